This is an optimization exercise on Yosys and OpenROAD, whose aim is small area, a short achievable clock period and few clock cycles, not a production implementation. RTL that was checked went through simulation tests only; none was proved equivalent to the original. Order is by start time. A run may have started before the one above it ended, and the first run may already hold edits. Some runs may be left out. An edit can pass the tests and still lose a function that they never use. For runs 2, 3, 5 to 9, 12 and 13, only the layout was checked, not whether the RTL still works. No activity file was given, so power comes from the tool's default toggle rates.

<file path="run.sh">
#!/bin/bash
# synth_recipe.tcl (not shown) runs the flow's synth.tcl, then flattens the netlist and writes it again
# the make line also repeats each setting of config.mk as NAME=value (left out here)
make -C /OpenROAD-flow-scripts/flow DESIGN_CONFIG=/design/flow/config.mk WORK_HOME=/design/flow/orfs CLKGATE_MAP_FILE= SYNTH_SCRIPT=/design/flow/synth_recipe.tcl finish
</file>
<file path="constraint.sdc">
create_clock -name core_clock -period 17.0 [get_ports {clk}]
set_input_delay 3.4000 -clock core_clock [delete_from_list [all_inputs] [get_ports {clk}]]
set_output_delay 3.4000 -clock core_clock [all_outputs]
set_load 0.01 [all_outputs]
</file>
<file path="config.mk">
export PLATFORM = sky130hd
export DESIGN_NAME = stackmat_core
export DESIGN_NICKNAME = stackmat_core
export VERILOG_FILES = /design/flow/design.v
export SDC_FILE = /design/flow/constraint.sdc
export NUM_CORES = 4
export LEC_CHECK = 0
export CAP_MARGIN = 20
export CORE_MARGIN = 2
export CORE_UTILIZATION = 40
export SLEW_MARGIN = 20
</file>
<file path="design.v">
module stackmat_core (
    input  wire        clk,
    input  wire        rst,
    input  wire        cmd_valid,
    output wire        cmd_ready,
    input  wire [79:0] cmd,
    output wire        rsp_valid,
    output wire [7:0]  rsp_status,
    output wire        rsp_flag,
    output wire [63:0] rsp_val,
    output wire [7:0]  rsp_len,
    output wire        dat_valid,
    output wire [7:0]  dat_byte,
    output wire        tx_valid,
    output wire [3:0]  tx_len,
    output wire [71:0] tx_data,
    input  wire        tx_ack,
    input  wire        tx_err,
    input  wire [7:0]  tx_n
);
    localparam [7:0] OP_FMT   = 8'h01;
    localparam [7:0] OP_CONV  = 8'h02;
    localparam [7:0] OP_CSUM  = 8'h03;
    localparam [7:0] OP_MARK  = 8'h04;
    localparam [7:0] OP_ENC   = 8'h05;
    localparam [7:0] OP_RST   = 8'h10;
    localparam [7:0] OP_START = 8'h11;
    localparam [7:0] OP_STOP  = 8'h12;
    localparam [7:0] OP_TICK  = 8'h13;
    localparam [7:0] OP_ENCS  = 8'h14;
    localparam [7:0] OP_SEND  = 8'h20;
    localparam [7:0] OP_RXB   = 8'h21;
    localparam [7:0] OP_RXE   = 8'h22;
    localparam [7:0] OP_RD    = 8'h30;
    localparam [1:0] ST_UNKNOWN = 2'd0;
    localparam [1:0] ST_RESET   = 2'd1;
    localparam [1:0] ST_RUNNING = 2'd2;
    localparam [1:0] ST_STOPPED = 2'd3;
    localparam [7:0] STATUS_OK      = 8'd0;
    localparam [7:0] STATUS_TXERR   = 8'd1;
    localparam [7:0] STATUS_RXERR   = 8'd2;
    localparam [7:0] STATUS_ILLEGAL = 8'd3;
    localparam [71:0] IDLE_PKT = {8'h0D, 8'h40, 8'h30, 8'h30, 8'h30,
                                  8'h30, 8'h30, 8'h30, 8'h49};
    localparam [3:0] S_IDLE   = 4'd0;    
    localparam [3:0] S_EXEC   = 4'd1;    
    localparam [3:0] S_DIV    = 4'd2;    
    localparam [3:0] S_DIVEND = 4'd3;    
    localparam [3:0] S_STREAM = 4'd4;    
    localparam [3:0] S_RSP    = 4'd5;    
    localparam [3:0] S_SEND   = 4'd6;    
    localparam [1:0] J_CONV = 2'd0;      
    localparam [1:0] J_STOP = 2'd1;      
    localparam [1:0] J_TICK = 2'd2;      
    localparam [1:0] J_FMT  = 2'd3;      
    localparam [1:0] SRC_PKT = 2'd0;
    localparam [1:0] SRC_CAP = 2'd1;
    localparam [1:0] SRC_FMT = 2'd2;
    function [7:0] marker;
        input [1:0] st;
        begin
            case (st)
                ST_UNKNOWN: marker = 8'h00;
                ST_RESET:   marker = 8'h49;
                ST_RUNNING: marker = 8'h20;
                default:    marker = 8'h53;
            endcase
        end
    endfunction
    function [71:0] encode;
        input [1:0]  st;
        input [7:0]  m;
        input [7:0]  s;
        input [15:0] ms;
        reg   [3:0]  d1, d2, d3, d4, d5, d6;
        reg   [7:0]  sum;
        begin
            d1 = m % 10;
            d2 = (s / 10) % 10;
            d3 = s % 10;
            d4 = (ms / 100) % 10;
            d5 = (ms / 10) % 10;
            d6 = ms % 10;
            sum = 8'd64 + d1 + d2 + d3 + d4 + d5 + d6;
            encode = {8'h0D, sum,
                      4'h3, d6, 4'h3, d5, 4'h3, d4,
                      4'h3, d3, 4'h3, d2, 4'h3, d1,
                      marker(st)};
        end
    endfunction
    reg [1:0]  state_q;
    reg [63:0] start_time_q;
    reg [7:0]  min_q;
    reg [7:0]  sec_q;
    reg [15:0] ms_q;
    reg [71:0] pkt_q;
    reg [3:0]  txoff_q;
    reg [63:0] cap_q;
    reg [3:0]  caplen_q;
    reg [3:0]  ctl_q;
    reg [79:0] cw_q;
    reg [7:0]  r_status;
    reg        r_flag;
    reg [63:0] r_val;
    reg [7:0]  r_len;
    reg [1:0]  src_q;        
    reg [7:0]  idx_q;        
    reg [1:0]  job_q;        
    reg        pass_q;       
    reg [63:0] div_q;        
    reg [15:0] div_r;        
    reg [15:0] div_d;        
    reg [6:0]  div_cnt;      
    reg [7:0]  conv_min;     
    reg [4:0]  dig_cnt;      
    reg [4:0]  dig_need;     
    reg [79:0] digits;       
    wire [7:0]  op = cw_q[79:72];
    wire [7:0]  b  = cw_q[71:64];
    wire [63:0] a  = cw_q[63:0];
    reg legal;
    always @(*) begin
        case (op)
            OP_FMT:   legal = 1'b1;
            OP_CONV,
            OP_START,
            OP_STOP,
            OP_TICK:  legal = (b == 8'd0);
            OP_CSUM:  legal = (b == 8'd0) && (a[63:48] == 16'd0);
            OP_MARK:  legal = (b[7:2] == 6'd0) && (a == 64'd0);
            OP_ENC:   legal = (b[7:2] == 6'd0) && (a[63:32] == 32'd0);
            OP_RST,
            OP_ENCS,
            OP_SEND:  legal = (b == 8'd0) && (a == 64'd0);
            OP_RXB,
            OP_RXE:   legal = (a == 64'd0);
            OP_RD:    legal = (b[7:3] == 5'd0) && (a == 64'd0) && (b[2:0] != 3'd7);
            default:  legal = 1'b0;
        endcase
    end
    wire [63:0] elapsed = a - start_time_q;
    wire [7:0] csum = 8'd64 + (a[47:40] - 8'h30) + (a[39:32] - 8'h30)
                            + (a[31:24] - 8'h30) + (a[23:16] - 8'h30)
                            + (a[15:8]  - 8'h30) + (a[7:0]   - 8'h30);
    wire [4:0] fmt_need = (b > 8'd20) ? 5'd20 : b[4:0];
    wire [16:0] div_shift = {div_r, div_q[63]};
    wire        div_ge    = (div_shift >= {1'b0, div_d});
    wire [16:0] div_sub   = div_shift - {1'b0, div_d};
    wire [15:0] div_rnext = div_ge ? div_sub[15:0] : div_shift[15:0];
    wire [7:0] fmt_pos = r_len - 8'd1 - idx_q;
    wire [3:0] fmt_dig = digits[fmt_pos[4:0]*4 +: 4];
    reg [7:0] stream_byte;
    always @(*) begin
        case (src_q)
            SRC_PKT: stream_byte = pkt_q[idx_q[3:0]*8 +: 8];
            SRC_CAP: stream_byte = cap_q[idx_q[2:0]*8 +: 8];
            default: stream_byte = (fmt_pos < 8'd20) ? {4'h3, fmt_dig} : 8'h30;
        endcase
    end
    assign cmd_ready  = (ctl_q == S_IDLE);
    assign rsp_valid  = (ctl_q == S_RSP);
    assign rsp_status = r_status;
    assign rsp_flag   = r_flag;
    assign rsp_val    = r_val;
    assign rsp_len    = r_len;
    assign dat_valid  = (ctl_q == S_STREAM);
    assign dat_byte   = stream_byte;
    assign tx_valid   = (ctl_q == S_SEND);
    assign tx_len     = 4'd9 - txoff_q;
    assign tx_data    = pkt_q >> {txoff_q, 3'b000};
    wire [3:0] tx_left = 4'd9 - txoff_q;
    wire [3:0] tx_step = (tx_n > {4'd0, tx_left}) ? tx_left : tx_n[3:0];
    task start_div;
        input [63:0] dividend;
        input [15:0] divisor;
        begin
            div_q   <= dividend;
            div_r   <= 16'd0;
            div_d   <= divisor;
            div_cnt <= 7'd64;
            ctl_q   <= S_DIV;
        end
    endtask
    task respond;
        input [7:0]  status;
        input        flag;
        input [63:0] val;
        begin
            r_status <= status;
            r_flag   <= flag;
            r_val    <= val;
            r_len    <= 8'd0;
            ctl_q    <= S_RSP;
        end
    endtask
    task stream;
        input [1:0] src;
        input [7:0] len;
        input       flag;
        begin
            r_status <= STATUS_OK;
            r_flag   <= flag;
            r_val    <= 64'd0;
            r_len    <= len;
            src_q    <= src;
            idx_q    <= 8'd0;
            ctl_q    <= (len == 8'd0) ? S_RSP : S_STREAM;
        end
    endtask
    always @(posedge clk) begin
        if (rst) begin
            ctl_q        <= S_IDLE;
            state_q      <= ST_RESET;
            start_time_q <= 64'd0;
            min_q        <= 8'd0;
            sec_q        <= 8'd0;
            ms_q         <= 16'd0;
            pkt_q        <= IDLE_PKT;
            txoff_q      <= 4'd0;
            caplen_q     <= 4'd0;
        end else begin
            case (ctl_q)
                S_IDLE: begin
                    if (cmd_valid) begin
                        cw_q  <= cmd;
                        ctl_q <= S_EXEC;
                    end
                end
                S_EXEC: begin
                    if (!legal) begin
                        respond(STATUS_ILLEGAL, 1'b0, 64'd0);
                    end else begin
                        case (op)
                            OP_FMT: begin
                                job_q    <= J_FMT;
                                dig_cnt  <= 5'd0;
                                dig_need <= fmt_need;
                                if (fmt_need == 5'd0)
                                    stream(SRC_FMT, b, 1'b0);
                                else
                                    start_div(a, 16'd10);
                            end
                            OP_CONV: begin
                                job_q  <= J_CONV;
                                pass_q <= 1'b0;
                                start_div(a, 16'd60000);
                            end
                            OP_CSUM: respond(STATUS_OK, 1'b0, {56'd0, csum});
                            OP_MARK: respond(STATUS_OK, 1'b0, {56'd0, marker(b[1:0])});
                            OP_ENC: begin
                                pkt_q <= encode(b[1:0], a[31:24], a[23:16], a[15:0]);
                                stream(SRC_PKT, 8'd9, 1'b0);
                            end
                            OP_RST: begin
                                state_q <= ST_RESET;
                                min_q   <= 8'd0;
                                sec_q   <= 8'd0;
                                ms_q    <= 16'd0;
                                respond(STATUS_OK, 1'b1, 64'd0);
                            end
                            OP_START: begin
                                if (state_q == ST_RESET) begin
                                    start_time_q <= a;
                                    state_q      <= ST_RUNNING;
                                    respond(STATUS_OK, 1'b1, 64'd0);
                                end else begin
                                    respond(STATUS_OK, 1'b0, 64'd0);
                                end
                            end
                            OP_STOP: begin
                                if (state_q == ST_RUNNING) begin
                                    job_q  <= J_STOP;
                                    pass_q <= 1'b0;
                                    start_div(elapsed, 16'd60000);
                                end else begin
                                    respond(STATUS_OK, 1'b0, 64'd0);
                                end
                            end
                            OP_TICK: begin
                                job_q  <= J_TICK;
                                pass_q <= 1'b0;
                                start_div(elapsed, 16'd60000);
                            end
                            OP_ENCS: begin
                                pkt_q <= encode(state_q, min_q, sec_q, ms_q);
                                stream(SRC_PKT, 8'd9, 1'b0);
                            end
                            OP_SEND: begin
                                txoff_q <= 4'd0;
                                ctl_q   <= S_SEND;
                            end
                            OP_RXB: begin
                                if (b == 8'h00 || b == 8'h0D || caplen_q == 4'd8) begin
                                    caplen_q <= 4'd0;
                                    stream(SRC_CAP, {4'd0, caplen_q}, 1'b1);
                                end else begin
                                    cap_q[caplen_q[2:0]*8 +: 8] <= b;
                                    caplen_q <= caplen_q + 4'd1;
                                    respond(STATUS_OK, 1'b0, 64'd0);
                                end
                            end
                            OP_RXE: respond(STATUS_RXERR, 1'b0, {56'd0, b});
                            default: begin   
                                case (b[2:0])
                                    3'd0: respond(STATUS_OK, 1'b0, {62'd0, state_q});
                                    3'd1: respond(STATUS_OK, 1'b0, start_time_q);
                                    3'd2: respond(STATUS_OK, 1'b0,
                                                  {32'd0, min_q, sec_q, ms_q});
                                    3'd3: stream(SRC_PKT, 8'd9, 1'b0);
                                    3'd4: respond(STATUS_OK, 1'b0, {60'd0, txoff_q});
                                    3'd5: respond(STATUS_OK, 1'b0, {60'd0, caplen_q});
                                    default: stream(SRC_CAP, {4'd0, caplen_q}, 1'b0);
                                endcase
                            end
                        endcase
                    end
                end
                S_DIV: begin
                    div_q   <= {div_q[62:0], div_ge};
                    div_r   <= div_rnext;
                    div_cnt <= div_cnt - 7'd1;
                    if (div_cnt == 7'd1)
                        ctl_q <= S_DIVEND;
                end
                S_DIVEND: begin
                    if (job_q == J_FMT) begin
                        digits[dig_cnt*4 +: 4] <= div_r[3:0];
                        dig_cnt <= dig_cnt + 5'd1;
                        if (dig_cnt + 5'd1 == dig_need)
                            stream(SRC_FMT, b, 1'b0);
                        else
                            start_div(div_q, 16'd10);
                    end else if (!pass_q) begin
                        conv_min <= div_q[7:0];
                        pass_q   <= 1'b1;
                        start_div({48'd0, div_r}, 16'd1000);
                    end else begin
                        case (job_q)
                            J_CONV: respond(STATUS_OK, 1'b0,
                                            {32'd0, conv_min, div_q[7:0], div_r});
                            J_STOP: begin
                                min_q   <= conv_min;
                                sec_q   <= div_q[7:0];
                                ms_q    <= div_r;
                                state_q <= ST_STOPPED;
                                respond(STATUS_OK, 1'b1, 64'd0);
                            end
                            default: begin   
                                pkt_q <= encode(ST_RUNNING, conv_min, div_q[7:0], div_r);
                                stream(SRC_PKT, 8'd9, 1'b0);
                            end
                        endcase
                    end
                end
                S_STREAM: begin
                    idx_q <= idx_q + 8'd1;
                    if (idx_q + 8'd1 == r_len)
                        ctl_q <= S_RSP;
                end
                S_RSP: begin
                    ctl_q <= S_IDLE;
                end
                S_SEND: begin
                    if (tx_ack) begin
                        if (tx_err) begin
                            respond(STATUS_TXERR, 1'b0, {56'd0, tx_n});
                        end else begin
                            txoff_q <= txoff_q + tx_step;
                            if (txoff_q + tx_step == 4'd9)
                                respond(STATUS_OK, 1'b0, 64'd0);
                        end
                    end
                end
                default: ctl_q <= S_IDLE;
            endcase
        end
    end
endmodule
</file>
==> results of run 1 <==
[power by group through the flow]
stage	logic, mW	registers, mW	clock network, mW
after floorplan	5.70	1.61	0
after global placement	7.39	1.63	0
after detailed placement	7.45	1.63	0
after CTS	7.49	1.61	1.68
after global routing	8.47	1.61	1.73
final	7.59	1.61	1.65
[flip-flops by register name, summed over array words and instances (netlist names), 7 cells and up]
name,flops
cap_q,64
pkt_q,36
div_q,64
cw_q,80
div_cnt,7
div_r,16
min_q,8
ms_q,16
idx_q,8
start_time_q,64
sec_q,8
r_val,64
r_len,8
digits,80
conv_min,8
[timing repair]
| action | CTS | global route |
|---|---|---|
| gates resized for setup | 0 | 13 |
| setup buffers | 0 | 12 |
| endpoints found under the setup margin | 0 | 6 |
[worst max-delay path: cells and delay by family, from the launching register on]
kind | cells | cell delay [ns]
flip-flops | 1 | 0.45
buffers and inverters | 5 | 0.65
multiplexers | 2 | 0.70
adder cells (fa/ha/maj) | 4 | 1.89
XOR/XNOR | 1 | 0.14
AO/OA/AOI/OAI | 22 | 5.68
AND/OR/NAND/NOR | 18 | 6.39
[cells in the mapped netlist, types with 84 or more instances]
cell type,number
nand3_1,226
ha_1,169
xnor2_1,284
edfxtp_1,422
nor2_1,688
and2_1,84
mux2i_1,110
inv_1,346
nand2_1,893
a211oi_1,117
a21oi_1,604
a31oi_1,97
o21ai_0,538
nor3_1,280
xor2_1,87
dfxtp_1,145
clkbuf_1,384
[logic make-up after synthesis]
group                      Yosys count  synth area share (%)
other                                1              0.006350
buffers and inverters              861                 5.796
DFF                                567                 26.37
muxes                              248                 5.532
adders and majority gates          301                 7.148
AOI/OAI and AO/OA                 2359                 26.76
and+or+nand+nor                   2811                 22.80
xor gates and xnor gates           374                 5.585
[stage by stage]
step	instances	utilization [%]	TNS, ns
CTS	9497	44.68	0
global route	9509	44.79	-0.03968
global placement	9363	42.95	0
finish	9510	44.79	0
detailed placement	9363	42.95	0
floorplan	7532	-	0
[area by class of cell]
cell class | count | share of cell area (%)
Tap cell | 1930 | 3.664
Clock inverter | 53 | 1.016
Inverter | 364 | 2.073
Antenna cell | 1 | 0.003797
Multi-Input combinational cell | 6104 | 61.13
Timing Repair Buffer | 410 | 5.622
Sequential cell | 567 | 23.65
Clock buffer | 81 | 2.848
[path summary, 6_finish.rpt]
kind	start	to	slack [ns]	cells past startpoint
hold / removal	start_time_q[47]	start_time_q[47]	0.45	2
setup reg to reg	ms_q[1]	pkt_q[63]	0.90	52
setup / recovery	ms_q[1]	pkt_q[63]	0.90	52
hold reg to reg	start_time_q[47]	start_time_q[47]	0.45	2
[metal layers]
metal | up-vias | global-route usage, % | share of wire, %
li1 | 27820 | - | -
met1 | 28310 | 35.52 | 44
met2 | 2276 | 42.51 | 46
met3 | 370 | 3.338 | 7.0
met4 | 10 | 9.197 | 3.5
met5 | - | 0 | 0.032
==> results.json, run 1 <==
{
  "outcome": "timing/DRC/antenna clean",
  "power.density_nw_per_um2": 164.7,
  "hold_buffers": 0,
  "syn_inst": 7522,
  "ys.warnings.count": 1,
  "drive_gt1_share_pct": 8.801,
  "finalPower_mw": 10.85,
  "netlist.area_leader.share_pct": 21.46,
  "endpoint_kind": "flop",
  "fin_worst_skew_ns": 0.03324,
  "placed_area_um2": 63200,
  "syn_area_um2": 59060,
  "yosysUniqueCellTypes": 151,
  "die_area_um2": 150700,
  "finalCritPeriodShare_pct": 94.70,
  "avgRoutedWirePerCell_um": 21.60,
  "drc": 0,
  "synthArstFlopShare_pct": 0,
  "slowest_stage": "or4_1",
  "num_vias": 58780,
  "synth.avg_cell_area_um2": 7.852,
  "dr.pass1.iters": 6,
  "layout_common_cells": "893 x nand2_1, 680 x nor2_1, 603 x a21oi_1",
  "final_area_um2": 65900,
  "maxCapViolCount": 0,
  "yosys.area.top_type": "edfxtp_1",
  "worstPathArrival_ns": 16.61,
  "maxSlewHeadroom_pct": 24.94,
  "clkPwrFrac_pct": 15.2,
  "clock.fmax_mhz": 62.12,
  "ys_ff_latch": 567,
  "start_kind": "flop",
  "final_common_cell": "nand2_1",
  "fill_cells": 14560,
  "fin_ws_ns": 0.9011,
  "synthFlopType": "edfxtp_1",
  "cpPeakStageDelay_ns": 0.77,
  "cts_root_buf": "clkbuf_16",
  "hold_class": "flop to flop",
  "clk_pin_slew_ns": 0.07,
  "cts_buffers": 72,
  "cts_sinks": 567,
  "leakage_nw": 23.48,
  "grt_pass1_vias": 54420,
  "path_class": "flop to flop",
  "slew_violations": 0,
  "h-tree-depth": 3,
  "swShare_pct": 48.82,
  "post-place-ws_ns": 0.4293,
  "multiInputGateArea_um2": 40280,
  "via_per_inst": 6.181,
  "die_height_um": 388.3,
  "grt_antenna_before_repair": 10,
  "drtIter0Drc": 5815,
  "chipWidth_um": 388.3,
  "p_seq_share_pct": 14.8,
  "clkLatencyLatePin_ns": 0.69,
  "grt_max_degree": 83,
  "synth_area_leaders": "edfxtp_1 21%, nand2_1 5.7%, a21oi_1 5.1%",
  "p_int_mw": 5.553,
  "cp_max_fo": 12,
  "syn_to_final_growth_pct": 11.58,
  "synth_edf_count": 422,
  "row_count": 141,
  "ys_seq_area_share_pct": 26.37,
  "clk_path_buf_depth": 3,
  "overflow": 0,
  "grtUsageTotal_pct": 26.11,
  "comb_power_share_pct": 70.0,
  "wirelength_um": 205400,
  "place_congestion": 0.9392,
  "start_util_pct": 40.14,
  "ios": 262,
  "worstMarginPinSlew_ns": 1.126,
  "hold_viol": 0,
  "cts_tree": "done",
  "fp.coreArea_um2": 147100,
  "seqCellArea_um2": 15580,
  "ir_drop_v": 0.0005159,
  "fin_crit_ns": 16.10,
  "grt_pass1_wl_um": 317200,
  "holdWs_ns": 0.4536,
  "dpl.hpwl_um": 151800,
  "ant_nets": 0,
  "power.switching_mw": 5.298,
  "crit_required_ns": 17.51,
  "nNetsFinal": 7859,
  "place.port_buffers": 250,
  "setup_violations": 0
}
Testbench counts, summed over its fixed seeds: cycles 137,807.
==> run 2, diff against run 1 <==
==> design.v (replaced) <==
module stackmat_core (
    input  wire        clk,
    input  wire        rst,
    input  wire        cmd_valid,
    output wire        cmd_ready,
    input  wire [79:0] cmd,
    output wire        rsp_valid,
    output wire [7:0]  rsp_status,
    output wire        rsp_flag,
    output wire [63:0] rsp_val,
    output wire [7:0]  rsp_len,
    output wire        dat_valid,
    output wire [7:0]  dat_byte,
    output wire        tx_valid,
    output wire [3:0]  tx_len,
    output wire [71:0] tx_data,
    input  wire        tx_ack,
    input  wire        tx_err,
    input  wire [7:0]  tx_n
);
    localparam [7:0] OP_FMT   = 8'h01;
    localparam [7:0] OP_CONV  = 8'h02;
    localparam [7:0] OP_CSUM  = 8'h03;
    localparam [7:0] OP_MARK  = 8'h04;
    localparam [7:0] OP_ENC   = 8'h05;
    localparam [7:0] OP_RST   = 8'h10;
    localparam [7:0] OP_START = 8'h11;
    localparam [7:0] OP_STOP  = 8'h12;
    localparam [7:0] OP_TICK  = 8'h13;
    localparam [7:0] OP_ENCS  = 8'h14;
    localparam [7:0] OP_SEND  = 8'h20;
    localparam [7:0] OP_RXB   = 8'h21;
    localparam [7:0] OP_RXE   = 8'h22;
    localparam [7:0] OP_RD    = 8'h30;
    localparam [3:0] E_IDLE  = 4'd0;
    localparam [3:0] E_DIV   = 4'd1;
    localparam [3:0] E_WGO   = 4'd2;    
    localparam [3:0] E_PDIG  = 4'd3;    
    localparam [3:0] E_WRSP  = 4'd4;    
    localparam [3:0] E_SENDQ = 4'd5;    
    localparam [3:0] E_FPAD  = 4'd6;    
    localparam [3:0] E_FDIG  = 4'd7;    
    localparam [3:0] E_STOPF = 4'd8;    
    localparam [3:0] E_CONVF = 4'd9;    
    localparam [2:0] J_TICK  = 3'd0;
    localparam [2:0] J_ENC   = 3'd1;
    localparam [2:0] J_ENCS  = 3'd2;
    localparam [2:0] J_RD3   = 3'd3;
    localparam [2:0] J_FLUSH = 3'd4;
    localparam [2:0] J_RD6   = 3'd5;
    localparam [2:0] D_TICK = 3'd0;
    localparam [2:0] D_STOP = 3'd1;
    localparam [2:0] D_CONV = 3'd2;
    localparam [2:0] D_ENC  = 3'd3;
    localparam [2:0] D_ENCS = 3'd4;
    localparam [1:0] P_DIV = 2'd0;
    localparam [1:0] P_ENC = 2'd1;
    localparam [1:0] P_REG = 2'd2;
    localparam V_V8    = 0;
    localparam V_START = 1;
    localparam V_FLD   = 2;
    localparam V_CONV  = 3;
    localparam V_TXOFF = 4;
    localparam V_NQ    = 5;
    function [7:0] marker;
        input [1:0] st;
        begin
            case (st)
                2'd0:    marker = 8'h00;
                2'd1:    marker = 8'h49;
                2'd2:    marker = 8'h20;
                default: marker = 8'h53;
            endcase
        end
    endfunction
    function hold_op;
        input [7:0] o;
        begin
            hold_op = (o == OP_FMT) || (o == OP_CONV) || (o == OP_ENC) ||
                      (o == OP_STOP) || (o == OP_TICK);
        end
    endfunction
    function [7:0] dig2;
        input [7:0] v;
        integer i;
        reg [19:0] sh;
        begin
            sh = {12'd0, v};
            for (i = 0; i < 8; i = i + 1) begin
                if (sh[11:8]  >= 4'd5) sh[11:8]  = sh[11:8]  + 4'd3;
                if (sh[15:12] >= 4'd5) sh[15:12] = sh[15:12] + 4'd3;
                sh = sh << 1;
            end
            dig2 = sh[15:8];
        end
    endfunction
    function [4:0] dstep10;
        input [3:0] r;
        input       d;
        reg         q;
        reg   [2:0] h;
        begin
            q = r[3] | (r[2] & (r[1] | r[0]));
            h = {r[3] & r[0], r[3] ? ~r[0] : (r[1] & r[0]), ~r[0]};
            dstep10 = {q, q ? h : r[2:0], d};
        end
    endfunction
    function [6:0] dstep60;
        input [5:0] r;
        input       d;
        reg         q;
        reg   [4:0] h;
        begin
            q = r[5] | (r[4] & r[3] & r[2] & r[1]);
            h = r[5] ? (r[4:0] + 5'd2) : {4'd0, r[0]};
            dstep60 = {q, q ? h : r[4:0], d};
        end
    endfunction
    function [63:0] pow10;
        input [4:0] k;
        begin
            pow10 = ({64{k == 5'd0}}  & 64'h1)
                  | ({64{k == 5'd1}}  & 64'ha)
                  | ({64{k == 5'd2}}  & 64'h64)
                  | ({64{k == 5'd3}}  & 64'h3e8)
                  | ({64{k == 5'd4}}  & 64'h2710)
                  | ({64{k == 5'd5}}  & 64'h186a0)
                  | ({64{k == 5'd6}}  & 64'hf4240)
                  | ({64{k == 5'd7}}  & 64'h989680)
                  | ({64{k == 5'd8}}  & 64'h5f5e100)
                  | ({64{k == 5'd9}}  & 64'h3b9aca00)
                  | ({64{k == 5'd10}} & 64'h2540be400)
                  | ({64{k == 5'd11}} & 64'h174876e800)
                  | ({64{k == 5'd12}} & 64'he8d4a51000)
                  | ({64{k == 5'd13}} & 64'h9184e72a000)
                  | ({64{k == 5'd14}} & 64'h5af3107a4000)
                  | ({64{k == 5'd15}} & 64'h38d7ea4c68000)
                  | ({64{k == 5'd16}} & 64'h2386f26fc10000)
                  | ({64{k == 5'd17}} & 64'h16345785d8a0000)
                  | ({64{k == 5'd18}} & 64'hde0b6b3a7640000)
                  | ({64{k == 5'd19}} & 64'h8ac7230489e80000);
        end
    endfunction
    reg [1:0]  state_q;
    reg [63:0] start_q;
    reg [7:0]  min_q;
    reg [5:0]  sec_q;       
    reg [9:0]  ms_q;        
    reg [1:0]  pk_mk;       
    reg [23:0] pk_d;        
    reg [5:0]  pk_sum;      
    reg [9:0]  toh;         
    reg [63:0] cap_q;
    reg [3:0]  caplen_q;
    wire [3:0] txoff = {toh[8] | toh[9],
                        toh[4] | toh[5] | toh[6] | toh[7],
                        toh[2] | toh[3] | toh[6] | toh[7],
                        toh[1] | toh[3] | toh[5] | toh[7] | toh[9]};
    function [7:0] pktbyte;
        input [4:0] i;
        begin
            case (i)
                5'd0:    pktbyte = marker(pk_mk);
                5'd1:    pktbyte = {4'h3, pk_d[3:0]};
                5'd2:    pktbyte = {4'h3, pk_d[7:4]};
                5'd3:    pktbyte = {4'h3, pk_d[11:8]};
                5'd4:    pktbyte = {4'h3, pk_d[15:12]};
                5'd5:    pktbyte = {4'h3, pk_d[19:16]};
                5'd6:    pktbyte = {4'h3, pk_d[23:20]};
                5'd7:    pktbyte = {2'b01, pk_sum};
                5'd8:    pktbyte = 8'h0D;
                default: pktbyte = 8'h00;
            endcase
        end
    endfunction
    reg [79:0] cw;
    reg        cv;
    reg        pd_hold;
    reg [3:0]  es;
    reg [2:0]  jk;
    reg [2:0]  dk;
    reg [1:0]  pdsrc;
    reg [4:0]  cnt;         
    reg [3:0]  fd;          
    reg [3:0]  rA;          
    reg [3:0]  rB;          
    reg [3:0]  rC;          
    reg [5:0]  rD;          
    reg [7:0]  m_q;         
    reg [1:0]  p_status;
    reg        p_flag;
    reg [5:0]  p_vsel;
    reg [7:0]  v8_q;
    reg        o_strm;
    reg        o_src;       
    reg [7:0]  o_rem;
    reg [3:0]  o_idx;
    reg [7:0]  o_len;
    reg        o_flag;
    reg [2:0]  pq_cnt;
    reg        send_pend;
    reg        rsp_valid_q;
    reg [1:0]  rsp_status_q;
    reg        rsp_flag_q;
    reg [7:0]  rsp_len_q;
    reg [5:0]  rsp_vsel_q;
    reg        dat_valid_q;
    reg [7:0]  dat_byte_q;
    reg        tx_valid_q;
    reg        ack_q;
    reg        err_q;
    reg [7:0]  n_q;
    reg        sink_busy;
    reg        sink_err;
    wire [7:0]  op = cw[79:72];
    wire [7:0]  b  = cw[71:64];
    wire [63:0] a  = cw[63:0];
    wire a_z_hi  = ~|a[63:48];
    wire a_z_mid = ~|a[47:32];
    wire a_z_lo  = ~|a[31:0];
    wire a_z     = a_z_hi & a_z_mid & a_z_lo;
    wire b_z     = ~|b;
    reg legal;
    always @(*) begin
        case (op)
            OP_FMT:   legal = 1'b1;
            OP_CONV,
            OP_START,
            OP_STOP,
            OP_TICK:  legal = b_z;
            OP_CSUM:  legal = b_z & a_z_hi;
            OP_MARK:  legal = ~|b[7:2] & a_z;
            OP_ENC:   legal = ~|b[7:2] & a_z_hi & a_z_mid;
            OP_RST,
            OP_ENCS,
            OP_SEND:  legal = b_z & a_z;
            OP_RXB,
            OP_RXE:   legal = a_z;
            OP_RD:    legal = ~|b[7:3] & a_z & (b[2:0] != 3'd7);
            default:  legal = 1'b0;
        endcase
    end
    wire is_ts  = (op == OP_TICK) || (op == OP_STOP);
    wire is_fmt = (op == OP_FMT);
    wire is_enc = (op == OP_ENC);
    wire [7:0] csum = a[47:40] + a[39:32] + a[31:24] + a[23:16] + a[15:8] + a[7:0]
                    + 8'd32;
    wire [63:0] sub_b = is_ts ? start_q : (is_fmt ? pow10(cnt) : 64'd0);
    wire [64:0] sub   = {1'b0, a} - {1'b0, sub_b};
    wire [63:0] s     = sub[63:0];
    wire        s_ge  = ~sub[64];
    wire s_z_hi  = ~|s[63:28];
    wire s_z_mid = ~|s[27:16];
    wire opt48   = is_enc | (s_z_hi & s_z_mid);
    wire opt36   = s_z_hi;
    wire [63:0] s_load = opt48 ? {s[15:0], 32'd0, s[31:16]} :
                         opt36 ? {s[27:0], 36'd0} : s;
    wire [4:0]  cnt_load = opt48 ? 5'd4 : (opt36 ? 5'd7 : 5'd16);
    wire        div_ms = (dk == D_ENCS);
    reg  [3:0]  din;
    always @(*) begin
        if (!div_ms)           din = a[63:60];
        else if (cnt == 5'd3)  din = {2'b00, ms_q[9:8]};
        else if (cnt == 5'd2)  din = ms_q[7:4];
        else                   din = ms_q[3:0];
    end
    reg [3:0]  st_a, st_b, st_c;
    reg [5:0]  st_d;
    reg [3:0]  st_q;
    reg [4:0]  st_xa, st_xb, st_xc;
    reg [6:0]  st_xd;
    integer    si;
    always @(*) begin
        st_a = rA;
        st_b = rB;
        st_c = rC;
        st_d = rD;
        st_q = 4'd0;
        for (si = 0; si < 4; si = si + 1) begin
            st_xa = dstep10(st_a, din[3-si]);
            st_a  = st_xa[3:0];
            st_xb = dstep10(st_b, st_xa[4]);
            st_b  = st_xb[3:0];
            st_xc = dstep10(st_c, st_xb[4]);
            st_c  = st_xc[3:0];
            st_xd = dstep60(st_d, st_xc[4]);
            st_d  = st_xd[5:0];
            st_q[3-si] = st_xd[6];
        end
    end
    wire [9:0] ms_bin = {rC, 6'd0} + {rC, 5'd0} + {rC, 2'd0} + {rB, 3'd0} + {rB, 1'b0} + rA;
    reg [7:0] bm;
    reg [7:0] bs;
    always @(*) begin
        case (pdsrc)
            P_DIV:   begin bm = m_q;      bs = {2'b00, rD};    end
            P_ENC:   begin bm = a[31:24]; bs = a[23:16];       end
            default: begin bm = min_q;    bs = {2'b00, sec_q}; end
        endcase
    end
    wire [7:0]  dg_m  = dig2(bm);
    wire [7:0]  dg_s  = dig2(bs);
    wire [23:0] new_d = {rA, rB, rC, dg_s[3:0], dg_s[7:4], dg_m[3:0]};
    wire [5:0]  pk_dsum = {2'b00, pk_d[3:0]} + {2'b00, pk_d[7:4]} + {2'b00, pk_d[11:8]}
                        + {2'b00, pk_d[15:12]} + {2'b00, pk_d[19:16]} + {2'b00, pk_d[23:20]};
    wire out_idle = !o_strm && !send_pend && (pq_cnt == 3'd0);
    wire out_last = o_strm    ? ((o_rem == 8'd0) && !send_pend && (pq_cnt == 3'd0)) :
                    send_pend ? (!sink_busy && (pq_cnt == 3'd0)) :
                                (pq_cnt <= 3'd1);
    wire pq_pop   = !o_strm && !send_pend && (pq_cnt != 3'd0);
    assign cmd_ready  = !cv || ((es == E_IDLE) && !pd_hold);
    assign rsp_valid  = rsp_valid_q;
    assign rsp_status = {6'd0, rsp_status_q};
    assign rsp_flag   = rsp_flag_q;
    assign rsp_len    = rsp_len_q;
    assign rsp_val    = ({64{rsp_vsel_q[V_START]}} & start_q)
                      | ({64{rsp_vsel_q[V_FLD]}}   & {32'd0, min_q, 2'b00, sec_q, 6'd0, ms_q})
                      | ({64{rsp_vsel_q[V_CONV]}}  & {32'd0, m_q, 2'b00, rD, 6'd0, rC[1:0], rB, rA})
                      | {56'd0, ({8{rsp_vsel_q[V_V8]}}    & v8_q)
                              | ({8{rsp_vsel_q[V_TXOFF]}} & {4'd0, txoff})
                              | ({8{rsp_vsel_q[V_NQ]}}    & n_q)};
    assign dat_valid  = dat_valid_q;
    assign dat_byte   = dat_byte_q;
    assign tx_valid   = tx_valid_q;
    assign tx_len     = 4'd9 - txoff;
    wire [71:0] pkv = {8'h0D, 2'b01, pk_sum,
                       4'h3, pk_d[23:20], 4'h3, pk_d[19:16], 4'h3, pk_d[15:12],
                       4'h3, pk_d[11:8], 4'h3, pk_d[7:4], 4'h3, pk_d[3:0],
                       marker(pk_mk)};
    reg [71:0] txd;
    integer    ti, tk;
    always @(*) begin
        txd = 72'd0;
        for (ti = 0; ti < 9; ti = ti + 1)
            for (tk = 0; tk < 9; tk = tk + 1)
                if (ti + tk < 9)
                    txd[8*ti +: 8] = txd[8*ti +: 8] | ({8{toh[tk]}} & pkv[8*(ti+tk) +: 8]);
    end
    assign tx_data = txd;
    reg push;
    reg kick;
    task null_rsp;
        begin
            if (pq_cnt == 3'd7) begin
                p_status <= 2'd0;
                p_flag   <= 1'b0;
                p_vsel   <= 6'd0;
                es       <= E_WRSP;
            end else begin
                push = 1'b1;
            end
        end
    endtask
    task go_pkt;
        input [1:0] mk;
        input [1:0] src;
        begin
            o_strm <= 1'b1;
            o_idx  <= 4'd0;
            o_src  <= 1'b0;
            o_rem  <= 8'd8;
            o_len  <= 8'd9;
            o_flag <= 1'b0;
            pk_mk  <= mk;
            pdsrc  <= src;
            es     <= E_PDIG;
        end
    endtask
    always @(posedge clk) begin
        push = 1'b0;
        kick = 1'b0;
        if (cmd_ready) begin
            cw      <= cmd;
            pd_hold <= hold_op(cmd[79:72]);
        end
        rsp_valid_q <= 1'b0;
        dat_valid_q <= 1'b0;
        if (o_strm) begin
            dat_valid_q <= 1'b1;
            dat_byte_q  <= o_src ? cap_q[o_idx[2:0]*8 +: 8] : pktbyte({1'b0, o_idx});
            if (o_rem == 8'd0) begin
                rsp_valid_q  <= 1'b1;
                rsp_status_q <= 2'd0;
                rsp_flag_q   <= o_flag;
                rsp_len_q    <= o_len;
                rsp_vsel_q   <= 6'd0;
                o_strm       <= 1'b0;
            end else begin
                o_rem <= o_rem - 8'd1;
                o_idx <= o_idx + 4'd1;
            end
        end else if (send_pend) begin
            if (!sink_busy) begin
                rsp_valid_q  <= 1'b1;
                rsp_status_q <= {1'b0, sink_err};
                rsp_flag_q   <= 1'b0;
                rsp_len_q    <= 8'd0;
                rsp_vsel_q   <= sink_err ? (6'd1 << V_NQ) : 6'd0;
                send_pend    <= 1'b0;
            end
        end else if (pq_cnt != 3'd0) begin
            rsp_valid_q  <= 1'b1;
            rsp_status_q <= 2'd0;
            rsp_flag_q   <= 1'b0;
            rsp_len_q    <= 8'd0;
            rsp_vsel_q   <= 6'd0;
        end
        pk_sum <= pk_dsum;
        ack_q <= tx_valid_q & tx_ack;
        err_q <= tx_err;
        if (tx_valid_q) n_q <= tx_n;
        if (tx_valid_q && tx_ack) tx_valid_q <= 1'b0;
        if (ack_q) begin
            if (err_q) begin
                sink_busy <= 1'b0;
                sink_err  <= 1'b1;
            end else if (n_q >= {4'd0, 4'd9 - txoff}) begin
                toh       <= 10'd1 << 9;
                sink_busy <= 1'b0;
                sink_err  <= 1'b0;
            end else begin
                toh        <= 10'd1 << (txoff + n_q[3:0]);
                tx_valid_q <= 1'b1;
            end
        end
        case (es)
            E_IDLE: begin
                if (cv) begin
                    if (!legal) begin
                        p_status <= 2'd3;
                        p_flag   <= 1'b0;
                        p_vsel   <= 6'd0;
                        es       <= E_WRSP;
                        if (pd_hold) cv <= 1'b0;
                    end else begin
                        case (op)
                            OP_FMT: begin
                                if (out_idle) begin
                                    if (b_z) begin
                                        null_rsp;
                                        cv <= 1'b0;
                                    end else begin
                                        cnt <= 5'd19;
                                        fd  <= 4'd0;
                                        if (b > 8'd20) begin
                                            o_rem <= b - 8'd20;
                                            es    <= E_FPAD;
                                        end else begin
                                            es <= E_FDIG;
                                        end
                                    end
                                end
                            end
                            OP_CONV, OP_TICK, OP_ENC: begin
                                cw[63:0] <= s_load;
                                cnt  <= cnt_load;
                                rA   <= 4'd0;
                                rB   <= 4'd0;
                                rC   <= 4'd0;
                                rD   <= 6'd0;
                                m_q  <= 8'd0;
                                dk   <= (op == OP_CONV) ? D_CONV : (op == OP_TICK) ? D_TICK : D_ENC;
                                es   <= E_DIV;
                            end
                            OP_STOP: begin
                                if (state_q == 2'd2) begin
                                    cw[63:0] <= s_load;
                                    cnt  <= cnt_load;
                                    rA   <= 4'd0;
                                    rB   <= 4'd0;
                                    rC   <= 4'd0;
                                    rD   <= 6'd0;
                                    m_q  <= 8'd0;
                                    dk   <= D_STOP;
                                    es   <= E_DIV;
                                end else begin
                                    null_rsp;
                                    cv <= 1'b0;
                                end
                            end
                            OP_CSUM: begin
                                v8_q     <= csum;
                                p_status <= 2'd0;
                                p_flag   <= 1'b0;
                                p_vsel   <= 6'd1 << V_V8;
                                es       <= E_WRSP;
                            end
                            OP_MARK: begin
                                v8_q     <= marker(b[1:0]);
                                p_status <= 2'd0;
                                p_flag   <= 1'b0;
                                p_vsel   <= 6'd1 << V_V8;
                                es       <= E_WRSP;
                            end
                            OP_RST: begin
                                state_q  <= 2'd1;
                                min_q    <= 8'd0;
                                sec_q    <= 6'd0;
                                ms_q     <= 10'd0;
                                p_status <= 2'd0;
                                p_flag   <= 1'b1;
                                p_vsel   <= 6'd0;
                                es       <= E_WRSP;
                            end
                            OP_START: begin
                                if (state_q == 2'd1) begin
                                    start_q  <= a;
                                    state_q  <= 2'd2;
                                    p_status <= 2'd0;
                                    p_flag   <= 1'b1;
                                    p_vsel   <= 6'd0;
                                    es       <= E_WRSP;
                                end else begin
                                    null_rsp;
                                end
                            end
                            OP_ENCS: begin
                                cnt  <= 5'd3;
                                rA   <= 4'd0;
                                rB   <= 4'd0;
                                rC   <= 4'd0;
                                rD   <= 6'd0;
                                dk   <= D_ENCS;
                                es   <= E_DIV;
                            end
                            OP_SEND: begin
                                if (!send_pend && (pq_cnt == 3'd0))
                                    kick = 1'b1;
                                else
                                    es <= E_SENDQ;
                            end
                            OP_RXB: begin
                                if (b_z || (b == 8'h0D) || (caplen_q == 4'd8)) begin
                                    if (caplen_q == 4'd0) begin
                                        p_status <= 2'd0;
                                        p_flag   <= 1'b1;
                                        p_vsel   <= 6'd0;
                                        es       <= E_WRSP;
                                    end else begin
                                        jk <= J_FLUSH;
                                        es <= E_WGO;
                                    end
                                end else begin
                                    cap_q[caplen_q[2:0]*8 +: 8] <= b;
                                    caplen_q <= caplen_q + 4'd1;
                                    null_rsp;
                                end
                            end
                            OP_RXE: begin
                                v8_q     <= b;
                                p_status <= 2'd2;
                                p_flag   <= 1'b0;
                                p_vsel   <= 6'd1 << V_V8;
                                es       <= E_WRSP;
                            end
                            default: begin   
                                p_status <= 2'd0;
                                p_flag   <= 1'b0;
                                case (b[2:0])
                                    3'd0: begin
                                        v8_q   <= {6'd0, state_q};
                                        p_vsel <= 6'd1 << V_V8;
                                        es     <= E_WRSP;
                                    end
                                    3'd1: begin
                                        p_vsel <= 6'd1 << V_START;
                                        es     <= E_WRSP;
                                    end
                                    3'd2: begin
                                        p_vsel <= 6'd1 << V_FLD;
                                        es     <= E_WRSP;
                                    end
                                    3'd3: begin
                                        jk <= J_RD3;
                                        es <= E_WGO;
                                    end
                                    3'd4: begin
                                        p_vsel <= 6'd1 << V_TXOFF;
                                        es     <= E_WRSP;
                                    end
                                    3'd5: begin
                                        v8_q   <= {4'd0, caplen_q};
                                        p_vsel <= 6'd1 << V_V8;
                                        es     <= E_WRSP;
                                    end
                                    default: begin
                                        if (caplen_q == 4'd0) begin
                                            null_rsp;
                                        end else begin
                                            jk <= J_RD6;
                                            es <= E_WGO;
                                        end
                                    end
                                endcase
                            end
                        endcase
                    end
                end
            end
            E_DIV: begin
                if (!div_ms) cw[63:0] <= {a[59:0], 4'd0};
                rA       <= st_a;
                rB       <= st_b;
                rC       <= st_c;
                rD       <= st_d;
                m_q      <= {m_q[3:0], st_q};
                cnt      <= cnt - 5'd1;
                if (cnt == 5'd1) begin
                    case (dk)
                        D_TICK: begin
                            cv <= 1'b0;
                            if (out_last) begin
                                go_pkt(2'd2, P_DIV);
                            end else begin
                                jk <= J_TICK;
                                es <= E_WGO;
                            end
                        end
                        D_ENC: begin
                            if (out_last) begin
                                go_pkt(b[1:0], P_ENC);
                            end else begin
                                jk <= J_ENC;
                                es <= E_WGO;
                            end
                        end
                        D_ENCS: begin
                            if (out_last) begin
                                go_pkt(state_q, P_REG);
                            end else begin
                                jk <= J_ENCS;
                                es <= E_WGO;
                            end
                        end
                        D_STOP: begin
                            cv <= 1'b0;
                            es <= E_STOPF;
                        end
                        default: begin   
                            cv <= 1'b0;
                            es <= E_CONVF;
                        end
                    endcase
                end
            end
            E_WGO: begin
                if (out_last) begin
                    o_strm <= 1'b1;
                    o_idx  <= 4'd0;
                    case (jk)
                        J_FLUSH, J_RD6: begin
                            o_src    <= 1'b1;
                            o_rem    <= {4'd0, caplen_q} - 8'd1;
                            o_len    <= {4'd0, caplen_q};
                            o_flag   <= (jk == J_FLUSH);
                            if (jk == J_FLUSH) caplen_q <= 4'd0;
                            es       <= E_IDLE;
                        end
                        J_TICK: go_pkt(2'd2, P_DIV);
                        J_ENC:  go_pkt(b[1:0], P_ENC);
                        J_ENCS: go_pkt(state_q, P_REG);
                        default: begin   
                            o_src  <= 1'b0;
                            o_rem  <= 8'd8;
                            o_len  <= 8'd9;
                            o_flag <= 1'b0;
                            es     <= E_IDLE;
                        end
                    endcase
                end
            end
            E_PDIG: begin
                pk_d   <= new_d;
                if (pdsrc == P_ENC) cv <= 1'b0;
                es <= E_IDLE;
            end
            E_WRSP: begin
                if (out_idle) begin
                    rsp_valid_q  <= 1'b1;
                    rsp_status_q <= p_status;
                    rsp_flag_q   <= p_flag;
                    rsp_len_q    <= 8'd0;
                    rsp_vsel_q   <= p_vsel;
                    es           <= E_IDLE;
                end
            end
            E_SENDQ: begin
                if (!send_pend && (pq_cnt == 3'd0)) begin
                    kick = 1'b1;
                    es <= E_IDLE;
                end
            end
            E_CONVF: begin
                {rC, rB, rA} <= {2'b00, ms_bin};
                p_status <= 2'd0;
                p_flag   <= 1'b0;
                p_vsel   <= 6'd1 << V_CONV;
                es       <= E_WRSP;
            end
            E_STOPF: begin
                min_q    <= m_q;
                sec_q    <= rD;
                ms_q     <= ms_bin;
                state_q  <= 2'd3;
                p_status <= 2'd0;
                p_flag   <= 1'b1;
                p_vsel   <= 6'd0;
                es       <= E_WRSP;
            end
            E_FPAD: begin
                dat_valid_q <= 1'b1;
                dat_byte_q  <= 8'h30;
                o_rem       <= o_rem - 8'd1;
                if (o_rem == 8'd1) es <= E_FDIG;
            end
            E_FDIG: begin
                if (s_ge) begin
                    cw[63:0] <= s;
                    fd       <= fd + 4'd1;
                end else begin
                    if ({3'd0, cnt} < b) begin
                        dat_valid_q <= 1'b1;
                        dat_byte_q  <= {4'h3, fd};
                    end
                    fd <= 4'd0;
                    if (cnt == 5'd0) begin
                        rsp_valid_q  <= 1'b1;
                        rsp_status_q <= 2'd0;
                        rsp_flag_q   <= 1'b0;
                        rsp_len_q    <= b;
                        rsp_vsel_q   <= 6'd0;
                        cv           <= 1'b0;
                        es           <= E_IDLE;
                    end else begin
                        cnt <= cnt - 5'd1;
                    end
                end
            end
            default: es <= E_IDLE;
        endcase
        if (cmd_ready) cv <= cmd_valid;
        if (kick) begin
            toh        <= 10'd1;
            tx_valid_q <= 1'b1;
            sink_busy  <= 1'b1;
            send_pend  <= 1'b1;
        end
        pq_cnt <= pq_cnt + {2'd0, push} - {2'd0, pq_pop};
        if (rst) begin
            cv          <= 1'b0;
            es          <= E_IDLE;
            o_strm      <= 1'b0;
            pq_cnt      <= 3'd0;
            send_pend   <= 1'b0;
            rsp_valid_q <= 1'b0;
            dat_valid_q <= 1'b0;
            tx_valid_q  <= 1'b0;
            ack_q       <= 1'b0;
            sink_busy   <= 1'b0;
            state_q     <= 2'd1;
            start_q     <= 64'd0;
            min_q       <= 8'd0;
            sec_q       <= 6'd0;
            ms_q        <= 10'd0;
            pk_mk       <= 2'd1;
            pk_d        <= 24'd0;
            pk_sum      <= 6'd0;
            toh         <= 10'd1;
            caplen_q    <= 4'd0;
        end
    end
endmodule
==> run 2 against run 1 <==
Compared with the run above: die area decreased by 42%; still clean; clock power decreased by about 30%; combinational power decreased by 26%; clock skew increased by 0.010 ns; clock-buffer cell count decreased by 16; first-iteration DRC count decreased by 20%; via count decreased by 37%.
==> results.json, run 2 <==
{
  "endpoint_kind": "flop",
  "grtUsageTotal_pct": 36.28,
  "wirelength_um": 164800,
  "syn_area_um2": 34210,
  "globalRouteMet3Util_pct": 8.264,
  "setup_violations": 0,
  "post-cts-setup-buffers": 0,
  "clkLatencyLatePin_ns": 0.64,
  "fin_crit_ns": 9.083,
  "synth.avg_cell_area_um2": 7.804,
  "path_class": "flop to flop",
  "overflow": 0,
  "yosys.area.top_type": "dfxtp_1",
  "outcome": "timing/DRC/antenna clean",
  "dp_cells": 5577,
  "drive_gt1_share_pct": 6.870,
  "rsz0062_at_grt": "no",
  "fp.coreArea_um2": 85010,
  "start_kind": "flop",
  "top_register": "cw",
  "synth_most_common_cell": "nand2_1",
  "final_common_cell": "nand2_1",
  "fill_cells": 8518,
  "cts_tree": "done",
  "row_count": 107,
  "ant_nets": 0,
  "maxSlewHeadroom_pct": 18.45,
  "clk_path_buf_depth": 3,
  "dr.pass1.iters": 10,
  "synth_edf_count": 156,
  "grt_max_degree": 85,
  "hold_viol": 0,
  "drtIter0Drc": 4624,
  "timing.setup.tns_ns": 0,
  "syn_inst": 4384,
  "multiInputGateArea_um2": 22540,
  "cp_max_fo": 17,
  "use_met2_pct": 53.32,
  "largest_register_ff_count": 80,
  "yosys-top-cells-count": "557 x nand2_1, 486 x a21oi_1, 397 x nor2_1, 255 x o21ai_0, 253 x dfxtp_1",
  "ios": 262,
  "hold_buffers": 0,
  "h-tree-depth": 2,
  "hold_class": "flop to flop",
  "via_per_inst": 6.494,
  "crit_required_ns": 17.42,
  "fin_worst_skew_ns": 0.04356,
  "nNetsFinal": 4792,
  "cts_sinks": 409,
  "yosysUniqueCellTypes": 103,
  "clock.fmax_mhz": 110.1,
  "start_util_pct": 40.25,
  "crit_path_frequent_cell": "nand2_1",
  "slew_violations": 0,
  "layout_common_cells": "556 x nand2_1, 486 x a21oi_1, 392 x nor2_1",
  "r2r_setup_slack_ns": 7.92,
  "synthArstFlopShare_pct": 0,
  "finalPower_mw": 8.274,
  "finalCritPeriodShare_pct": 53.43,
  "holdWs_ns": 0.4796,
  "maxCapViolCount": 0,
  "synth_area_leaders": "dfxtp_1 15%, edfxtp_1 14%, a21oi_1 7.1%",
  "netlist.area_leader.share_pct": 14.80,
  "chipWidth_um": 296.5,
  "drc": 0,
  "die_height_um": 296.5,
  "place_congestion": 1.084,
  "cts_buffers": 50,
  "worstMarginPinSlew_ns": 1.215,
  "avgRoutedWirePerCell_um": 29.04,
  "power.density_nw_per_um2": 209.5,
  "leakage_nw": 15.08,
  "cp_cell_sequence": "inv_1, nor2_1, nand2_1, nand2_1, nand2_1, a21oi_1, a211oi_1, ha_1, nand2_1, nor2_1, nand2_1, a311oi_1, or2_1, xor2_1, a311o_1, nor4_1, and4b_1, and4b_1, a31oi_2, a21oi_1, o221ai_1",
  "layout.cells.non_filler": 5674,
  "num_vias": 36850,
  "seqCellArea_um2": 9751,
  "place.port_buffers": 242,
  "ys.warnings.count": 1,
  "ctsResizeCount": 0,
  "synthFlopType": "dfxtp_1",
  "grt_pass1_wl_um": 235300,
  "grt_use_met1_pct": 49.81,
  "worstPathArrival_ns": 9.50,
  "ys_ff_latch": 409,
  "ir_drop_v": 0.0003534,
  "globalRoute.busiestLayer": "met2",
  "ys_seq_area_share_pct": 28.50,
  "dpl.hpwl_um": 127100,
  "clk_pin_slew_ns": 0.06,
  "cts_root_buf": "clkbuf_16",
  "grt_pass1_vias": 33600,
  "die_area_um2": 87890,
  "cpPeakStageDelay_ns": 0.93,
  "syn_to_final_growth_pct": 15.40,
  "grt_antenna_before_repair": 5,
  "slowest_stage": "a21oi_1"
}
[run 2: final timing paths]
check                  endpoint           from  cells after the start
setup / recovery         cw[36]         cnt[3]                     21
hold / removal    dat_byte_q[7]  dat_byte_q[7]                      2
setup reg to reg         cw[36]         cnt[3]                     21
hold reg to reg   dat_byte_q[7]  dat_byte_q[7]                      2
[run 2: cell families (layout without fill, tap and decap cells)]
| family | Yosys count | in the layout | synth area share, % |
|---|---|---|---|
| DFF | 409 | 409 | 28.50 |
| adders and majority gates | 215 | 215 | 9.018 |
| and+or+nand+nor | 1510 | 1510 | 20.34 |
| muxes | 128 | 128 | 4.290 |
| buffers and inverters | 508 | 633 | 6.114 |
| other | 1 | 22 | 0.01096 |
| AOI/OAI and AO/OA | 1488 | 1488 | 28.53 |
| xor gates and xnor gates | 125 | 125 | 3.200 |
[run 2: final cells by class]
type | count | area share [%]
repair buffers | 368 | 8.524
clock inverters | 29 | 0.9126
flip-flops and latches | 409 | 24.70
multi-input cells | 3485 | 57.08
inverters | 171 | 1.626
clock buffers | 65 | 3.514
diodes | 3 | 0.01901
well taps | 1144 | 3.625
[run 2: routing by layer]
layer	share of wire, %	vias to the layer above	routed length [um]
met5	0.0055	-	9
li1	-	16350	-
met1	41	17650	67430
met3	11	466	18820
met2	42	2385	68530
met4	6.1	2	9968
[run 2: worst max-delay path, delay by kind of cell, from the launching register on]
kind | cells | cell delay, ns
XOR/XNOR | 1 | 0.27
buffers and inverters | 1 | 0.26
adder cells (fa/ha/maj) | 1 | 0.59
flip-flops | 1 | 0.76
AO/OA/AOI/OAI | 7 | 3.55
AND/OR/NAND/NOR | 11 | 3.41
[run 2: through the flow]
step                      cell area [um2]  setup WS [ns]  utilization (%)
after floorplan                     34280          10.51                -
after global placement              37720          8.346            44.37
after detailed placement            37720          8.355            44.37
after CTS                           39470          8.233            46.43
after global routing                39480          7.505            46.44
final                               39480          7.917            46.44
[run 2: power breakdown]
part	internal [mW]	switching (mW)
registers	1.21	0.320
clock network	0.672	0.481
logic	1.95	3.64
==> run 3, diff against run 2 <==
--- a/design.v
+++ b/design.v
@@ -52,7 +52,6 @@
     localparam [2:0] D_STOP = 3'd1;
     localparam [2:0] D_CONV = 3'd2;
     localparam [2:0] D_ENC  = 3'd3;
-    localparam [2:0] D_ENCS = 3'd4;
     localparam [1:0] P_DIV = 2'd0;
     localparam [1:0] P_ENC = 2'd1;
     localparam [1:0] P_REG = 2'd2;
@@ -80,18 +79,28 @@
                       (o == OP_STOP) || (o == OP_TICK);
         end
     endfunction
-    function [7:0] dig2;
+    function [3:0] mod10_8;
         input [7:0] v;
-        integer i;
-        reg [19:0] sh;
+        reg   [4:0] t;
+        reg   [4:0] w;
+        reg   [2:0] r;
         begin
-            sh = {12'd0, v};
-            for (i = 0; i < 8; i = i + 1) begin
-                if (sh[11:8]  >= 4'd5) sh[11:8]  = sh[11:8]  + 4'd3;
-                if (sh[15:12] >= 4'd5) sh[15:12] = sh[15:12] + 4'd3;
-                sh = sh << 1;
-            end
-            dig2 = sh[15:8];
+            t = {1'b0, v[7:4]} + {1'b0, v[3:0]};
+            w = {4'd0, t[4]} + {1'b0, t[3:0]};
+            r = (w >= 5'd15) ? w - 5'd15 : (w >= 5'd10) ? w - 5'd10 :
+                (w >= 5'd5)  ? w - 5'd5  : w;
+            mod10_8 = {1'b0, r} + ((r[0] ^ v[0]) ? 4'd5 : 4'd0);
+        end
+    endfunction
+    function [7:0] dig60;
+        input [5:0] v;
+        reg   [2:0] t;
+        reg   [5:0] u;
+        begin
+            t = (v >= 6'd50) ? 3'd5 : (v >= 6'd40) ? 3'd4 : (v >= 6'd30) ? 3'd3 :
+                (v >= 6'd20) ? 3'd2 : (v >= 6'd10) ? 3'd1 : 3'd0;
+            u = v - {t, 3'b000} - {2'b00, t, 1'b0};
+            dig60 = {1'b0, t, u[3:0]};
         end
     endfunction
     function [4:0] dstep10;
@@ -146,6 +155,7 @@
     reg [7:0]  min_q;
     reg [5:0]  sec_q;       
     reg [9:0]  ms_q;        
+    reg [11:0] ms_bcd;      
     reg [1:0]  pk_mk;       
     reg [23:0] pk_d;        
     reg [5:0]  pk_sum;      
@@ -176,6 +186,12 @@
     reg [79:0] cw;
     reg        cv;
     reg        pd_hold;
+    reg        pd_ts;       
+    reg        pd_fmt;      
+    reg        pd_enc;      
+    reg        fsign;       
+    reg        frst;        
+    reg        rdy_q;       
     reg [3:0]  es;
     reg [2:0]  jk;
     reg [2:0]  dk;
@@ -245,25 +261,44 @@
     wire is_enc = (op == OP_ENC);
     wire [7:0] csum = a[47:40] + a[39:32] + a[31:24] + a[23:16] + a[15:8] + a[7:0]
                     + 8'd32;
-    wire [63:0] sub_b = is_ts ? start_q : (is_fmt ? pow10(cnt) : 64'd0);
-    wire [64:0] sub   = {1'b0, a} - {1'b0, sub_b};
-    wire [63:0] s     = sub[63:0];
-    wire        s_ge  = ~sub[64];
-    wire s_z_hi  = ~|s[63:28];
-    wire s_z_mid = ~|s[27:16];
-    wire opt48   = is_enc | (s_z_hi & s_z_mid);
-    wire opt36   = s_z_hi;
-    wire [63:0] s_load = opt48 ? {s[15:0], 32'd0, s[31:16]} :
-                         opt36 ? {s[27:0], 36'd0} : s;
-    wire [4:0]  cnt_load = opt48 ? 5'd4 : (opt36 ? 5'd7 : 5'd16);
-    wire        div_ms = (dk == D_ENCS);
-    reg  [3:0]  din;
+    wire [63:0] sub_b = ({64{pd_ts}} & start_q) | ({64{pd_fmt}} & pow10(cnt));
+    wire [64:0] ad_a = {fsign, a};
+    wire [64:0] ad_b = {1'b0, sub_b} ^ {65{~fsign}};
+    wire        ad_ci = ~fsign;
+    reg  [64:0] ad_g, ad_p, ad_G, ad_P, ad_gn, ad_pn;
+    integer     adi, adl;
     always @(*) begin
-        if (!div_ms)           din = a[63:60];
-        else if (cnt == 5'd3)  din = {2'b00, ms_q[9:8]};
-        else if (cnt == 5'd2)  din = ms_q[7:4];
-        else                   din = ms_q[3:0];
+        ad_g = ad_a & ad_b;
+        ad_p = ad_a ^ ad_b;
+        ad_G = ad_g;
+        ad_P = ad_p;
+        ad_G[0] = ad_g[0] | (ad_p[0] & ad_ci);
+        for (adl = 1; adl < 128; adl = adl * 2) begin
+            ad_gn = ad_G;
+            ad_pn = ad_P;
+            for (adi = 0; adi < 65; adi = adi + 1)
+                if ((adi / adl) % 2 == 1) begin
+                    ad_gn[adi] = ad_G[adi] | (ad_P[adi] & ad_G[(adi / adl) * adl - 1]);
+                    ad_pn[adi] = ad_P[adi] & ad_P[(adi / adl) * adl - 1];
+                end
+            ad_G = ad_gn;
+            ad_P = ad_pn;
+        end
     end
+    wire [64:0] sub = ad_p ^ {ad_G[63:0], ad_ci};
+    wire [63:0] s     = sub[63:0];
+    wire        s_neg = sub[64];
+    wire [35:0] sk_a = a[63:28];
+    wire [35:0] sk_b = sub_b[63:28];
+    wire [35:0] sk_nb = ~sk_b;
+    wire sk_b28  = ~ad_G[27];    
+    wire sk_z0   = (sk_a == sk_b);
+    wire sk_z1   = ((sk_a ^ sk_nb) == {(sk_a[34:0] | sk_nb[34:0]), 1'b0});
+    wire opt36   = sk_b28 ? sk_z1 : sk_z0;
+    wire [63:0] s_load = pd_enc ? {s[23:0], 32'd0, s[31:24]} :
+                         opt36  ? {s[27:0], 36'd0} : s;
+    wire [4:0]  cnt_load = pd_enc ? 5'd6 : (opt36 ? 5'd7 : 5'd16);
+    wire [3:0]  din = a[63:60];
     reg [3:0]  st_a, st_b, st_c;
     reg [5:0]  st_d;
     reg [3:0]  st_q;
@@ -290,17 +325,20 @@
     end
     wire [9:0] ms_bin = {rC, 6'd0} + {rC, 5'd0} + {rC, 2'd0} + {rB, 3'd0} + {rB, 1'b0} + rA;
     reg [7:0] bm;
-    reg [7:0] bs;
+    reg [5:0] bs;
     always @(*) begin
         case (pdsrc)
-            P_DIV:   begin bm = m_q;      bs = {2'b00, rD};    end
-            P_ENC:   begin bm = a[31:24]; bs = a[23:16];       end
-            default: begin bm = min_q;    bs = {2'b00, sec_q}; end
+            P_DIV:   begin bm = m_q;      bs = rD;    end
+            P_ENC:   begin bm = a[31:24]; bs = rD;    end
+            default: begin bm = min_q;    bs = sec_q; end
         endcase
     end
-    wire [7:0]  dg_m  = dig2(bm);
-    wire [7:0]  dg_s  = dig2(bs);
-    wire [23:0] new_d = {rA, rB, rC, dg_s[3:0], dg_s[7:4], dg_m[3:0]};
+    wire [3:0]  dg_m1 = mod10_8(bm);
+    wire [7:0]  dg_s6 = dig60(bs);
+    wire [7:0]  dg_m  = {4'd0, dg_m1};
+    wire [7:0]  dg_s  = (pdsrc == P_ENC) ? m_q : dg_s6;
+    wire [11:0] dg_ms = (pdsrc == P_REG) ? ms_bcd : {rA, rB, rC};
+    wire [23:0] new_d = {dg_ms, dg_s[3:0], dg_s[7:4], dg_m[3:0]};
     wire [5:0]  pk_dsum = {2'b00, pk_d[3:0]} + {2'b00, pk_d[7:4]} + {2'b00, pk_d[11:8]}
                         + {2'b00, pk_d[15:12]} + {2'b00, pk_d[19:16]} + {2'b00, pk_d[23:20]};
     wire out_idle = !o_strm && !send_pend && (pq_cnt == 3'd0);
@@ -372,6 +410,9 @@
         if (cmd_ready) begin
             cw      <= cmd;
             pd_hold <= hold_op(cmd[79:72]);
+            pd_ts   <= (cmd[79:72] == OP_TICK) || (cmd[79:72] == OP_STOP);
+            pd_fmt  <= (cmd[79:72] == OP_FMT);
+            pd_enc  <= (cmd[79:72] == OP_ENC);
         end
         rsp_valid_q <= 1'b0;
         dat_valid_q <= 1'b0;
@@ -497,6 +538,7 @@
                                 min_q    <= 8'd0;
                                 sec_q    <= 6'd0;
                                 ms_q     <= 10'd0;
+                                ms_bcd   <= 12'd0;
                                 p_status <= 2'd0;
                                 p_flag   <= 1'b1;
                                 p_vsel   <= 6'd0;
@@ -515,13 +557,8 @@
                                 end
                             end
                             OP_ENCS: begin
-                                cnt  <= 5'd3;
-                                rA   <= 4'd0;
-                                rB   <= 4'd0;
-                                rC   <= 4'd0;
-                                rD   <= 6'd0;
-                                dk   <= D_ENCS;
-                                es   <= E_DIV;
+                                jk <= J_ENCS;
+                                es <= E_WGO;
                             end
                             OP_SEND: begin
                                 if (!send_pend && (pq_cnt == 3'd0))
@@ -598,13 +635,20 @@
                 end
             end
             E_DIV: begin
-                if (!div_ms) cw[63:0] <= {a[59:0], 4'd0};
+                cw[63:0] <= {a[59:0], 4'd0};
                 rA       <= st_a;
                 rB       <= st_b;
                 rC       <= st_c;
                 rD       <= st_d;
-                m_q      <= {m_q[3:0], st_q};
+                if (dk != D_ENC) m_q <= {m_q[3:0], st_q};
                 cnt      <= cnt - 5'd1;
+                if ((dk == D_ENC) && (cnt == 5'd5)) begin
+                    m_q <= {st_b, st_a};
+                    rA  <= 4'd0;
+                    rB  <= 4'd0;
+                    rC  <= 4'd0;
+                    rD  <= 6'd0;
+                end
                 if (cnt == 5'd1) begin
                     case (dk)
                         D_TICK: begin
@@ -624,14 +668,6 @@
                                 es <= E_WGO;
                             end
                         end
-                        D_ENCS: begin
-                            if (out_last) begin
-                                go_pkt(state_q, P_REG);
-                            end else begin
-                                jk <= J_ENCS;
-                                es <= E_WGO;
-                            end
-                        end
                         D_STOP: begin
                             cv <= 1'b0;
                             es <= E_STOPF;
@@ -701,6 +737,7 @@
                 min_q    <= m_q;
                 sec_q    <= rD;
                 ms_q     <= ms_bin;
+                ms_bcd   <= {rA, rB, rC};
                 state_q  <= 2'd3;
                 p_status <= 2'd0;
                 p_flag   <= 1'b1;
@@ -714,13 +751,17 @@
                 if (o_rem == 8'd1) es <= E_FDIG;
             end
             E_FDIG: begin
-                if (s_ge) begin
-                    cw[63:0] <= s;
-                    fd       <= fd + 4'd1;
+                cw[63:0] <= s;
+                fsign    <= s_neg;
+                if (frst) begin
+                    frst <= 1'b0;
+                    cnt  <= cnt - 5'd1;
+                end else if (s_neg == fsign) begin
+                    fd <= fd + 4'd1;
                 end else begin
                     if ({3'd0, cnt} < b) begin
                         dat_valid_q <= 1'b1;
-                        dat_byte_q  <= {4'h3, fd};
+                        dat_byte_q  <= {4'h3, fsign ? (4'd9 - fd) : fd};
                     end
                     fd <= 4'd0;
                     if (cnt == 5'd0) begin
@@ -730,7 +771,10 @@
                         rsp_len_q    <= b;
                         rsp_vsel_q   <= 6'd0;
                         cv           <= 1'b0;
+                        fsign        <= 1'b0;
                         es           <= E_IDLE;
+                    end else if (!fsign && (fd == 4'd0)) begin
+                        frst <= 1'b1;
                     end else begin
                         cnt <= cnt - 5'd1;
                     end
@@ -748,6 +792,8 @@
         pq_cnt <= pq_cnt + {2'd0, push} - {2'd0, pq_pop};
         if (rst) begin
             cv          <= 1'b0;
+            fsign       <= 1'b0;
+            frst        <= 1'b0;
             es          <= E_IDLE;
             o_strm      <= 1'b0;
             pq_cnt      <= 3'd0;
@@ -762,6 +808,7 @@
             min_q       <= 8'd0;
             sec_q       <= 6'd0;
             ms_q        <= 10'd0;
+            ms_bcd      <= 12'd0;
             pk_mk       <= 2'd1;
             pk_d        <= 24'd0;
             pk_sum      <= 6'd0;
==> run 3 against run 2 <==
Compared with the run above: non-clock buffer count down 47; synthesized cell count is 8.5% lower; synthesized area fell by 2.4%; highest routed layer unchanged.
==> results.json, run 3 <==
{
  "hold_buffers": 0,
  "maxSlewHeadroom_pct": 20.29,
  "row_count": 105,
  "clk_pin_slew_ns": 0.06,
  "grt_pass1_vias": 30840,
  "dr.pass1.iters": 7,
  "grtUsageTotal_pct": 32.52,
  "final_common_cell": "nand2_1",
  "syn_inst": 4010,
  "via_per_inst": 6.342,
  "synth.avg_cell_area_um2": 8.323,
  "wl_met3_um": 14440,
  "fin_worst_skew_ns": 0.04508,
  "r2r_start": "cnt[2]",
  "ctsResizeCount": 0,
  "m1WireLength_um": 60740,
  "r2r_cells": 18,
  "crit_required_ns": 17.27,
  "dpl.hpwl_um": 108800,
  "drc": 0,
  "cts_tree": "done",
  "place.port_buffers": 242,
  "synth_most_common_cell": "nand2_1",
  "setup_violations": 0,
  "clock.fmax_mhz": 145.3,
  "wirelength_um": 143700,
  "die_area_um2": 85770,
  "num_vias": 33090,
  "ys.warnings.count": 1,
  "start_kind": "flop",
  "place_congestion": 1.029,
  "die_height_um": 292.9,
  "clkLatencyLatePin_ns": 0.67,
  "clk_path_buf_depth": 3,
  "ir_drop_v": 0.0002340,
  "maxCapViolCount": 0,
  "slew_violations": 0,
  "topRoutingLayerUsed": "met5",
  "worstPathArrival_ns": 7.15,
  "avgRoutedWirePerCell_um": 27.53,
  "worstMarginPinSlew_ns": 1.194,
  "hold_class": "flop to flop",
  "synth_area_leaders": "dfxtp_1 16%, edfxtp_1 14%, ha_1 7.3%",
  "ant_nets": 0,
  "netlist.area_leader.share_pct": 15.95,
  "syn_area_um2": 33380,
  "hold_viol": 0,
  "yosys-top-cells-count": "515 x nand2_1, 290 x a21oi_1, 285 x nor2_1, 266 x dfxtp_1, 232 x clkbuf_1",
  "synthFlopType": "dfxtp_1",
  "ios": 262,
  "overflow": 0,
  "synthArstFlopShare_pct": 0,
  "drtIter0Drc": 4527,
  "grt_max_degree": 82,
  "layout_common_cells": "515 x nand2_1, 289 x a21oi_1, 282 x nor2_1",
  "rsz0062_at_grt": "no",
  "hold_depth": 2,
  "nNetsFinal": 4453,
  "diodes": 0,
  "start_util_pct": 40.52,
  "drive_gt1_share_pct": 5.714,
  "cts_sinks": 424,
  "leakage_nw": 15.23,
  "grt_pass1_wl_um": 210400,
  "fin_crit_ns": 6.881,
  "finalCritPeriodShare_pct": 40.48,
  "fin_util_pct": 46.53,
  "yosysUniqueCellTypes": 91,
  "post-cts-setup-buffers": 0,
  "cts_buffers": 52,
  "yosys.area.top_type": "dfxtp_1",
  "synth_edf_count": 158,
  "largest_register_ff_count": 80,
  "grt_antenna_before_repair": 7,
  "ys_seq_area_share_pct": 30.17,
  "path_class": "flop to flop",
  "timing.setup.tns_ns": 0,
  "fp.coreArea_um2": 82370,
  "endpoint_kind": "flop",
  "cp_max_fo": 29,
  "chipWidth_um": 292.9,
  "met2WireLength_um": 60310,
  "outcome": "timing/DRC/antenna clean",
  "ys_ff_latch": 424,
  "hp-start": "start_q[34]",
  "cts_root_buf": "clkbuf_16",
  "power.density_nw_per_um2": 127.4,
  "syn_to_final_growth_pct": 14.83,
  "top_register": "cw",
  "critPathLaunch": "cnt[2]",
  "h-tree-depth": 2
}
-- run 3: changes by cell type after synthesis, moves of 20 or more --
cell	before	now
a21oi_1	486	290
a211oi_1	61	41
a22oi_1	81	107
nor3_1	91	66
nand2_1	557	515
nor2_1	397	285
o21ai_0	255	169
ha_1	161	195
inv_1	170	196
o21ai_1	27	3
xnor2_1	82	149
xor2_1	43	72
buf_2	31	8
-- run 3: logic make-up after synthesis --
| kind of cell | share of synthesized area, % |
|---|---|
| fa+ha+maj | 10.91 |
| compound gates | 24.27 |
| mux | 4.229 |
| xor+xnor | 5.799 |
| flops | 30.17 |
| buf+inv | 5.938 |
| other cells | 0.01124 |
| simple gates | 18.68 |
-- run 3: layout make-up --
class                      instances  area (um2)
clock buffer                      70        1441
clock inverter                    26       277.8
fill                            8028       44050
inverter                         199       749.5
multi-input combinational       3108       21430
sequential                       424       10070
tap                             1070        1339
timing repair buffer             321        3010
-- run 3: report_power, final --
| group | switching [mW] | internal (mW) |
|---|---|---|
| clock | 0.505 | 0.646 |
| combinational | 1.51 | 0.861 |
| sequential | 0.222 | 1.13 |
| total | 2.24 | 2.64 |
-- run 3: routing by layer --
| layer | global-route usage (%) | vias to the layer above |
|---|---|---|
| met2 | 47.62 | 1904 |
| li1 | - | 14860 |
| met3 | 6.958 | 381 |
| met1 | 45.10 | 15940 |
| met4 | 16.10 | 8 |
| met5 | 0 | - |
-- run 3: through the flow --
step           area, um2  hold WS (ns)  cells  total power, mW  worst slack, ns
2_1_floorplan      33440        0.4225   4028            2.726            10.94
3_3_place_gp       36590        0.4509   5121            3.657            10.38
3_5_place_dp       36600        0.4587   5122            3.646            10.29
4_1_cts            38320        0.4696   5218            4.805            10.28
5_1_grt            38330        0.4852   5218            5.076            9.670
6_report           38330        0.4666   5218            4.883            10.12
-- run 3: worst paths after layout --
| kind | to | slack, ns |
|---|---|---|
| hold / removal | start_q[34] | 0.47 |
| hold reg to reg | start_q[34] | 0.47 |
| setup reg to reg | cnt[1] | 10.12 |
| setup / recovery | cnt[1] | 10.12 |
-- run 3: worst max-delay path, stage by stage, from the launching register on --
cell and delay, ns:
edfxtp_1 0.90, nor2_1 0.40, and3_1 0.35, a21o_1 0.17, nand2_1 0.20, nand2_1 0.14, a211o_1 0.34, xnor2_1 0.15
ha_1 0.42, and3_1 0.19, nand3_1 0.10, a211o_1 0.28, a31oi_1 0.48, o21ai_0 0.33, and4_1 0.26, or4_1 0.90
a21oi_2 0.27, a211oi_1 0.09, nor3_1 0.53
==> run 4, diff against run 3 <==
--- a/design.v
+++ b/design.v
@@ -41,7 +41,6 @@
     localparam [3:0] E_FPAD  = 4'd6;    
     localparam [3:0] E_FDIG  = 4'd7;    
     localparam [3:0] E_STOPF = 4'd8;    
-    localparam [3:0] E_CONVF = 4'd9;    
     localparam [2:0] J_TICK  = 3'd0;
     localparam [2:0] J_ENC   = 3'd1;
     localparam [2:0] J_ENCS  = 3'd2;
@@ -126,35 +125,34 @@
         end
     endfunction
     function [63:0] pow10;
-        input [4:0] k;
+        input [19:0] k;
         begin
-            pow10 = ({64{k == 5'd0}}  & 64'h1)
-                  | ({64{k == 5'd1}}  & 64'ha)
-                  | ({64{k == 5'd2}}  & 64'h64)
-                  | ({64{k == 5'd3}}  & 64'h3e8)
-                  | ({64{k == 5'd4}}  & 64'h2710)
-                  | ({64{k == 5'd5}}  & 64'h186a0)
-                  | ({64{k == 5'd6}}  & 64'hf4240)
-                  | ({64{k == 5'd7}}  & 64'h989680)
-                  | ({64{k == 5'd8}}  & 64'h5f5e100)
-                  | ({64{k == 5'd9}}  & 64'h3b9aca00)
-                  | ({64{k == 5'd10}} & 64'h2540be400)
-                  | ({64{k == 5'd11}} & 64'h174876e800)
-                  | ({64{k == 5'd12}} & 64'he8d4a51000)
-                  | ({64{k == 5'd13}} & 64'h9184e72a000)
-                  | ({64{k == 5'd14}} & 64'h5af3107a4000)
-                  | ({64{k == 5'd15}} & 64'h38d7ea4c68000)
-                  | ({64{k == 5'd16}} & 64'h2386f26fc10000)
-                  | ({64{k == 5'd17}} & 64'h16345785d8a0000)
-                  | ({64{k == 5'd18}} & 64'hde0b6b3a7640000)
-                  | ({64{k == 5'd19}} & 64'h8ac7230489e80000);
+            pow10 = ({64{k[0]}}  & 64'h1)
+                  | ({64{k[1]}}  & 64'ha)
+                  | ({64{k[2]}}  & 64'h64)
+                  | ({64{k[3]}}  & 64'h3e8)
+                  | ({64{k[4]}}  & 64'h2710)
+                  | ({64{k[5]}}  & 64'h186a0)
+                  | ({64{k[6]}}  & 64'hf4240)
+                  | ({64{k[7]}}  & 64'h989680)
+                  | ({64{k[8]}}  & 64'h5f5e100)
+                  | ({64{k[9]}}  & 64'h3b9aca00)
+                  | ({64{k[10]}} & 64'h2540be400)
+                  | ({64{k[11]}} & 64'h174876e800)
+                  | ({64{k[12]}} & 64'he8d4a51000)
+                  | ({64{k[13]}} & 64'h9184e72a000)
+                  | ({64{k[14]}} & 64'h5af3107a4000)
+                  | ({64{k[15]}} & 64'h38d7ea4c68000)
+                  | ({64{k[16]}} & 64'h2386f26fc10000)
+                  | ({64{k[17]}} & 64'h16345785d8a0000)
+                  | ({64{k[18]}} & 64'hde0b6b3a7640000)
+                  | ({64{k[19]}} & 64'h8ac7230489e80000);
         end
     endfunction
     reg [1:0]  state_q;
     reg [63:0] start_q;
     reg [7:0]  min_q;
     reg [5:0]  sec_q;       
-    reg [9:0]  ms_q;        
     reg [11:0] ms_bcd;      
     reg [1:0]  pk_mk;       
     reg [23:0] pk_d;        
@@ -197,6 +195,7 @@
     reg [2:0]  dk;
     reg [1:0]  pdsrc;
     reg [4:0]  cnt;         
+    reg [19:0] fk;          
     reg [3:0]  fd;          
     reg [3:0]  rA;          
     reg [3:0]  rB;          
@@ -211,7 +210,7 @@
     reg        o_src;       
     reg [7:0]  o_rem;
     reg [3:0]  o_idx;
-    reg [7:0]  o_len;
+    reg [3:0]  o_len;
     reg        o_flag;
     reg [2:0]  pq_cnt;
     reg        send_pend;
@@ -219,10 +218,13 @@
     reg [1:0]  rsp_status_q;
     reg        rsp_flag_q;
     reg [7:0]  rsp_len_q;
-    reg [5:0]  rsp_vsel_q;
+    reg [63:0] rv_q;
     reg        dat_valid_q;
     reg [7:0]  dat_byte_q;
     reg        tx_valid_q;
+    reg        s_ld;        
+    reg [71:0] sp_q;        
+    reg [3:0]  tl_q;        
     reg        ack_q;
     reg        err_q;
     reg [7:0]  n_q;
@@ -261,7 +263,7 @@
     wire is_enc = (op == OP_ENC);
     wire [7:0] csum = a[47:40] + a[39:32] + a[31:24] + a[23:16] + a[15:8] + a[7:0]
                     + 8'd32;
-    wire [63:0] sub_b = ({64{pd_ts}} & start_q) | ({64{pd_fmt}} & pow10(cnt));
+    wire [63:0] sub_b = ({64{pd_ts}} & start_q) | ({64{pd_fmt}} & pow10(fk));
     wire [64:0] ad_a = {fsign, a};
     wire [64:0] ad_b = {1'b0, sub_b} ^ {65{~fsign}};
     wire        ad_ci = ~fsign;
@@ -299,6 +301,9 @@
                          opt36  ? {s[27:0], 36'd0} : s;
     wire [4:0]  cnt_load = pd_enc ? 5'd6 : (opt36 ? 5'd7 : 5'd16);
     wire [3:0]  din = a[63:60];
+    reg  [19:0] fk_out;
+    integer     fki;
+    always @(*) for (fki = 0; fki < 20; fki = fki + 1) fk_out[fki] = (b > fki);
     reg [3:0]  st_a, st_b, st_c;
     reg [5:0]  st_d;
     reg [3:0]  st_q;
@@ -323,7 +328,9 @@
             st_q[3-si] = st_xd[6];
         end
     end
-    wire [9:0] ms_bin = {rC, 6'd0} + {rC, 5'd0} + {rC, 2'd0} + {rB, 3'd0} + {rB, 1'b0} + rA;
+    wire [11:0] msb_src = p_vsel[V_FLD] ? ms_bcd : {rA, rB, rC};
+    wire [9:0]  ms_bin  = {msb_src[3:0], 6'd0} + {msb_src[3:0], 5'd0} + {msb_src[3:0], 2'd0}
+                        + {msb_src[7:4], 3'd0} + {msb_src[7:4], 1'b0} + msb_src[11:8];
     reg [7:0] bm;
     reg [5:0] bs;
     always @(*) begin
@@ -346,21 +353,21 @@
                     send_pend ? (!sink_busy && (pq_cnt == 3'd0)) :
                                 (pq_cnt <= 3'd1);
     wire pq_pop   = !o_strm && !send_pend && (pq_cnt != 3'd0);
-    assign cmd_ready  = !cv || ((es == E_IDLE) && !pd_hold);
+    assign cmd_ready  = rdy_q;
     assign rsp_valid  = rsp_valid_q;
     assign rsp_status = {6'd0, rsp_status_q};
     assign rsp_flag   = rsp_flag_q;
     assign rsp_len    = rsp_len_q;
-    assign rsp_val    = ({64{rsp_vsel_q[V_START]}} & start_q)
-                      | ({64{rsp_vsel_q[V_FLD]}}   & {32'd0, min_q, 2'b00, sec_q, 6'd0, ms_q})
-                      | ({64{rsp_vsel_q[V_CONV]}}  & {32'd0, m_q, 2'b00, rD, 6'd0, rC[1:0], rB, rA})
-                      | {56'd0, ({8{rsp_vsel_q[V_V8]}}    & v8_q)
-                              | ({8{rsp_vsel_q[V_TXOFF]}} & {4'd0, txoff})
-                              | ({8{rsp_vsel_q[V_NQ]}}    & n_q)};
+    assign rsp_val    = rv_q;
+    wire [63:0] p_val = ({64{p_vsel[V_START]}} & start_q)
+                      | ({64{p_vsel[V_FLD]}}   & {32'd0, min_q, 2'b00, sec_q, 6'd0, ms_bin})
+                      | ({64{p_vsel[V_CONV]}}  & {32'd0, m_q, 2'b00, rD, 6'd0, ms_bin})
+                      | {56'd0, ({8{p_vsel[V_V8]}}    & v8_q)
+                              | ({8{p_vsel[V_TXOFF]}} & {4'd0, txoff})};
     assign dat_valid  = dat_valid_q;
     assign dat_byte   = dat_byte_q;
     assign tx_valid   = tx_valid_q;
-    assign tx_len     = 4'd9 - txoff;
+    assign tx_len     = tl_q;
     wire [71:0] pkv = {8'h0D, 2'b01, pk_sum,
                        4'h3, pk_d[23:20], 4'h3, pk_d[19:16], 4'h3, pk_d[15:12],
                        4'h3, pk_d[11:8], 4'h3, pk_d[7:4], 4'h3, pk_d[3:0],
@@ -374,16 +381,19 @@
                 if (ti + tk < 9)
                     txd[8*ti +: 8] = txd[8*ti +: 8] | ({8{toh[tk]}} & pkv[8*(ti+tk) +: 8]);
     end
-    assign tx_data = txd;
+    assign tx_data = sp_q;
     reg push;
     reg kick;
+    reg [3:0] es_n;
+    reg       cv_n;
+    reg       pdh_n;
     task null_rsp;
         begin
             if (pq_cnt == 3'd7) begin
                 p_status <= 2'd0;
                 p_flag   <= 1'b0;
                 p_vsel   <= 6'd0;
-                es       <= E_WRSP;
+                es_n       = E_WRSP;
             end else begin
                 push = 1'b1;
             end
@@ -397,19 +407,22 @@
             o_idx  <= 4'd0;
             o_src  <= 1'b0;
             o_rem  <= 8'd8;
-            o_len  <= 8'd9;
+            o_len  <= 4'd9;
             o_flag <= 1'b0;
             pk_mk  <= mk;
             pdsrc  <= src;
-            es     <= E_PDIG;
+            es_n     = E_PDIG;
         end
     endtask
     always @(posedge clk) begin
-        push = 1'b0;
-        kick = 1'b0;
+        push  = 1'b0;
+        kick  = 1'b0;
+        es_n  = es;
+        cv_n  = cv;
+        pdh_n = pd_hold;
         if (cmd_ready) begin
             cw      <= cmd;
-            pd_hold <= hold_op(cmd[79:72]);
+            pdh_n = hold_op(cmd[79:72]);
             pd_ts   <= (cmd[79:72] == OP_TICK) || (cmd[79:72] == OP_STOP);
             pd_fmt  <= (cmd[79:72] == OP_FMT);
             pd_enc  <= (cmd[79:72] == OP_ENC);
@@ -423,8 +436,8 @@
                 rsp_valid_q  <= 1'b1;
                 rsp_status_q <= 2'd0;
                 rsp_flag_q   <= o_flag;
-                rsp_len_q    <= o_len;
-                rsp_vsel_q   <= 6'd0;
+                rsp_len_q    <= {4'd0, o_len};
+                rv_q         <= 64'd0;
                 o_strm       <= 1'b0;
             end else begin
                 o_rem <= o_rem - 8'd1;
@@ -436,7 +449,7 @@
                 rsp_status_q <= {1'b0, sink_err};
                 rsp_flag_q   <= 1'b0;
                 rsp_len_q    <= 8'd0;
-                rsp_vsel_q   <= sink_err ? (6'd1 << V_NQ) : 6'd0;
+                rv_q         <= {56'd0, sink_err ? n_q : 8'd0};
                 send_pend    <= 1'b0;
             end
         end else if (pq_cnt != 3'd0) begin
@@ -444,7 +457,7 @@
             rsp_status_q <= 2'd0;
             rsp_flag_q   <= 1'b0;
             rsp_len_q    <= 8'd0;
-            rsp_vsel_q   <= 6'd0;
+            rv_q         <= 64'd0;
         end
         pk_sum <= pk_dsum;
         ack_q <= tx_valid_q & tx_ack;
@@ -461,9 +474,15 @@
                 sink_err  <= 1'b0;
             end else begin
                 toh        <= 10'd1 << (txoff + n_q[3:0]);
-                tx_valid_q <= 1'b1;
+                s_ld       <= 1'b1;
             end
         end
+        if (s_ld) begin
+            sp_q       <= txd;
+            tl_q       <= 4'd9 - txoff;
+            tx_valid_q <= 1'b1;
+            s_ld       <= 1'b0;
+        end
         case (es)
             E_IDLE: begin
                 if (cv) begin
@@ -471,23 +490,23 @@
                         p_status <= 2'd3;
                         p_flag   <= 1'b0;
                         p_vsel   <= 6'd0;
-                        es       <= E_WRSP;
-                        if (pd_hold) cv <= 1'b0;
+                        es_n       = E_WRSP;
+                        if (pd_hold) cv_n = 1'b0;
                     end else begin
                         case (op)
                             OP_FMT: begin
                                 if (out_idle) begin
                                     if (b_z) begin
                                         null_rsp;
-                                        cv <= 1'b0;
+                                        cv_n = 1'b0;
                                     end else begin
-                                        cnt <= 5'd19;
+                                        fk  <= 20'h80000;
                                         fd  <= 4'd0;
                                         if (b > 8'd20) begin
                                             o_rem <= b - 8'd20;
-                                            es    <= E_FPAD;
+                                            es_n    = E_FPAD;
                                         end else begin
-                                            es <= E_FDIG;
+                                            es_n = E_FDIG;
                                         end
                                     end
                                 end
@@ -501,7 +520,7 @@
                                 rD   <= 6'd0;
                                 m_q  <= 8'd0;
                                 dk   <= (op == OP_CONV) ? D_CONV : (op == OP_TICK) ? D_TICK : D_ENC;
-                                es   <= E_DIV;
+                                es_n   = E_DIV;
                             end
                             OP_STOP: begin
                                 if (state_q == 2'd2) begin
@@ -513,10 +532,10 @@
                                     rD   <= 6'd0;
                                     m_q  <= 8'd0;
                                     dk   <= D_STOP;
-                                    es   <= E_DIV;
+                                    es_n   = E_DIV;
                                 end else begin
                                     null_rsp;
-                                    cv <= 1'b0;
+                                    cv_n = 1'b0;
                                 end
                             end
                             OP_CSUM: begin
@@ -524,25 +543,24 @@
                                 p_status <= 2'd0;
                                 p_flag   <= 1'b0;
                                 p_vsel   <= 6'd1 << V_V8;
-                                es       <= E_WRSP;
+                                es_n       = E_WRSP;
                             end
                             OP_MARK: begin
                                 v8_q     <= marker(b[1:0]);
                                 p_status <= 2'd0;
                                 p_flag   <= 1'b0;
                                 p_vsel   <= 6'd1 << V_V8;
-                                es       <= E_WRSP;
+                                es_n       = E_WRSP;
                             end
                             OP_RST: begin
                                 state_q  <= 2'd1;
                                 min_q    <= 8'd0;
                                 sec_q    <= 6'd0;
-                                ms_q     <= 10'd0;
                                 ms_bcd   <= 12'd0;
                                 p_status <= 2'd0;
                                 p_flag   <= 1'b1;
                                 p_vsel   <= 6'd0;
-                                es       <= E_WRSP;
+                                es_n       = E_WRSP;
                             end
                             OP_START: begin
                                 if (state_q == 2'd1) begin
@@ -551,20 +569,20 @@
                                     p_status <= 2'd0;
                                     p_flag   <= 1'b1;
                                     p_vsel   <= 6'd0;
-                                    es       <= E_WRSP;
+                                    es_n       = E_WRSP;
                                 end else begin
                                     null_rsp;
                                 end
                             end
                             OP_ENCS: begin
                                 jk <= J_ENCS;
-                                es <= E_WGO;
+                                es_n = E_WGO;
                             end
                             OP_SEND: begin
                                 if (!send_pend && (pq_cnt == 3'd0))
                                     kick = 1'b1;
                                 else
-                                    es <= E_SENDQ;
+                                    es_n = E_SENDQ;
                             end
                             OP_RXB: begin
                                 if (b_z || (b == 8'h0D) || (caplen_q == 4'd8)) begin
@@ -572,10 +590,10 @@
                                         p_status <= 2'd0;
                                         p_flag   <= 1'b1;
                                         p_vsel   <= 6'd0;
-                                        es       <= E_WRSP;
+                                        es_n       = E_WRSP;
                                     end else begin
                                         jk <= J_FLUSH;
-                                        es <= E_WGO;
+                                        es_n = E_WGO;
                                     end
                                 end else begin
                                     cap_q[caplen_q[2:0]*8 +: 8] <= b;
@@ -588,7 +606,7 @@
                                 p_status <= 2'd2;
                                 p_flag   <= 1'b0;
                                 p_vsel   <= 6'd1 << V_V8;
-                                es       <= E_WRSP;
+                                es_n       = E_WRSP;
                             end
                             default: begin   
                                 p_status <= 2'd0;
@@ -597,35 +615,35 @@
                                     3'd0: begin
                                         v8_q   <= {6'd0, state_q};
                                         p_vsel <= 6'd1 << V_V8;
-                                        es     <= E_WRSP;
+                                        es_n     = E_WRSP;
                                     end
                                     3'd1: begin
                                         p_vsel <= 6'd1 << V_START;
-                                        es     <= E_WRSP;
+                                        es_n     = E_WRSP;
                                     end
                                     3'd2: begin
                                         p_vsel <= 6'd1 << V_FLD;
-                                        es     <= E_WRSP;
+                                        es_n     = E_WRSP;
                                     end
                                     3'd3: begin
                                         jk <= J_RD3;
-                                        es <= E_WGO;
+                                        es_n = E_WGO;
                                     end
                                     3'd4: begin
                                         p_vsel <= 6'd1 << V_TXOFF;
-                                        es     <= E_WRSP;
+                                        es_n     = E_WRSP;
                                     end
                                     3'd5: begin
                                         v8_q   <= {4'd0, caplen_q};
                                         p_vsel <= 6'd1 << V_V8;
-                                        es     <= E_WRSP;
+                                        es_n     = E_WRSP;
                                     end
                                     default: begin
                                         if (caplen_q == 4'd0) begin
                                             null_rsp;
                                         end else begin
                                             jk <= J_RD6;
-                                            es <= E_WGO;
+                                            es_n = E_WGO;
                                         end
                                     end
                                 endcase
@@ -652,12 +670,12 @@
                 if (cnt == 5'd1) begin
                     case (dk)
                         D_TICK: begin
-                            cv <= 1'b0;
+                            cv_n = 1'b0;
                             if (out_last) begin
                                 go_pkt(2'd2, P_DIV);
                             end else begin
                                 jk <= J_TICK;
-                                es <= E_WGO;
+                                es_n = E_WGO;
                             end
                         end
                         D_ENC: begin
@@ -665,16 +683,19 @@
                                 go_pkt(b[1:0], P_ENC);
                             end else begin
                                 jk <= J_ENC;
-                                es <= E_WGO;
+                                es_n = E_WGO;
                             end
                         end
                         D_STOP: begin
-                            cv <= 1'b0;
-                            es <= E_STOPF;
+                            cv_n = 1'b0;
+                            es_n = E_STOPF;
                         end
                         default: begin   
-                            cv <= 1'b0;
-                            es <= E_CONVF;
+                            cv_n     = 1'b0;
+                            p_status <= 2'd0;
+                            p_flag   <= 1'b0;
+                            p_vsel   <= 6'd1 << V_CONV;
+                            es_n     = E_WRSP;
                         end
                     endcase
                 end
@@ -687,10 +708,10 @@
                         J_FLUSH, J_RD6: begin
                             o_src    <= 1'b1;
                             o_rem    <= {4'd0, caplen_q} - 8'd1;
-                            o_len    <= {4'd0, caplen_q};
+                            o_len    <= caplen_q;
                             o_flag   <= (jk == J_FLUSH);
                             if (jk == J_FLUSH) caplen_q <= 4'd0;
-                            es       <= E_IDLE;
+                            es_n       = E_IDLE;
                         end
                         J_TICK: go_pkt(2'd2, P_DIV);
                         J_ENC:  go_pkt(b[1:0], P_ENC);
@@ -698,17 +719,17 @@
                         default: begin   
                             o_src  <= 1'b0;
                             o_rem  <= 8'd8;
-                            o_len  <= 8'd9;
+                            o_len  <= 4'd9;
                             o_flag <= 1'b0;
-                            es     <= E_IDLE;
+                            es_n     = E_IDLE;
                         end
                     endcase
                 end
             end
             E_PDIG: begin
                 pk_d   <= new_d;
-                if (pdsrc == P_ENC) cv <= 1'b0;
-                es <= E_IDLE;
+                if (pdsrc == P_ENC) cv_n = 1'b0;
+                es_n = E_IDLE;
             end
             E_WRSP: begin
                 if (out_idle) begin
@@ -716,98 +737,90 @@
                     rsp_status_q <= p_status;
                     rsp_flag_q   <= p_flag;
                     rsp_len_q    <= 8'd0;
-                    rsp_vsel_q   <= p_vsel;
-                    es           <= E_IDLE;
+                    rv_q         <= p_val;
+                    es_n           = E_IDLE;
                 end
             end
             E_SENDQ: begin
                 if (!send_pend && (pq_cnt == 3'd0)) begin
                     kick = 1'b1;
-                    es <= E_IDLE;
+                    es_n = E_IDLE;
                 end
             end
-            E_CONVF: begin
-                {rC, rB, rA} <= {2'b00, ms_bin};
-                p_status <= 2'd0;
-                p_flag   <= 1'b0;
-                p_vsel   <= 6'd1 << V_CONV;
-                es       <= E_WRSP;
-            end
             E_STOPF: begin
                 min_q    <= m_q;
                 sec_q    <= rD;
-                ms_q     <= ms_bin;
                 ms_bcd   <= {rA, rB, rC};
                 state_q  <= 2'd3;
                 p_status <= 2'd0;
                 p_flag   <= 1'b1;
                 p_vsel   <= 6'd0;
-                es       <= E_WRSP;
+                es_n       = E_WRSP;
             end
             E_FPAD: begin
                 dat_valid_q <= 1'b1;
                 dat_byte_q  <= 8'h30;
                 o_rem       <= o_rem - 8'd1;
-                if (o_rem == 8'd1) es <= E_FDIG;
+                if (o_rem == 8'd1) es_n = E_FDIG;
             end
             E_FDIG: begin
                 cw[63:0] <= s;
                 fsign    <= s_neg;
                 if (frst) begin
                     frst <= 1'b0;
-                    cnt  <= cnt - 5'd1;
+                    fk   <= fk >> 1;
                 end else if (s_neg == fsign) begin
                     fd <= fd + 4'd1;
                 end else begin
-                    if ({3'd0, cnt} < b) begin
+                    if (|(fk & fk_out)) begin
                         dat_valid_q <= 1'b1;
                         dat_byte_q  <= {4'h3, fsign ? (4'd9 - fd) : fd};
                     end
                     fd <= 4'd0;
-                    if (cnt == 5'd0) begin
+                    if (fk[0]) begin
                         rsp_valid_q  <= 1'b1;
                         rsp_status_q <= 2'd0;
                         rsp_flag_q   <= 1'b0;
                         rsp_len_q    <= b;
-                        rsp_vsel_q   <= 6'd0;
-                        cv           <= 1'b0;
+                        rv_q         <= 64'd0;
+                        cv_n           = 1'b0;
                         fsign        <= 1'b0;
-                        es           <= E_IDLE;
+                        es_n           = E_IDLE;
                     end else if (!fsign && (fd == 4'd0)) begin
                         frst <= 1'b1;
                     end else begin
-                        cnt <= cnt - 5'd1;
+                        fk <= fk >> 1;
                     end
                 end
             end
-            default: es <= E_IDLE;
+            default: es_n = E_IDLE;
         endcase
-        if (cmd_ready) cv <= cmd_valid;
+        if (cmd_ready) cv_n = cmd_valid;
         if (kick) begin
             toh        <= 10'd1;
-            tx_valid_q <= 1'b1;
+            s_ld       <= 1'b1;
             sink_busy  <= 1'b1;
             send_pend  <= 1'b1;
         end
         pq_cnt <= pq_cnt + {2'd0, push} - {2'd0, pq_pop};
         if (rst) begin
-            cv          <= 1'b0;
+            cv_n          = 1'b0;
             fsign       <= 1'b0;
             frst        <= 1'b0;
-            es          <= E_IDLE;
+            es_n          = E_IDLE;
             o_strm      <= 1'b0;
             pq_cnt      <= 3'd0;
             send_pend   <= 1'b0;
             rsp_valid_q <= 1'b0;
             dat_valid_q <= 1'b0;
             tx_valid_q  <= 1'b0;
+            s_ld        <= 1'b0;
             ack_q       <= 1'b0;
             sink_busy   <= 1'b0;
             state_q     <= 2'd1;
             start_q     <= 64'd0;
             min_q       <= 8'd0;
             sec_q       <= 6'd0;
-            ms_q        <= 10'd0;
             ms_bcd      <= 12'd0;
             pk_mk       <= 2'd1;
             pk_d        <= 24'd0;
@@ -815,5 +828,9 @@
             toh         <= 10'd1;
             caplen_q    <= 4'd0;
         end
+        es      <= es_n;
+        cv      <= cv_n;
+        pd_hold <= pdh_n;
+        rdy_q   <= !cv_n || ((es_n == E_IDLE) && !pdh_n);
     end
 endmodule
==> run 4 against run 3 <==
Compared with the run above: still clean on timing, DRC and antenna; worst setup slack improved by 0.19 ns; combinational power fell by 46%; total power fell by 11%; sequential power rose by 13%; synthesized cell count rose by 2.4%; clock power rose by 32%; via count rose by 2.3%; largest cell class unchanged; highest routed layer unchanged.
==> results.json, run 4 <==
{
  "crit_required_ns": 17.50,
  "yosys-top-cells-count": "495 x nand2_1, 318 x dfxtp_1, 293 x nor2_1, 291 x a21oi_1, 236 x edfxtp_1",
  "cts_buffers": 69,
  "diodes": 0,
  "drc": 0,
  "hold_class": "flop to flop",
  "placed_area_um2": 40000,
  "synth_area_leaders": "edfxtp_1 19%, dfxtp_1 17%, ha_1 6.4%",
  "post-place-ws_ns": 10.42,
  "via_per_inst": 6.219,
  "slew_violations": 0,
  "setup_violations": 0,
  "dpl.hpwl_um": 107300,
  "cpPeakStageDelay_ns": 0.93,
  "grt_pass1_vias": 31880,
  "cp_cell_sequence": "buf_4, inv_1, xnor2_1, ha_1, nand4_1, nor3_1, o2111ai_1, a211oi_2, o2111ai_1, a21oi_2, o211ai_1, a21oi_2, nor3_4, buf_4, a22o_1",
  "fin_crit_ns": 6.695,
  "ys.warnings.count": 1,
  "ctsResizeCount": 0,
  "num_vias": 33860,
  "post-cts-setup-buffers": 0,
  "slowest_stage": "a21oi_2",
  "wirelength_um": 143600,
  "fill_cells": 8934,
  "fin_worst_skew_ns": 0.02631,
  "syn_inst": 4106,
  "outcome": "timing/DRC/antenna clean",
  "synth_most_common_cell": "nand2_1",
  "clkLatencyLatePin_ns": 0.63,
  "hold_buffers": 0,
  "yosysUniqueCellTypes": 101,
  "netlist.area_leader.share_pct": 19.29,
  "r2r_cells": 15,
  "rsz0062_at_grt": "no",
  "worstPathArrival_ns": 7.19,
  "ir_drop_v": 0.0001130,
  "grtUsageTotal_pct": 29.65,
  "hold_viol": 0,
  "fp.coreArea_um2": 91390,
  "ys_ff_latch": 554,
  "nNetsFinal": 4543,
  "avgRoutedWirePerCell_um": 26.38,
  "ys_seq_area_share_pct": 36.62,
  "grt_max_degree": 74,
  "clk_path_buf_depth": 3,
  "h-tree-depth": 3,
  "power.density_nw_per_um2": 102.6,
  "drtIter0Drc": 4168,
  "top_register": "cw",
  "ios": 262,
  "worstMarginPinSlew_ns": 1.167,
  "finalCritPeriodShare_pct": 39.38,
  "fin_ws_ns": 10.31,
  "clock.fmax_mhz": 149.4,
  "place_congestion": 0.9990,
  "cts_root_buf": "clkbuf_16",
  "die_height_um": 307.0,
  "maxCapViolCount": 0,
  "final_common_cell": "nand2_1",
  "synth.avg_cell_area_um2": 8.947,
  "layout_common_cells": "495 x nand2_1, 315 x dfxtp_1, 291 x nor2_1",
  "start_kind": "flop",
  "synth_edf_count": 236,
  "endpoint_kind": "flop",
  "largest_register_ff_count": 80,
  "cts_tree": "done",
  "r2r_start": "fsign",
  "drive_gt1_share_pct": 6.457,
  "chipWidth_um": 307.0,
  "timing.setup.tns_ns": 0,
  "cp_max_fo": 56,
  "ant_nets": 0,
  "yosys.area.top_type": "edfxtp_1",
  "place.port_buffers": 242,
  "synthFlopType": "dfxtp_1",
  "die_area_um2": 94280,
  "clk_pin_slew_ns": 0.06,
  "grt_pass1_wl_um": 211500,
  "leakage_nw": 15.92,
  "cts_sinks": 554,
  "syn_area_um2": 36740,
  "critPathLaunch": "fsign",
  "r2r_setup_slack_ns": 10.31,
  "overflow": 0,
  "dr.pass1.iters": 10,
  "maxSlewHeadroom_pct": 21.61,
  "setup.worst_path.end": "rv_q[45]",
  "synthArstFlopShare_pct": 0,
  "row_count": 111,
  "start_util_pct": 40.20,
  "timing.rr.end": "rv_q[45]",
  "path_class": "flop to flop",
  "grt_antenna_before_repair": 3,
  "final_area_um2": 42310,
  "syn_to_final_growth_pct": 15.19
}
## run 4: changes by cell type after synthesis, sizes merged, moves of 14 or more
| cell | before | now |
|---|---|---|
| o21ai | 173 | 198 |
| and3 | 34 | 20 |
| dfxtp | 266 | 318 |
| nand2 | 515 | 495 |
| xnor2 | 149 | 171 |
| nand2b | 59 | 37 |
| edfxtp | 158 | 236 |
| a221o | 40 | 22 |
| and2 | 80 | 49 |
| o2bb2ai | 5 | 19 |
| buf | 64 | 79 |
| inv | 197 | 164 |
| a22o | 91 | 125 |
## run 4: how the worst min path moves through the flow
stage	slack (ns)	start	endpoint	cells past startpoint
2_1_floorplan	0.41	toh[6]	tx_data[14]	0
3_3_place_gp	0.45	rv_q[17]	rv_q[17]	1
3_5_place_dp	0.45	rv_q[24]	rv_q[24]	1
4_1_cts	0.47	rv_q[24]	rv_q[24]	1
5_1_grt	0.48	rv_q[24]	rv_q[24]	1
6_report	0.46	rv_q[28]	rv_q[28]	1
## run 4: cells by family after synthesis
group	synth area share (%)
flip-flops	36.62
other	0.01021
buffers and inverters	5.157
XOR/XNOR	5.484
multiplexers	4.370
AND/OR/NAND/NOR	15.96
AO/OA/AOI/OAI	22.78
adder cells (fa/ha/maj)	9.612
## run 4: cell type report
| class | count | area [um2] | area share (%) |
|---|---|---|---|
| repair buffers | 308 | 2915 | 6.890 |
| flip-flops and latches | 554 | 13460 | 31.81 |
| multi-input cells | 3105 | 21530 | 50.87 |
| well taps | 1186 | 1484 | 3.507 |
| inverters | 166 | 623.1 | 1.473 |
| clock buffers | 95 | 1938 | 4.580 |
| clock inverters | 31 | 367.9 | 0.8693 |
## run 4: worst max-delay path: cells and delay by family (launching register included)
family	cells	cell delay (ns)
AO/OA/AOI/OAI	7	3.06
XOR/XNOR	1	0.35
adder cells (fa/ha/maj)	1	0.41
buffers and inverters	3	1.80
flip-flops	1	0.31
AND/OR/NAND/NOR	3	0.55
## run 4: routing by layer
metal	routed length (um)	global-route usage [%]	vias up	share of wire [%]
met1	58060	38.73	16300	40
met5	24	0	-	0.017
met2	64980	47.50	1861	45
met4	8216	15.12	4	5.7
li1	-	-	15330	-
met3	12340	4.693	362	8.6
## run 4: stage by stage
stage	hold WS (ns)	utilization (%)	cells	power (mW)
floorplan	0.4064	-	4124	2.304
global placement	0.4484	43.77	5319	2.794
detailed placement	0.4479	43.77	5319	2.792
CTS	0.4661	46.30	5445	4.320
global route	0.4779	46.30	5445	4.496
finish	0.4634	46.30	5445	4.340
## run 4: power by group
| group | leakage [nW] | internal, mW | switching (mW) |
|---|---|---|---|
| clock | 1.12 | 0.908 | 0.615 |
| sequential | 4.68 | 1.42 | 0.116 |
| combinational | 10.1 | 0.466 | 0.812 |
Testbench counts for the RTL of run 4, summed over its fixed seeds: cycles 13,891.
==> run 5, diff against run 4 <==
--- a/design.v
+++ b/design.v
@@ -185,6 +185,7 @@
     reg        cv;
     reg        pd_hold;
     reg        pd_ts;       
+    reg        pd_tk;       
     reg        pd_fmt;      
     reg        pd_enc;      
     reg        fsign;       
@@ -195,6 +196,9 @@
     reg [2:0]  dk;
     reg [1:0]  pdsrc;
     reg [4:0]  cnt;         
+    reg        dv_busy;     
+    reg        dv_done;     
+    reg        dv_pf;       
     reg [19:0] fk;          
     reg [3:0]  fd;          
     reg [3:0]  rA;          
@@ -301,6 +305,9 @@
                          opt36  ? {s[27:0], 36'd0} : s;
     wire [4:0]  cnt_load = pd_enc ? 5'd6 : (opt36 ? 5'd7 : 5'd16);
     wire [3:0]  din = a[63:60];
+    wire        a_z_16  = ~|a[31:16];
+    wire [19:0] fmt_k0  = (a_z_hi & a_z_mid) ? (a_z_16 ? 20'h00010 : 20'h00200) : 20'h80000;
+    wire [7:0]  fmt_n0  = (a_z_hi & a_z_mid) ? (a_z_16 ? 8'd5 : 8'd10) : 8'd20;
     reg  [19:0] fk_out;
     integer     fki;
     always @(*) for (fki = 0; fki < 20; fki = fki + 1) fk_out[fki] = (b > fki);
@@ -399,6 +406,54 @@
             end
         end
     endtask
+    task div_load;
+        begin
+            cw[63:0] <= s_load;
+            cnt      <= cnt_load;
+            rA       <= 4'd0;
+            rB       <= 4'd0;
+            rC       <= 4'd0;
+            rD       <= 6'd0;
+            m_q      <= 8'd0;
+            dv_busy  <= 1'b1;
+        end
+    endtask
+    task div_finish;
+        begin
+            dv_done <= 1'b0;
+            dv_pf   <= 1'b0;
+            case (dk)
+                D_TICK: begin
+                    cv_n = 1'b0;
+                    if (out_last) begin
+                        go_pkt(2'd2, P_DIV);
+                    end else begin
+                        jk <= J_TICK;
+                        es_n = E_WGO;
+                    end
+                end
+                D_ENC: begin
+                    if (out_last) begin
+                        go_pkt(b[1:0], P_ENC);
+                    end else begin
+                        jk <= J_ENC;
+                        es_n = E_WGO;
+                    end
+                end
+                D_STOP: begin
+                    cv_n = 1'b0;
+                    es_n = E_STOPF;
+                end
+                default: begin   
+                    cv_n     = 1'b0;
+                    p_status <= 2'd0;
+                    p_flag   <= 1'b0;
+                    p_vsel   <= 6'd1 << V_CONV;
+                    es_n     = E_WRSP;
+                end
+            endcase
+        end
+    endtask
     task go_pkt;
         input [1:0] mk;
         input [1:0] src;
@@ -424,6 +479,7 @@
             cw      <= cmd;
             pdh_n = hold_op(cmd[79:72]);
             pd_ts   <= (cmd[79:72] == OP_TICK) || (cmd[79:72] == OP_STOP);
+            pd_tk   <= (cmd[79:72] == OP_TICK);
             pd_fmt  <= (cmd[79:72] == OP_FMT);
             pd_enc  <= (cmd[79:72] == OP_ENC);
         end
@@ -500,11 +556,11 @@
                                         null_rsp;
                                         cv_n = 1'b0;
                                     end else begin
-                                        fk  <= 20'h80000;
+                                        fk  <= fmt_k0;
                                         fd  <= 4'd0;
-                                        if (b > 8'd20) begin
-                                            o_rem <= b - 8'd20;
-                                            es_n    = E_FPAD;
+                                        if (b > fmt_n0) begin
+                                            o_rem <= b - fmt_n0;
+                                            es_n  = E_FPAD;
                                         end else begin
                                             es_n = E_FDIG;
                                         end
@@ -512,27 +568,20 @@
                                 end
                             end
                             OP_CONV, OP_TICK, OP_ENC: begin
-                                cw[63:0] <= s_load;
-                                cnt  <= cnt_load;
-                                rA   <= 4'd0;
-                                rB   <= 4'd0;
-                                rC   <= 4'd0;
-                                rD   <= 6'd0;
-                                m_q  <= 8'd0;
-                                dk   <= (op == OP_CONV) ? D_CONV : (op == OP_TICK) ? D_TICK : D_ENC;
-                                es_n   = E_DIV;
+                                if (dv_pf) begin
+                                    if (dv_done) div_finish;
+                                    else         es_n = E_DIV;
+                                end else begin
+                                    div_load;
+                                    dk   <= (op == OP_CONV) ? D_CONV : (op == OP_TICK) ? D_TICK : D_ENC;
+                                    es_n = E_DIV;
+                                end
                             end
                             OP_STOP: begin
                                 if (state_q == 2'd2) begin
-                                    cw[63:0] <= s_load;
-                                    cnt  <= cnt_load;
-                                    rA   <= 4'd0;
-                                    rB   <= 4'd0;
-                                    rC   <= 4'd0;
-                                    rD   <= 6'd0;
-                                    m_q  <= 8'd0;
+                                    div_load;
                                     dk   <= D_STOP;
-                                    es_n   = E_DIV;
+                                    es_n = E_DIV;
                                 end else begin
                                     null_rsp;
                                     cv_n = 1'b0;
@@ -653,52 +702,7 @@
                 end
             end
             E_DIV: begin
-                cw[63:0] <= {a[59:0], 4'd0};
-                rA       <= st_a;
-                rB       <= st_b;
-                rC       <= st_c;
-                rD       <= st_d;
-                if (dk != D_ENC) m_q <= {m_q[3:0], st_q};
-                cnt      <= cnt - 5'd1;
-                if ((dk == D_ENC) && (cnt == 5'd5)) begin
-                    m_q <= {st_b, st_a};
-                    rA  <= 4'd0;
-                    rB  <= 4'd0;
-                    rC  <= 4'd0;
-                    rD  <= 6'd0;
-                end
-                if (cnt == 5'd1) begin
-                    case (dk)
-                        D_TICK: begin
-                            cv_n = 1'b0;
-                            if (out_last) begin
-                                go_pkt(2'd2, P_DIV);
-                            end else begin
-                                jk <= J_TICK;
-                                es_n = E_WGO;
-                            end
-                        end
-                        D_ENC: begin
-                            if (out_last) begin
-                                go_pkt(b[1:0], P_ENC);
-                            end else begin
-                                jk <= J_ENC;
-                                es_n = E_WGO;
-                            end
-                        end
-                        D_STOP: begin
-                            cv_n = 1'b0;
-                            es_n = E_STOPF;
-                        end
-                        default: begin   
-                            cv_n     = 1'b0;
-                            p_status <= 2'd0;
-                            p_flag   <= 1'b0;
-                            p_vsel   <= 6'd1 << V_CONV;
-                            es_n     = E_WRSP;
-                        end
-                    endcase
-                end
+                if (dv_done || (dv_busy && (cnt == 5'd1))) div_finish;
             end
             E_WGO: begin
                 if (out_last) begin
@@ -795,6 +799,33 @@
             end
             default: es_n = E_IDLE;
         endcase
+        if (dv_busy) begin
+            cw[63:0] <= {a[59:0], 4'd0};
+            rA       <= st_a;
+            rB       <= st_b;
+            rC       <= st_c;
+            rD       <= st_d;
+            if (dk != D_ENC) m_q <= {m_q[3:0], st_q};
+            cnt      <= cnt - 5'd1;
+            if ((dk == D_ENC) && (cnt == 5'd5)) begin
+                m_q <= {st_b, st_a};
+                rA  <= 4'd0;
+                rB  <= 4'd0;
+                rC  <= 4'd0;
+                rD  <= 6'd0;
+            end
+            if (cnt == 5'd1) begin
+                dv_busy <= 1'b0;
+                if (es != E_DIV) dv_done <= 1'b1;
+            end
+        end else if (cv && pd_tk && b_z && !dv_done &&
+                     (((es == E_WGO) && (jk != J_TICK) && (jk != J_ENC)) ||
+                      ((es == E_WRSP) && !p_vsel[V_CONV]) ||
+                      (es == E_SENDQ))) begin
+            div_load;
+            dk    <= D_TICK;
+            dv_pf <= 1'b1;
+        end
         if (cmd_ready) cv_n = cmd_valid;
         if (kick) begin
             toh        <= 10'd1;
@@ -807,6 +838,9 @@
             cv_n          = 1'b0;
             fsign       <= 1'b0;
             frst        <= 1'b0;
+            dv_busy     <= 1'b0;
+            dv_done     <= 1'b0;
+            dv_pf       <= 1'b0;
             es_n          = E_IDLE;
             o_strm      <= 1'b0;
             pq_cnt      <= 3'd0;
==> run 5 against run 4 <==
Compared with the run above: cell area grew 1.7%; global-route usage fell by 0.11 points; synthesized cell count is 0.58% higher.
==> results.json, run 5 <==
{
  "whs_endpoint": "rv_q[30]",
  "clock.fmax_mhz": 152.6,
  "endpoint_kind": "flop",
  "start_kind": "flop",
  "clk_path_buf_depth": 3,
  "chipWidth_um": 309.8,
  "timing.setup.tns_ns": 0,
  "syn_inst": 4130,
  "timing.rr.end": "rv_q[11]",
  "final_common_cell": "nand2_1",
  "fin_crit_ns": 6.554,
  "hp-start": "rv_q[30]",
  "synth_edf_count": 227,
  "num_vias": 34050,
  "p_int_mw": 2.647,
  "yosys.area.top_type": "edfxtp_1",
  "yosysUniqueCellTypes": 110,
  "ios": 262,
  "fp.coreArea_um2": 93050,
  "place_congestion": 0.9727,
  "ant_nets": 0,
  "power.density_nw_per_um2": 90.58,
  "wirelength_um": 145000,
  "ir_drop_v": 0.00006501,
  "cts_sinks": 559,
  "grtUsageTotal_pct": 29.54,
  "ys_ff_latch": 559,
  "finalCritPeriodShare_pct": 38.55,
  "fill_cells": 9041,
  "ctsResizeCount": 0,
  "cts_root_buf": "clkbuf_16",
  "netlist.area_leader.share_pct": 18.23,
  "cts_tree": "done",
  "drive_gt1_share_pct": 6.181,
  "clkLatencyLatePin_ns": 0.64,
  "top_register": "cw",
  "slew_violations": 0,
  "avgRoutedWirePerCell_um": 26.17,
  "die_area_um2": 95960,
  "syn_area_um2": 37400,
  "synthArstFlopShare_pct": 0,
  "ys.warnings.count": 1,
  "r2r_start": "fk[18]",
  "grt_max_degree": 80,
  "die_height_um": 309.8,
  "largest_register_ff_count": 80,
  "clk_pin_slew_ns": 0.06,
  "post-place-ws_ns": 10.62,
  "r2r_setup_slack_ns": 10.45,
  "r2r_cells": 16,
  "p_seq_share_pct": 39.0,
  "worstMarginPinSlew_ns": 1.117,
  "hold_viol": 0,
  "fin_ws_ns": 10.45,
  "h-tree-depth": 3,
  "nNetsFinal": 4570,
  "worstPathArrival_ns": 7.06,
  "grt_antenna_before_repair": 0,
  "place.port_buffers": 242,
  "post-cts-setup-buffers": 0,
  "dpl.hpwl_um": 108200,
  "grt_pass1_wl_um": 212600,
  "grt_pass1_vias": 31570,
  "synth.avg_cell_area_um2": 9.056,
  "outcome": "timing/DRC/antenna clean",
  "synthFlopType": "dfxtp_1",
  "comb_power_share_pct": 22.5,
  "row_count": 112,
  "cts_buffers": 68,
  "maxSlewHeadroom_pct": 24.99,
  "setup_violations": 0,
  "hold_class": "flop to flop",
  "swShare_pct": 32.05,
  "yosys-top-cells-count": "374 x nand2_1, 367 x nor2_1, 332 x dfxtp_1, 231 x a21oi_1, 227 x edfxtp_1",
  "overflow": 0,
  "maxCapViolCount": 0,
  "clkPwrFrac_pct": 38.5,
  "syn_to_final_growth_pct": 15.01,
  "drc": 0,
  "layout_common_cells": "373 x nand2_1, 364 x nor2_1, 328 x dfxtp_1",
  "synth_area_leaders": "edfxtp_1 18%, dfxtp_1 18%, ha_1 6.2%",
  "fin_worst_skew_ns": 0.02837,
  "hold_buffers": 0,
  "via_per_inst": 6.146,
  "ys_seq_area_share_pct": 36.00,
  "power.switching_mw": 1.249,
  "rsz0062_at_grt": "no",
  "leakage_nw": 16.49,
  "crit_required_ns": 17.51,
  "cp_max_fo": 54,
  "path_class": "flop to flop",
  "diodes": 0,
  "dr.pass1.iters": 9,
  "drtIter0Drc": 4350,
  "hold_depth": 1,
  "start_util_pct": 40.19,
  "synth_most_common_cell": "nand2_1"
}
==> run 5: changes by cell type after synthesis, sizes merged, moves of 15 or more <==
cell and change:
nor2 +76, mux2i +76, xor2 +15, nand2 -120, a21oi -65, inv +20
==> run 5: kinds of logic (layout without fill, tap and decap cells) <==
| logic type | count (synthesis) | in the layout | synth area share, % |
|---|---|---|---|
| and+or+nand+nor | 1268 | 1268 | 16.06 |
| AOI/OAI and AO/OA | 1136 | 1136 | 21.68 |
| DFF | 559 | 559 | 36.00 |
| buffers and inverters | 478 | 617 | 5.169 |
| adders and majority gates | 250 | 250 | 9.541 |
| xor gates and xnor gates | 233 | 233 | 5.456 |
| muxes | 205 | 205 | 6.085 |
| other | 1 | 19 | 0.01003 |
==> run 5: worst max-delay path by stage <==
stage | from | endpoint | slack [ns] | depth (start not counted)
after detailed placement | fk[17] | rv_q[33] | 10.62 | 16
after floorplan | fsign | fk[10] | 11.20 | 15
after global placement | fk[17] | rv_q[60] | 10.73 | 16
after CTS | fk[17] | rv_q[23] | 10.64 | 16
after global routing | fk[17] | rv_q[44] | 10.24 | 16
final | fk[18] | rv_q[11] | 10.45 | 16
==> run 5: worst max-delay path, cell delays in order (launching register included) <==
cell and delay, ns:
edfxtp_1 0.56, or2_2 0.40, o21ai_0 0.45, nand3_1 0.23, xnor2_1 0.18, ha_1 0.37, a21oi_1 0.15, o21ai_0 0.17
a221oi_1 0.80, o311ai_0 0.43, nor2_1 0.33, and2_1 0.30, a221o_1 0.66, nand2_1 0.41, and2_2 0.29, buf_4 0.30
a22o_1 0.29
==> run 5: cell type report <==
type / instances / area [um2] / share of cell area, %
flip-flops and latches: 559 / 13470 / 31.32
clock buffers: 90 / 1888 / 4.389
inverters: 186 / 698.2 / 1.623
well taps: 1254 / 1569 / 3.648
multi-input cells: 3111 / 22130 / 51.44
repair buffers: 305 / 2893 / 6.725
clock inverters: 36 / 365.4 / 0.8494
==> run 5: per-layer routing <==
metal	track usage, %	vias up	wire length [um]
li1	-	15480	-
met1	41.95	16480	62790
met2	44.76	1832	62740
met3	5.157	256	13800
met4	10.94	0	5692
met5	0	-	0
==> run 5: through the flow <==
step / hold WS (ns) / cell area [um2] / total power, mW / instances / utilization, %
detailed placement: 0.4503 / 40750 / 2.403 / 5415 / 43.79
global placement: 0.4482 / 40750 / 2.399 / 5415 / 43.79
floorplan: 0.4064 / 37470 / 2.101 / 4148 / -
finish: 0.4589 / 43020 / 3.896 / 5541 / 46.23
CTS: 0.4666 / 43000 / 3.899 / 5541 / 46.21
global route: 0.4823 / 43020 / 4.054 / 5541 / 46.23
==> run 5: power groups by stage <==
stage	clock (mW)	sequential (mW)	combinational [mW]
2_1_floorplan	0	1.50	0.600
3_3_place_gp	0	1.54	0.855
3_5_place_dp	0	1.54	0.860
4_1_cts	1.52	1.51	0.862
5_1_grt	1.58	1.52	0.956
6_report	1.50	1.52	0.877
==> run 6, diff against run 5 <==
--- a/design.v
+++ b/design.v
@@ -78,28 +78,41 @@
                       (o == OP_STOP) || (o == OP_TICK);
         end
     endfunction
+    function [2:0] mod5_4;
+        input [3:0] n;
+        begin
+            mod5_4 = (n >= 4'd10) ? n - 4'd10 : (n >= 4'd5) ? n - 4'd5 : n[2:0];
+        end
+    endfunction
+    function [2:0] add5;
+        input [2:0] x;
+        input [2:0] y;
+        reg   [3:0] t;
+        begin
+            t = {1'b0, x} + {1'b0, y};
+            add5 = (t >= 4'd5) ? t - 4'd5 : t[2:0];
+        end
+    endfunction
+    function [3:0] crt10;
+        input [2:0] r;
+        input       p;
+        begin
+            crt10 = (r[0] ^ p) ? {1'b0, r} + 4'd5 : {1'b0, r};
+        end
+    endfunction
     function [3:0] mod10_8;
         input [7:0] v;
-        reg   [4:0] t;
-        reg   [4:0] w;
-        reg   [2:0] r;
-        begin
-            t = {1'b0, v[7:4]} + {1'b0, v[3:0]};
-            w = {4'd0, t[4]} + {1'b0, t[3:0]};
-            r = (w >= 5'd15) ? w - 5'd15 : (w >= 5'd10) ? w - 5'd10 :
-                (w >= 5'd5)  ? w - 5'd5  : w;
-            mod10_8 = {1'b0, r} + ((r[0] ^ v[0]) ? 4'd5 : 4'd0);
+        begin
+            mod10_8 = crt10(add5(mod5_4(v[7:4]), mod5_4(v[3:0])), v[0]);
         end
     endfunction
     function [7:0] dig60;
         input [5:0] v;
         reg   [2:0] t;
-        reg   [5:0] u;
         begin
             t = (v >= 6'd50) ? 3'd5 : (v >= 6'd40) ? 3'd4 : (v >= 6'd30) ? 3'd3 :
                 (v >= 6'd20) ? 3'd2 : (v >= 6'd10) ? 3'd1 : 3'd0;
-            u = v - {t, 3'b000} - {2'b00, t, 1'b0};
-            dig60 = {1'b0, t, u[3:0]};
+            dig60 = {1'b0, t, crt10(add5({1'b0, v[5:4]}, mod5_4(v[3:0])), v[0])};
         end
     endfunction
     function [4:0] dstep10;
@@ -124,31 +137,6 @@
             dstep60 = {q, q ? h : r[4:0], d};
         end
     endfunction
-    function [63:0] pow10;
-        input [19:0] k;
-        begin
-            pow10 = ({64{k[0]}}  & 64'h1)
-                  | ({64{k[1]}}  & 64'ha)
-                  | ({64{k[2]}}  & 64'h64)
-                  | ({64{k[3]}}  & 64'h3e8)
-                  | ({64{k[4]}}  & 64'h2710)
-                  | ({64{k[5]}}  & 64'h186a0)
-                  | ({64{k[6]}}  & 64'hf4240)
-                  | ({64{k[7]}}  & 64'h989680)
-                  | ({64{k[8]}}  & 64'h5f5e100)
-                  | ({64{k[9]}}  & 64'h3b9aca00)
-                  | ({64{k[10]}} & 64'h2540be400)
-                  | ({64{k[11]}} & 64'h174876e800)
-                  | ({64{k[12]}} & 64'he8d4a51000)
-                  | ({64{k[13]}} & 64'h9184e72a000)
-                  | ({64{k[14]}} & 64'h5af3107a4000)
-                  | ({64{k[15]}} & 64'h38d7ea4c68000)
-                  | ({64{k[16]}} & 64'h2386f26fc10000)
-                  | ({64{k[17]}} & 64'h16345785d8a0000)
-                  | ({64{k[18]}} & 64'hde0b6b3a7640000)
-                  | ({64{k[19]}} & 64'h8ac7230489e80000);
-        end
-    endfunction
     reg [1:0]  state_q;
     reg [63:0] start_q;
     reg [7:0]  min_q;
@@ -199,7 +187,11 @@
     reg        dv_busy;     
     reg        dv_done;     
     reg        dv_pf;       
-    reg [19:0] fk;          
+    reg [19:0] fkp;         
+    reg [19:0] fkn;         
+    wire [19:0] fk = fkp | fkn;
+    reg [19:0] fk_nx;
+    reg        f_fin;
     reg [3:0]  fd;          
     reg [3:0]  rA;          
     reg [3:0]  rB;          
@@ -267,10 +259,18 @@
     wire is_enc = (op == OP_ENC);
     wire [7:0] csum = a[47:40] + a[39:32] + a[31:24] + a[23:16] + a[15:8] + a[7:0]
                     + 8'd32;
-    wire [63:0] sub_b = ({64{pd_ts}} & start_q) | ({64{pd_fmt}} & pow10(fk));
+    localparam [1279:0] P10 = {64'h8ac7230489e80000, 64'hde0b6b3a7640000, 64'h16345785d8a0000, 64'h2386f26fc10000, 64'h38d7ea4c68000, 64'h5af3107a4000, 64'h9184e72a000, 64'he8d4a51000, 64'h174876e800, 64'h2540be400, 64'h3b9aca00, 64'h5f5e100, 64'h989680, 64'hf4240, 64'h186a0, 64'h2710, 64'h3e8, 64'h64, 64'ha, 64'h1};
+    reg  [63:0] ftab;
+    integer     fti, ftk;
+    always @(*) begin
+        ftab = 64'd0;
+        for (ftk = 0; ftk < 20; ftk = ftk + 1)
+            for (fti = 0; fti < 64; fti = fti + 1)
+                ftab[fti] = ftab[fti] | (P10[64*ftk + fti] ? fkp[ftk] : fkn[ftk]);
+    end
     wire [64:0] ad_a = {fsign, a};
-    wire [64:0] ad_b = {1'b0, sub_b} ^ {65{~fsign}};
-    wire        ad_ci = ~fsign;
+    wire [64:0] ad_b = {pd_ts | (|fkn), ({64{pd_ts}} & ~start_q) | ftab};
+    wire        ad_ci = pd_ts | (|fkn);
     reg  [64:0] ad_g, ad_p, ad_G, ad_P, ad_gn, ad_pn;
     integer     adi, adl;
     always @(*) begin
@@ -295,9 +295,9 @@
     wire [63:0] s     = sub[63:0];
     wire        s_neg = sub[64];
     wire [35:0] sk_a = a[63:28];
-    wire [35:0] sk_b = sub_b[63:28];
+    wire [35:0] sk_b = {36{pd_ts}} & start_q[63:28];
     wire [35:0] sk_nb = ~sk_b;
-    wire sk_b28  = ~ad_G[27];    
+    wire sk_b28  = pd_ts & ~ad_G[27];    
     wire sk_z0   = (sk_a == sk_b);
     wire sk_z1   = ((sk_a ^ sk_nb) == {(sk_a[34:0] | sk_nb[34:0]), 1'b0});
     wire opt36   = sk_b28 ? sk_z1 : sk_z0;
@@ -556,8 +556,13 @@
                                         null_rsp;
                                         cv_n = 1'b0;
                                     end else begin
-                                        fk  <= fmt_k0;
+                                        fkp <= 20'd0;
+                                        fkn <= fmt_k0;
                                         fd  <= 4'd0;
+                                        rv_q         <= 64'd0;
+                                        rsp_status_q <= 2'd0;
+                                        rsp_flag_q   <= 1'b0;
+                                        rsp_len_q    <= b;
                                         if (b > fmt_n0) begin
                                             o_rem <= b - fmt_n0;
                                             es_n  = E_FPAD;
@@ -770,9 +775,11 @@
             E_FDIG: begin
                 cw[63:0] <= s;
                 fsign    <= s_neg;
+                fk_nx    = fk;
+                f_fin    = 1'b0;
                 if (frst) begin
-                    frst <= 1'b0;
-                    fk   <= fk >> 1;
+                    frst  <= 1'b0;
+                    fk_nx = fk >> 1;
                 end else if (s_neg == fsign) begin
                     fd <= fd + 4'd1;
                 end else begin
@@ -782,20 +789,24 @@
                     end
                     fd <= 4'd0;
                     if (fk[0]) begin
-                        rsp_valid_q  <= 1'b1;
-                        rsp_status_q <= 2'd0;
-                        rsp_flag_q   <= 1'b0;
-                        rsp_len_q    <= b;
-                        rv_q         <= 64'd0;
-                        cv_n           = 1'b0;
-                        fsign        <= 1'b0;
-                        es_n           = E_IDLE;
+                        rsp_valid_q <= 1'b1;
+                        cv_n        = 1'b0;
+                        f_fin       = 1'b1;
+                        es_n        = E_IDLE;
                     end else if (!fsign && (fd == 4'd0)) begin
                         frst <= 1'b1;
                     end else begin
-                        fk <= fk >> 1;
+                        fk_nx = fk >> 1;
                     end
                 end
+                if (f_fin) begin
+                    fsign <= 1'b0;
+                    fkp   <= 20'd0;
+                    fkn   <= 20'd0;
+                end else begin
+                    fkp <= s_neg ? fk_nx : 20'd0;
+                    fkn <= s_neg ? 20'd0 : fk_nx;
+                end
             end
             default: es_n = E_IDLE;
         endcase
@@ -838,6 +849,8 @@
             cv_n          = 1'b0;
             fsign       <= 1'b0;
             frst        <= 1'b0;
+            fkp         <= 20'd0;
+            fkn         <= 20'd0;
             dv_busy     <= 1'b0;
             dv_done     <= 1'b0;
             dv_pf       <= 1'b0;
==> run 6 against run 5 <==
Compared with the run above: still clean on timing, DRC and antenna; routed wire length grew 14%; clock skew increased by 0.0084 ns; combinational power increased by 22%.
==> results.json, run 6 <==
{
  "outcome": "timing/DRC/antenna clean",
  "h-tree-depth": 3,
  "placed_area_um2": 42240,
  "clkLatencyLatePin_ns": 0.67,
  "cts_buffers": 71,
  "netlist.area_leader.share_pct": 19.21,
  "ir_drop_v": 0.00008069,
  "fp.coreArea_um2": 96420,
  "top_register": "cw",
  "whs_endpoint": "rv_q[16]",
  "grtUsageTotal_pct": 32.31,
  "ys.warnings.count": 1,
  "crit_required_ns": 17.55,
  "hold_viol": 0,
  "dpl.hpwl_um": 124900,
  "ys_ff_latch": 578,
  "synth_most_common_cell": "nand2_1",
  "yosys-top-cells-count": "446 x nand2_1, 372 x dfxtp_1, 356 x nor2_1, 280 x a21oi_1, 240 x clkbuf_1",
  "num_vias": 37490,
  "syn_area_um2": 38770,
  "syn_inst": 4418,
  "slew_violations": 0,
  "fin_worst_skew_ns": 0.03680,
  "cp_max_fo": 16,
  "finalCritPeriodShare_pct": 44.81,
  "synthFlopType": "dfxtp_1",
  "drc": 0,
  "layout.cells.non_filler": 5853,
  "worstMarginPinSlew_ns": 1.244,
  "wirelength_um": 165500,
  "via_per_inst": 6.405,
  "hp-start": "rv_q[16]",
  "syn_to_final_growth_pct": 15.35,
  "clk_pin_slew_ns": 0.06,
  "dp_cells": 5719,
  "dr.pass1.iters": 9,
  "die_area_um2": 99430,
  "grt_pass1_wl_um": 238900,
  "endpoint_kind": "flop",
  "row_count": 114,
  "post-cts-setup-buffers": 0,
  "grt_antenna_before_repair": 9,
  "leakage_nw": 17.63,
  "rsz0062_at_grt": "no",
  "ctsResizeCount": 0,
  "r2r_setup_slack_ns": 9.38,
  "hold_buffers": 0,
  "worstPathArrival_ns": 8.17,
  "nNetsFinal": 4859,
  "drive_gt1_share_pct": 6.884,
  "start_util_pct": 40.21,
  "place.port_buffers": 242,
  "final_area_um2": 44720,
  "yosys.area.top_type": "dfxtp_1",
  "setup_violations": 0,
  "synth.avg_cell_area_um2": 8.775,
  "cts_sinks": 578,
  "overflow": 0,
  "layout_common_cells": "446 x nand2_1, 369 x dfxtp_1, 352 x nor2_1",
  "grt_max_degree": 124,
  "die_height_um": 315.3,
  "maxCapViolCount": 0,
  "path_class": "flop to flop",
  "clk_path_buf_depth": 3,
  "fin_crit_ns": 7.617,
  "yosysUniqueCellTypes": 105,
  "timing.rr.end": "fkp[11]",
  "cts_root_buf": "clkbuf_16",
  "synth_area_leaders": "dfxtp_1 19%, edfxtp_1 16%, ha_1 6.0%",
  "r2r_start": "fkn[1]",
  "ios": 262,
  "timing.setup.tns_ns": 0,
  "hold_depth": 2,
  "final_common_cell": "nand2_1",
  "clock.fmax_mhz": 131.3,
  "drtIter0Drc": 5115,
  "power.density_nw_per_um2": 95.27,
  "chipWidth_um": 315.3,
  "synth_edf_count": 206,
  "r2r_cells": 20,
  "hold_class": "flop to flop",
  "fin_util_pct": 46.38,
  "cts_tree": "done",
  "grt_pass1_vias": 34180,
  "ys_seq_area_share_pct": 35.16,
  "synthArstFlopShare_pct": 0,
  "avgRoutedWirePerCell_um": 28.27,
  "start_kind": "flop",
  "ant_nets": 0,
  "maxSlewHeadroom_pct": 16.00,
  "place_congestion": 1.011,
  "largest_register_ff_count": 80
}
[run 6: cell types whose count changed after synthesis, sizes merged, moves of 36 or more]
cell,change
xnor2,-69
nand2,+72
a21oi,+49
mux2i,-54
dfxtp,+40
o21ai,+36
[run 6: layer usage]
| metal | track usage (%) | wire length, um | vias to the layer above |
|---|---|---|---|
| met5 | 0 | 56 | - |
| met2 | 47.06 | 69780 | 2137 |
| li1 | - | - | 16670 |
| met1 | 47.06 | 71790 | 18380 |
| met3 | 6.657 | 17870 | 295 |
| met4 | 11.35 | 5965 | 8 |
[run 6: worst max-delay path by stage]
stage / end / startpoint / cells after the start / slack [ns]
floorplan: fkn[11] / fkn[17] / 18 / 11.44
global placement: fkp[15] / fkn[1] / 20 / 9.65
detailed placement: fkp[11] / fkn[1] / 20 / 9.58
CTS: fkp[11] / fkn[1] / 20 / 9.57
global route: fkp[17] / fkn[1] / 20 / 9.11
finish: fkp[11] / fkn[1] / 20 / 9.38
[run 6: kinds of logic (layout without fill, tap and decap cells)]
family | Yosys count | after routing | share of synthesized area [%]
simple gates | 1473 | 1473 | 18.33
flops | 578 | 578 | 35.16
mux | 171 | 171 | 5.099
xor+xnor | 154 | 154 | 3.479
compound gates | 1289 | 1289 | 23.47
fa+ha+maj | 251 | 251 | 9.288
other cells | 1 | 20 | 0.009673
buf+inv | 501 | 641 | 5.160
[run 6: critical path, stage by stage (launching register included)]
cell and delay [ns]:
dfxtp_1 0.37, nor3_1 0.55, nand2_1 0.28, or3_1 0.52, or3_1 0.41, nor2_1 0.52, nand3_1 0.22, nor3_1 0.37
o21ai_0 0.19, ha_1 0.39, nand2_1 0.08, o21ai_0 0.08, o41ai_1 0.59, o21ai_0 0.29, a31o_2 0.29, or3_1 0.36
nand3_1 0.50, a31o_1 0.58, buf_4 0.36, mux2_2 0.36, a22o_1 0.18
[run 6: cell type report]
type | count | area, um2
well taps | 1276 | 1597
fillers | 9387 | 51700
multi-input cells | 3357 | 23300
clock inverters | 41 | 519.2
inverters | 193 | 724.4
flip-flops and latches | 578 | 13640
repair buffers | 316 | 2995
diodes | 1 | 2.502
clock buffers | 91 | 1942
[run 6: report_power, final]
part / internal [mW] / total [mW] / leakage (nW) / switching, mW
logic: 0.392 / 1.07 / 11.7 / 0.675
clock network: 0.944 / 1.62 / 1.20 / 0.674
registers: 1.48 / 1.57 / 4.74 / 0.0971
total: 2.81 / 4.26 / 17.6 / 1.45
[run 6: through the flow]
stage          total power, mW  hold slack [ns]  setup slack (ns)
6_report                 4.260           0.4496             9.383
2_1_floorplan            2.197           0.4064             11.44
3_5_place_dp             2.630           0.4448             9.576
3_3_place_gp             2.623           0.4406             9.649
5_1_grt                  4.408           0.4718             9.108
4_1_cts                  4.239           0.4585             9.567
==> run 7, diff against run 6 <==
--- a/design.v
+++ b/design.v
@@ -178,6 +178,8 @@
     reg        pd_enc;      
     reg        fsign;       
     reg        frst;        
+    reg        fph;         
+    reg        sn_q;        
     reg        rdy_q;       
     reg [3:0]  es;
     reg [2:0]  jk;
@@ -773,14 +775,17 @@
                 if (o_rem == 8'd1) es_n = E_FDIG;
             end
             E_FDIG: begin
+                fph    <= ~fph;
+                sn_q   <= s_neg;
+                fk_nx  = fk;
+                f_fin  = 1'b0;
+                if (fph) begin
                 cw[63:0] <= s;
-                fsign    <= s_neg;
-                fk_nx    = fk;
-                f_fin    = 1'b0;
+                fsign    <= sn_q;
                 if (frst) begin
                     frst  <= 1'b0;
                     fk_nx = fk >> 1;
-                end else if (s_neg == fsign) begin
+                end else if (sn_q == fsign) begin
                     fd <= fd + 4'd1;
                 end else begin
                     if (|(fk & fk_out)) begin
@@ -804,8 +809,9 @@
                     fkp   <= 20'd0;
                     fkn   <= 20'd0;
                 end else begin
-                    fkp <= s_neg ? fk_nx : 20'd0;
-                    fkn <= s_neg ? 20'd0 : fk_nx;
+                    fkp <= sn_q ? fk_nx : 20'd0;
+                    fkn <= sn_q ? 20'd0 : fk_nx;
+                end
                 end
             end
             default: es_n = E_IDLE;
@@ -851,6 +857,7 @@
             frst        <= 1'b0;
             fkp         <= 20'd0;
             fkn         <= 20'd0;
+            fph         <= 1'b0;
             dv_busy     <= 1'b0;
             dv_done     <= 1'b0;
             dv_pf       <= 1'b0;
==> run 7 against run 6 <==
Compared with the run above: via count down 2.5%; global-route usage shrank 1.7 points; worst setup slack better by 0.32 ns; cell area decreased by 1.2%; largest power group unchanged; routed wire length shrank 5.9%; hold slack improved by 0.0091 ns.
==> results.json, run 7 <==
{
  "outcome": "timing/DRC/antenna clean",
  "ir_drop_v": 0.00007024,
  "setup_violations": 0,
  "drtIter0Drc": 4523,
  "swShare_pct": 31.76,
  "path_depth": 20,
  "setup.worst_path.end": "cw[16]",
  "slowest_stage": "nor4_1",
  "ys.warnings.count": 1,
  "p_seq_share_pct": 39.1,
  "fin_crit_ns": 7.300,
  "clock.fmax_mhz": 137.0,
  "clk_pin_slew_ns": 0.06,
  "hold_class": "flop to flop",
  "place.port_buffers": 242,
  "dp_cells": 5724,
  "synth_area_leaders": "dfxtp_1 19%, edfxtp_1 16%, ha_1 6.2%",
  "crit_family": "simple AND/OR/NAND/NOR gates",
  "cts_root_buf": "clkbuf_16",
  "chipWidth_um": 314.3,
  "comb_power_share_pct": 20.8,
  "grtUsageTotal_pct": 30.66,
  "synth_edf_count": 207,
  "yosys.area.top_type": "dfxtp_1",
  "nNetsFinal": 4880,
  "dr.pass1.iters": 7,
  "grt_pass1_wl_um": 228000,
  "syn_to_final_growth_pct": 14.74,
  "rsz0062_at_grt": "no",
  "layout.cells.non_filler": 5857,
  "placed_area_um2": 41730,
  "cts_sinks": 580,
  "clkLatencyLatePin_ns": 0.66,
  "fin_worst_skew_ns": 0.03080,
  "layout_common_cells": "461 x nand2_1, 388 x nor2_1, 369 x dfxtp_1",
  "maxCapViolCount": 0,
  "critPathLaunch": "fkn[1]",
  "yosys-top-cells-count": "463 x nand2_1, 392 x nor2_1, 373 x dfxtp_1, 328 x a21oi_1, 246 x clkbuf_1",
  "synth.avg_cell_area_um2": 8.629,
  "syn_area_um2": 38500,
  "worstMarginPinSlew_ns": 1.132,
  "grt_max_degree": 70,
  "fp.coreArea_um2": 95150,
  "via_per_inst": 6.239,
  "finalCritPeriodShare_pct": 42.94,
  "power.switching_mw": 1.262,
  "ios": 262,
  "power.density_nw_per_um2": 89.95,
  "cp_cell_sequence": "or3_1, or4_1, or3_1, or3_1, nor4_1, o211ai_1, ha_1, a21oi_1, o21ai_0, a221o_1, o211a_1, o21ai_2, a41o_1, o21a_1, buf_4, nand2_1, nor2_1, nor2_1, buf_4, o221ai_1",
  "largest_register_ff_count": 80,
  "start_kind": "flop",
  "wirelength_um": 155700,
  "row_count": 113,
  "crit_required_ns": 17.56,
  "worstPathArrival_ns": 7.86,
  "hold_buffers": 0,
  "die_area_um2": 98760,
  "place_congestion": 1.030,
  "grt_antenna_before_repair": 2,
  "synthArstFlopShare_pct": 0,
  "final_area_um2": 44180,
  "cts_buffers": 71,
  "path_class": "flop to flop",
  "synth_most_common_cell": "nand2_1",
  "ys_seq_area_share_pct": 35.54,
  "hold_viol": 0,
  "timing.setup.tns_ns": 0,
  "ys_ff_latch": 580,
  "drc": 0,
  "r2r_cells": 20,
  "synthFlopType": "dfxtp_1",
  "crit_path_frequent_cell": "or3_1",
  "cts_tree": "done",
  "slew_violations": 0,
  "fin_ws_ns": 9.700,
  "netlist.area_leader.share_pct": 19.39,
  "start_util_pct": 40.47,
  "final_common_cell": "nand2_1",
  "syn_inst": 4462,
  "p_int_mw": 2.712,
  "clkPwrFrac_pct": 40.0,
  "dpl.hpwl_um": 115700,
  "avgRoutedWirePerCell_um": 26.58,
  "overflow": 0,
  "post-cts-setup-buffers": 0,
  "ant_nets": 0,
  "top_register": "cw",
  "post-place-ws_ns": 9.989,
  "yosysUniqueCellTypes": 108,
  "finalPower_mw": 3.974,
  "maxSlewHeadroom_pct": 24.24,
  "drive_gt1_share_pct": 6.360,
  "timing.rr.end": "cw[16]",
  "r2r_start": "fkn[1]",
  "ctsResizeCount": 0,
  "r2r_setup_slack_ns": 9.70,
  "die_height_um": 314.3,
  "grt_pass1_vias": 33870,
  "leakage_nw": 17.27,
  "endpoint_kind": "flop",
  "critPathBufInv": 2,
  "cpPeakStageDelay_ns": 0.73,
  "clk_path_buf_depth": 3,
  "h-tree-depth": 3,
  "cp_max_fo": 29,
  "num_vias": 36540
}
run 7: cell types whose count changed in the layout (fill, tap and decap cells not counted), moves of 15 or more:
cell	delta
xnor2_1	+36
nor2_1	+36
nor2b_1	-17
o21ai_1	+23
nor3_1	+35
xor2_1	-20
nand2_1	+15
a22o_1	-27
a21oi_1	+49
mux2i_1	-20
run 7: power by group through the flow:
stage / registers [mW] / logic [mW] / clock network, mW
6_report: 1.55 / 0.828 / 1.59
5_1_grt: 1.56 / 0.886 / 1.66
4_1_cts: 1.55 / 0.802 / 1.61
3_5_place_dp: 1.58 / 0.796 / 0
3_3_place_gp: 1.58 / 0.795 / 0
2_1_floorplan: 1.54 / 0.504 / 0
run 7: layout make-up:
type | count | area (um2)
Antenna cell | 1 | 2.502
Clock buffer | 96 | 1994
Clock inverter | 34 | 412.9
Fill cell | 9264 | 50970
Inverter | 194 | 728.2
Multi-Input combinational cell | 3375 | 22800
Sequential cell | 580 | 13690
Tap cell | 1265 | 1583
Timing Repair Buffer | 312 | 2967
run 7: stage by stage:
step / utilization (%) / hold WS, ns
after floorplan: - / 0.4064
after global placement: 43.86 / 0.4414
after detailed placement: 43.86 / 0.4473
after CTS: 46.39 / 0.4628
after global routing: 46.43 / 0.4883
final: 46.43 / 0.4586
run 7: worst min path at each step:
stage / startpoint / end / slack, ns / cells past startpoint
finish: rv_q[17] / rv_q[17] / 0.46 / 2
global route: dat_byte_q[7] / dat_byte_q[7] / 0.49 / 2
CTS: rv_q[20] / rv_q[20] / 0.46 / 2
detailed placement: rv_q[20] / rv_q[20] / 0.45 / 2
global placement: rv_q[16] / rv_q[16] / 0.44 / 2
floorplan: toh[6] / tx_data[14] / 0.41 / 0
run 7: layer usage:
layer	track usage, %	part of all wire [%]
met5	0	0
met2	46.56	44
met4	11.44	3.9
met3	6.397	9.5
met1	42.79	43
run 7: logic make-up after synthesis:
logic type,count (synthesis),synth area share [%]
compound gates,1295,22.90
xor+xnor,171,3.909
fa+ha+maj,254,9.456
buf+inv,525,5.560
flops,580,35.54
mux,143,4.384
other cells,1,0.009739
simple gates,1493,18.24
run 7: worst reg2reg max path: cells and delay by family, from the launching register on:
family | cells | cell delay [ns]
flops | 1 | 0.36
compound gates | 9 | 2.14
simple gates | 8 | 3.70
buf+inv | 2 | 0.61
fa+ha+maj | 1 | 0.41
==> run 8, diff against run 7 <==
--- a/design.v
+++ b/design.v
@@ -81,23 +81,32 @@
     function [2:0] mod5_4;
         input [3:0] n;
         begin
-            mod5_4 = (n >= 4'd10) ? n - 4'd10 : (n >= 4'd5) ? n - 4'd5 : n[2:0];
+            mod5_4 = {(n == 4'd4) | (n == 4'd9) | (n == 4'd14),
+                      (n == 4'd2) | (n == 4'd3) | (n == 4'd7) | (n == 4'd8) | (n == 4'd12) | (n == 4'd13),
+                      (n == 4'd1) | (n == 4'd3) | (n == 4'd6) | (n == 4'd8) | (n == 4'd11) | (n == 4'd13)};
         end
     endfunction
     function [2:0] add5;
         input [2:0] x;
         input [2:0] y;
-        reg   [3:0] t;
+        reg   [5:0] xy;
         begin
-            t = {1'b0, x} + {1'b0, y};
-            add5 = (t >= 4'd5) ? t - 4'd5 : t[2:0];
+            xy   = {x, y};
+            add5 = {(xy == 6'd4) | (xy == 6'd11) | (xy == 6'd18) | (xy == 6'd25) | (xy == 6'd32),
+                    (xy == 6'd2) | (xy == 6'd3) | (xy == 6'd9) | (xy == 6'd10) | (xy == 6'd16) | (xy == 6'd17) | (xy == 6'd24) | (xy == 6'd28) | (xy == 6'd35) | (xy == 6'd36),
+                    (xy == 6'd1) | (xy == 6'd3) | (xy == 6'd8) | (xy == 6'd10) | (xy == 6'd17) | (xy == 6'd20) | (xy == 6'd24) | (xy == 6'd27) | (xy == 6'd34) | (xy == 6'd36)};
         end
     endfunction
     function [3:0] crt10;
         input [2:0] r;
         input       p;
+        reg   [3:0] rp;
         begin
-            crt10 = (r[0] ^ p) ? {1'b0, r} + 4'd5 : {1'b0, r};
+            rp    = {r, p};
+            crt10 = {(rp == 4'd6) | (rp == 4'd9),
+                     (rp == 4'd1) | (rp == 4'd2) | (rp == 4'd5) | (rp == 4'd8),
+                     (rp == 4'd2) | (rp == 4'd4) | (rp == 4'd5) | (rp == 4'd7),
+                     (rp == 4'd1) | (rp == 4'd3) | (rp == 4'd5) | (rp == 4'd7) | (rp == 4'd9)};
         end
     endfunction
     function [3:0] mod10_8;
@@ -189,9 +198,7 @@
     reg        dv_busy;     
     reg        dv_done;     
     reg        dv_pf;       
-    reg [19:0] fkp;         
-    reg [19:0] fkn;         
-    wire [19:0] fk = fkp | fkn;
+    reg [19:0] fk;          
     reg [19:0] fk_nx;
     reg        f_fin;
     reg [3:0]  fd;          
@@ -228,6 +235,8 @@
     reg [7:0]  n_q;
     reg        sink_busy;
     reg        sink_err;
+    wire [3:0] tx_off = ack_q ? (txoff + n_q[3:0]) : txoff;
+    wire [9:0] tx_oh  = 10'd1 << tx_off;
     wire [7:0]  op = cw[79:72];
     wire [7:0]  b  = cw[71:64];
     wire [63:0] a  = cw[63:0];
@@ -262,17 +271,20 @@
     wire [7:0] csum = a[47:40] + a[39:32] + a[31:24] + a[23:16] + a[15:8] + a[7:0]
                     + 8'd32;
     localparam [1279:0] P10 = {64'h8ac7230489e80000, 64'hde0b6b3a7640000, 64'h16345785d8a0000, 64'h2386f26fc10000, 64'h38d7ea4c68000, 64'h5af3107a4000, 64'h9184e72a000, 64'he8d4a51000, 64'h174876e800, 64'h2540be400, 64'h3b9aca00, 64'h5f5e100, 64'h989680, 64'hf4240, 64'h186a0, 64'h2710, 64'h3e8, 64'h64, 64'ha, 64'h1};
-    reg  [63:0] ftab;
-    integer     fti, ftk;
-    always @(*) begin
-        ftab = 64'd0;
-        for (ftk = 0; ftk < 20; ftk = ftk + 1)
-            for (fti = 0; fti < 64; fti = fti + 1)
-                ftab[fti] = ftab[fti] | (P10[64*ftk + fti] ? fkp[ftk] : fkn[ftk]);
-    end
+    function [63:0] pow10oh;
+        input [19:0] k;
+        integer pi, pk;
+        begin
+            pow10oh = 64'd0;
+            for (pk = 0; pk < 20; pk = pk + 1)
+                for (pi = 0; pi < 64; pi = pi + 1)
+                    if (P10[64*pk + pi]) pow10oh[pi] = pow10oh[pi] | k[pk];
+        end
+    endfunction
+    wire        f_sub = pd_fmt & ~fsign;
     wire [64:0] ad_a = {fsign, a};
-    wire [64:0] ad_b = {pd_ts | (|fkn), ({64{pd_ts}} & ~start_q) | ftab};
-    wire        ad_ci = pd_ts | (|fkn);
+    wire [64:0] ad_b = {pd_ts | f_sub, ({64{pd_ts}} & ~start_q) | ({64{pd_fmt}} & rv_q)};
+    wire        ad_ci = pd_ts | f_sub;
     reg  [64:0] ad_g, ad_p, ad_G, ad_P, ad_gn, ad_pn;
     integer     adi, adl;
     always @(*) begin
@@ -362,6 +374,8 @@
                     send_pend ? (!sink_busy && (pq_cnt == 3'd0)) :
                                 (pq_cnt <= 3'd1);
     wire pq_pop   = !o_strm && !send_pend && (pq_cnt != 3'd0);
+    wire [2:0] pq_inc = pq_cnt + 3'd1;
+    wire [2:0] pq_dec = pq_cnt - 3'd1;
     assign cmd_ready  = rdy_q;
     assign rsp_valid  = rsp_valid_q;
     assign rsp_status = {6'd0, rsp_status_q};
@@ -388,7 +402,7 @@
         for (ti = 0; ti < 9; ti = ti + 1)
             for (tk = 0; tk < 9; tk = tk + 1)
                 if (ti + tk < 9)
-                    txd[8*ti +: 8] = txd[8*ti +: 8] | ({8{toh[tk]}} & pkv[8*(ti+tk) +: 8]);
+                    txd[8*ti +: 8] = txd[8*ti +: 8] | ({8{tx_oh[tk]}} & pkv[8*(ti+tk) +: 8]);
     end
     assign tx_data = sp_q;
     reg push;
@@ -531,13 +545,15 @@
                 sink_busy <= 1'b0;
                 sink_err  <= 1'b0;
             end else begin
-                toh        <= 10'd1 << (txoff + n_q[3:0]);
-                s_ld       <= 1'b1;
+                toh        <= tx_oh;
+                sp_q       <= txd;
+                tl_q       <= 4'd9 - tx_off;
+                tx_valid_q <= 1'b1;
             end
         end
         if (s_ld) begin
             sp_q       <= txd;
-            tl_q       <= 4'd9 - txoff;
+            tl_q       <= 4'd9 - tx_off;
             tx_valid_q <= 1'b1;
             s_ld       <= 1'b0;
         end
@@ -558,10 +574,9 @@
                                         null_rsp;
                                         cv_n = 1'b0;
                                     end else begin
-                                        fkp <= 20'd0;
-                                        fkn <= fmt_k0;
+                                        fk  <= fmt_k0;
                                         fd  <= 4'd0;
-                                        rv_q         <= 64'd0;
+                                        rv_q         <= ~pow10oh(fmt_k0);
                                         rsp_status_q <= 2'd0;
                                         rsp_flag_q   <= 1'b0;
                                         rsp_len_q    <= b;
@@ -806,11 +821,11 @@
                 end
                 if (f_fin) begin
                     fsign <= 1'b0;
-                    fkp   <= 20'd0;
-                    fkn   <= 20'd0;
+                    fk    <= 20'd0;
+                    rv_q  <= 64'd0;
                 end else begin
-                    fkp <= sn_q ? fk_nx : 20'd0;
-                    fkn <= sn_q ? 20'd0 : fk_nx;
+                    fk    <= fk_nx;
+                    rv_q  <= sn_q ? pow10oh(fk_nx) : ~pow10oh(fk_nx);
                 end
                 end
             end
@@ -850,13 +865,13 @@
             sink_busy  <= 1'b1;
             send_pend  <= 1'b1;
         end
-        pq_cnt <= pq_cnt + {2'd0, push} - {2'd0, pq_pop};
+        if (push && !pq_pop)      pq_cnt <= pq_inc;
+        else if (!push && pq_pop) pq_cnt <= pq_dec;
         if (rst) begin
             cv_n          = 1'b0;
             fsign       <= 1'b0;
             frst        <= 1'b0;
-            fkp         <= 20'd0;
-            fkn         <= 20'd0;
+            fk          <= 20'd0;
             fph         <= 1'b0;
             dv_busy     <= 1'b0;
             dv_done     <= 1'b0;
==> run 8 against run 7 <==
Compared with the run above: still clean on timing, DRC and antenna; non-clock buffer count grew 21; combinational power is 11% higher; first-iteration DRC count up 28%; clock skew about the same; hold slack improved by 0.011 ns; largest power group is now registers; highest routed layer is now met5.
==> results.json, run 8 <==
{
  "outcome": "timing/DRC/antenna clean",
  "clk_pin_slew_ns": 0.06,
  "post-place-ws_ns": 10.20,
  "cts_sinks": 560,
  "timing.setup.tns_ns": 0,
  "setup_violations": 0,
  "netlist.area_leader.share_pct": 17.89,
  "rsz0062_at_grt": "no",
  "leakage_nw": 17.47,
  "h-tree-depth": 3,
  "ys_seq_area_share_pct": 33.76,
  "ios": 262,
  "syn_inst": 4703,
  "r2r_start": "pd_ts",
  "dp_cells": 6004,
  "synth_edf_count": 208,
  "hold_class": "flop to flop",
  "fin_crit_ns": 6.706,
  "synth_area_leaders": "dfxtp_1 18%, edfxtp_1 16%, nand2_1 5.8%",
  "die_area_um2": 101000,
  "cts_root_buf": "clkbuf_16",
  "clk_path_buf_depth": 3,
  "yosys.area.top_type": "dfxtp_1",
  "ys_ff_latch": 560,
  "layout.cells.non_filler": 6135,
  "endpoint_kind": "flop",
  "hold_buffers": 0,
  "layout_common_cells": "610 x nand2_1, 408 x nor2_1, 356 x a21oi_1",
  "cp_max_fo": 50,
  "multiInputGateArea_um2": 24190,
  "synthArstFlopShare_pct": 0,
  "place_congestion": 1.021,
  "grt_pass1_wl_um": 256400,
  "cts_buffers": 68,
  "yosys-top-cells-count": "610 x nand2_1, 413 x nor2_1, 356 x a21oi_1, 352 x dfxtp_1, 296 x o21ai_0",
  "drive_gt1_share_pct": 6.646,
  "chipWidth_um": 317.8,
  "final_common_cell": "nand2_1",
  "die_height_um": 317.8,
  "fill_cells": 9511,
  "nNetsFinal": 5112,
  "start_kind": "flop",
  "grt_pass1_vias": 36550,
  "wirelength_um": 178100,
  "place.port_buffers": 242,
  "worstMarginPinSlew_ns": 1.205,
  "clkLatencyLatePin_ns": 0.65,
  "top_register": "cw",
  "maxSlewHeadroom_pct": 19.65,
  "grtUsageTotal_pct": 33.93,
  "synth.avg_cell_area_um2": 8.373,
  "largest_register_ff_count": 80,
  "avgRoutedWirePerCell_um": 29.02,
  "start_util_pct": 40.19,
  "syn_area_um2": 39380,
  "overflow": 0,
  "power.density_nw_per_um2": 88.48,
  "syn_to_final_growth_pct": 14.56,
  "fin_worst_skew_ns": 0.03042,
  "row_count": 115,
  "finalCritPeriodShare_pct": 39.45,
  "grt_antenna_before_repair": 6,
  "worstPathArrival_ns": 7.19,
  "num_vias": 39880,
  "cts_tree": "done",
  "dpl.hpwl_um": 134400,
  "hold_viol": 0,
  "clock.fmax_mhz": 149.1,
  "fp.coreArea_um2": 97990,
  "dr.pass1.iters": 10,
  "crit_required_ns": 17.49,
  "ir_drop_v": 0.00006933,
  "ctsResizeCount": 0,
  "seqCellArea_um2": 13300,
  "maxCapViolCount": 0,
  "yosysUniqueCellTypes": 99,
  "fin_ws_ns": 10.29,
  "ys.warnings.count": 1,
  "post-cts-setup-buffers": 0,
  "grt_max_degree": 98,
  "hp-start": "dat_byte_q[7]",
  "synthFlopType": "dfxtp_1",
  "synth_most_common_cell": "nand2_1",
  "path_class": "flop to flop",
  "drtIter0Drc": 5772,
  "via_per_inst": 6.501,
  "ant_nets": 0,
  "drc": 0,
  "critPathLaunch": "pd_ts",
  "slew_violations": 0
}
[run 8: through the flow]
stage	hold WS [ns]	total power [mW]	utilization, %	instance area [um2]
floorplan	0.4225	2.054	-	39450
global placement	0.4578	2.437	43.65	42770
detailed placement	0.4544	2.440	43.65	42780
CTS	0.4723	3.957	45.99	45070
global route	0.4887	4.096	46.03	45110
finish	0.4694	3.992	46.04	45110
[run 8: final cells by class]
class / instances / area share (%)
multi-input cells: 3665 / 53.63
inverters: 161 / 1.340
clock inverters: 44 / 1.029
repair buffers: 333 / 6.892
clock buffers: 82 / 4.046
diodes: 3 / 0.01664
well taps: 1287 / 3.569
flip-flops and latches: 560 / 29.48
[run 8: worst paths after layout]
kind	to	slack (ns)	cells past startpoint
worst min-delay path	dat_byte_q[7]	0.47	2
worst min register to register	dat_byte_q[7]	0.47	2
worst max-delay path	cw[54]	10.29	17
worst max register to register	cw[54]	10.29	17
[run 8: cell families after synthesis]
family / share of synthesized area (%)
and+or+nand+nor: 18.69
AOI/OAI and AO/OA: 24.77
DFF: 33.76
buffers and inverters: 5.166
adders and majority gates: 8.483
xor gates and xnor gates: 4.671
muxes: 4.461
other: 0.009523
[run 8: per-layer routing]
| layer | GRT usage, % | routed length, um |
|---|---|---|
| met2 | 49.50 | 73900 |
| met4 | 16.50 | 10170 |
| met5 | 0 | 12 |
| met3 | 8.254 | 20180 |
| met1 | 46.81 | 73780 |
[run 8: worst max-delay path, cell delays in order, from the launching register on]
cell and delay, ns:
edfxtp_1 0.35, buf_4 0.27, inv_1 0.32, buf_4 0.48, o21ai_0 0.21, fa_1 0.44
fa_1 0.44, a211oi_1 0.27, o21ai_0 0.25, o311ai_2 0.66, a211oi_1 0.22, nor4_2 0.46
nor2_2 0.05, buf_4 0.23, nand2_1 0.66, nor2_2 0.19, nor2_2 0.72, o221ai_1 0.25
[run 8: where the power goes]
part	total (mW)	switching [mW]	internal [mW]
clock network	1.53	0.664	0.870
logic	0.920	0.589	0.331
registers	1.54	0.109	1.43
==> run 9, diff against run 8 <==
--- a/design.v
+++ b/design.v
@@ -198,8 +198,10 @@
     reg        dv_busy;     
     reg        dv_done;     
     reg        dv_pf;       
-    reg [19:0] fk;          
-    reg [19:0] fk_nx;
+    reg        dv_sk;       
+    reg        dv_first;    
+    reg [4:0]  fk;          
+    reg [4:0]  fk_nx;
     reg        f_fin;
     reg [3:0]  fd;          
     reg [3:0]  rA;          
@@ -272,13 +274,13 @@
                     + 8'd32;
     localparam [1279:0] P10 = {64'h8ac7230489e80000, 64'hde0b6b3a7640000, 64'h16345785d8a0000, 64'h2386f26fc10000, 64'h38d7ea4c68000, 64'h5af3107a4000, 64'h9184e72a000, 64'he8d4a51000, 64'h174876e800, 64'h2540be400, 64'h3b9aca00, 64'h5f5e100, 64'h989680, 64'hf4240, 64'h186a0, 64'h2710, 64'h3e8, 64'h64, 64'ha, 64'h1};
     function [63:0] pow10oh;
-        input [19:0] k;
+        input [4:0] k;
         integer pi, pk;
         begin
             pow10oh = 64'd0;
             for (pk = 0; pk < 20; pk = pk + 1)
                 for (pi = 0; pi < 64; pi = pi + 1)
-                    if (P10[64*pk + pi]) pow10oh[pi] = pow10oh[pi] | k[pk];
+                    if (P10[64*pk + pi]) pow10oh[pi] = pow10oh[pi] | (k == pk);
         end
     endfunction
     wire        f_sub = pd_fmt & ~fsign;
@@ -309,22 +311,20 @@
     wire [63:0] s     = sub[63:0];
     wire        s_neg = sub[64];
     wire [35:0] sk_a = a[63:28];
-    wire [35:0] sk_b = {36{pd_ts}} & start_q[63:28];
+    wire [35:0] sk_b = start_q[63:28];
     wire [35:0] sk_nb = ~sk_b;
-    wire sk_b28  = pd_ts & ~ad_G[27];    
+    wire sk_b28  = (a[27:0] < start_q[27:0]);    
     wire sk_z0   = (sk_a == sk_b);
     wire sk_z1   = ((sk_a ^ sk_nb) == {(sk_a[34:0] | sk_nb[34:0]), 1'b0});
-    wire opt36   = sk_b28 ? sk_z1 : sk_z0;
-    wire [63:0] s_load = pd_enc ? {s[23:0], 32'd0, s[31:24]} :
-                         opt36  ? {s[27:0], 36'd0} : s;
+    wire sk_zz   = ~|sk_a;
+    wire opt36   = pd_ts ? (sk_b28 ? sk_z1 : sk_z0) : sk_zz;
+    wire [63:0] s_load = pd_enc ? {s[23:0], 32'd0, s[31:24]} : s;
     wire [4:0]  cnt_load = pd_enc ? 5'd6 : (opt36 ? 5'd7 : 5'd16);
-    wire [3:0]  din = a[63:60];
+    wire [3:0]  din = dv_sk ? a[27:24] : a[63:60];
     wire        a_z_16  = ~|a[31:16];
-    wire [19:0] fmt_k0  = (a_z_hi & a_z_mid) ? (a_z_16 ? 20'h00010 : 20'h00200) : 20'h80000;
+    wire [4:0]  fmt_k0  = (a_z_hi & a_z_mid) ? (a_z_16 ? 5'd4 : 5'd9) : 5'd19;
     wire [7:0]  fmt_n0  = (a_z_hi & a_z_mid) ? (a_z_16 ? 8'd5 : 8'd10) : 8'd20;
-    reg  [19:0] fk_out;
-    integer     fki;
-    always @(*) for (fki = 0; fki < 20; fki = fki + 1) fk_out[fki] = (b > fki);
+    wire        fk_out = ({3'd0, fk} < b);
     reg [3:0]  st_a, st_b, st_c;
     reg [5:0]  st_d;
     reg [3:0]  st_q;
@@ -332,10 +332,10 @@
     reg [6:0]  st_xd;
     integer    si;
     always @(*) begin
-        st_a = rA;
-        st_b = rB;
-        st_c = rC;
-        st_d = rD;
+        st_a = dv_first ? 4'd0 : rA;
+        st_b = dv_first ? 4'd0 : rB;
+        st_c = dv_first ? 4'd0 : rC;
+        st_d = dv_first ? 6'd0 : rD;
         st_q = 4'd0;
         for (si = 0; si < 4; si = si + 1) begin
             st_xa = dstep10(st_a, din[3-si]);
@@ -426,11 +426,8 @@
         begin
             cw[63:0] <= s_load;
             cnt      <= cnt_load;
-            rA       <= 4'd0;
-            rB       <= 4'd0;
-            rC       <= 4'd0;
-            rD       <= 6'd0;
-            m_q      <= 8'd0;
+            dv_sk    <= opt36 & ~pd_enc;
+            dv_first <= 1'b1;
             dv_busy  <= 1'b1;
         end
     endtask
@@ -799,16 +796,16 @@
                 fsign    <= sn_q;
                 if (frst) begin
                     frst  <= 1'b0;
-                    fk_nx = fk >> 1;
+                    fk_nx = fk - 5'd1;
                 end else if (sn_q == fsign) begin
                     fd <= fd + 4'd1;
                 end else begin
-                    if (|(fk & fk_out)) begin
+                    if (fk_out) begin
                         dat_valid_q <= 1'b1;
                         dat_byte_q  <= {4'h3, fsign ? (4'd9 - fd) : fd};
                     end
                     fd <= 4'd0;
-                    if (fk[0]) begin
+                    if (fk == 5'd0) begin
                         rsp_valid_q <= 1'b1;
                         cv_n        = 1'b0;
                         f_fin       = 1'b1;
@@ -816,12 +813,12 @@
                     end else if (!fsign && (fd == 4'd0)) begin
                         frst <= 1'b1;
                     end else begin
-                        fk_nx = fk >> 1;
+                        fk_nx = fk - 5'd1;
                     end
                 end
                 if (f_fin) begin
                     fsign <= 1'b0;
-                    fk    <= 20'd0;
+                    fk    <= 5'd0;
                     rv_q  <= 64'd0;
                 end else begin
                     fk    <= fk_nx;
@@ -832,7 +829,9 @@
             default: es_n = E_IDLE;
         endcase
         if (dv_busy) begin
-            cw[63:0] <= {a[59:0], 4'd0};
+            cw[63:0] <= dv_sk ? {a[23:0], 40'd0} : {a[59:0], 4'd0};
+            dv_sk    <= 1'b0;
+            dv_first <= 1'b0;
             rA       <= st_a;
             rB       <= st_b;
             rC       <= st_c;
@@ -840,11 +839,8 @@
             if (dk != D_ENC) m_q <= {m_q[3:0], st_q};
             cnt      <= cnt - 5'd1;
             if ((dk == D_ENC) && (cnt == 5'd5)) begin
-                m_q <= {st_b, st_a};
-                rA  <= 4'd0;
-                rB  <= 4'd0;
-                rC  <= 4'd0;
-                rD  <= 6'd0;
+                m_q      <= {st_b, st_a};
+                dv_first <= 1'b1;
             end
             if (cnt == 5'd1) begin
                 dv_busy <= 1'b0;
@@ -871,7 +867,7 @@
             cv_n          = 1'b0;
             fsign       <= 1'b0;
             frst        <= 1'b0;
-            fk          <= 20'd0;
+            fk          <= 5'd0;
             fph         <= 1'b0;
             dv_busy     <= 1'b0;
             dv_done     <= 1'b0;
==> run 9 against run 8 <==
Compared with the run above: non-clock buffer count up 27; via count shrank 2.7%; sequential power fell by 5%; die area decreased by 0.56%; hold slack gained 0.0085 ns.
==> results.json, run 9 <==
{
  "outcome": "timing/DRC/antenna clean",
  "synth.avg_cell_area_um2": 8.475,
  "hold_buffers": 0,
  "clkLatencyLatePin_ns": 0.67,
  "syn_to_final_growth_pct": 15.44,
  "overflow": 0,
  "slew_violations": 0,
  "post-cts-setup-buffers": 0,
  "top_register": "cw",
  "maxSlewHeadroom_pct": 25.71,
  "nNetsFinal": 5117,
  "hold_viol": 0,
  "hp-start": "rsp_len_q[6]",
  "cts_tree": "done",
  "dp_cells": 5966,
  "syn_inst": 4620,
  "comb_power_share_pct": 22.3,
  "ctsResizeCount": 0,
  "ys.warnings.count": 1,
  "grt_antenna_before_repair": 7,
  "grt_pass1_wl_um": 243100,
  "yosys.area.top_type": "dfxtp_1",
  "dpl.hpwl_um": 125700,
  "critPathBufInv": 1,
  "ys_seq_area_share_pct": 33.51,
  "wirelength_um": 167900,
  "grt_pass1_vias": 36260,
  "yosys-top-cells-count": "592 x nand2_1, 389 x nor2_1, 341 x o21ai_0, 333 x a21oi_1, 330 x dfxtp_1",
  "via_per_inst": 6.365,
  "multiInputGateArea_um2": 24140,
  "num_vias": 38800,
  "hold_depth": 1,
  "netlist.area_leader.share_pct": 16.87,
  "layout.cells.non_filler": 6095,
  "syn_area_um2": 39160,
  "ys_ff_latch": 547,
  "cpPeakStageDelay_ns": 0.91,
  "h-tree-depth": 3,
  "fin_worst_skew_ns": 0.04162,
  "crit_required_ns": 13.60,
  "path_class": "flop to output port",
  "worstPathArrival_ns": 2.26,
  "layout_common_cells": "592 x nand2_1, 385 x nor2_1, 341 x o21ai_0",
  "final_common_cell": "nand2_1",
  "endpoint_kind": "output port",
  "final_area_um2": 45200,
  "power.density_nw_per_um2": 85.41,
  "synth_most_common_cell": "nand2_1",
  "fp.coreArea_um2": 96850,
  "swShare_pct": 32.77,
  "grt_max_degree": 71,
  "holdWs_ns": 0.4779,
  "synthArstFlopShare_pct": 0,
  "cts_buffers": 70,
  "leakage_nw": 17.10,
  "seqCellArea_um2": 13130,
  "yosysUniqueCellTypes": 105,
  "row_count": 114,
  "ant_nets": 0,
  "ios": 262,
  "r2r_cells": 13,
  "slowest_stage": "dfxtp_4",
  "ir_drop_v": 0.00006185,
  "avgRoutedWirePerCell_um": 27.55,
  "fin_crit_ns": 5.657,
  "p_int_mw": 2.596,
  "synthFlopType": "dfxtp_1",
  "grtUsageTotal_pct": 32.59,
  "setup_violations": 0,
  "placed_area_um2": 42880,
  "start_kind": "flop",
  "clkPwrFrac_pct": 39.6,
  "place_congestion": 1.045,
  "cts_root_buf": "clkbuf_16",
  "fin_util_pct": 46.67,
  "drtIter0Drc": 5015,
  "finalCritPeriodShare_pct": 33.28,
  "cp_max_fo": 51,
  "r2r_setup_slack_ns": 11.41,
  "whs_endpoint": "rsp_len_q[6]",
  "clk_pin_slew_ns": 0.05,
  "die_area_um2": 100400,
  "power.switching_mw": 1.265,
  "cts_sinks": 547,
  "timing.setup.tns_ns": 0,
  "clk_path_buf_depth": 3,
  "dr.pass1.iters": 10,
  "p_seq_share_pct": 38.2,
  "synth_area_leaders": "dfxtp_1 17%, edfxtp_1 17%, ha_1 6.5%",
  "rsz0062_at_grt": "no",
  "timing.rr.end": "caplen_q[2]",
  "r2r_start": "cw[28]",
  "start_util_pct": 40.43,
  "maxCapViolCount": 0,
  "place.port_buffers": 242,
  "drive_gt1_share_pct": 7.683,
  "cp_cell_sequence": "clkdlybuf4s50_1",
  "hold_class": "flop to flop",
  "worstMarginPinSlew_ns": 1.112,
  "largest_register_ff_count": 80,
  "path_depth": 1,
  "chipWidth_um": 316.9,
  "synth_edf_count": 217,
  "fill_cells": 9456,
  "drc": 0,
  "die_height_um": 316.9,
  "clock.fmax_mhz": 176.8,
  "crit_family": "flip-flops"
}
==> run 9: cell count changes after synthesis, sizes merged, moves of 18 or more <==
cell and delta:
and2 -47, o21ai +43, xor2 -34, ha +32
xnor2 +31, clkbuf -30, inv +29, a21oi -23
dfxtp -22, nor2 -21, mux2i +20, nand2 -18
==> run 9: per-stage QoR <==
stage	worst slack, ns	power [mW]
CTS	11.29	3.840
finish	11.34	3.861
global placement	11.75	2.314
floorplan	11.43	1.950
global route	11.28	3.969
detailed placement	11.55	2.319
==> run 9: power groups by stage <==
stage               clock, mW  sequential [mW]  combinational [mW]
CTS                      1.54             1.47               0.826
floorplan                   0             1.47               0.483
global route             1.59             1.48               0.903
finish                   1.53             1.47               0.860
detailed placement          0             1.50               0.821
global placement            0             1.50               0.816
==> run 9: worst max-delay path by stage <==
| stage | slack, ns | start | end |
|---|---|---|---|
| floorplan | 11.43 | cw[72] | caplen_q[0] |
| global placement | 11.75 | cw[28] | caplen_q[0] |
| detailed placement | 11.55 | cw[28] | caplen_q[3] |
| CTS | 11.29 | rdy_q | cmd_ready |
| global route | 11.28 | rdy_q | cmd_ready |
| finish | 11.34 | rdy_q | cmd_ready |
==> run 9: final cells by class <==
cell class	instances	share of cell area [%]
diodes	3	0.01661
repair buffers	360	7.307
inverters	192	1.594
well taps	1276	3.532
clock buffers	99	4.523
flip-flops and latches	547	29.04
multi-input cells	3591	53.40
clock inverters	27	0.5785
==> run 9: cell families (layout without fill, tap and decap cells) <==
kind of cell    Yosys count  in the layout  share of synthesized area, %
simple gates           1490           1490                         17.36
compound gates         1425           1425                         24.33
flops                   547            547                         33.51
buf+inv                 500            678                         5.202
fa+ha+maj               265            265                         9.580
xor+xnor                207            207                         4.630
mux                     185            185                         5.371
other cells               1             22                      0.009577
==> run 9: per-layer routing <==
metal  vias up  global-route usage, %  routed length, um
met5         -                      0                 73
met4        10                  20.19              12480
met3       588                  6.065              16350
met2      2370                  49.96              72330
met1     18540                  42.45              66690
li1      17290                      -                  -
==> run 10, diff against run 9 <==
--- a/design.v
+++ b/design.v
@@ -40,6 +40,7 @@
     localparam [3:0] E_SENDQ = 4'd5;    
     localparam [3:0] E_FPAD  = 4'd6;    
     localparam [3:0] E_FDIG  = 4'd7;    
+    localparam [3:0] E_FST   = 4'd9;    
     localparam [3:0] E_STOPF = 4'd8;    
     localparam [2:0] J_TICK  = 3'd0;
     localparam [2:0] J_ENC   = 3'd1;
@@ -51,6 +52,7 @@
     localparam [2:0] D_STOP = 3'd1;
     localparam [2:0] D_CONV = 3'd2;
     localparam [2:0] D_ENC  = 3'd3;
+    localparam [2:0] D_FMT  = 3'd4;
     localparam [1:0] P_DIV = 2'd0;
     localparam [1:0] P_ENC = 2'd1;
     localparam [1:0] P_REG = 2'd2;
@@ -185,10 +187,8 @@
     reg        pd_tk;       
     reg        pd_fmt;      
     reg        pd_enc;      
-    reg        fsign;       
-    reg        frst;        
-    reg        fph;         
-    reg        sn_q;        
+    reg [2:0]  fpass;       
+    reg [4:0]  fidx;        
     reg        rdy_q;       
     reg [3:0]  es;
     reg [2:0]  jk;
@@ -200,9 +200,6 @@
     reg        dv_pf;       
     reg        dv_sk;       
     reg        dv_first;    
-    reg [4:0]  fk;          
-    reg [4:0]  fk_nx;
-    reg        f_fin;
     reg [3:0]  fd;          
     reg [3:0]  rA;          
     reg [3:0]  rB;          
@@ -272,21 +269,9 @@
     wire is_enc = (op == OP_ENC);
     wire [7:0] csum = a[47:40] + a[39:32] + a[31:24] + a[23:16] + a[15:8] + a[7:0]
                     + 8'd32;
-    localparam [1279:0] P10 = {64'h8ac7230489e80000, 64'hde0b6b3a7640000, 64'h16345785d8a0000, 64'h2386f26fc10000, 64'h38d7ea4c68000, 64'h5af3107a4000, 64'h9184e72a000, 64'he8d4a51000, 64'h174876e800, 64'h2540be400, 64'h3b9aca00, 64'h5f5e100, 64'h989680, 64'hf4240, 64'h186a0, 64'h2710, 64'h3e8, 64'h64, 64'ha, 64'h1};
-    function [63:0] pow10oh;
-        input [4:0] k;
-        integer pi, pk;
-        begin
-            pow10oh = 64'd0;
-            for (pk = 0; pk < 20; pk = pk + 1)
-                for (pi = 0; pi < 64; pi = pi + 1)
-                    if (P10[64*pk + pi]) pow10oh[pi] = pow10oh[pi] | (k == pk);
-        end
-    endfunction
-    wire        f_sub = pd_fmt & ~fsign;
-    wire [64:0] ad_a = {fsign, a};
-    wire [64:0] ad_b = {pd_ts | f_sub, ({64{pd_ts}} & ~start_q) | ({64{pd_fmt}} & rv_q)};
-    wire        ad_ci = pd_ts | f_sub;
+    wire [64:0] ad_a = {1'b0, a};
+    wire [64:0] ad_b = {pd_ts, {64{pd_ts}} & ~start_q};
+    wire        ad_ci = pd_ts;
     reg  [64:0] ad_g, ad_p, ad_G, ad_P, ad_gn, ad_pn;
     integer     adi, adl;
     always @(*) begin
@@ -321,13 +306,14 @@
     wire [63:0] s_load = pd_enc ? {s[23:0], 32'd0, s[31:24]} : s;
     wire [4:0]  cnt_load = pd_enc ? 5'd6 : (opt36 ? 5'd7 : 5'd16);
     wire [3:0]  din = dv_sk ? a[27:24] : a[63:60];
-    wire        a_z_16  = ~|a[31:16];
-    wire [4:0]  fmt_k0  = (a_z_hi & a_z_mid) ? (a_z_16 ? 5'd4 : 5'd9) : 5'd19;
-    wire [7:0]  fmt_n0  = (a_z_hi & a_z_mid) ? (a_z_16 ? 8'd5 : 8'd10) : 8'd20;
-    wire        fk_out = ({3'd0, fk} < b);
+    wire [4:0]  f_n    = (rsp_len_q > 8'd20) ? 5'd20 : rsp_len_q[4:0];
+    wire [4:0]  f_have = {fpass, 1'b0} + {2'd0, fpass};
+    wire [83:0] fstore = {fd, cw[79:64], rv_q};
+    wire [3:0]  fnib   = fstore[4*fidx +: 4];
     reg [3:0]  st_a, st_b, st_c;
     reg [5:0]  st_d;
     reg [3:0]  st_q;
+    reg [3:0]  st_qc;    
     reg [4:0]  st_xa, st_xb, st_xc;
     reg [6:0]  st_xd;
     integer    si;
@@ -344,6 +330,7 @@
             st_b  = st_xb[3:0];
             st_xc = dstep10(st_c, st_xb[4]);
             st_c  = st_xc[3:0];
+            st_qc[3-si] = st_xc[4];
             st_xd = dstep60(st_d, st_xc[4]);
             st_d  = st_xd[5:0];
             st_q[3-si] = st_xd[6];
@@ -457,6 +444,7 @@
                     cv_n = 1'b0;
                     es_n = E_STOPF;
                 end
+                D_FMT: es_n = E_FST;
                 default: begin   
                     cv_n     = 1'b0;
                     p_status <= 2'd0;
@@ -571,18 +559,13 @@
                                         null_rsp;
                                         cv_n = 1'b0;
                                     end else begin
-                                        fk  <= fmt_k0;
-                                        fd  <= 4'd0;
-                                        rv_q         <= ~pow10oh(fmt_k0);
                                         rsp_status_q <= 2'd0;
                                         rsp_flag_q   <= 1'b0;
                                         rsp_len_q    <= b;
-                                        if (b > fmt_n0) begin
-                                            o_rem <= b - fmt_n0;
-                                            es_n  = E_FPAD;
-                                        end else begin
-                                            es_n = E_FDIG;
-                                        end
+                                        fpass        <= 3'd0;
+                                        div_load;
+                                        dk           <= D_FMT;
+                                        es_n         = E_DIV;
                                     end
                                 end
                             end
@@ -780,6 +763,22 @@
                 p_vsel   <= 6'd0;
                 es_n       = E_WRSP;
             end
+            E_FST: begin
+                {fd, cw[79:64], rv_q} <= {rC, rB, rA, fstore[83:12]};
+                fpass <= fpass + 3'd1;
+                if (f_have + 5'd3 >= f_n) begin
+                    fidx <= f_n + 5'd17 - f_have;
+                    if (rsp_len_q > 8'd20) begin
+                        o_rem <= rsp_len_q - 8'd20;
+                        es_n  = E_FPAD;
+                    end else begin
+                        es_n = E_FDIG;
+                    end
+                end else begin
+                    div_load;
+                    es_n = E_DIV;
+                end
+            end
             E_FPAD: begin
                 dat_valid_q <= 1'b1;
                 dat_byte_q  <= 8'h30;
@@ -787,49 +786,20 @@
                 if (o_rem == 8'd1) es_n = E_FDIG;
             end
             E_FDIG: begin
-                fph    <= ~fph;
-                sn_q   <= s_neg;
-                fk_nx  = fk;
-                f_fin  = 1'b0;
-                if (fph) begin
-                cw[63:0] <= s;
-                fsign    <= sn_q;
-                if (frst) begin
-                    frst  <= 1'b0;
-                    fk_nx = fk - 5'd1;
-                end else if (sn_q == fsign) begin
-                    fd <= fd + 4'd1;
-                end else begin
-                    if (fk_out) begin
-                        dat_valid_q <= 1'b1;
-                        dat_byte_q  <= {4'h3, fsign ? (4'd9 - fd) : fd};
-                    end
-                    fd <= 4'd0;
-                    if (fk == 5'd0) begin
-                        rsp_valid_q <= 1'b1;
-                        cv_n        = 1'b0;
-                        f_fin       = 1'b1;
-                        es_n        = E_IDLE;
-                    end else if (!fsign && (fd == 4'd0)) begin
-                        frst <= 1'b1;
-                    end else begin
-                        fk_nx = fk - 5'd1;
-                    end
-                end
-                if (f_fin) begin
-                    fsign <= 1'b0;
-                    fk    <= 5'd0;
-                    rv_q  <= 64'd0;
-                end else begin
-                    fk    <= fk_nx;
-                    rv_q  <= sn_q ? pow10oh(fk_nx) : ~pow10oh(fk_nx);
-                end
+                dat_valid_q <= 1'b1;
+                dat_byte_q  <= {4'h3, fnib};
+                fidx        <= fidx - 5'd1;
+                if (fidx == 5'd21 - f_have) begin
+                    rsp_valid_q <= 1'b1;
+                    rv_q        <= 64'd0;
+                    cv_n        = 1'b0;
+                    es_n        = E_IDLE;
                 end
             end
             default: es_n = E_IDLE;
         endcase
         if (dv_busy) begin
-            cw[63:0] <= dv_sk ? {a[23:0], 40'd0} : {a[59:0], 4'd0};
+            cw[63:0] <= dv_sk ? {a[23:0], 36'd0, st_qc} : {a[59:0], st_qc};
             dv_sk    <= 1'b0;
             dv_first <= 1'b0;
             rA       <= st_a;
@@ -865,10 +835,6 @@
         else if (!push && pq_pop) pq_cnt <= pq_dec;
         if (rst) begin
             cv_n          = 1'b0;
-            fsign       <= 1'b0;
-            frst        <= 1'b0;
-            fk          <= 5'd0;
-            fph         <= 1'b0;
             dv_busy     <= 1'b0;
             dv_done     <= 1'b0;
             dv_pf       <= 1'b0;
==> run 10 against run 9 <==
Compared with the run above: still clean; clock power is 3% lower; combinational power is 25% lower; synthesized cell count is 8.0% lower; cell area is 4.1% lower; clock skew is 0.0083 ns lower; sequential share of layout area is 1.5 points higher; largest cell class unchanged.
==> results.json, run 10 <==
{
  "clk_pin_slew_ns": 0.06,
  "placed_area_um2": 41080,
  "power.density_nw_per_um2": 83.05,
  "comb_power_share_pct": 18.0,
  "largest_register_ff_count": 80,
  "cpPeakStageDelay_ns": 0.72,
  "grtUsageTotal_pct": 30.65,
  "fp.coreArea_um2": 93330,
  "synth_most_common_cell": "nand2_1",
  "yosysUniqueCellTypes": 112,
  "synth_area_leaders": "edfxtp_1 18%, dfxtp_1 17%, ha_1 6.8%",
  "syn_to_final_growth_pct": 15.16,
  "use_met2_pct": 46.33,
  "place.port_buffers": 242,
  "leakage_nw": 16.96,
  "p_seq_share_pct": 40.8,
  "cts_sinks": 545,
  "fill_cells": 9120,
  "ys_ff_latch": 545,
  "path_class": "flop to output port",
  "clock.fmax_mhz": 184.3,
  "cts_root_buf": "clkbuf_16",
  "p_int_mw": 2.504,
  "setup_violations": 0,
  "critPathBufInv": 1,
  "clk_path_buf_depth": 3,
  "globalRouteMet3Util_pct": 5.005,
  "top_register": "cw",
  "die_height_um": 310.8,
  "h-tree-depth": 3,
  "chipWidth_um": 310.8,
  "syn_inst": 4250,
  "clkLatencyLatePin_ns": 0.63,
  "cts_tree": "done",
  "timing.setup.tns_ns": 0,
  "drtIter0Drc": 4755,
  "synthArstFlopShare_pct": 0,
  "overflow": 0,
  "diodes": 0,
  "via_per_inst": 6.220,
  "slew_violations": 0,
  "dr.pass1.iters": 10,
  "row_count": 112,
  "rsz0062_at_grt": "no",
  "wirelength_um": 153300,
  "nNetsFinal": 4733,
  "grt_use_met1_pct": 41.99,
  "grt_pass1_wl_um": 223300,
  "power.switching_mw": 1.095,
  "ir_drop_v": 0.00005901,
  "yosys-top-cells-count": "564 x nand2_1, 314 x dfxtp_1, 310 x nor2_1, 268 x a21oi_1, 251 x o21ai_0",
  "place_congestion": 1.020,
  "crit_required_ns": 13.60,
  "grt_max_degree": 85,
  "outcome": "timing/DRC/antenna clean",
  "dpl.hpwl_um": 114100,
  "yosys.area.top_type": "edfxtp_1",
  "num_vias": 35360,
  "synthFlopType": "dfxtp_1",
  "syn_area_um2": 37640,
  "ant_nets": 0,
  "die_area_um2": 96570,
  "grt_pass1_vias": 33010,
  "hold_buffers": 0,
  "layout_common_cells": "564 x nand2_1, 311 x dfxtp_1, 306 x nor2_1",
  "drc": 0,
  "cp_max_fo": 30,
  "netlist.area_leader.share_pct": 18.43,
  "seqCellArea_um2": 13230,
  "hold_viol": 0,
  "finalCritPeriodShare_pct": 31.92,
  "worstMarginPinSlew_ns": 1.213,
  "start_util_pct": 40.33,
  "cp_cell_sequence": "clkdlybuf4s50_1",
  "globalRoute.busiestLayer": "met2",
  "final_common_cell": "nand2_1",
  "endpoint_kind": "output port",
  "synth.avg_cell_area_um2": 8.856,
  "ctsResizeCount": 0,
  "final_area_um2": 43350,
  "ios": 262,
  "avgRoutedWirePerCell_um": 26.97,
  "cts_buffers": 68,
  "worstPathArrival_ns": 2.03,
  "fin_crit_ns": 5.426,
  "fin_worst_skew_ns": 0.03335,
  "synth_edf_count": 231,
  "ys_seq_area_share_pct": 35.13,
  "swShare_pct": 30.43,
  "start_kind": "flop",
  "maxCapViolCount": 0,
  "slowest_stage": "dfxtp_4",
  "crit_family": "flip-flops",
  "grt_antenna_before_repair": 5,
  "maxSlewHeadroom_pct": 18.29,
  "ys.warnings.count": 1,
  "clkPwrFrac_pct": 41.1,
  "drive_gt1_share_pct": 6.998,
  "hold_class": "flop to flop",
  "multiInputGateArea_um2": 22390,
  "post-cts-setup-buffers": 0
}
==> run 10: cell count changes in the layout (fill, tap and decap cells not counted), moves of 36 or more <==
| cell | before | now |
|---|---|---|
| a21oi_1 | 332 | 268 |
| o21ai_0 | 341 | 250 |
| nor2b_1 | 39 | 97 |
| buf_4 | 118 | 71 |
| xnor2_1 | 154 | 109 |
| a222oi_1 | 34 | 70 |
| nor2_1 | 385 | 306 |
| inv_1 | 184 | 250 |
| nor3_1 | 98 | 60 |
==> run 10: stage by stage <==
stage	power [mW]	hold slack, ns	setup WS [ns]	util [%]	std cells
global route	3.713	0.4846	11.52	46.44	5684
CTS	3.591	0.4635	11.52	46.42	5684
detailed placement	2.124	0.4464	11.13	44.01	5558
floorplan	1.869	0.4225	11.63	-	4268
finish	3.600	0.4674	11.57	46.44	5684
global placement	2.118	0.4305	11.20	44.00	5556
==> run 10: worst paths after layout <==
check                             from          to  slack (ns)  cells after the start
worst max-delay path             rdy_q   cmd_ready       11.57                      1
worst min-delay path            o_flag  rsp_flag_q        0.47                      2
worst max register to register   pd_ts      cw[58]       11.90                     16
worst min register to register  o_flag  rsp_flag_q        0.47                      2
==> run 10: per-layer routing <==
metal / part of all wire (%) / vias to the layer above / routed length, um
met1: 41 / 17090 / 62870
li1: - / 15810 / -
met4: 6.2 / 2 / 9534
met2: 43 / 2068 / 65670
met5: 0.0085 / - / 13
met3: 9.9 / 381 / 15240
==> run 10: kinds of logic after synthesis <==
family / after synthesis / synth area share (%)
other: 1 / 0.009963
xor gates and xnor gates: 164 / 3.816
AOI/OAI and AO/OA: 1162 / 21.45
muxes: 188 / 6.455
adders and majority gates: 267 / 10.07
buffers and inverters: 534 / 5.767
and+or+nand+nor: 1389 / 17.31
DFF: 545 / 35.13
==> run 10: area by class of cell <==
| class | count | share of cell area, % |
|---|---|---|
| multi-input combinational | 3189 | 51.65 |
| sequential | 545 | 30.52 |
| timing repair buffer | 313 | 6.806 |
| clock buffer | 99 | 4.454 |
| tap | 1254 | 3.620 |
| inverter | 257 | 2.225 |
| clock inverter | 27 | 0.7245 |
==> run 10: power groups by stage <==
| stage | logic (mW) | clock network, mW | registers (mW) |
|---|---|---|---|
| 2_1_floorplan | 0.417 | 0 | 1.45 |
| 3_3_place_gp | 0.626 | 0 | 1.49 |
| 3_5_place_dp | 0.633 | 0 | 1.49 |
| 4_1_cts | 0.637 | 1.49 | 1.46 |
| 5_1_grt | 0.700 | 1.54 | 1.47 |
| 6_report | 0.649 | 1.48 | 1.47 |
Testbench counts for the RTL of run 10, summed over its fixed seeds: cycles 13,079.
==> run 11, diff against run 10 <==
--- a/config.mk
+++ b/config.mk
@@ -5,7 +5,7 @@
 export SDC_FILE = /design/flow/constraint.sdc
 export NUM_CORES = 4
 export LEC_CHECK = 0
-export CAP_MARGIN = 20
+export CAP_MARGIN = 80
 export CORE_MARGIN = 2
 export CORE_UTILIZATION = 40
-export SLEW_MARGIN = 20
+export SLEW_MARGIN = 80
==> run 11 against run 10 <==
Compared with the run above: die area did not move; total power up 3.3%; critical path depth up 20; synthesized cell count unchanged; sequential power is essentially flat; worst setup slack improved by 0.021 ns; final cell count increased by 5.4%.
==> results.json, run 11 <==
{
  "grt_pass1_wl_um": 231800,
  "synth_edf_count": 231,
  "chipWidth_um": 310.8,
  "synth_most_common_cell": "nand2_1",
  "ctsResizeCount": 0,
  "drive_gt1_share_pct": 21.73,
  "synthFlopType": "dfxtp_1",
  "fill_cells": 8548,
  "yosys.area.top_type": "edfxtp_1",
  "ys_ff_latch": 545,
  "cts_tree": "done",
  "finalPower_mw": 3.718,
  "grtUsageTotal_pct": 31.58,
  "post-cts-setup-buffers": 0,
  "syn_to_final_growth_pct": 30.68,
  "grt_max_degree": 41,
  "fin_crit_ns": 5.405,
  "h-tree-depth": 3,
  "ys_seq_area_share_pct": 35.13,
  "crit_family": "buffers and inverters",
  "worstPathArrival_ns": 5.92,
  "clk_path_buf_depth": 3,
  "crit_required_ns": 17.52,
  "power.switching_mw": 1.159,
  "yosysUniqueCellTypes": 112,
  "die_height_um": 310.8,
  "start_kind": "flop",
  "cts_buffers": 68,
  "maxCapViolCount": 0,
  "die_area_um2": 96570,
  "critPathBufInv": 6,
  "ant_nets": 0,
  "comb_power_share_pct": 20.6,
  "rsz0062_at_grt": "no",
  "clock.fmax_mhz": 185.0,
  "yosys-top-cells-count": "564 x nand2_1, 314 x dfxtp_1, 310 x nor2_1, 268 x a21oi_1, 251 x o21ai_0",
  "fp.coreArea_um2": 93330,
  "synth_comb_area_leader": "compound AO/OA/AOI/OAI gates",
  "crit_path_frequent_cell": "clkdlybuf4s50_1",
  "timing.setup.tns_ns": 0,
  "synth-xor-area-share_pct": 3.816,
  "ir_drop_v": 0.00007051,
  "place_congestion": 1.020,
  "dr.pass1.iters": 9,
  "start_util_pct": 40.33,
  "avgRoutedWirePerCell_um": 26.39,
  "finalCritPeriodShare_pct": 31.79,
  "dpl.hpwl_um": 121800,
  "netlist.area_leader.share_pct": 18.43,
  "multiInputGateArea_um2": 25090,
  "largest_register_ff_count": 80,
  "syn_area_um2": 37640,
  "overflow": 0,
  "layout_common_cells": "540 x nand2_1, 265 x clkdlybuf4s50_1, 251 x nor2_1",
  "via_per_inst": 6.182,
  "clkLatencyLatePin_ns": 0.65,
  "swShare_pct": 31.18,
  "synth.avg_cell_area_um2": 8.856,
  "synth_compound_area_share_pct": 21.45,
  "num_vias": 37030,
  "drc": 0,
  "nNetsFinal": 5038,
  "row_count": 112,
  "cp_cell_sequence": "inv_1, ha_1, nand2b_1, a21oi_1, nor4_2, clkdlybuf4s50_1, clkdlybuf4s50_1, clkdlybuf4s50_1, and2_1, ha_1, a21boi_0, o21ai_0, a21oi_1, a211oi_4, nand2_2, o211a_4, buf_6, nor2_4, a221oi_1, clkdlybuf4s50_1, o211ai_1",
  "ys.warnings.count": 1,
  "synthMuxAreaShare_pct": 6.455,
  "synthSimpleGateAreaFrac_pct": 17.31,
  "leakage_nw": 19.07,
  "synth_area_leaders": "edfxtp_1 18%, dfxtp_1 17%, ha_1 6.8%",
  "synthArstFlopShare_pct": 0,
  "path_class": "flop to flop",
  "p_int_mw": 2.559,
  "hold_viol": 0,
  "power.density_nw_per_um2": 75.59,
  "cp_max_fo": 8,
  "grt_antenna_before_repair": 1,
  "clk_pin_slew_ns": 0.06,
  "drtIter0Drc": 5011,
  "p_seq_share_pct": 39.5,
  "setup_violations": 0,
  "wirelength_um": 158100,
  "place.port_buffers": 242,
  "ios": 262,
  "slew_violations": 0,
  "cpPeakStageDelay_ns": 0.55,
  "clkPwrFrac_pct": 39.9,
  "hold_buffers": 0,
  "hold_class": "flop to flop",
  "seqCellArea_um2": 13490,
  "cts_sinks": 545,
  "slowest_stage": "clkdlybuf4s50_1",
  "top_register": "cw",
  "synth_fa_ha_area_share_pct": 10.07,
  "final_common_cell": "nand2_1",
  "outcome": "timing/DRC/antenna clean",
  "grt_pass1_vias": 35220,
  "syn_inst": 4250,
  "cts_root_buf": "clkbuf_16",
  "endpoint_kind": "flop",
  "fin_worst_skew_ns": 0.04345
}
[run 11: worst reg2reg max path, cell delays in order (launching register included)]
cell,delay (ns)
dfxtp_1,0.42
inv_1,0.11
ha_1,0.24
nand2b_1,0.16
a21oi_1,0.16
nor4_2,0.05
clkdlybuf4s50_1,0.46
clkdlybuf4s50_1,0.48
clkdlybuf4s50_1,0.45
and2_1,0.18
ha_1,0.29
a21boi_0,0.16
o21ai_0,0.09
a21oi_1,0.26
a211oi_4,0.09
nand2_2,0.18
o211a_4,0.31
buf_6,0.21
nor2_4,0.09
a221oi_1,0.30
clkdlybuf4s50_1,0.55
o211ai_1,0.08
[run 11: worst paths after layout]
check | startpoint | to | slack, ns | depth (start not counted)
min reg2reg | rsp_status_q[1] | rsp_status_q[1] | 0.47 | 1
max | rsp_len_q[2] | cw[59] | 11.60 | 21
max reg2reg | rsp_len_q[2] | cw[59] | 11.60 | 21
min | rsp_status_q[1] | rsp_status_q[1] | 0.47 | 1
[run 11: power groups by stage]
stage                     sequential [mW]  clock, mW  combinational (mW)
after floorplan                      1.45          0               0.417
after global placement               1.49          0               0.626
after detailed placement             1.49          0               0.732
after CTS                            1.46       1.49               0.737
after global routing                 1.47       1.55               0.820
final                                1.47       1.48               0.766
[run 11: cell families after synthesis]
| kind of cell | Yosys count |
|---|---|
| AND/OR/NAND/NOR | 1389 |
| AO/OA/AOI/OAI | 1162 |
| flip-flops | 545 |
| buffers and inverters | 534 |
| adder cells (fa/ha/maj) | 267 |
| multiplexers | 188 |
| XOR/XNOR | 164 |
| other | 1 |
[run 11: layout make-up]
cell class	count	area share (%)
multi-input combinational	3189	51.01
sequential	545	27.43
timing repair buffer	618	11.76
clock buffer	99	3.976
tap	1254	3.190
inverter	257	2.015
clock inverter	27	0.6080
antenna	1	0.005088
[run 11: per-layer routing]
layer | up-vias | GRT usage, % | share of wire (%)
met5 | - | 0 | 0
met2 | 2258 | 48.56 | 44
met4 | 0 | 17.00 | 6.1
met1 | 17930 | 42.57 | 40
met3 | 394 | 5.099 | 10
li1 | 16450 | - | -
[run 11: per-stage QoR]
| stage | hold slack [ns] | utilization (%) | cell area (um2) | setup slack (ns) | instances |
|---|---|---|---|---|---|
| 6_report | 0.4736 | 52.70 | 49190 | 11.60 | 5990 |
| 5_1_grt | 0.5049 | 52.70 | 49180 | 11.26 | 5989 |
| 4_1_cts | 0.4627 | 51.87 | 48410 | 11.61 | 5969 |
| 3_5_place_dp | 0.4381 | 49.46 | 46160 | 11.61 | 5843 |
| 3_3_place_gp | 0.4305 | 44.00 | 41070 | 11.20 | 5556 |
| 2_1_floorplan | 0.4225 | - | 37710 | 11.63 | 4268 |
==> run 12, diff against run 11 <==
--- a/design.v
+++ b/design.v
@@ -185,6 +185,10 @@
     reg        pd_hold;
     reg        pd_ts;       
     reg        pd_tk;       
+    reg        pd_azh;      
+    reg        pd_azm;      
+    reg        pd_azl;      
+    reg        pd_bz;       
     reg        pd_fmt;      
     reg        pd_enc;      
     reg [2:0]  fpass;       
@@ -239,11 +243,10 @@
     wire [7:0]  op = cw[79:72];
     wire [7:0]  b  = cw[71:64];
     wire [63:0] a  = cw[63:0];
-    wire a_z_hi  = ~|a[63:48];
-    wire a_z_mid = ~|a[47:32];
-    wire a_z_lo  = ~|a[31:0];
-    wire a_z     = a_z_hi & a_z_mid & a_z_lo;
-    wire b_z     = ~|b;
+    wire a_z_hi  = pd_azh;
+    wire a_z_mid = pd_azm;
+    wire a_z     = pd_azh & pd_azm & pd_azl;
+    wire b_z     = pd_bz;
     reg legal;
     always @(*) begin
         case (op)
@@ -455,6 +458,63 @@
             endcase
         end
     endtask
+    task wgo_act;
+        input [2:0] kind;
+        begin
+            o_strm <= 1'b1;
+            o_idx  <= 4'd0;
+            case (kind)
+                J_FLUSH, J_RD6: begin
+                    o_src    <= 1'b1;
+                    o_rem    <= {4'd0, caplen_q} - 8'd1;
+                    o_len    <= caplen_q;
+                    o_flag   <= (kind == J_FLUSH);
+                    if (kind == J_FLUSH) caplen_q <= 4'd0;
+                    es_n     = E_IDLE;
+                end
+                J_TICK: go_pkt(2'd2, P_DIV);
+                J_ENC:  go_pkt(b[1:0], P_ENC);
+                J_ENCS: go_pkt(state_q, P_REG);
+                default: begin   
+                    o_src  <= 1'b0;
+                    o_rem  <= 8'd8;
+                    o_len  <= 4'd9;
+                    o_flag <= 1'b0;
+                    es_n   = E_IDLE;
+                end
+            endcase
+        end
+    endtask
+    task job;
+        input [2:0] kind;
+        begin
+            if (out_last) begin
+                wgo_act(kind);
+            end else begin
+                jk <= kind;
+                es_n = E_WGO;
+            end
+        end
+    endtask
+    task rsp_plain;
+        input [1:0] st;
+        input       fl;
+        begin
+            if (out_idle) begin
+                rsp_valid_q  <= 1'b1;
+                rsp_status_q <= st;
+                rsp_flag_q   <= fl;
+                rsp_len_q    <= 8'd0;
+                rv_q         <= 64'd0;
+                es_n         = E_IDLE;
+            end else begin
+                p_status <= st;
+                p_flag   <= fl;
+                p_vsel   <= 6'd0;
+                es_n     = E_WRSP;
+            end
+        end
+    endtask
     task go_pkt;
         input [1:0] mk;
         input [1:0] src;
@@ -481,6 +541,10 @@
             pdh_n = hold_op(cmd[79:72]);
             pd_ts   <= (cmd[79:72] == OP_TICK) || (cmd[79:72] == OP_STOP);
             pd_tk   <= (cmd[79:72] == OP_TICK);
+            pd_azh  <= ~|cmd[63:48];
+            pd_azm  <= ~|cmd[47:32];
+            pd_azl  <= ~|cmd[31:0];
+            pd_bz   <= ~|cmd[71:64];
             pd_fmt  <= (cmd[79:72] == OP_FMT);
             pd_enc  <= (cmd[79:72] == OP_ENC);
         end
@@ -546,10 +610,7 @@
             E_IDLE: begin
                 if (cv) begin
                     if (!legal) begin
-                        p_status <= 2'd3;
-                        p_flag   <= 1'b0;
-                        p_vsel   <= 6'd0;
-                        es_n       = E_WRSP;
+                        rsp_plain(2'd3, 1'b0);
                         if (pd_hold) cv_n = 1'b0;
                     end else begin
                         case (op)
@@ -608,27 +669,18 @@
                                 min_q    <= 8'd0;
                                 sec_q    <= 6'd0;
                                 ms_bcd   <= 12'd0;
-                                p_status <= 2'd0;
-                                p_flag   <= 1'b1;
-                                p_vsel   <= 6'd0;
-                                es_n       = E_WRSP;
+                                rsp_plain(2'd0, 1'b1);
                             end
                             OP_START: begin
                                 if (state_q == 2'd1) begin
                                     start_q  <= a;
                                     state_q  <= 2'd2;
-                                    p_status <= 2'd0;
-                                    p_flag   <= 1'b1;
-                                    p_vsel   <= 6'd0;
-                                    es_n       = E_WRSP;
+                                    rsp_plain(2'd0, 1'b1);
                                 end else begin
                                     null_rsp;
                                 end
                             end
-                            OP_ENCS: begin
-                                jk <= J_ENCS;
-                                es_n = E_WGO;
-                            end
+                            OP_ENCS: job(J_ENCS);
                             OP_SEND: begin
                                 if (!send_pend && (pq_cnt == 3'd0))
                                     kick = 1'b1;
@@ -637,15 +689,8 @@
                             end
                             OP_RXB: begin
                                 if (b_z || (b == 8'h0D) || (caplen_q == 4'd8)) begin
-                                    if (caplen_q == 4'd0) begin
-                                        p_status <= 2'd0;
-                                        p_flag   <= 1'b1;
-                                        p_vsel   <= 6'd0;
-                                        es_n       = E_WRSP;
-                                    end else begin
-                                        jk <= J_FLUSH;
-                                        es_n = E_WGO;
-                                    end
+                                    if (caplen_q == 4'd0) rsp_plain(2'd0, 1'b1);
+                                    else                  job(J_FLUSH);
                                 end else begin
                                     cap_q[caplen_q[2:0]*8 +: 8] <= b;
                                     caplen_q <= caplen_q + 4'd1;
@@ -707,30 +752,7 @@
                 if (dv_done || (dv_busy && (cnt == 5'd1))) div_finish;
             end
             E_WGO: begin
-                if (out_last) begin
-                    o_strm <= 1'b1;
-                    o_idx  <= 4'd0;
-                    case (jk)
-                        J_FLUSH, J_RD6: begin
-                            o_src    <= 1'b1;
-                            o_rem    <= {4'd0, caplen_q} - 8'd1;
-                            o_len    <= caplen_q;
-                            o_flag   <= (jk == J_FLUSH);
-                            if (jk == J_FLUSH) caplen_q <= 4'd0;
-                            es_n       = E_IDLE;
-                        end
-                        J_TICK: go_pkt(2'd2, P_DIV);
-                        J_ENC:  go_pkt(b[1:0], P_ENC);
-                        J_ENCS: go_pkt(state_q, P_REG);
-                        default: begin   
-                            o_src  <= 1'b0;
-                            o_rem  <= 8'd8;
-                            o_len  <= 4'd9;
-                            o_flag <= 1'b0;
-                            es_n     = E_IDLE;
-                        end
-                    endcase
-                end
+                if (out_last) wgo_act(jk);
             end
             E_PDIG: begin
                 pk_d   <= new_d;
@@ -758,10 +780,7 @@
                 sec_q    <= rD;
                 ms_bcd   <= {rA, rB, rC};
                 state_q  <= 2'd3;
-                p_status <= 2'd0;
-                p_flag   <= 1'b1;
-                p_vsel   <= 6'd0;
-                es_n       = E_WRSP;
+                rsp_plain(2'd0, 1'b1);
             end
             E_FST: begin
                 {fd, cw[79:64], rv_q} <= {rC, rB, rA, fstore[83:12]};
--- a/config.mk
+++ b/config.mk
@@ -5,7 +5,7 @@
 export SDC_FILE = /design/flow/constraint.sdc
 export NUM_CORES = 4
 export LEC_CHECK = 0
-export CAP_MARGIN = 80
+export CAP_MARGIN = 20
 export CORE_MARGIN = 2
 export CORE_UTILIZATION = 40
-export SLEW_MARGIN = 80
+export SLEW_MARGIN = 20
==> run 12 against run 11 <==
Compared with the run above: sequential power grew 5%; hold slack gained 0.022 ns; die area grew 3.0%; maximum frequency grew 0.29%; synthesized area grew 3.0%; first-iteration DRC count grew 0.66%; non-clock buffer count shrank 290; critical endpoint is now rsp_val[37]; largest power group is now registers; cell area shrank 9.4%.
==> results.json, run 12 <==
{
  "outcome": "timing/DRC/antenna clean",
  "grtUsageTotal_pct": 30.69,
  "h-tree-depth": 3,
  "syn_to_final_growth_pct": 14.88,
  "power.switching_mw": 1.456,
  "finalPower_mw": 4.190,
  "swShare_pct": 34.76,
  "grt_antenna_before_repair": 4,
  "grt_max_degree": 78,
  "maxSlewHeadroom_pct": 22.61,
  "dr.pass1.iters": 10,
  "clkPwrFrac_pct": 35.0,
  "comb_power_share_pct": 28.0,
  "drive_gt1_share_pct": 7.650,
  "cpPeakStageDelay_ns": 0.70,
  "cp_max_fo": 4,
  "fill_cells": 9463,
  "synthFlopType": "dfxtp_1",
  "endpoint_kind": "output port",
  "finalCritPeriodShare_pct": 31.70,
  "cts_root_buf": "clkbuf_16",
  "fin_worst_skew_ns": 0.01853,
  "post-cts-setup-buffers": 0,
  "p_seq_share_pct": 37.1,
  "timing.setup.tns_ns": 0,
  "largest_register_ff_count": 80,
  "place.port_buffers": 242,
  "ys_seq_area_share_pct": 34.41,
  "grt_pass1_vias": 34390,
  "power.density_nw_per_um2": 94.06,
  "overflow": 0,
  "worstMarginPinSlew_ns": 1.158,
  "slew_violations": 0,
  "avgRoutedWirePerCell_um": 26.66,
  "nNetsFinal": 4897,
  "cts_tree": "done",
  "clkLatencyLatePin_ns": 0.63,
  "syn_inst": 4410,
  "cts_sinks": 549,
  "fp.coreArea_um2": 96420,
  "cts_buffers": 66,
  "yosys-top-cells-count": "531 x nand2_1, 376 x nor2_1, 314 x dfxtp_1, 298 x a21oi_1, 235 x edfxtp_1",
  "clk_path_buf_depth": 3,
  "drc": 0,
  "netlist.area_leader.share_pct": 18.20,
  "leakage_nw": 17.79,
  "row_count": 114,
  "yosys.area.top_type": "edfxtp_1",
  "start_kind": "flop",
  "worstPathArrival_ns": 1.99,
  "fin_crit_ns": 5.389,
  "place_congestion": 1.015,
  "clk_pin_slew_ns": 0.06,
  "critPathBufInv": 1,
  "dpl.hpwl_um": 117900,
  "synth.avg_cell_area_um2": 8.792,
  "via_per_inst": 6.258,
  "hold_buffers": 0,
  "drtIter0Drc": 5044,
  "die_area_um2": 99440,
  "ir_drop_v": 0.00007980,
  "setup_violations": 0,
  "post-place-ws_ns": 11.28,
  "ys_ff_latch": 549,
  "chipWidth_um": 315.3,
  "die_height_um": 315.3,
  "p_int_mw": 2.733,
  "path_class": "flop to output port",
  "hold_class": "flop to flop",
  "start_util_pct": 40.21,
  "syn_area_um2": 38770,
  "yosysUniqueCellTypes": 112,
  "top_register": "cw",
  "clock.fmax_mhz": 185.6,
  "rsz0062_at_grt": "no",
  "ant_nets": 0,
  "synth_edf_count": 235,
  "ctsResizeCount": 0,
  "hold_viol": 0,
  "fin_ws_ns": 11.61,
  "slowest_stage": "dfxtp_1",
  "num_vias": 36700,
  "synth_area_leaders": "edfxtp_1 18%, dfxtp_1 16%, ha_1 6.7%",
  "cp_cell_sequence": "clkdlybuf4s50_1",
  "ys.warnings.count": 1,
  "fin_util_pct": 46.20,
  "grt_pass1_wl_um": 228800,
  "synthArstFlopShare_pct": 0,
  "final_common_cell": "nand2_1",
  "wirelength_um": 156300,
  "holdWs_ns": 0.4952,
  "ios": 262,
  "synth_most_common_cell": "nand2_1",
  "layout_common_cells": "531 x nand2_1, 368 x nor2_1, 311 x dfxtp_1",
  "crit_required_ns": 13.60,
  "crit_family": "flip-flops",
  "maxCapViolCount": 0
}
-- run 12: changes by cell type after synthesis, sizes merged, moves of 17 or more --
| cell | before | now |
|---|---|---|
| a222oi | 70 | 43 |
| inv | 251 | 227 |
| a21o | 40 | 99 |
| o21ai | 267 | 235 |
| a22oi | 57 | 84 |
| a22o | 66 | 105 |
| nor2 | 312 | 385 |
| a31oi | 42 | 25 |
| a21oi | 269 | 303 |
| nand2 | 566 | 532 |
-- run 12: cell families after synthesis --
family          Yosys count  share of synthesized area (%)
simple gates           1441                          17.21
compound gates         1263                          22.68
flops                   549                          34.41
buf+inv                 521                          5.505
fa+ha+maj               272                          9.920
mux                     193                          6.425
xor+xnor                170                          3.840
other cells               1                       0.009672
-- run 12: power by group through the flow --
stage               Combinational (mW)  Clock, mW  Sequential [mW]
global route                      1.26       1.53             1.56
floorplan                        0.771          0             1.51
CTS                               1.15       1.48             1.55
global placement                  1.13          0             1.58
detailed placement                1.14          0             1.58
finish                            1.17       1.46             1.55
-- run 12: metrics by stage --
step                      cells  area [um2]
after global routing       5864       44540
after floorplan            4428       38840
final                      5865       44540
after detailed placement   5742       42320
after global placement     5741       42300
after CTS                  5863       44540
-- run 12: worst paths after layout --
path | startpoint | end | slack, ns | depth (start not counted)
worst min-delay path | cw[40] | start_q[40] | 0.50 | 2
worst max-delay path | rv_q[37] | rsp_val[37] | 11.61 | 1
worst min register to register | cw[40] | start_q[40] | 0.50 | 2
worst max register to register | fpass[0] | cw[34] | 11.66 | 15
-- run 12: final cells by class --
cell class	instances	area, um2	area share [%]
inverter	232	872.1	1.958
sequential	549	13350	29.97
multi-input combinational	3358	23440	52.61
timing repair buffer	328	3070	6.893
clock inverter	30	279.0	0.6264
clock buffer	91	1939	4.354
tap	1276	1597	3.584
antenna	1	2.502	0.005618
-- run 12: routing by layer --
| metal | track usage, % | wire length [um] | vias up |
|---|---|---|---|
| met4 | 17.26 | 10070 | 0 |
| li1 | - | - | 16460 |
| met5 | 0 | 0 | - |
| met1 | 40.49 | 62190 | 17670 |
| met3 | 5.267 | 14970 | 435 |
| met2 | 47.71 | 69110 | 2140 |
==> run 13, diff against run 12 <==
--- a/design.v
+++ b/design.v
@@ -298,14 +298,7 @@
     wire [64:0] sub = ad_p ^ {ad_G[63:0], ad_ci};
     wire [63:0] s     = sub[63:0];
     wire        s_neg = sub[64];
-    wire [35:0] sk_a = a[63:28];
-    wire [35:0] sk_b = start_q[63:28];
-    wire [35:0] sk_nb = ~sk_b;
-    wire sk_b28  = (a[27:0] < start_q[27:0]);    
-    wire sk_z0   = (sk_a == sk_b);
-    wire sk_z1   = ((sk_a ^ sk_nb) == {(sk_a[34:0] | sk_nb[34:0]), 1'b0});
-    wire sk_zz   = ~|sk_a;
-    wire opt36   = pd_ts ? (sk_b28 ? sk_z1 : sk_z0) : sk_zz;
+    wire opt36   = ~|s[63:28];
     wire [63:0] s_load = pd_enc ? {s[23:0], 32'd0, s[31:24]} : s;
     wire [4:0]  cnt_load = pd_enc ? 5'd6 : (opt36 ? 5'd7 : 5'd16);
     wire [3:0]  din = dv_sk ? a[27:24] : a[63:60];
==> run 13 against run 12 <==
Compared with the run above: final cell count down 2.3%; die area down 3.3%; sequential share of layout area grew 0.95 points; highest routed layer is now met5; total power shrank 0.97%; worst setup slack got worse by 0.66 ns; clock-buffer cell count up 2; core utilization increased by 0.20 points; cell area down 3.1%; sequential power about the same.
==> results.json, run 13 <==
{
  "hold_class": "flop to flop",
  "drive_gt1_share_pct": 7.596,
  "start_util_pct": 40.28,
  "r2r_cells": 19,
  "leakage_nw": 16.95,
  "synth_area_leaders": "edfxtp_1 19%, dfxtp_1 17%, nand2_1 5.5%",
  "clkLatencyLatePin_ns": 0.64,
  "fill_cells": 9106,
  "start_kind": "flop",
  "grt_max_degree": 66,
  "maxSlewHeadroom_pct": 15.80,
  "place_congestion": 1.011,
  "post-cts-setup-buffers": 0,
  "dr.pass1.iters": 12,
  "netlist.area_leader.share_pct": 18.83,
  "slowest_stage": "or4_4",
  "power.density_nw_per_um2": 96.12,
  "layout_common_cells": "549 x nand2_1, 361 x nor2_1, 329 x a21oi_1",
  "num_vias": 36120,
  "grtUsageTotal_pct": 31.67,
  "path_depth": 19,
  "cpPeakStageDelay_ns": 0.61,
  "post-place-ws_ns": 11.03,
  "slew_violations": 0,
  "ios": 262,
  "hold_buffers": 0,
  "fp.coreArea_um2": 93050,
  "ctsResizeCount": 0,
  "clock.fmax_mhz": 165.4,
  "maxCapViolCount": 0,
  "cts_tree": "done",
  "synthFlopType": "dfxtp_1",
  "overflow": 0,
  "grt_pass1_vias": 33710,
  "cts_buffers": 67,
  "ys_ff_latch": 549,
  "syn_inst": 4307,
  "finalCritPeriodShare_pct": 35.57,
  "dpl.hpwl_um": 117100,
  "r2r_setup_slack_ns": 10.95,
  "synth_edf_count": 235,
  "yosys-top-cells-count": "549 x nand2_1, 368 x nor2_1, 329 x a21oi_1, 314 x dfxtp_1, 235 x edfxtp_1",
  "cp_max_fo": 65,
  "worstMarginPinSlew_ns": 1.263,
  "fin_util_pct": 46.39,
  "drc": 0,
  "fin_worst_skew_ns": 0.02557,
  "die_area_um2": 96150,
  "syn_area_um2": 37480,
  "hold_viol": 0,
  "clk_pin_slew_ns": 0.06,
  "yosys.area.top_type": "edfxtp_1",
  "path_class": "flop to flop",
  "grt_antenna_before_repair": 3,
  "critPathBufInv": 3,
  "clk_path_buf_depth": 3,
  "cts_root_buf": "clkbuf_16",
  "avgRoutedWirePerCell_um": 27.21,
  "fin_ws_ns": 10.95,
  "synth_most_common_cell": "nand2_1",
  "ys_seq_area_share_pct": 35.60,
  "crit_required_ns": 17.40,
  "largest_register_ff_count": 80,
  "die_height_um": 310.1,
  "timing.rr.end": "cnt[4]",
  "synthArstFlopShare_pct": 0,
  "setup.worst_path.end": "cnt[4]",
  "h-tree-depth": 3,
  "rsz0062_at_grt": "no",
  "cp_cell_sequence": "buf_4, nor2b_1, fa_1, inv_1, fa_1, nand2b_1, a21o_1, a21o_1, a211o_2, nand2_2, inv_1, fa_1, xor2_1, nand3_1, nor4_1, nand4_1, or4b_1, or4_4, a22o_1",
  "place.port_buffers": 242,
  "wirelength_um": 155900,
  "chipWidth_um": 310.1,
  "critPathLaunch": "pd_ts",
  "nNetsFinal": 4724,
  "row_count": 112,
  "setup_violations": 0,
  "via_per_inst": 6.303,
  "hold_depth": 2,
  "yosysUniqueCellTypes": 102,
  "ys.warnings.count": 1,
  "grt_pass1_wl_um": 226000,
  "crit_path_frequent_cell": "fa_1",
  "drtIter0Drc": 4798,
  "worstPathArrival_ns": 6.45,
  "syn_to_final_growth_pct": 15.19,
  "synth.avg_cell_area_um2": 8.701,
  "top_register": "cw",
  "crit_family": "simple AND/OR/NAND/NOR gates",
  "ant_nets": 0,
  "ir_drop_v": 0.00007217,
  "endpoint_kind": "flop",
  "fin_crit_ns": 6.048,
  "r2r_start": "pd_ts",
  "outcome": "timing/DRC/antenna clean",
  "timing.setup.tns_ns": 0,
  "final_common_cell": "nand2_1",
  "cts_sinks": 549
}
run 13: cell types whose count changed after synthesis, sizes merged, moves of 18 or more:
cell / change
xnor2: -34
nand2: +18
a21oi: +28
a22o: -24
a222oi: +33
buf: -18
a21o: -45
clkbuf: +30
ha: -62
run 13: kinds of logic (layout without fill, tap and decap cells):
logic type | count (synthesis) | after routing | synth area share, %
flip-flops | 549 | 549 | 35.60
AO/OA/AOI/OAI | 1269 | 1269 | 23.36
XOR/XNOR | 125 | 125 | 2.921
adder cells (fa/ha/maj) | 209 | 209 | 8.166
buffers and inverters | 523 | 674 | 5.582
other | 1 | 20 | 0.01001
AND/OR/NAND/NOR | 1418 | 1418 | 17.32
multiplexers | 213 | 213 | 7.035
run 13: worst min path at each step:
stage,from,to,slack (ns)
4_1_cts,start_q[13],start_q[13],0.48
3_5_place_dp,start_q[16],start_q[16],0.47
5_1_grt,start_q[15],start_q[15],0.49
2_1_floorplan,err_q,sink_err,0.42
6_report,start_q[16],start_q[16],0.48
3_3_place_gp,start_q[17],start_q[17],0.47
run 13: report_power, final:
part	leakage [nW]	switching (mW)	internal, mW	total, mW
Clock	1.04	0.621	0.808	1.43
Combinational	11.2	0.729	0.456	1.18
Sequential	4.71	0.108	1.43	1.54
run 13: metrics by stage:
stage                     total power, mW  instance area [um2]  std cells  hold WS, ns
after CTS                           4.132                43130       5729       0.4797
after detailed placement            2.713                41010       5608       0.4715
final                               4.149                43170       5731       0.4809
after global placement              2.708                41010       5608       0.4659
after floorplan                     2.290                37540       4325       0.4225
after global routing                4.312                43170       5730       0.4935
run 13: final cells by class:
class	instances	area, um2	share of cell area (%)
antenna	1	2.502	0.005797
clock buffer	93	1876	4.345
clock inverter	28	247.7	0.5739
inverter	222	833.3	1.930
multi-input combinational	3253	22190	51.41
sequential	549	13350	30.92
tap	1254	1569	3.635
timing repair buffer	331	3100	7.182
run 13: per-layer routing:
metal | share of wire [%] | track usage (%)
met1 | 39 | 40.86
met5 | 0.012 | 0
met4 | 7.3 | 20.33
met3 | 9.6 | 5.612
met2 | 44 | 48.93
run 13: tightest hold or removal path: stages, from the launching register on:
cell     delay [ns]
dfxtp_1        0.33
nand2_1        0.06
a21oi_1        0.05
==> run 14, diff against run 13 <==
--- a/design.v
+++ b/design.v
@@ -185,10 +185,6 @@
     reg        pd_hold;
     reg        pd_ts;       
     reg        pd_tk;       
-    reg        pd_azh;      
-    reg        pd_azm;      
-    reg        pd_azl;      
-    reg        pd_bz;       
     reg        pd_fmt;      
     reg        pd_enc;      
     reg [2:0]  fpass;       
@@ -243,10 +239,11 @@
     wire [7:0]  op = cw[79:72];
     wire [7:0]  b  = cw[71:64];
     wire [63:0] a  = cw[63:0];
-    wire a_z_hi  = pd_azh;
-    wire a_z_mid = pd_azm;
-    wire a_z     = pd_azh & pd_azm & pd_azl;
-    wire b_z     = pd_bz;
+    wire a_z_hi  = ~|a[63:48];
+    wire a_z_mid = ~|a[47:32];
+    wire a_z_lo  = ~|a[31:0];
+    wire a_z     = a_z_hi & a_z_mid & a_z_lo;
+    wire b_z     = ~|b;
     reg legal;
     always @(*) begin
         case (op)
@@ -298,7 +295,14 @@
     wire [64:0] sub = ad_p ^ {ad_G[63:0], ad_ci};
     wire [63:0] s     = sub[63:0];
     wire        s_neg = sub[64];
-    wire opt36   = ~|s[63:28];
+    wire [35:0] sk_a = a[63:28];
+    wire [35:0] sk_b = start_q[63:28];
+    wire [35:0] sk_nb = ~sk_b;
+    wire sk_b28  = (a[27:0] < start_q[27:0]);    
+    wire sk_z0   = (sk_a == sk_b);
+    wire sk_z1   = ((sk_a ^ sk_nb) == {(sk_a[34:0] | sk_nb[34:0]), 1'b0});
+    wire sk_zz   = ~|sk_a;
+    wire opt36   = pd_ts ? (sk_b28 ? sk_z1 : sk_z0) : sk_zz;
     wire [63:0] s_load = pd_enc ? {s[23:0], 32'd0, s[31:24]} : s;
     wire [4:0]  cnt_load = pd_enc ? 5'd6 : (opt36 ? 5'd7 : 5'd16);
     wire [3:0]  din = dv_sk ? a[27:24] : a[63:60];
@@ -534,10 +538,6 @@
             pdh_n = hold_op(cmd[79:72]);
             pd_ts   <= (cmd[79:72] == OP_TICK) || (cmd[79:72] == OP_STOP);
             pd_tk   <= (cmd[79:72] == OP_TICK);
-            pd_azh  <= ~|cmd[63:48];
-            pd_azm  <= ~|cmd[47:32];
-            pd_azl  <= ~|cmd[31:0];
-            pd_bz   <= ~|cmd[71:64];
             pd_fmt  <= (cmd[79:72] == OP_FMT);
             pd_enc  <= (cmd[79:72] == OP_ENC);
         end
==> run 14 against run 13 <==
Compared with the run above: largest power group unchanged; register-to-register slack improved by 0.56 ns; total power decreased by 3.9%; sequential power about the same.
==> results.json, run 14 <==
{
  "outcome": "timing/DRC/antenna clean",
  "cts_buffers": 61,
  "grt_antenna_before_repair": 6,
  "chipWidth_um": 314.8,
  "synthFlopType": "dfxtp_1",
  "slowest_stage": "dfxtp_1",
  "fill_cells": 9245,
  "avgRoutedWirePerCell_um": 27.04,
  "ys_ff_latch": 545,
  "via_per_inst": 6.282,
  "topRoutingLayerUsed": "met5",
  "hold_buffers": 0,
  "maxCapViolCount": 0,
  "cts_sinks": 545,
  "wirelength_um": 158700,
  "post-place-ws_ns": 11.57,
  "r2r_cells": 9,
  "dr.pass1.iters": 9,
  "synthArstFlopShare_pct": 0,
  "yosys.area.top_type": "edfxtp_1",
  "netlist.area_leader.share_pct": 17.95,
  "fin_worst_skew_ns": 0.04378,
  "fp.coreArea_um2": 95290,
  "syn_inst": 4449,
  "crit_family": "flip-flops",
  "drc": 0,
  "power.density_nw_per_um2": 90.17,
  "row_count": 113,
  "ys.warnings.count": 1,
  "endpoint_kind": "output port",
  "grtUsageTotal_pct": 31.17,
  "die_area_um2": 99090,
  "num_vias": 36880,
  "hold_depth": 2,
  "yosys-top-cells-count": "543 x nand2_1, 351 x nor2_1, 326 x a21oi_1, 314 x dfxtp_1, 252 x o21ai_0",
  "critPathBufInv": 1,
  "overflow": 0,
  "ctsResizeCount": 0,
  "nNetsFinal": 4907,
  "finalPower_mw": 3.989,
  "ant_nets": 0,
  "clock.fmax_mhz": 181.2,
  "dpl.hpwl_um": 118700,
  "path_depth": 1,
  "place.port_buffers": 242,
  "clk_pin_slew_ns": 0.06,
  "top_register": "cw",
  "cp_max_fo": 11,
  "layout_common_cells": "542 x nand2_1, 346 x nor2_1, 326 x a21oi_1",
  "layout.cells.non_filler": 5870,
  "h-tree-depth": 2,
  "start_util_pct": 40.54,
  "path_class": "flop to output port",
  "place_congestion": 1.003,
  "clkLatencyLatePin_ns": 0.72,
  "syn_to_final_growth_pct": 14.50,
  "maxSlewHeadroom_pct": 19.07,
  "placed_area_um2": 42100,
  "cpPeakStageDelay_ns": 0.74,
  "slew_violations": 0,
  "drive_gt1_share_pct": 6.736,
  "cp_cell_sequence": "clkdlybuf4s50_1",
  "dp_cells": 5749,
  "final_common_cell": "nand2_1",
  "cts_root_buf": "clkbuf_16",
  "grt_pass1_vias": 34220,
  "finalCritPeriodShare_pct": 32.46,
  "timing.setup.tns_ns": 0,
  "m1WireLength_um": 64630,
  "post-cts-setup-buffers": 0,
  "wl_met3_um": 15670,
  "worstPathArrival_ns": 2.12,
  "fin_ws_ns": 11.48,
  "grt_pass1_wl_um": 231400,
  "clk_path_buf_depth": 3,
  "synth_area_leaders": "edfxtp_1 18%, dfxtp_1 16%, ha_1 6.6%",
  "synth_edf_count": 231,
  "largest_register_ff_count": 80,
  "drtIter0Drc": 4752,
  "synth.avg_cell_area_um2": 8.684,
  "rsz0062_at_grt": "no",
  "ios": 262,
  "yosysUniqueCellTypes": 96,
  "leakage_nw": 17.25,
  "fin_crit_ns": 5.517,
  "setup_violations": 0,
  "ys_seq_area_share_pct": 34.22,
  "final_area_um2": 44240,
  "hold_viol": 0,
  "ir_drop_v": 0.00009307,
  "worstMarginPinSlew_ns": 1.214,
  "die_height_um": 314.8,
  "hold_class": "flop to flop",
  "crit_required_ns": 13.60,
  "cts_tree": "done",
  "synth_most_common_cell": "nand2_1",
  "grt_max_degree": 89,
  "start_kind": "flop",
  "syn_area_um2": 38640,
  "met2WireLength_um": 69470
}
[run 14: cells by family (layout without fill, tap and decap cells)]
| group | Yosys count | after routing | share of synthesized area (%) |
|---|---|---|---|
| adders and majority gates | 267 | 267 | 9.800 |
| other | 1 | 22 | 0.009706 |
| DFF | 545 | 545 | 34.22 |
| xor gates and xnor gates | 163 | 163 | 3.695 |
| AOI/OAI and AO/OA | 1274 | 1274 | 22.43 |
| and+or+nand+nor | 1480 | 1480 | 17.95 |
| muxes | 193 | 193 | 6.412 |
| buffers and inverters | 526 | 661 | 5.483 |
[run 14: tightest hold or removal path: stages (launching register included)]
cell and delay [ns]:
dfxtp_1 0.34, nand2_1 0.07, a21oi_1 0.06
[run 14: report_power, final]
group / total [mW] / internal, mW / switching, mW
combinational: 1.06 / 0.404 / 0.659
clock: 1.42 / 0.808 / 0.612
sequential: 1.51 / 1.41 / 0.0943
total: 3.99 / 2.62 / 1.37
[run 14: routing by layer]
metal | global-route usage, % | up-vias
met2 | 47.82 | 2053
met1 | 42.34 | 17810
met5 | 0 | -
met4 | 15.17 | 8
met3 | 5.591 | 403
li1 | - | 16600
[run 14: worst paths after layout]
path | endpoint | start | slack [ns]
max reg2reg | cw[22] | cw[25] | 11.51
min reg2reg | start_q[39] | start_q[39] | 0.51
max | tx_valid | tx_valid_q | 11.48
min | start_q[39] | start_q[39] | 0.51
[run 14: cell type report]
cell class	instances	area (um2)	area share, %
inverter	222	833.3	1.884
antenna	3	7.507	0.01697
tap	1265	1583	3.578
timing repair buffer	323	3023	6.834
multi-input combinational	3396	23450	53.01
clock inverter	35	422.9	0.9560
sequential	545	13230	29.91
clock buffer	81	1687	3.813
[run 14: metrics by stage]
step	util (%)	hold WS (ns)
final	46.42	0.5113
after global routing	46.41	0.5184
after global placement	44.18	0.4806
after CTS	46.39	0.5056
after detailed placement	44.18	0.4841
after floorplan	-	0.4225
Testbench counts for the RTL of run 14, summed over its fixed seeds: cycles 13,033.
==> run 15, diff against run 14 <==
==> design.v: back to that of run 10 <==
--- a/config.mk
+++ b/config.mk
@@ -8,4 +8,6 @@
 export CAP_MARGIN = 20
 export CORE_MARGIN = 2
 export CORE_UTILIZATION = 40
+export CTS_BUF_LIST = sky130_fd_sc_hd__clkbuf_8
+export CTS_CLUSTER_SIZE = 20
 export SLEW_MARGIN = 20
==> run 15 against run 14 <==
Compared with the run above: final cell count down 2.1%; first-iteration DRC count down 0.23%; routed wire length down 3.0%; sequential cell count unchanged; total power down 12%; combinational power down 39%; synthesized area down 2.6%; register-to-register slack better by 0.38 ns; critical path type unchanged; highest routed layer is now met4.
==> results.json, run 15 <==
{
  "netlist.area_leader.share_pct": 18.43,
  "worstPathArrival_ns": 2.19,
  "r2r_setup_slack_ns": 11.89,
  "setup_violations": 0,
  "timing.setup.tns_ns": 0,
  "avgRoutedWirePerCell_um": 26.81,
  "start_util_pct": 40.33,
  "post-cts-setup-buffers": 0,
  "synth_most_common_cell": "nand2_1",
  "multiInputGateArea_um2": 22390,
  "hold_viol": 0,
  "via_per_inst": 6.172,
  "hold_class": "flop to flop",
  "r2r_start": "pd_ts",
  "ant_nets": 0,
  "row_count": 112,
  "finalPower_mw": 3.507,
  "grtUsageTotal_pct": 30.82,
  "outcome": "timing/DRC/antenna clean",
  "synth_area_leaders": "edfxtp_1 18%, dfxtp_1 17%, ha_1 6.8%",
  "top_register": "cw",
  "cp_max_fo": 30,
  "slew_violations": 0,
  "ios": 262,
  "chipWidth_um": 310.8,
  "nNetsFinal": 4765,
  "drive_gt1_share_pct": 7.996,
  "fin_worst_skew_ns": 0.07013,
  "cts_buffers": 100,
  "overflow": 0,
  "ys.warnings.count": 1,
  "wirelength_um": 154000,
  "hold_buffers": 0,
  "grt_max_degree": 85,
  "clkLatencyLatePin_ns": 0.81,
  "synthFlopType": "dfxtp_1",
  "endpoint_kind": "output port",
  "hold_depth": 2,
  "fin_crit_ns": 5.593,
  "crit_family": "flip-flops",
  "num_vias": 35460,
  "die_area_um2": 96570,
  "grt_pass1_vias": 33060,
  "grt_pass1_wl_um": 224400,
  "cts_tree": "done",
  "power.density_nw_per_um2": 81.07,
  "clk_pin_slew_ns": 0.06,
  "syn_to_final_growth_pct": 14.93,
  "largest_register_ff_count": 80,
  "leakage_nw": 17.10,
  "ctsResizeCount": 0,
  "dpl.hpwl_um": 114100,
  "drtIter0Drc": 4741,
  "layout_common_cells": "564 x nand2_1, 311 x dfxtp_1, 306 x nor2_1",
  "synthArstFlopShare_pct": 0,
  "clk_path_buf_depth": 3,
  "ir_drop_v": 0.00005832,
  "cp_cell_sequence": "clkdlybuf4s50_1",
  "cts_root_buf": "clkbuf_8",
  "critPathBufInv": 1,
  "yosys-top-cells-count": "564 x nand2_1, 314 x dfxtp_1, 310 x nor2_1, 268 x a21oi_1, 251 x o21ai_0",
  "cts_sinks": 545,
  "grt_antenna_before_repair": 3,
  "ys_ff_latch": 545,
  "path_class": "flop to output port",
  "synth_edf_count": 231,
  "synth.avg_cell_area_um2": 8.856,
  "drc": 0,
  "place.port_buffers": 242,
  "hp-start": "o_flag",
  "cpPeakStageDelay_ns": 0.72,
  "die_height_um": 310.8,
  "r2r_cells": 16,
  "worstMarginPinSlew_ns": 1.256,
  "crit_required_ns": 13.60,
  "post-place-ws_ns": 11.13,
  "dr.pass1.iters": 13,
  "clock.fmax_mhz": 178.8,
  "seqCellArea_um2": 13230,
  "h-tree-depth": 3,
  "yosys.area.top_type": "edfxtp_1",
  "syn_inst": 4250,
  "finalCritPeriodShare_pct": 32.90,
  "slowest_stage": "dfxtp_4",
  "whs_endpoint": "rsp_flag_q",
  "fin_ws_ns": 11.41,
  "final_common_cell": "nand2_1",
  "fp.coreArea_um2": 93330,
  "place_congestion": 1.020,
  "start_kind": "flop",
  "timing.rr.end": "cw[58]",
  "syn_area_um2": 37640,
  "yosysUniqueCellTypes": 112,
  "maxSlewHeadroom_pct": 15.35,
  "ys_seq_area_share_pct": 35.13,
  "fill_cells": 9175,
  "maxCapViolCount": 0,
  "rsz0062_at_grt": "no"
}
[run 15: cell types whose count changed in the layout (fill, tap and decap cells not counted), moves of 33 or more]
cell       delta
clkbuf_8    +112
clkbuf_16    -62
inv_1        +62
a21oi_1      -58
and3_1       -56
a221o_1      -40
nor2_1       -40
a222oi_1     +39
a22oi_1      -33
[run 15: worst register-to-register path: stages, from the launching register on]
cell	delay [ns]
edfxtp_1	0.33
buf_4	0.58
nor2b_1	0.34
fa_1	0.18
inv_1	0.05
fa_1	0.43
nand2b_1	0.18
a21oi_1	0.34
o2111ai_1	0.28
a2111oi_2	0.42
buf_4	0.23
o2111ai_1	0.18
a21oi_1	0.58
o21ai_0	0.26
a21oi_1	0.21
mux2_2	0.35
o21ai_1	0.12
[run 15: how the worst max path moves through the flow]
| stage | startpoint | to | slack [ns] | depth (start not counted) |
|---|---|---|---|---|
| after floorplan | cw[71] | cap_q[0] | 11.63 | 8 |
| after global placement | rst | rdy_q | 11.20 | 7 |
| after detailed placement | rst | rdy_q | 11.13 | 7 |
| after CTS | rdy_q | cmd_ready | 11.34 | 1 |
| after global routing | rdy_q | cmd_ready | 11.35 | 1 |
| final | rdy_q | cmd_ready | 11.41 | 1 |
[run 15: logic make-up after synthesis]
group	Yosys count	share of synthesized area, %
flops	545	35.13
buf+inv	534	5.767
fa+ha+maj	267	10.07
xor+xnor	164	3.816
other cells	1	0.009963
mux	188	6.455
compound gates	1162	21.45
simple gates	1389	17.31
[run 15: per-stage QoR]
step,instances,util [%],hold WS (ns),instance area (um2)
finish,5745,46.35,0.4605,43260
global route,5745,46.35,0.4815,43260
CTS,5744,46.32,0.4597,43230
detailed placement,5558,44.01,0.4464,41080
global placement,5556,44.00,0.4305,41070
floorplan,4268,-,0.4225,37710
[run 15: routing by layer]
metal | up-vias | track usage, % | wire length, um | part of all wire, %
met5 | - | 0 | 0 | 0
met4 | 0 | 15.52 | 8764 | 5.7
met3 | 372 | 5.392 | 15520 | 10
met2 | 2083 | 46.78 | 66530 | 43
met1 | 17090 | 42.19 | 63210 | 41
li1 | 15920 | - | - | -
[run 15: final cells by class]
class | count | share of cell area (%)
repair buffers | 313 | 6.820
inverters | 257 | 2.230
flip-flops and latches | 545 | 30.58
clock inverters | 68 | 1.226
multi-input cells | 3189 | 51.76
well taps | 1254 | 3.627
clock buffers | 118 | 3.754
diodes | 1 | 0.005785
[run 15: power breakdown]
group          switching [mW]  internal (mW)
Clock                   0.640          0.746
Sequential             0.0826           1.39
Combinational           0.393          0.257
Total                    1.12           2.39
Testbench counts for the RTL of run 15, summed over its fixed seeds: cycles 13,079.
==> run 16, diff against run 15 <==
--- a/config.mk
+++ b/config.mk
@@ -7,7 +7,5 @@
 export LEC_CHECK = 0
 export CAP_MARGIN = 20
 export CORE_MARGIN = 2
-export CORE_UTILIZATION = 40
-export CTS_BUF_LIST = sky130_fd_sc_hd__clkbuf_8
-export CTS_CLUSTER_SIZE = 20
+export CORE_UTILIZATION = 50
 export SLEW_MARGIN = 20
==> run 16 against run 15 <==
Compared with the run above: clock power is 5% higher; synthesized area stayed put; clock skew is 0.038 ns lower; still clean on timing, DRC and antenna; critical path depth stayed put; largest power group unchanged; non-clock buffer count is 5 lower; synthesized cell count stayed put; total power is 1.5% higher; sequential power hardly changed.
==> results.json, run 16 <==
{
  "maxSlewHeadroom_pct": 22.63,
  "layout_common_cells": "564 x nand2_1, 311 x dfxtp_1, 305 x nor2_1",
  "grtUsageTotal_pct": 37.04,
  "post-cts-setup-buffers": 0,
  "overflow": 0,
  "swShare_pct": 30.20,
  "largest_register_ff_count": 80,
  "drtIter0Drc": 5343,
  "chipWidth_um": 278.4,
  "comb_power_share_pct": 17.7,
  "netlist.area_leader.share_pct": 18.43,
  "syn_inst": 4250,
  "die_area_um2": 77490,
  "maxCapViolCount": 0,
  "ys.warnings.count": 1,
  "cp_cell_sequence": "clkdlybuf4s50_1",
  "diodes": 0,
  "num_vias": 34920,
  "grt_max_degree": 77,
  "hold_viol": 0,
  "dpl.hpwl_um": 110500,
  "ctsResizeCount": 0,
  "setup_violations": 0,
  "start_util_pct": 50.56,
  "path_class": "flop to output port",
  "outcome": "timing/DRC/antenna clean",
  "rsz0062_at_grt": "no",
  "cts_sinks": 545,
  "fin_worst_skew_ns": 0.03215,
  "dr.pass1.iters": 12,
  "wirelength_um": 147000,
  "cts_root_buf": "clkbuf_16",
  "synth_edf_count": 231,
  "synthFlopType": "dfxtp_1",
  "crit_family": "flip-flops",
  "endpoint_kind": "output port",
  "worstPathArrival_ns": 1.93,
  "clk_path_buf_depth": 3,
  "grt_antenna_before_repair": 1,
  "power.switching_mw": 1.075,
  "grt_pass1_wl_um": 215000,
  "yosysUniqueCellTypes": 112,
  "synth.avg_cell_area_um2": 8.856,
  "place.port_buffers": 242,
  "cts_tree": "done",
  "power.density_nw_per_um2": 82.97,
  "cts_buffers": 66,
  "slowest_stage": "dfxtp_1",
  "synth_area_leaders": "edfxtp_1 18%, dfxtp_1 17%, ha_1 6.8%",
  "ys_ff_latch": 545,
  "row_count": 100,
  "p_int_mw": 2.485,
  "crit_required_ns": 13.60,
  "fin_crit_ns": 5.334,
  "cp_max_fo": 11,
  "finalCritPeriodShare_pct": 31.38,
  "fp.coreArea_um2": 74450,
  "ys_seq_area_share_pct": 35.13,
  "avgRoutedWirePerCell_um": 27.29,
  "ant_nets": 0,
  "drc": 0,
  "slew_violations": 0,
  "syn_area_um2": 37640,
  "place_congestion": 1.028,
  "synth_most_common_cell": "nand2_1",
  "critPathBufInv": 1,
  "hold_class": "flop to flop",
  "leakage_nw": 16.93,
  "h-tree-depth": 3,
  "die_height_um": 278.4,
  "worstMarginPinSlew_ns": 1.158,
  "clk_pin_slew_ns": 0.06,
  "yosys-top-cells-count": "564 x nand2_1, 314 x dfxtp_1, 310 x nor2_1, 268 x a21oi_1, 251 x o21ai_0",
  "grt_pass1_vias": 31990,
  "timing.setup.tns_ns": 0,
  "ios": 262,
  "cpPeakStageDelay_ns": 0.67,
  "clkLatencyLatePin_ns": 0.63,
  "synthArstFlopShare_pct": 0,
  "nNetsFinal": 4726,
  "clkPwrFrac_pct": 41.0,
  "clock.fmax_mhz": 187.5,
  "ir_drop_v": 0.00007534,
  "holdWs_ns": 0.4588,
  "top_register": "cw",
  "syn_to_final_growth_pct": 14.00,
  "drive_gt1_share_pct": 7.130,
  "via_per_inst": 6.482,
  "p_seq_share_pct": 41.3,
  "final_common_cell": "nand2_1",
  "hold_buffers": 0,
  "start_kind": "flop",
  "yosys.area.top_type": "edfxtp_1"
}
run 16: logic make-up after synthesis:
family                   count (synthesis)  synth area share, %
adder cells (fa/ha/maj)                267                10.07
XOR/XNOR                               164                3.816
AND/OR/NAND/NOR                       1389                17.31
buffers and inverters                  534                5.767
multiplexers                           188                6.455
flip-flops                             545                35.13
AO/OA/AOI/OAI                         1162                21.45
other                                    1             0.009963
run 16: final timing paths:
path,from,end,slack [ns],cells past startpoint
worst max-delay path,tx_valid_q,tx_valid,11.67,1
worst min-delay path,o_flag,rsp_flag_q,0.46,2
worst max register to register,fpass[0],cw[42],11.94,14
worst min register to register,o_flag,rsp_flag_q,0.46,2
run 16: power groups by stage:
stage / clock network [mW] / registers (mW) / logic (mW)
finish: 1.46 / 1.47 / 0.632
CTS: 1.47 / 1.46 / 0.622
global route: 1.51 / 1.47 / 0.690
floorplan: 0 / 1.45 / 0.417
detailed placement: 0 / 1.49 / 0.618
global placement: 0 / 1.49 / 0.614
run 16: metal layers:
layer / wire (um) / vias to the layer above / track usage (%)
li1: - / 15800 / -
met1: 59280 / 16700 / 51.20
met2: 64120 / 2068 / 56.22
met3: 14180 / 348 / 4.735
met4: 9456 / 0 / 20.60
met5: 0 / - / 0
run 16: layout make-up:
cell class | instances | area, um2
clock inverter | 23 | 230.2
multi-input combinational | 3189 | 22390
timing repair buffer | 308 | 2919
tap | 969 | 1212
clock buffer | 96 | 1969
inverter | 257 | 964.7
fill | 6822 | 31540
sequential | 545 | 13230
run 16: metrics by stage:
stage / total power [mW] / worst slack (ns) / util, % / instance area [um2] / instances
6_report: 3.560 / 11.67 / 57.64 / 42910 / 5387
5_1_grt: 3.670 / 11.58 / 57.64 / 42910 / 5387
4_1_cts: 3.554 / 11.62 / 57.62 / 42900 / 5387
3_5_place_dp: 2.111 / 11.34 / 54.67 / 40700 / 5268
3_3_place_gp: 2.108 / 11.43 / 54.65 / 40690 / 5267
2_1_floorplan: 1.869 / 11.63 / - / 37710 / 4268
==> run 17, diff against run 16 <==
--- a/design.v
+++ b/design.v
@@ -364,6 +364,7 @@
     wire [2:0] pq_inc = pq_cnt + 3'd1;
     wire [2:0] pq_dec = pq_cnt - 3'd1;
     assign cmd_ready  = rdy_q;
+    wire   cw_ld      = !cv || ((es == E_IDLE) && !pd_hold);
     assign rsp_valid  = rsp_valid_q;
     assign rsp_status = {6'd0, rsp_status_q};
     assign rsp_flag   = rsp_flag_q;
@@ -476,7 +477,7 @@
         es_n  = es;
         cv_n  = cv;
         pdh_n = pd_hold;
-        if (cmd_ready) begin
+        if (cw_ld) begin
             cw      <= cmd;
             pdh_n = hold_op(cmd[79:72]);
             pd_ts   <= (cmd[79:72] == OP_TICK) || (cmd[79:72] == OP_STOP);
@@ -519,7 +520,7 @@
         pk_sum <= pk_dsum;
         ack_q <= tx_valid_q & tx_ack;
         err_q <= tx_err;
-        if (tx_valid_q) n_q <= tx_n;
+        if (sink_busy && !ack_q) n_q <= tx_n;
         if (tx_valid_q && tx_ack) tx_valid_q <= 1'b0;
         if (ack_q) begin
             if (err_q) begin
@@ -824,7 +825,7 @@
             dk    <= D_TICK;
             dv_pf <= 1'b1;
         end
-        if (cmd_ready) cv_n = cmd_valid;
+        if (cw_ld) cv_n = cmd_valid;
         if (kick) begin
             toh        <= 10'd1;
             s_ld       <= 1'b1;
==> run 17 against run 16 <==
Compared with the run above: critical path type is now flop to flop; sequential power increased by 5%; clock-buffer cell count increased by 2; still clean on timing, DRC and antenna; synthesized area increased by 1.0%; total power increased by 10%; worst setup slack improved by 0.055 ns.
==> results.json, run 17 <==
{
  "synth.avg_cell_area_um2": 8.789,
  "clk_path_buf_depth": 3,
  "netlist.area_leader.share_pct": 18.24,
  "drive_gt1_share_pct": 6.811,
  "fp.coreArea_um2": 75570,
  "syn_to_final_growth_pct": 13.76,
  "clkLatencyLatePin_ns": 0.63,
  "ctsResizeCount": 0,
  "synth_edf_count": 231,
  "hold_buffers": 0,
  "fill_cells": 7015,
  "clk_pin_slew_ns": 0.07,
  "cts_buffers": 67,
  "overflow": 0,
  "r2r_setup_slack_ns": 11.72,
  "die_area_um2": 78280,
  "drc": 0,
  "topRoutingLayerUsed": "met4",
  "cp_max_fo": 68,
  "ant_nets": 0,
  "worstPathArrival_ns": 5.80,
  "met2WireLength_um": 65930,
  "placed_area_um2": 41090,
  "top_register": "cw",
  "leakage_nw": 17.03,
  "power.density_nw_per_um2": 90.61,
  "r2r_start": "pd_ts",
  "rsz0062_at_grt": "no",
  "outcome": "timing/DRC/antenna clean",
  "yosys-top-cells-count": "485 x nand2_1, 383 x nor2_1, 314 x dfxtp_1, 278 x a21oi_1, 254 x inv_1",
  "synthFlopType": "dfxtp_1",
  "start_kind": "flop",
  "h-tree-depth": 3,
  "ir_drop_v": 0.00006822,
  "yosysUniqueCellTypes": 98,
  "synth_most_common_cell": "nand2_1",
  "hold_viol": 0,
  "wl_met3_um": 13730,
  "largest_register_ff_count": 80,
  "dpl.hpwl_um": 112000,
  "crit_required_ns": 17.52,
  "endpoint_kind": "flop",
  "grt_antenna_before_repair": 4,
  "syn_inst": 4327,
  "final_common_cell": "nand2_1",
  "grt_pass1_vias": 33070,
  "synthArstFlopShare_pct": 0,
  "maxSlewHeadroom_pct": 24.09,
  "timing.setup.tns_ns": 0,
  "place.port_buffers": 242,
  "hold_class": "flop to flop",
  "start_util_pct": 50.32,
  "cts_tree": "done",
  "setup_violations": 0,
  "fin_worst_skew_ns": 0.02453,
  "grt_pass1_wl_um": 219400,
  "hold_depth": 1,
  "ys_ff_latch": 545,
  "row_count": 101,
  "post-cts-setup-buffers": 0,
  "cts_root_buf": "clkbuf_16",
  "nNetsFinal": 4801,
  "holdWs_ns": 0.4974,
  "chipWidth_um": 279.8,
  "layout_common_cells": "485 x nand2_1, 376 x nor2_1, 312 x dfxtp_1",
  "slew_violations": 0,
  "final_area_um2": 43260,
  "avgRoutedWirePerCell_um": 27.40,
  "r2r_cells": 15,
  "path_class": "flop to flop",
  "dr.pass1.iters": 11,
  "grtUsageTotal_pct": 37.44,
  "whs_endpoint": "rsp_status_q[1]",
  "drtIter0Drc": 4757,
  "fin_crit_ns": 5.279,
  "ys.warnings.count": 1,
  "clock.fmax_mhz": 189.4,
  "syn_area_um2": 38030,
  "ios": 262,
  "synth_area_leaders": "edfxtp_1 18%, dfxtp_1 17%, ha_1 6.9%",
  "place_congestion": 0.9807,
  "ys_seq_area_share_pct": 34.77,
  "timing.rr.end": "cw[61]",
  "cts_sinks": 545,
  "finalCritPeriodShare_pct": 31.05,
  "wirelength_um": 150000,
  "hp-start": "rsp_status_q[1]",
  "die_height_um": 279.8,
  "maxCapViolCount": 0,
  "yosys.area.top_type": "edfxtp_1",
  "m1WireLength_um": 60610,
  "via_per_inst": 6.508,
  "num_vias": 35620,
  "grt_max_degree": 82,
  "worstMarginPinSlew_ns": 1.139
}
run 17: changes by cell type after synthesis, moves of 20 or more:
cell     delta
nor2_1     +73
mux2i_1    +27
a21o_1     +20
nand2_1    -79
nor3_1     +20
a22o_1     -30
a22oi_1    +27
run 17: per-layer routing:
metal,up-vias,track usage [%]
met5,-,0
met3,408,5.221
li1,16070,-
met1,17140,50.69
met2,2008,57.76
met4,0,20.86
run 17: cell families after synthesis:
family / Yosys count / share of synthesized area [%]
adder cells (fa/ha/maj): 270 / 10.06
other: 1 / 0.009861
multiplexers: 213 / 7.041
AND/OR/NAND/NOR: 1427 / 17.60
buffers and inverters: 541 / 5.734
XOR/XNOR: 161 / 3.708
AO/OA/AOI/OAI: 1169 / 21.08
flip-flops: 545 / 34.77
run 17: critical path, stage by stage (launching register included):
cell       delay [ns]
edfxtp_1         0.33
buf_4            0.53
nor2b_1          0.25
fa_1             0.18
inv_1            0.05
fa_1             0.44
nor2b_1          0.17
o2111ai_1        0.18
a211oi_1         0.53
or4_1            0.25
nand3_1          0.24
a2111oi_0        0.91
o21ai_0          0.27
a2111oi_0        0.43
o21ai_0          0.13
a32o_1           0.24
run 17: area by class of cell:
cell class | count | area [um2] | share of cell area, %
clock inverters | 25 | 234.0 | 0.5408
inverters | 259 | 972.2 | 2.247
clock buffers | 98 | 1929 | 4.460
flip-flops and latches | 545 | 13230 | 30.57
well taps | 978 | 1224 | 2.828
multi-input cells | 3259 | 22770 | 52.62
repair buffers | 307 | 2908 | 6.721
diodes | 2 | 5.005 | 0.01157
run 17: how the worst max path moves through the flow:
stage	from	endpoint	slack, ns	cells after the start
finish	pd_ts	cw[61]	11.72	15
global route	pd_ts	cw[61]	11.33	15
CTS	rv_q[43]	rsp_val[43]	11.76	1
detailed placement	cmd[72]	rdy_q	11.61	6
global placement	cmd[72]	rdy_q	11.69	6
floorplan	cw[71]	cap_q[0]	11.66	8
run 17: through the flow:
stage / total power [mW] / cells / utilization, % / worst slack, ns
floorplan: 2.144 / 4345 / - / 11.66
global placement: 2.476 / 5347 / 54.35 / 11.69
detailed placement: 2.475 / 5348 / 54.37 / 11.61
CTS: 3.905 / 5471 / 57.23 / 11.76
global route: 4.069 / 5472 / 57.25 / 11.33
finish: 3.920 / 5473 / 57.25 / 11.72
run 17: power by group:
group / switching (mW) / leakage [nW] / internal, mW
clock: 0.619 / 1.06 / 0.826
sequential: 0.128 / 4.67 / 1.41
combinational: 0.538 / 11.3 / 0.395
total: 1.28 / 17.0 / 2.64
Testbench counts for the RTL of run 17, summed over its fixed seeds: cycles 13,079.
==> run 18, diff against run 17 <==
--- a/design.v
+++ b/design.v
@@ -270,8 +270,8 @@
     wire [7:0] csum = a[47:40] + a[39:32] + a[31:24] + a[23:16] + a[15:8] + a[7:0]
                     + 8'd32;
     wire [64:0] ad_a = {1'b0, a};
-    wire [64:0] ad_b = {pd_ts, {64{pd_ts}} & ~start_q};
-    wire        ad_ci = pd_ts;
+    wire [64:0] ad_b = {1'b1, ~start_q};
+    wire        ad_ci = 1'b1;
     reg  [64:0] ad_g, ad_p, ad_G, ad_P, ad_gn, ad_pn;
     integer     adi, adl;
     always @(*) begin
@@ -303,7 +303,7 @@
     wire sk_z1   = ((sk_a ^ sk_nb) == {(sk_a[34:0] | sk_nb[34:0]), 1'b0});
     wire sk_zz   = ~|sk_a;
     wire opt36   = pd_ts ? (sk_b28 ? sk_z1 : sk_z0) : sk_zz;
-    wire [63:0] s_load = pd_enc ? {s[23:0], 32'd0, s[31:24]} : s;
+    wire [63:0] s_load = pd_enc ? {a[23:0], 32'd0, a[31:24]} : (pd_ts ? s : a);
     wire [4:0]  cnt_load = pd_enc ? 5'd6 : (opt36 ? 5'd7 : 5'd16);
     wire [3:0]  din = dv_sk ? a[27:24] : a[63:60];
     wire [4:0]  f_n    = (rsp_len_q > 8'd20) ? 5'd20 : rsp_len_q[4:0];
==> run 18 against run 17 <==
Compared with the run above: still clean on timing, DRC and antenna; maximum frequency shrank 16%; critical path depth grew 3; hold slack lost 0.041 ns; worst setup slack lost 0.99 ns; synthesized area shrank 1.5%; synthesized cell count shrank 2.1%; non-clock buffer count grew 17; largest cell class unchanged; highest routed layer is now met5.
==> results.json, run 18 <==
{
  "timing.setup.tns_ns": 0,
  "maxSlewHeadroom_pct": 21.12,
  "grt_pass1_vias": 32790,
  "synth_comb_area_leader": "compound AO/OA/AOI/OAI gates",
  "yosys-top-cells-count": "447 x nand2_1, 366 x nor2_1, 314 x dfxtp_1, 287 x inv_1",
  "drtIter0Drc": 4445,
  "cts_sinks": 545,
  "fin_crit_ns": 6.274,
  "fin_ws_ns": 10.73,
  "finalPower_mw": 4.067,
  "seqCellArea_um2": 13230,
  "synth.avg_cell_area_um2": 8.845,
  "clock.fmax_mhz": 159.4,
  "die_area_um2": 77140,
  "yosys.area.top_type": "edfxtp_1",
  "syn_inst": 4236,
  "setup_violations": 0,
  "worstPathArrival_ns": 6.80,
  "ant_nets": 0,
  "power.density_nw_per_um2": 94.65,
  "crit_required_ns": 17.52,
  "drc": 0,
  "top_register": "cw",
  "syn_to_final_growth_pct": 14.67,
  "dpl.hpwl_um": 110800,
  "layout_common_cells": "447 x nand2_1, 363 x nor2_1, 312 x dfxtp_1",
  "avgRoutedWirePerCell_um": 27.69,
  "hold_class": "flop to flop",
  "grt_max_degree": 67,
  "ys.warnings.count": 1,
  "syn_area_um2": 37470,
  "final_common_cell": "nand2_1",
  "nNetsFinal": 4676,
  "synthSimpleGateAreaFrac_pct": 15.84,
  "synthMuxAreaShare_pct": 7.851,
  "fin_worst_skew_ns": 0.03941,
  "grtUsageTotal_pct": 37.54,
  "row_count": 100,
  "finalCritPeriodShare_pct": 36.90,
  "clk_pin_slew_ns": 0.06,
  "synth_area_leaders": "edfxtp_1 19%, dfxtp_1 17%, ha_1 6.1%",
  "ys_seq_area_share_pct": 35.29,
  "hold_buffers": 0,
  "ios": 262,
  "fill_cells": 6830,
  "outcome": "timing/DRC/antenna clean",
  "dr.pass1.iters": 10,
  "grt_antenna_before_repair": 2,
  "endpoint_kind": "flop",
  "largest_register_ff_count": 80,
  "multiInputGateArea_um2": 21980,
  "via_per_inst": 6.477,
  "wirelength_um": 148700,
  "worstMarginPinSlew_ns": 1.172,
  "synth_most_common_cell": "nand2_1",
  "leakage_nw": 16.74,
  "netlist.area_leader.share_pct": 18.51,
  "h-tree-depth": 3,
  "synth_fa_ha_area_share_pct": 9.404,
  "hold_viol": 0,
  "slew_violations": 0,
  "clkLatencyLatePin_ns": 0.66,
  "cp_max_fo": 42,
  "ctsResizeCount": 0,
  "place_congestion": 1.002,
  "synthFlopType": "dfxtp_1",
  "synth-xor-area-share_pct": 3.343,
  "clk_path_buf_depth": 3,
  "synthArstFlopShare_pct": 0,
  "overflow": 0,
  "die_height_um": 277.7,
  "post-place-ws_ns": 10.94,
  "rsz0062_at_grt": "no",
  "grt_pass1_wl_um": 218100,
  "cts_buffers": 69,
  "drive_gt1_share_pct": 7.187,
  "ir_drop_v": 0.00007126,
  "yosysUniqueCellTypes": 91,
  "chipWidth_um": 277.7,
  "num_vias": 34780,
  "path_class": "flop to flop",
  "synth_edf_count": 231,
  "ys_ff_latch": 545,
  "place.port_buffers": 242,
  "cts_tree": "done",
  "maxCapViolCount": 0,
  "cts_root_buf": "clkbuf_16",
  "synth_compound_area_share_pct": 21.89,
  "post-cts-setup-buffers": 0,
  "start_kind": "flop",
  "start_util_pct": 50.41,
  "fp.coreArea_um2": 74320
}
[run 18: cell types whose count changed after synthesis, sizes merged, moves of 25 or more]
cell    before  now
a21oi      278  245
nor2b      106   39
o21ai      246  217
a22o        37   90
clkbuf     200  245
nand2      485  449
inv        256  290
ha         209  184
[run 18: worst paths after layout]
path,start,endpoint,slack (ns),cells past startpoint
hold / removal,tx_valid_q,ack_q,0.46,2
setup / recovery,rsp_len_q[2],cw[35],10.73,18
setup reg to reg,rsp_len_q[2],cw[35],10.73,18
hold reg to reg,tx_valid_q,ack_q,0.46,2
[run 18: cells by family after synthesis]
| family | after synthesis |
|---|---|
| AO/OA/AOI/OAI | 1175 |
| other | 1 |
| adder cells (fa/ha/maj) | 247 |
| XOR/XNOR | 143 |
| multiplexers | 240 |
| buffers and inverters | 605 |
| flip-flops | 545 |
| AND/OR/NAND/NOR | 1280 |
[run 18: worst max-delay path, stage by stage (launching register included)]
cell      delay (ns)
dfxtp_1         0.36
inv_1           0.12
ha_1            0.18
nand2b_1        0.15
a21oi_1         0.06
nor4_1          0.63
nand2_1         0.21
ha_1            0.33
a21boi_0        0.13
o21a_1          0.17
o21a_1          0.15
o21ai_0         0.88
a31oi_1         0.27
or4_1           0.61
nand2_2         0.77
nor2_1          0.15
inv_2           0.49
o21ai_0         0.19
a221o_1         0.27
[run 18: area by class of cell]
class	instances	share of cell area, %
clock buffer	98	4.584
multi-input combinational	3104	51.16
tap	969	2.822
clock inverter	30	0.9785
inverter	296	2.589
sequential	545	30.79
antenna	3	0.01747
timing repair buffer	324	7.059
[run 18: power by group]
group | switching, mW | total (mW) | internal, mW | leakage [nW]
logic | 0.571 | 0.975 | 0.404 | 10.9
clock network | 0.633 | 1.57 | 0.939 | 1.16
registers | 0.105 | 1.52 | 1.41 | 4.68
total | 1.31 | 4.07 | 2.76 | 16.7
[run 18: metrics by stage]
step	instances	area, um2	hold slack (ns)	util (%)
after global placement	5237	40560	0.4534	54.57
after CTS	5366	42960	0.4610	57.80
after detailed placement	5238	40570	0.4555	54.58
after global routing	5366	42960	0.5086	57.80
final	5369	42970	0.4566	57.81
after floorplan	4254	37540	0.4225	-
[run 18: routing by layer]
layer / wire length, um / global-route usage, % / part of all wire, % / vias to the layer above
li1: - / - / - / 15700
met1: 61330 / 50.24 / 41 / 16910
met2: 65990 / 58.59 / 44 / 1803
met3: 12450 / 5.727 / 8.4 / 359
met4: 8888 / 20.03 / 6.0 / 2
met5: 13 / 0 / 0.0087 / -
Testbench counts for the RTL of run 18, summed over its fixed seeds: cycles 13,079.
==> run 19, diff against run 18 <==
--- a/design.v
+++ b/design.v
@@ -189,6 +189,8 @@
     reg        pd_enc;      
     reg [2:0]  fpass;       
     reg [4:0]  fidx;        
+    reg        f_last;      
+    reg [4:0]  f_idx0;      
     reg        rdy_q;       
     reg [3:0]  es;
     reg [2:0]  jk;
@@ -270,8 +272,8 @@
     wire [7:0] csum = a[47:40] + a[39:32] + a[31:24] + a[23:16] + a[15:8] + a[7:0]
                     + 8'd32;
     wire [64:0] ad_a = {1'b0, a};
-    wire [64:0] ad_b = {1'b1, ~start_q};
-    wire        ad_ci = 1'b1;
+    wire [64:0] ad_b = {pd_ts, {64{pd_ts}} & ~start_q};
+    wire        ad_ci = pd_ts;
     reg  [64:0] ad_g, ad_p, ad_G, ad_P, ad_gn, ad_pn;
     integer     adi, adl;
     always @(*) begin
@@ -303,7 +305,7 @@
     wire sk_z1   = ((sk_a ^ sk_nb) == {(sk_a[34:0] | sk_nb[34:0]), 1'b0});
     wire sk_zz   = ~|sk_a;
     wire opt36   = pd_ts ? (sk_b28 ? sk_z1 : sk_z0) : sk_zz;
-    wire [63:0] s_load = pd_enc ? {a[23:0], 32'd0, a[31:24]} : (pd_ts ? s : a);
+    wire [63:0] s_load = pd_enc ? {s[23:0], 32'd0, s[31:24]} : s;
     wire [4:0]  cnt_load = pd_enc ? 5'd6 : (opt36 ? 5'd7 : 5'd16);
     wire [3:0]  din = dv_sk ? a[27:24] : a[63:60];
     wire [4:0]  f_n    = (rsp_len_q > 8'd20) ? 5'd20 : rsp_len_q[4:0];
@@ -767,8 +769,8 @@
             E_FST: begin
                 {fd, cw[79:64], rv_q} <= {rC, rB, rA, fstore[83:12]};
                 fpass <= fpass + 3'd1;
-                if (f_have + 5'd3 >= f_n) begin
-                    fidx <= f_n + 5'd17 - f_have;
+                if (f_last) begin
+                    fidx <= f_idx0;
                     if (rsp_len_q > 8'd20) begin
                         o_rem <= rsp_len_q - 8'd20;
                         es_n  = E_FPAD;
@@ -799,6 +801,8 @@
             end
             default: es_n = E_IDLE;
         endcase
+        f_last <= (f_have + 5'd3 >= f_n);
+        f_idx0 <= f_n + 5'd17 - f_have;
         if (dv_busy) begin
             cw[63:0] <= dv_sk ? {a[23:0], 36'd0, st_qc} : {a[59:0], st_qc};
             dv_sk    <= 1'b0;
==> run 19 against run 18 <==
Compared with the run above: still clean; via count grew 0.82%; die area down 0.48%; highest routed layer is now met4; register-to-register slack improved by 1.2 ns; maximum frequency is 19% higher; non-clock buffer count down 11; sequential power about the same; synthesized cell count is 1.1% higher; clock-buffer cell count decreased by 1; worst setup slack improved by 1.0 ns; clock power fell by 9%.
==> results.json, run 19 <==
{
  "final_common_cell": "nand2_1",
  "ir_drop_v": 0.00007028,
  "finalPower_mw": 3.938,
  "crit_required_ns": 13.60,
  "drive_gt1_share_pct": 6.566,
  "die_area_um2": 76770,
  "clk_pin_slew_ns": 0.06,
  "swShare_pct": 32.98,
  "grtUsageTotal_pct": 37.64,
  "m1WireLength_um": 57940,
  "grt_antenna_before_repair": 3,
  "synth-xor-area-share_pct": 4.040,
  "start_kind": "flop",
  "power.density_nw_per_um2": 92.64,
  "dr.pass1.iters": 9,
  "synth_compound_area_share_pct": 21.31,
  "synth_edf_count": 231,
  "maxSlewHeadroom_pct": 16.65,
  "num_vias": 35060,
  "fp.coreArea_um2": 74070,
  "placed_area_um2": 40350,
  "synth_most_common_cell": "nand2_1",
  "clkPwrFrac_pct": 36.2,
  "synthSimpleGateAreaFrac_pct": 17.28,
  "grt_pass1_vias": 32740,
  "maxCapViolCount": 0,
  "finalCritPeriodShare_pct": 31.04,
  "place_congestion": 1.011,
  "grt_pass1_wl_um": 217100,
  "cts_root_buf": "clkbuf_16",
  "synth.avg_cell_area_um2": 8.707,
  "crit_family": "buffers and inverters",
  "layout_common_cells": "568 x nand2_1, 379 x nor2_1, 318 x dfxtp_1",
  "ant_nets": 0,
  "topRoutingLayerUsed": "met4",
  "via_per_inst": 6.471,
  "timing.setup.tns_ns": 0,
  "synth_fa_ha_area_share_pct": 10.19,
  "top_register": "cw",
  "ios": 262,
  "cpPeakStageDelay_ns": 0.63,
  "largest_register_ff_count": 80,
  "wirelength_um": 147700,
  "slowest_stage": "clkdlybuf4s50_1",
  "drc": 0,
  "clkLatencyLatePin_ns": 0.63,
  "hold_buffers": 0,
  "synth_comb_area_leader": "compound AO/OA/AOI/OAI gates",
  "overflow": 0,
  "syn_area_um2": 37280,
  "drtIter0Drc": 4176,
  "avgRoutedWirePerCell_um": 27.26,
  "critPathBufInv": 1,
  "power.switching_mw": 1.299,
  "cts_tree": "done",
  "dpl.hpwl_um": 110100,
  "synthArstFlopShare_pct": 0,
  "worstMarginPinSlew_ns": 1.248,
  "leakage_nw": 16.96,
  "ctsResizeCount": 0,
  "synthFlopType": "dfxtp_1",
  "hold_class": "flop to flop",
  "chipWidth_um": 277.1,
  "worstPathArrival_ns": 1.88,
  "synth_area_leaders": "edfxtp_1 19%, dfxtp_1 17%, ha_1 6.9%",
  "ys.warnings.count": 1,
  "path_class": "flop to output port",
  "ys_ff_latch": 551,
  "synthMuxAreaShare_pct": 5.483,
  "cp_max_fo": 4,
  "yosys.area.top_type": "edfxtp_1",
  "row_count": 100,
  "setup_violations": 0,
  "met2WireLength_um": 65830,
  "place.port_buffers": 242,
  "p_seq_share_pct": 39.1,
  "comb_power_share_pct": 24.7,
  "slew_violations": 0,
  "nNetsFinal": 4753,
  "fin_crit_ns": 5.276,
  "start_util_pct": 50.34,
  "cts_sinks": 551,
  "holdWs_ns": 0.4849,
  "fin_worst_skew_ns": 0.02713,
  "netlist.area_leader.share_pct": 18.60,
  "grt_max_degree": 80,
  "clk_path_buf_depth": 3,
  "wl_met3_um": 13400,
  "final_area_um2": 42510,
  "cp_cell_sequence": "clkdlybuf4s50_1",
  "rsz0062_at_grt": "no",
  "hold_viol": 0,
  "syn_inst": 4282,
  "h-tree-depth": 3,
  "ys_seq_area_share_pct": 35.79,
  "syn_to_final_growth_pct": 14.03,
  "die_height_um": 277.1,
  "cts_buffers": 66,
  "yosysUniqueCellTypes": 96,
  "yosys-top-cells-count": "568 x nand2_1, 382 x nor2_1, 320 x dfxtp_1, 309 x a21oi_1, 254 x inv_1",
  "endpoint_kind": "output port",
  "outcome": "timing/DRC/antenna clean",
  "p_int_mw": 2.640,
  "post-cts-setup-buffers": 0,
  "clock.fmax_mhz": 189.5
}
-- run 19: power groups by stage --
stage / sequential (mW) / combinational (mW) / clock [mW]
after CTS: 1.54 / 0.954 / 1.44
after detailed placement: 1.56 / 0.947 / 0
after floorplan: 1.52 / 0.625 / 0
final: 1.54 / 0.971 / 1.43
after global routing: 1.54 / 1.05 / 1.49
after global placement: 1.56 / 0.947 / 0
-- run 19: kinds of logic after synthesis --
kind of cell,Yosys count
xor gates and xnor gates,172
other,1
adders and majority gates,268
and+or+nand+nor,1422
muxes,153
DFF,551
AOI/OAI and AO/OA,1167
buffers and inverters,548
-- run 19: path summary, 6_finish.rpt --
path / depth (start not counted) / to / slack, ns / from
max: 1 / rsp_val[23] / 11.72 / rv_q[23]
min reg2reg: 0 / sink_err / 0.48 / err_q
max reg2reg: 12 / cw[29] / 11.89 / cw[14]
min: 0 / sink_err / 0.48 / err_q
-- run 19: final cells by class --
| cell class | count | area, um2 |
|---|---|---|
| diodes | 2 | 5.005 |
| flip-flops and latches | 551 | 13350 |
| well taps | 969 | 1212 |
| inverters | 261 | 979.7 |
| clock buffers | 97 | 1901 |
| repair buffers | 313 | 2950 |
| clock inverters | 24 | 239.0 |
| fillers | 6840 | 31560 |
| multi-input cells | 3201 | 21880 |
-- run 19: layer usage --
layer | up-vias | global-route usage [%]
li1 | 15860 | -
met1 | 16850 | 48.68
met4 | 0 | 22.98
met2 | 1916 | 58.96
met5 | - | 0
met3 | 440 | 6.446
-- run 19: metrics by stage --
| step | std cells | setup WS, ns | util, % |
|---|---|---|---|
| 6_report | 5418 | 11.72 | 57.40 |
| 5_1_grt | 5416 | 11.65 | 57.39 |
| 4_1_cts | 5415 | 11.75 | 57.36 |
| 3_5_place_dp | 5294 | 11.19 | 54.48 |
| 3_3_place_gp | 5294 | 11.20 | 54.48 |
| 2_1_floorplan | 4300 | 11.78 | - |
Testbench counts for the RTL of run 19, summed over its fixed seeds: cycles 13,079.
==> run 20, diff against run 19 <==
--- a/config.mk
+++ b/config.mk
@@ -8,4 +8,6 @@
 export CAP_MARGIN = 20
 export CORE_MARGIN = 2
 export CORE_UTILIZATION = 50
+export CTS_CLUSTER_DIAMETER = 80
+export CTS_CLUSTER_SIZE = 18
 export SLEW_MARGIN = 20
==> run 20 against run 19 <==
Compared with the run above: still clean on timing, DRC and antenna; worst setup slack lost 0.0018 ns; critical path depth is the same; synthesized cell count is the same; critical endpoint unchanged; highest routed layer is now met5.
==> results.json, run 20 <==
{
  "slowest_stage": "clkdlybuf4s50_1",
  "finalCritPeriodShare_pct": 31.05,
  "yosys.area.top_type": "edfxtp_1",
  "hold_buffers": 0,
  "syn_to_final_growth_pct": 11.99,
  "clk_path_buf_depth": 3,
  "dr.pass1.iters": 10,
  "layout.cells.non_filler": 5371,
  "grt_pass1_wl_um": 215500,
  "drc": 0,
  "grt_use_met1_pct": 48.61,
  "synth.avg_cell_area_um2": 8.707,
  "fin_ws_ns": 11.72,
  "drtIter0Drc": 4162,
  "synth_edf_count": 231,
  "syn_area_um2": 37280,
  "place.port_buffers": 242,
  "post-place-ws_ns": 11.19,
  "layout_common_cells": "568 x nand2_1, 379 x nor2_1, 318 x dfxtp_1",
  "drive_gt1_share_pct": 5.906,
  "fin_worst_skew_ns": 0.04480,
  "top_register": "cw",
  "hold_viol": 0,
  "ys.warnings.count": 1,
  "endpoint_kind": "output port",
  "worstPathArrival_ns": 1.88,
  "yosysUniqueCellTypes": 96,
  "worstMarginPinSlew_ns": 1.261,
  "path_class": "flop to output port",
  "maxCapViolCount": 0,
  "crit_family": "buffers and inverters",
  "synth_area_leaders": "edfxtp_1 19%, dfxtp_1 17%, ha_1 6.9%",
  "leakage_nw": 16.60,
  "slew_violations": 0,
  "place_congestion": 1.011,
  "overflow": 0,
  "wirelength_um": 146500,
  "netlist.area_leader.share_pct": 18.60,
  "num_vias": 34730,
  "largest_register_ff_count": 80,
  "die_area_um2": 76770,
  "fin_crit_ns": 5.278,
  "ios": 262,
  "synthArstFlopShare_pct": 0,
  "clock.fmax_mhz": 189.5,
  "fp.coreArea_um2": 74070,
  "maxSlewHeadroom_pct": 15.90,
  "ant_nets": 0,
  "via_per_inst": 6.466,
  "setup_violations": 0,
  "critPathBufInv": 1,
  "die_height_um": 277.1,
  "fill_cells": 6891,
  "final_common_cell": "nand2_1",
  "final_area_um2": 41750,
  "cts_sinks": 551,
  "power.density_nw_per_um2": 85.75,
  "post-cts-setup-buffers": 0,
  "globalRouteMet3Util_pct": 5.737,
  "cts_tree": "done",
  "cts_buffers": 42,
  "dp_cells": 5294,
  "avgRoutedWirePerCell_um": 27.28,
  "placed_area_um2": 40350,
  "clk_pin_slew_ns": 0.08,
  "globalRoute.busiestLayer": "met2",
  "diodes": 0,
  "fin_util_pct": 56.37,
  "yosys-top-cells-count": "568 x nand2_1, 382 x nor2_1, 320 x dfxtp_1, 309 x a21oi_1, 254 x inv_1",
  "crit_required_ns": 13.60,
  "rsz0062_at_grt": "no",
  "hold_class": "flop to flop",
  "grtUsageTotal_pct": 37.24,
  "chipWidth_um": 277.1,
  "nNetsFinal": 4729,
  "seqCellArea_um2": 13350,
  "h-tree-depth": 2,
  "syn_inst": 4282,
  "grt_max_degree": 80,
  "ys_seq_area_share_pct": 35.79,
  "ir_drop_v": 0.00007857,
  "cp_cell_sequence": "clkdlybuf4s50_1",
  "synthFlopType": "dfxtp_1",
  "clkLatencyLatePin_ns": 0.63,
  "ctsResizeCount": 0,
  "ys_ff_latch": 551,
  "row_count": 100,
  "use_met2_pct": 58.81,
  "multiInputGateArea_um2": 21870,
  "start_util_pct": 50.34,
  "synth_most_common_cell": "nand2_1",
  "grt_antenna_before_repair": 4,
  "dpl.hpwl_um": 110100,
  "cp_max_fo": 4,
  "timing.setup.tns_ns": 0,
  "outcome": "timing/DRC/antenna clean",
  "start_kind": "flop",
  "cts_root_buf": "clkbuf_16",
  "grt_pass1_vias": 32370,
  "cpPeakStageDelay_ns": 0.63
}
[run 20: cell counts after synthesis]
Identical to the previous run, type by type.
[run 20: logic make-up after synthesis]
logic type,after synthesis,share of synthesized area (%)
mux,153,5.483
flops,551,35.79
other cells,1,0.01006
simple gates,1422,17.28
fa+ha+maj,268,10.19
compound gates,1167,21.31
xor+xnor,172,4.040
buf+inv,548,5.900
[run 20: cell type report]
class | count | area share, %
clock buffer | 61 | 2.964
clock inverter | 15 | 0.3716
inverter | 261 | 2.346
multi-input combinational | 3201 | 52.38
sequential | 551 | 31.97
tap | 969 | 2.904
timing repair buffer | 313 | 7.066
[run 20: final timing paths]
| check | from | endpoint | slack [ns] | cells after the start |
|---|---|---|---|---|
| setup / recovery | rv_q[23] | rsp_val[23] | 11.72 | 1 |
| hold / removal | err_q | sink_err | 0.49 | 0 |
| setup reg to reg | cw[71] | cw[26] | 11.86 | 13 |
| hold reg to reg | err_q | sink_err | 0.49 | 0 |
[run 20: per-stage QoR]
stage / hold WS [ns] / power [mW]
final: 0.4895 / 3.581
after global routing: 0.5193 / 3.717
after CTS: 0.4917 / 3.562
after detailed placement: 0.4616 / 2.511
after global placement: 0.4715 / 2.512
after floorplan: 0.4225 / 2.142
[run 20: metal layers]
metal / vias up / wire length [um]
met5: - / 27
met4: 4 / 10030
met3: 377 / 13030
met2: 1922 / 65770
met1: 16640 / 57660
li1: 15790 / -
[run 20: report_power, final]
part           internal [mW]  total (mW)  switching [mW]
Combinational          0.381       0.971           0.590
Sequential              1.43        1.54           0.108
Clock                  0.524        1.07           0.548
==> run 21, diff against run 20 <==
--- a/config.mk
+++ b/config.mk
@@ -8,6 +8,6 @@
 export CAP_MARGIN = 20
 export CORE_MARGIN = 2
 export CORE_UTILIZATION = 50
-export CTS_CLUSTER_DIAMETER = 80
-export CTS_CLUSTER_SIZE = 18
+export CTS_CLUSTER_DIAMETER = 100
+export CTS_CLUSTER_SIZE = 22
 export SLEW_MARGIN = 20
==> run 21 against run 20 <==
Compared with the run above: register-to-register slack about the same; combinational power is essentially flat; critical path depth unchanged; cell area down 0.76%; still clean.
==> results.json, run 21 <==
{
  "synth_area_leaders": "edfxtp_1 19%, dfxtp_1 17%, ha_1 6.9%",
  "final_area_um2": 41440,
  "avgRoutedWirePerCell_um": 27.32,
  "multiInputGateArea_um2": 21870,
  "largest_register_ff_count": 80,
  "yosys.area.top_type": "edfxtp_1",
  "fp.coreArea_um2": 74070,
  "seqCellArea_um2": 13350,
  "ys_ff_latch": 551,
  "synth_compound_area_share_pct": 21.31,
  "dpl.hpwl_um": 110100,
  "cts_buffers": 34,
  "overflow": 0,
  "syn_to_final_growth_pct": 11.13,
  "top_register": "cw",
  "grt_pass1_vias": 32210,
  "syn_area_um2": 37280,
  "dp_cells": 5294,
  "ctsResizeCount": 0,
  "outcome": "timing/DRC/antenna clean",
  "maxSlewHeadroom_pct": 17.55,
  "synth_most_common_cell": "nand2_1",
  "syn_inst": 4282,
  "die_area_um2": 76770,
  "synthSimpleGateAreaFrac_pct": 17.28,
  "synth.avg_cell_area_um2": 8.707,
  "netlist.area_leader.share_pct": 18.60,
  "dr.pass1.iters": 10,
  "ant_nets": 0,
  "layout.cells.non_filler": 5357,
  "grt_max_degree": 80,
  "synthFlopType": "dfxtp_1",
  "place.port_buffers": 242,
  "hold_buffers": 0,
  "ios": 262,
  "cp_cell_sequence": "clkdlybuf4s50_1",
  "path_class": "flop to output port",
  "synthArstFlopShare_pct": 0,
  "place_congestion": 1.011,
  "synth_edf_count": 231,
  "crit_family": "buffers and inverters",
  "post-place-ws_ns": 11.19,
  "grtUsageTotal_pct": 37.20,
  "cts_tree": "done",
  "ys_seq_area_share_pct": 35.79,
  "fill_cells": 6935,
  "crit_required_ns": 13.60,
  "worstMarginPinSlew_ns": 1.237,
  "slew_violations": 0,
  "yosysUniqueCellTypes": 96,
  "cpPeakStageDelay_ns": 0.63,
  "layout_common_cells": "568 x nand2_1, 379 x nor2_1, 318 x dfxtp_1",
  "drc": 0,
  "hold_viol": 0,
  "cp_max_fo": 4,
  "endpoint_kind": "output port",
  "die_height_um": 277.1,
  "clk_path_buf_depth": 3,
  "synth_fa_ha_area_share_pct": 10.19,
  "synth-xor-area-share_pct": 4.040,
  "row_count": 100,
  "drtIter0Drc": 4299,
  "wirelength_um": 146300,
  "finalCritPeriodShare_pct": 30.80,
  "timing.setup.tns_ns": 0,
  "fin_worst_skew_ns": 0.04431,
  "power.density_nw_per_um2": 82.73,
  "h-tree-depth": 2,
  "ir_drop_v": 0.00006856,
  "ys.warnings.count": 1,
  "grt_pass1_wl_um": 214900,
  "clock.fmax_mhz": 191.0,
  "final_common_cell": "nand2_1",
  "num_vias": 34640,
  "leakage_nw": 16.43,
  "placed_area_um2": 40350,
  "yosys-top-cells-count": "568 x nand2_1, 382 x nor2_1, 320 x dfxtp_1, 309 x a21oi_1, 254 x inv_1",
  "fin_crit_ns": 5.236,
  "fin_ws_ns": 11.76,
  "clk_pin_slew_ns": 0.09,
  "nNetsFinal": 4721,
  "worstPathArrival_ns": 1.84,
  "slowest_stage": "clkdlybuf4s50_1",
  "cts_sinks": 551,
  "maxCapViolCount": 0,
  "drive_gt1_share_pct": 5.516,
  "start_kind": "flop",
  "synthMuxAreaShare_pct": 5.483,
  "rsz0062_at_grt": "no",
  "critPathBufInv": 1,
  "chipWidth_um": 277.1,
  "hold_class": "flop to flop",
  "cts_root_buf": "clkbuf_16",
  "setup_violations": 0,
  "grt_antenna_before_repair": 3,
  "clkLatencyLatePin_ns": 0.63,
  "finalPower_mw": 3.428,
  "synth_comb_area_leader": "compound AO/OA/AOI/OAI gates",
  "start_util_pct": 50.34,
  "via_per_inst": 6.467,
  "post-cts-setup-buffers": 0
}
==> run 21: cell counts after synthesis <==
No cell type changed its count.
==> run 21: area by class of cell <==
cell class              instances  share of cell area [%]
clock inverters                11                  0.3382
diodes                          1                0.006039
repair buffers                313                   7.120
multi-input cells            3201                   52.78
well taps                     969                   2.926
inverters                     261                   2.364
clock buffers                  50                   2.250
flip-flops and latches        551                   32.21
==> run 21: routing by layer <==
layer	GRT usage, %	vias up	wire (um)
met5	0	-	13
met4	21.22	2	10080
met3	5.113	429	12510
met2	58.74	1860	65350
met1	49.12	16590	58380
li1	-	15760	-
==> run 21: kinds of logic after synthesis <==
kind of cell | after synthesis
and+or+nand+nor | 1422
AOI/OAI and AO/OA | 1167
DFF | 551
buffers and inverters | 548
adders and majority gates | 268
xor gates and xnor gates | 172
muxes | 153
other | 1
==> run 21: path summary, 6_finish.rpt <==
check / from / to / slack [ns] / cells past startpoint
worst max-delay path: rv_q[23] / rsp_val[23] / 11.76 / 1
worst min register to register: err_q / sink_err / 0.49 / 0
worst max register to register: cw[76] / cw[29] / 11.85 / 12
worst min-delay path: err_q / sink_err / 0.49 / 0
==> run 21: where the power goes <==
group	internal, mW	switching (mW)
registers	1.43	0.108
clock network	0.402	0.519
logic	0.381	0.588
total	2.21	1.22
==> run 21: stage by stage <==
step / hold slack [ns] / util, %
2_1_floorplan: 0.4225 / -
3_3_place_gp: 0.4715 / 54.48
3_5_place_dp: 0.4616 / 54.48
4_1_cts: 0.4958 / 55.92
5_1_grt: 0.5247 / 55.94
6_report: 0.4941 / 55.94
==> run 22, diff against run 21 <==
--- a/config.mk
+++ b/config.mk
@@ -7,7 +7,7 @@
 export LEC_CHECK = 0
 export CAP_MARGIN = 20
 export CORE_MARGIN = 2
-export CORE_UTILIZATION = 50
-export CTS_CLUSTER_DIAMETER = 100
-export CTS_CLUSTER_SIZE = 22
+export CORE_UTILIZATION = 45
+export CTS_CLUSTER_DIAMETER = 80
+export CTS_CLUSTER_SIZE = 18
 export SLEW_MARGIN = 20
==> run 22 against run 21 <==
Compared with the run above: clock-buffer cell count is 10 higher; cell area is 1.0% higher; critical path depth is 16 higher; combinational power is 3.1% lower; global-route usage is 3.6 points lower; first-iteration DRC count is 11% higher; final cell count is 2.1% higher; routed wire length is 0.96% higher; core utilization is 5.0 points lower; clock power is 18% higher.
==> results.json, run 22 <==
{
  "crit_required_ns": 17.53,
  "timing.rr.end": "cw[53]",
  "leakage_nw": 16.57,
  "power.density_nw_per_um2": 85.68,
  "setup_violations": 0,
  "grt_pass1_wl_um": 215700,
  "ant_nets": 0,
  "worstPathArrival_ns": 5.96,
  "endpoint_kind": "flop",
  "cts_buffers": 43,
  "ios": 262,
  "place.port_buffers": 242,
  "yosys-top-cells-count": "568 x nand2_1, 382 x nor2_1, 320 x dfxtp_1, 309 x a21oi_1, 254 x inv_1",
  "synth_most_common_cell": "nand2_1",
  "clk_pin_slew_ns": 0.09,
  "nNetsFinal": 4722,
  "h-tree-depth": 2,
  "hold_buffers": 0,
  "fill_cells": 7845,
  "rsz0062_at_grt": "no",
  "num_vias": 34910,
  "ir_drop_v": 0.00006511,
  "grt_pass1_vias": 32630,
  "grt_max_degree": 88,
  "start_kind": "flop",
  "outcome": "timing/DRC/antenna clean",
  "fin_crit_ns": 5.428,
  "maxSlewHeadroom_pct": 19.05,
  "cts_tree": "done",
  "avgRoutedWirePerCell_um": 27.02,
  "yosys.area.top_type": "edfxtp_1",
  "slew_violations": 0,
  "timing.setup.tns_ns": 0,
  "worstMarginPinSlew_ns": 1.210,
  "maxCapViolCount": 0,
  "drive_gt1_share_pct": 5.799,
  "start_util_pct": 45.41,
  "ys_seq_area_share_pct": 35.79,
  "dr.pass1.iters": 10,
  "wirelength_um": 147700,
  "clk_path_buf_depth": 3,
  "diodes": 0,
  "whs_endpoint": "start_q[56]",
  "die_area_um2": 85170,
  "r2r_setup_slack_ns": 11.57,
  "netlist.area_leader.share_pct": 18.60,
  "cp_max_fo": 63,
  "largest_register_ff_count": 80,
  "fin_worst_skew_ns": 0.03211,
  "syn_to_final_growth_pct": 12.25,
  "final_common_cell": "nand2_1",
  "r2r_start": "pd_ts",
  "ys.warnings.count": 1,
  "finalPower_mw": 3.586,
  "via_per_inst": 6.386,
  "hold_depth": 2,
  "hold_class": "flop to flop",
  "post-cts-setup-buffers": 0,
  "grtUsageTotal_pct": 33.59,
  "place_congestion": 1.055,
  "die_height_um": 291.8,
  "fp.coreArea_um2": 82110,
  "top_register": "cw",
  "cts_sinks": 551,
  "clkLatencyLatePin_ns": 0.62,
  "chipWidth_um": 291.8,
  "syn_inst": 4282,
  "synthFlopType": "dfxtp_1",
  "synthArstFlopShare_pct": 0,
  "layout_common_cells": "568 x nand2_1, 378 x nor2_1, 318 x dfxtp_1",
  "syn_area_um2": 37280,
  "hold_viol": 0,
  "finalCritPeriodShare_pct": 31.93,
  "row_count": 105,
  "cts_root_buf": "clkbuf_16",
  "dpl.hpwl_um": 110100,
  "overflow": 0,
  "synth_edf_count": 231,
  "clock.fmax_mhz": 184.2,
  "grt_antenna_before_repair": 1,
  "synth.avg_cell_area_um2": 8.707,
  "drc": 0,
  "ctsResizeCount": 0,
  "r2r_cells": 17,
  "path_class": "flop to flop",
  "ys_ff_latch": 551,
  "drtIter0Drc": 4754,
  "synth_area_leaders": "edfxtp_1 19%, dfxtp_1 17%, ha_1 6.9%",
  "hp-start": "cw[56]",
  "yosysUniqueCellTypes": 96
}
==> run 22: cell counts after synthesis <==
Identical to the previous run, type by type.
==> run 22: kinds of logic (layout without fill, tap and decap cells) <==
group,count (synthesis),count (layout),synth area share (%)
AND/OR/NAND/NOR,1422,1422,17.28
AO/OA/AOI/OAI,1167,1167,21.31
flip-flops,551,551,35.79
buffers and inverters,548,645,5.900
adder cells (fa/ha/maj),268,268,10.19
XOR/XNOR,172,172,4.040
multiplexers,153,153,5.483
other,1,19,0.01006
==> run 22: cell type report <==
cell class / count / area [um2] / area share (%)
tap: 1070 / 1339 / 3.199
inverter: 261 / 979.7 / 2.341
timing repair buffer: 305 / 2893 / 6.912
clock inverter: 19 / 192.7 / 0.4604
sequential: 551 / 13350 / 31.89
clock buffer: 60 / 1224 / 2.924
multi-input combinational: 3201 / 21880 / 52.27
==> run 22: how the worst max path moves through the flow <==
stage / slack (ns) / end / start
2_1_floorplan: 11.78 / cap_q[0] / cw[68]
3_3_place_gp: 11.37 / rdy_q / cmd[72]
3_5_place_dp: 11.34 / rdy_q / cmd[72]
4_1_cts: 11.75 / rsp_val[15] / rv_q[15]
5_1_grt: 11.39 / cw[53] / pd_ts
6_report: 11.57 / cw[53] / pd_ts
==> run 22: layer usage <==
| layer | routed length [um] | part of all wire (%) | track usage, % | vias to the layer above |
|---|---|---|---|---|
| met1 | 58350 | 39 | 44.29 | 16740 |
| met2 | 65260 | 44 | 52.48 | 2018 |
| met3 | 14230 | 9.6 | 5.610 | 401 |
| li1 | - | - | - | 15750 |
| met4 | 9871 | 6.7 | 18.69 | 2 |
| met5 | 12 | 0.0081 | 0 | - |
==> run 22: worst max-delay path, stage by stage, from the launching register on <==
cell and delay [ns]:
edfxtp_1 0.64, inv_2 0.10, buf_4 0.60, nor2_1 0.15
fa_1 0.40, inv_1 0.09, fa_1 0.22, nor2b_1 0.07
o211ai_1 0.27, a311oi_1 0.21, o2111ai_1 0.81, a21oi_1 0.21
or3_1 0.48, a21o_1 0.24, a21oi_1 0.22, xnor2_1 0.17
mux2i_1 0.10, a221oi_1 0.31
==> run 22: power by group <==
part           switching [mW]  internal (mW)
sequential              0.131           1.43
clock                   0.556          0.530
combinational           0.562          0.377
total                    1.25           2.34
==> run 22: stage by stage <==
step	instance area, um2	hold slack, ns	setup slack (ns)	instances	util [%]
3_3_place_gp	40420	0.4803	11.37	5388	49.23
2_1_floorplan	37350	0.4225	11.78	4300	-
6_report	41850	0.4966	11.57	5467	50.97
3_5_place_dp	40430	0.4824	11.34	5388	49.24
5_1_grt	41850	0.5223	11.39	5467	50.97
4_1_cts	41850	0.4932	11.75	5467	50.96

afterwards: timing with drivers on the ports:
In the flow no input, the clock included, has a driving cell. The finished layouts below were timed again as built, in two steps.
Step 1, drivers: a clkbuf_16 drives clk and a buf_2 each remaining input, both assumed.
Step 2 moves the port delays by t, midway between the first and last clock arrival at a register: inputs arrive t later, outputs are due t later. That takes back most of the time a late clock gives input paths.
Three values: ideal ports, drivers, drivers and shift; two values: the first two.
run | t, ns | slack for setup (ns) | worst setup path at the end | worst slew at a driven data input, ns
run 1 | 0.754 | 0.901 / 0.901 / 0.901 | register to register | 0.13
run 2 | 0.690 | 7.917 / 7.917 / 7.917 | register to register | 0.08
run 3 | 0.716 | 10.119 / 10.119 / 10.119 | register to register | 0.06
run 4 | 0.682 | 10.305 / 10.305 / 10.305 | register to register | 0.06
run 5 | 0.692 | 10.446 / 10.446 / 10.446 | register to register | 0.07
run 6 | 0.716 | 9.383 / 9.383 / 9.383 | register to register | 0.12
run 7 | 0.722 | 9.700 / 9.700 / 9.700 | register to register | 0.07
run 8 | 0.714 | 10.294 / 10.294 / 10.294 | register to register | 0.06
run 9 | 0.714 | 11.343 / 11.275 / 11.408 | register to register | 0.06
run 10 | 0.688 | 11.574 / 11.503 / 11.076 | input to register | 0.05
run 11 | 0.700 | 11.595 / 11.595 / 11.595 | register to register | 0.05
run 12 | 0.688 | 11.611 / 11.544 / 11.162 | input to register | 0.08
run 13 | 0.697 | 10.952 / 10.952 / 10.952 | register to register | 0.04
run 14 | 0.767 | 11.483 / 11.410 / 11.500 | input to register | 0.07
run 15 | 0.845 | 11.407 / 11.340 / 11.106 | input to register | 0.05
run 16 | 0.688 | 11.666 / 11.597 / 11.334 | input to register | 0.05
run 17 | 0.689 | 11.721 / 11.685 / 11.476 | input to register | 0.12
run 18 | 0.708 | 10.726 / 10.726 / 10.726 | register to register | 0.05
run 19 | 0.686 | 11.724 / 11.654 / 11.636 | input to register | 0.06
run 20 | 0.674 | 11.722 / 11.654 / 11.269 | input to register | 0.06
run 21 | 0.672 | 11.764 / 11.695 / 11.246 | input to register | 0.05
run 22 | 0.682 | 11.572 / 11.572 / 11.217 | input to register | 0.07
After both steps every run listed still meets setup and hold. For run 21, which loses most, drivers alone change the setup slack by -0.069 ns; drivers and shift together by -0.518 ns.
